This is an optimization exercise on Yosys and OpenROAD, whose aim is small area, a short achievable clock period and few clock cycles, not a production implementation. Where RTL was checked, it was by simulation tests only, not by an equivalence proof against the original. The runs stand in the order in which they began. Some may have run side by side, so a run need not build on the results above it, and the first need not be the original design. Some runs may be left out. An edit can pass the tests and still lose a function that they never use. For runs 2 to 8 and 13 to 16, only the layout was checked, not whether the RTL still works. Power and IR drop assume default switching activity.

$ cat config.mk
export PLATFORM = sky130hd
export DESIGN_NAME = e20_top
export DESIGN_NICKNAME = e20_top
export VERILOG_FILES = /design/flow/design.v
export SDC_FILE = /design/flow/constraint.sdc
export NUM_CORES = 4
export LEC_CHECK = 0
export CAP_MARGIN = 20
export CORE_MARGIN = 2
export CORE_UTILIZATION = 40
export SLEW_MARGIN = 20
$ cat constraint.sdc
create_clock -name core_clock -period 8.0 [get_ports {clk}]
set_input_delay 1.6000 -clock core_clock [delete_from_list [all_inputs] [get_ports {clk}]]
set_output_delay 1.6000 -clock core_clock [all_outputs]
set_load 0.01 [all_outputs]
$ cat design.v
module e20_cache_level #(
    parameter BLK_BITS = 2,    
    parameter ROW_BITS = 3,    
    parameter WAYS     = 2
) (
    input  wire                 clk,
    input  wire                 rst,
    input  wire                 access,    
    input  wire [12:0]          addr,
    output wire [ROW_BITS-1:0]  row,
    output reg                  hit
);
    localparam TAG_BITS = 13 - BLK_BITS - ROW_BITS;
    localparam ROWS     = 1 << ROW_BITS;
    localparam LINES    = ROWS * WAYS;
    wire [TAG_BITS-1:0] tag = addr[12:BLK_BITS+ROW_BITS];
    assign row = addr[BLK_BITS+ROW_BITS-1:BLK_BITS];
    wire [LINES*TAG_BITS-1:0] tags_flat;
    wire [LINES-1:0]          valid_flat;
    wire [WAYS*TAG_BITS-1:0] row_tags  = tags_flat[row*WAYS*TAG_BITS +: WAYS*TAG_BITS];
    wire [WAYS-1:0]          row_valid = valid_flat[row*WAYS +: WAYS];
    integer i;
    reg [WAYS-1:0] shift;      
    always @(*) begin
        hit   = 1'b0;
        shift = {WAYS{1'b1}};  
        for (i = 0; i < WAYS; i = i + 1) begin
            if (row_valid[i] && row_tags[i*TAG_BITS +: TAG_BITS] == tag)
                hit = 1'b1;
        end
        if (hit) begin
            for (i = 0; i < WAYS; i = i + 1)
                shift[i] = 1'b0;
            for (i = 0; i < WAYS; i = i + 1) begin
                if (row_valid[i] && row_tags[i*TAG_BITS +: TAG_BITS] == tag)
                    shift = ~((1 << i) - 1);    
            end
        end
    end
    genvar r, p;
    generate
        for (r = 0; r < ROWS; r = r + 1) begin : g_row
            wire upd = access && (row == r);
            for (p = 0; p < WAYS; p = p + 1) begin : g_line
                reg [TAG_BITS-1:0] tag_q;
                reg                valid_q;
                wire [TAG_BITS-1:0] tag_in;
                wire                valid_in;
                if (p == WAYS - 1) begin : g_end
                    assign tag_in   = tag;
                    assign valid_in = 1'b1;
                end else begin : g_mid
                    assign tag_in   = tags_flat[(r*WAYS+p+1)*TAG_BITS +: TAG_BITS];
                    assign valid_in = valid_flat[r*WAYS+p+1];
                end
                always @(posedge clk) begin
                    if (rst) begin
                        valid_q <= 1'b0;
                    end else if (upd && shift[p]) begin
                        tag_q   <= tag_in;
                        valid_q <= valid_in;
                    end
                end
                assign tags_flat[(r*WAYS+p)*TAG_BITS +: TAG_BITS] = tag_q;
                assign valid_flat[r*WAYS+p] = valid_q;
            end
        end
    endgenerate
endmodule
module e20_top (
    input  wire        clk,
    input  wire        rst,
    output reg         mem_req,
    output reg         mem_we,
    output reg  [12:0] mem_addr,
    output reg  [15:0] mem_wdata,
    input  wire [15:0] mem_rdata,
    input  wire        mem_ready,
    output wire        ev1_valid,
    output wire [1:0]  ev1_status,    
    output wire [15:0] ev1_pc,
    output wire [12:0] ev1_addr,
    output wire [2:0]  ev1_row,
    output wire        ev2_valid,
    output wire [1:0]  ev2_status,
    output wire [15:0] ev2_pc,
    output wire [12:0] ev2_addr,
    output wire [3:0]  ev2_row,
    output wire        halted,
    output wire [15:0] pc_out,
    input  wire [2:0]  dbg_sel,
    output wire [15:0] dbg_reg
);
    localparam [2:0] S_FETCH = 3'd0,
                     S_EXEC  = 3'd1,
                     S_L1    = 3'd2,
                     S_L2    = 3'd3,
                     S_MEM   = 3'd4,
                     S_HALT  = 3'd5;
    localparam [1:0] ST_HIT = 2'd0, ST_MISS = 2'd1, ST_STORE = 2'd2;
    reg [2:0]  state;
    reg [15:0] pc;
    reg [15:0] ir;
    reg [12:0] maddr;           
    reg [15:0] regs [1:7];
    wire [2:0]  opcode  = ir[15:13];
    wire [2:0]  rA      = ir[12:10];
    wire [2:0]  rB      = ir[9:7];
    wire [2:0]  rD      = ir[6:4];
    wire [3:0]  func    = ir[3:0];
    wire [15:0] imm     = {{9{ir[6]}}, ir[6:0]};
    wire [15:0] target  = {3'b000, ir[12:0]};
    wire [15:0] va = (rA == 3'd0) ? 16'd0 : regs[rA];
    wire [15:0] vb = (rB == 3'd0) ? 16'd0 : regs[rB];
    wire is_store = (opcode == 3'd5);
    wire       l1_hit, l2_hit;
    wire [2:0] l1_row;
    wire [3:0] l2_row;
    e20_cache_level #(.BLK_BITS(2), .ROW_BITS(3), .WAYS(2)) u_l1 (
        .clk(clk), .rst(rst), .access(state == S_L1), .addr(maddr),
        .row(l1_row), .hit(l1_hit)
    );
    e20_cache_level #(.BLK_BITS(3), .ROW_BITS(4), .WAYS(4)) u_l2 (
        .clk(clk), .rst(rst), .access(state == S_L2), .addr(maddr),
        .row(l2_row), .hit(l2_hit)
    );
    assign ev1_valid  = (state == S_L1);
    assign ev1_status = is_store ? ST_STORE : (l1_hit ? ST_HIT : ST_MISS);
    assign ev1_pc     = pc;
    assign ev1_addr   = maddr;
    assign ev1_row    = l1_row;
    assign ev2_valid  = (state == S_L2);
    assign ev2_status = is_store ? ST_STORE : (l2_hit ? ST_HIT : ST_MISS);
    assign ev2_pc     = pc;
    assign ev2_addr   = maddr;
    assign ev2_row    = l2_row;
    assign halted  = (state == S_HALT);
    assign pc_out  = pc;
    assign dbg_reg = (dbg_sel == 3'd0) ? 16'd0 : regs[dbg_sel];
    always @(*) begin
        mem_req   = 1'b0;
        mem_we    = 1'b0;
        mem_addr  = pc[12:0];
        mem_wdata = vb;
        if (state == S_FETCH) begin
            mem_req  = 1'b1;
        end else if (state == S_MEM) begin
            mem_req  = 1'b1;
            mem_we   = is_store;
            mem_addr = maddr;
        end
    end
    reg        wr_en;
    reg [2:0]  wr_idx;
    reg [15:0] wr_val;
    reg [15:0] next_pc;
    reg [2:0]  next_state;
    always @(*) begin
        wr_en      = 1'b0;
        wr_idx     = rD;
        wr_val     = 16'd0;
        next_pc    = pc + 16'd1;
        next_state = S_FETCH;
        case (opcode)
            3'd0: begin
                case (func)
                    4'd0: begin wr_en = 1'b1; wr_val = va + vb; end
                    4'd1: begin wr_en = 1'b1; wr_val = va - vb; end
                    4'd2: begin wr_en = 1'b1; wr_val = va | vb; end
                    4'd3: begin wr_en = 1'b1; wr_val = va & vb; end
                    4'd4: begin wr_en = 1'b1; wr_val = (va < vb) ? 16'd1 : 16'd0; end
                    4'd8: next_pc = va;
                    default: next_pc = pc;       
                endcase
            end
            3'd1: begin wr_en = 1'b1; wr_idx = rB; wr_val = va + imm; end
            3'd2: begin
                if (target == pc) begin
                    next_pc    = pc;
                    next_state = S_HALT;
                end else begin
                    next_pc = target;
                end
            end
            3'd3: begin wr_en = 1'b1; wr_idx = 3'd7; wr_val = pc + 16'd1; next_pc = target; end
            3'd4, 3'd5: begin next_pc = pc; next_state = S_L1; end
            3'd6: if (va == vb) next_pc = pc + 16'd1 + imm;
            3'd7: begin wr_en = 1'b1; wr_idx = rB; wr_val = (va < imm) ? 16'd1 : 16'd0; end
        endcase
    end
    wire [15:0] eff = va + imm;
    integer k;
    always @(posedge clk) begin
        if (rst) begin
            state <= S_FETCH;
            pc    <= 16'd0;
            for (k = 1; k < 8; k = k + 1)
                regs[k] <= 16'd0;
        end else begin
            case (state)
                S_FETCH: begin
                    if (mem_ready) begin
                        ir    <= mem_rdata;
                        state <= S_EXEC;
                    end
                end
                S_EXEC: begin
                    if (wr_en && wr_idx != 3'd0)
                        regs[wr_idx] <= wr_val;
                    pc    <= next_pc;
                    maddr <= eff[12:0];
                    state <= next_state;
                end
                S_L1: begin
                    state <= (is_store || !l1_hit) ? S_L2 : S_MEM;
                end
                S_L2: begin
                    state <= S_MEM;
                end
                S_MEM: begin
                    if (mem_ready) begin
                        if (!is_store && rB != 3'd0)
                            regs[rB] <= mem_rdata;
                        pc    <= pc + 16'd1;
                        state <= S_FETCH;
                    end
                end
                default: state <= S_HALT;
            endcase
        end
    end
endmodule
$ cat run.sh
#!/bin/bash
# synth_recipe.tcl (not shown) runs the flow's synth.tcl, then flattens the netlist and writes it again
# the make line also repeats each setting of config.mk as NAME=value (left out here)
make -C /OpenROAD-flow-scripts/flow DESIGN_CONFIG=/design/flow/config.mk WORK_HOME=/design/flow/orfs CLKGATE_MAP_FILE= SYNTH_SCRIPT=/design/flow/synth_recipe.tcl finish
==> run_results.csv, run 1 <==
group,metric,value,unit
outcome,status,"timing/DRC/antenna clean",
die,fp-row-count,115,
route,vias,26259,
route,wl,120,mm
sta,fin_crit_sh,84.6,%
cells_and_area,layout-drive-gt1-share,15.2,%
synth,syn-instance-count,3023,
route,wl_per_cell,26.9,µm
setup_path,crit_path_end_kind,"output port",
route,first_iter_violations,3208,
die,core_area,0.0986,mm²
cells_and_area,fin_cells,4451,
die,dieWidth,320,µm
route,drcViolationCount,0,
job,cap_violations,0,
power_and_ir_drop,leakagePower,15.6,nW
clocking,clkTransAtPathRegs,0.06,ns
global_routing,gr-total-overflow,0,
synth,syn-cell-area,0.0399,mm²
global_routing,grt_max_degree,101,
placement,placed_area,0.0422,mm²
sta,slew_headroom,16.5,%
synth,synth_seq_area_share,55.7,%
synth,ys_ff_latch,774,
clocking,clk_latency,0.67,ns
cells_and_area,nets,3220,
synth,avgSynthCellArea,13.2,µm²
sta,fmax,148,MHz
placement,gp_congestion,0.958,
synth,synthTopCellsByArea,"edfxtp_1, mux4_2, dfxtp_1, ha_1, nor2_1",
sta,hold_viol,0,
synth,synth-edff-count,669,
setup_path,start_kind,"flop",
cells_and_area,final.fill_count,8746,
setup_path,worstPathMaxFanout,99,
sta,hold_ws,0.422,ns
global_routing,grt_usage,23.2,%
global_routing,grt_pass1_wl,176,mm
die,ios,157,
clocking,clock_path_buffers,3,
synth,yosysWarnings,3,
sta,finalMaxSlewViolations,0,
cells_and_area,diodes,0,
worst_hold_path,hold_class,"reg2reg",
die,start_util,40.4,%
synth,synth_ff_type,"edfxtp_1",
clocking,numCtsBuffers,85,
cells_and_area,stdcell_area,0.0450,mm²
clocking,postCtsHoldBufs,0,
power_and_ir_drop,vdd_drop_max,198,µV
power_and_ir_drop,powerDensity,219,mW/mm²
clocking,cts_tree,"done",
setup_path,critPathKind,"reg2out",
synth,synth.largest_area_cell,"edfxtp_1",
die,die-area,0.102,mm²
sta,setup_viol,0,
sta,finalSetupTns,0,ns
setup_path,crit_arrival,5.16,ns
sta,worst_slew_pin_slew,1.24,ns
placement,hpwlAfterDp,86.5,mm
sta,rsz0062_at_grt,"false",
setup_path,cp.required,6.40,ns
route,via_per_inst,5.90,
clocking,ctsResizeCount,0,
clocking,post-cts-setup-buffer-count,0,
cells_and_area,fin_util,45.7,%
global_routing,grt_pass1_vias,25815,
sta,fin_crit,6.76,ns
placement,port_buffers,156,
route,drtPass1Iterations,5,
clocking,htree_num_levels,3,
die,die_y,320,µm
synth,async_reset_ff_share,0,%
cells_and_area,area_delta_synth_final,12.9,%
global_routing,antenna_found_initial,2,
synth,synth_top_area_share,50.4,%
clocking,cts_sinks,774,
clocking,ctsRootBufferMaster,"clkbuf_16",
route,ant_nets,0,
sta,finClkSkew,0.0432,ns
synth,yosysUniqueCellTypes,85,
placement,place_inst,4291,
-- cells in the mapped netlist, drive strengths merged (6+ instances only) --
cell    instances
or2             9
a21o           27
nor2          293
nor4           12
o21bai          9
a21oi         136
o22ai          19
clkbuf        111
dfxtp         105
nand3b          6
a211oi         11
a22oi           9
buf           133
o221ai         13
nor2b          35
nand3          41
and3           10
a221oi         34
or4b           16
o21a           10
o211ai         24
edfxtp        669
or4             7
and2            8
nand2b         53
mux2i         100
o21ai         123
inv           154
a31oi           9
nor3b           6
nor3           90
mux2           28
ha            101
nand2         162
xor2           28
nand4          14
mux4          228
or3            10
xnor2          84
o31ai          26
-- report_power, final --
part           internal [W]  leakage, nW  switching [W]
clock network       0.00226         1.36        0.00169
registers           0.00441         7.04      0.0000821
logic              0.000570         7.17       0.000841
total               0.00724         15.6        0.00261
-- cells in the final DEF (no fill, tap or decap), types with 19 or more instances in the layout --
master           count
mux2i_1            100
o21ai_1             23
nor2b_1             35
nor3_1              82
a221oi_1            32
dfxtp_1            103
xnor2_1             84
xor2_1              28
a21oi_1            136
o22ai_1             19
inv_1              154
mux4_2             223
nor2_1             291
ha_1               101
nand2_1            161
mux2_2              28
buf_4               52
edfxtp_1           669
clkbuf_16           85
o31ai_1             24
o21ai_0            100
o211ai_1            24
a21o_1              27
clkdlybuf4s50_1    154
nand2b_1            53
clkinv_2            21
nand3_1             41
-- routing by layer --
| metal | track usage (%) | vias to the layer above | share of wire [%] | wire, µm |
|---|---|---|---|---|
| li1 | - | 11564 | - | - |
| met4 | 8.24 | 2 | 3.6 | 4350 |
| met3 | 4.22 | 236 | 8.1 | 9760 |
| met5 | 0 | - | 0.0083 | 10 |
| met1 | 32.3 | 13260 | 42 | 50400 |
| met2 | 36.6 | 1197 | 46 | 55200 |
-- sequential cells by signal, summed over array words and instances, names as in the netlist, named ones only --
name                       cells
u_l1.g_row.g_line.tag_q      128
u_l2.g_row.g_line.tag_q      384
pc                            16
regs                         128
u_l1.g_row.g_line.valid_q     16
u_l2.g_row.g_line.valid_q     64
state                          3
ir                            16
maddr                         13
-- final timing paths --
check / cells after the start / slack (ns) / end / startpoint
max: 10 / 1.24 / ev2_status[0] / maddr[3]$_DFFE_PP_
min: 0 / 0.42 / u_l2.g_row[10].g_line[2].tag_q[1]$_DFFE_PP_ / u_l2.g_row[10].g_line[3].tag_q[1]$_DFFE_PP_
max reg2reg: 15 / 2.17 / regs[2][7]$_SDFFCE_PN0P_ / flop
min reg2reg: 0 / 0.42 / u_l2.g_row[10].g_line[2].tag_q[1]$_DFFE_PP_ / u_l2.g_row[10].g_line[3].tag_q[1]$_DFFE_PP_
-- critical path, cell delays in order (launching register included) --
cell and delay, ns:
edfxtp_1 0.65, buf_12 0.60, mux4_2 0.66, xor2_1 0.17, o21a_1 0.18, o32ai_1 0.29
nand4_1 0.19, nor3_1 0.70, or3_1 0.26, nor3_1 0.10, clkdlybuf4s50_1 0.54
-- layout make-up --
cell class	instances	area, µm²	area share (%)
sequential	774	22200	49.3
clock inverter	61	611	1.36
multi-input combinational	1866	15800	35.2
tap	1287	1610	3.58
timing repair buffer	212	2000	4.44
inverter	154	578	1.28
clock buffer	97	2200	4.89
-- kinds of logic after synthesis --
logic type / after synthesis / synth area share (%)
other cells: 1 / 0.00941
buf+inv: 398 / 4.91
xor+xnor: 112 / 2.46
simple gates: 775 / 9.22
compound gates: 502 / 8.13
fa+ha+maj: 105 / 3.37
mux: 356 / 16.2
flops: 774 / 55.7
-- through the flow --
stage | power, W | setup WS (ns)
after floorplan | 0.00548 | 2.71
after global placement | 0.00597 | 1.93
after detailed placement | 0.00596 | 1.93
after CTS | 0.00988 | 1.23
after global routing | 0.0102 | 0.941
final | 0.00985 | 1.24
Testbench counts, summed over its fixed seeds: cycles 88,691.
==> run 2: changes to the inputs <==
==> design.v (replaced) <==
module e20_cache_level #(
    parameter BLK_BITS = 2,    
    parameter ROW_BITS = 3,    
    parameter WAYS     = 2
) (
    input  wire                 clk,
    input  wire                 rst,
    input  wire                 access,    
    input  wire [12:0]          addr,
    output wire [ROW_BITS-1:0]  row,
    output reg                  hit
);
    localparam TAG_BITS = 13 - BLK_BITS - ROW_BITS;
    localparam ROWS     = 1 << ROW_BITS;
    localparam LINES    = ROWS * WAYS;
    wire [TAG_BITS-1:0] tag = addr[12:BLK_BITS+ROW_BITS];
    assign row = addr[BLK_BITS+ROW_BITS-1:BLK_BITS];
    wire [LINES*TAG_BITS-1:0] tags_flat;
    wire [LINES-1:0]          valid_flat;
    wire [WAYS*TAG_BITS-1:0] row_tags  = tags_flat[row*WAYS*TAG_BITS +: WAYS*TAG_BITS];
    wire [WAYS-1:0]          row_valid = valid_flat[row*WAYS +: WAYS];
    integer i;
    reg [WAYS-1:0] shift;      
    always @(*) begin
        hit   = 1'b0;
        shift = {WAYS{1'b1}};  
        for (i = 0; i < WAYS; i = i + 1) begin
            if (row_valid[i] && row_tags[i*TAG_BITS +: TAG_BITS] == tag)
                hit = 1'b1;
        end
        if (hit) begin
            for (i = 0; i < WAYS; i = i + 1)
                shift[i] = 1'b0;
            for (i = 0; i < WAYS; i = i + 1) begin
                if (row_valid[i] && row_tags[i*TAG_BITS +: TAG_BITS] == tag)
                    shift = ~((1 << i) - 1);    
            end
        end
    end
    genvar r, p;
    generate
        for (r = 0; r < ROWS; r = r + 1) begin : g_row
            wire upd = access && (row == r);
            for (p = 0; p < WAYS; p = p + 1) begin : g_line
                reg [TAG_BITS-1:0] tag_q;
                reg                valid_q;
                wire [TAG_BITS-1:0] tag_in;
                wire                valid_in;
                if (p == WAYS - 1) begin : g_end
                    assign tag_in   = tag;
                    assign valid_in = 1'b1;
                end else begin : g_mid
                    assign tag_in   = tags_flat[(r*WAYS+p+1)*TAG_BITS +: TAG_BITS];
                    assign valid_in = valid_flat[r*WAYS+p+1];
                end
                always @(posedge clk) begin
                    if (rst) begin
                        valid_q <= 1'b0;
                    end else if (upd && shift[p]) begin
                        tag_q   <= tag_in;
                        valid_q <= valid_in;
                    end
                end
                assign tags_flat[(r*WAYS+p)*TAG_BITS +: TAG_BITS] = tag_q;
                assign valid_flat[r*WAYS+p] = valid_q;
            end
        end
    endgenerate
endmodule
module e20_top (
    input  wire        clk,
    input  wire        rst,
    output reg         mem_req,
    output reg         mem_we,
    output reg  [12:0] mem_addr,
    output reg  [15:0] mem_wdata,
    input  wire [15:0] mem_rdata,
    input  wire        mem_ready,
    output wire        ev1_valid,
    output wire [1:0]  ev1_status,    
    output wire [15:0] ev1_pc,
    output wire [12:0] ev1_addr,
    output wire [2:0]  ev1_row,
    output wire        ev2_valid,
    output wire [1:0]  ev2_status,
    output wire [15:0] ev2_pc,
    output wire [12:0] ev2_addr,
    output wire [3:0]  ev2_row,
    output wire        halted,
    output wire [15:0] pc_out,
    input  wire [2:0]  dbg_sel,
    output wire [15:0] dbg_reg
);
    reg [15:0] pc;           
    reg [15:0] ir;
    reg        irv;          
    reg        halt_q;
    reg [15:0] regs [1:7];
    reg        mact;
    reg        mst;          
    reg        looked;       
    reg [12:0] maddr;
    reg [15:0] mpc;
    reg [15:0] mwdata;
    reg [2:0]  mrd;
    reg        evv;
    reg        ev_st;
    reg        ev_h1;
    reg        ev_h2;
    wire [2:0]  opcode = ir[15:13];
    wire [2:0]  rA     = ir[12:10];
    wire [2:0]  rB     = ir[9:7];
    wire [2:0]  rD     = ir[6:4];
    wire [3:0]  func   = ir[3:0];
    wire [15:0] imm    = {{9{ir[6]}}, ir[6:0]};
    wire [15:0] target = {3'b000, ir[12:0]};
    wire [15:0] va = (rA == 3'd0) ? 16'd0 : regs[rA];
    wire [15:0] vb = (rB == 3'd0) ? 16'd0 : regs[rB];
    wire [15:0] pc1 = pc + 16'd1;
    wire op_rrr  = (opcode == 3'd0);
    wire op_alu  = op_rrr && (func[3:2] == 2'b00 || func == 4'd4) && func != 4'd5 && func != 4'd6 && func != 4'd7;
    wire op_jr   = op_rrr && (func == 4'd8);
    wire op_bad  = op_rrr && !op_alu && !op_jr;
    wire op_j    = (opcode == 3'd2);
    wire op_jal  = (opcode == 3'd3);
    wire op_mem  = (opcode == 3'd4) || (opcode == 3'd5);
    wire op_jeq  = (opcode == 3'd6);
    wire do_halt = op_j && (target == pc);
    wire jeq_tk  = op_jeq && (va == vb);
    wire exec = irv && !mact && !halt_q;
    wire       look = mact && !looked;
    wire       l1_hit, l2_hit;
    wire [2:0] l1_row;
    wire [3:0] l2_row;
    e20_cache_level #(.BLK_BITS(2), .ROW_BITS(3), .WAYS(2)) u_l1 (
        .clk(clk), .rst(rst), .access(look), .addr(maddr),
        .row(l1_row), .hit(l1_hit)
    );
    e20_cache_level #(.BLK_BITS(3), .ROW_BITS(4), .WAYS(4)) u_l2 (
        .clk(clk), .rst(rst), .access(look && (mst || !l1_hit)), .addr(maddr),
        .row(l2_row), .hit(l2_hit)
    );
    assign ev1_valid  = evv;
    assign ev1_status = ev_st ? 2'd2 : {1'b0, !ev_h1};
    assign ev1_pc     = mpc;
    assign ev1_addr   = maddr;
    assign ev1_row    = maddr[4:2];
    assign ev2_valid  = evv && (ev_st || !ev_h1);
    assign ev2_status = ev_st ? 2'd2 : {1'b0, !ev_h2};
    assign ev2_pc     = mpc;
    assign ev2_addr   = maddr;
    assign ev2_row    = maddr[6:3];
    assign halted  = halt_q;
    assign pc_out  = pc;
    assign dbg_reg = (dbg_sel == 3'd0) ? 16'd0 : regs[dbg_sel];
    wire redirect = op_j || op_jal;       
    wire bubble   = op_jr || jeq_tk;      
    always @(*) begin
        mem_we    = 1'b0;
        mem_wdata = mwdata;
        if (mact) begin
            mem_req  = 1'b1;
            mem_we   = mst;
            mem_addr = maddr;
        end else if (!irv) begin
            mem_req  = !halt_q;
            mem_addr = pc[12:0];
        end else begin
            mem_req  = !halt_q;
            mem_addr = redirect ? ir[12:0] : pc1[12:0];
        end
    end
    reg        wr_en;
    reg [2:0]  wr_idx;
    reg [15:0] wr_val;
    always @(*) begin
        wr_en  = 1'b0;
        wr_idx = rD;
        wr_val = 16'd0;
        case (opcode)
            3'd0: begin
                wr_en = op_alu;
                case (func[2:0])
                    3'd0: wr_val = va + vb;
                    3'd1: wr_val = va - vb;
                    3'd2: wr_val = va | vb;
                    3'd3: wr_val = va & vb;
                    default: wr_val = {15'd0, va < vb};
                endcase
            end
            3'd1: begin wr_en = 1'b1; wr_idx = rB; wr_val = va + imm; end
            3'd3: begin wr_en = 1'b1; wr_idx = 3'd7; wr_val = pc1; end
            3'd7: begin wr_en = 1'b1; wr_idx = rB; wr_val = {15'd0, va < imm}; end
            default: ;
        endcase
    end
    wire [15:0] eff = va + imm;
    integer k;
    always @(posedge clk) begin
        if (rst) begin
            pc     <= 16'd0;
            irv    <= 1'b0;
            halt_q <= 1'b0;
            mact   <= 1'b0;
            looked <= 1'b0;
            evv    <= 1'b0;
            for (k = 1; k < 8; k = k + 1)
                regs[k] <= 16'd0;
        end else begin
            evv    <= look;
            looked <= mact && !mem_ready;
            if (look) begin
                ev_st <= mst;
                ev_h1 <= l1_hit;
                ev_h2 <= l2_hit;
            end
            if (mact) begin
                if (mem_ready) begin
                    mact <= 1'b0;
                    if (!mst && mrd != 3'd0)
                        regs[mrd] <= mem_rdata;
                    if (mst && maddr == pc[12:0])
                        irv <= 1'b0;
                end
            end else if (!irv) begin
                if (!halt_q && mem_ready) begin
                    ir  <= mem_rdata;
                    irv <= 1'b1;
                end
            end else if (!halt_q && !op_bad) begin
                if (do_halt) begin
                    halt_q <= 1'b1;
                end else begin
                    if (wr_en && wr_idx != 3'd0)
                        regs[wr_idx] <= wr_val;
                    if (op_mem) begin
                        mact   <= 1'b1;
                        mst    <= opcode[0];
                        maddr  <= eff[12:0];
                        mpc    <= pc;
                        mwdata <= vb;
                        mrd    <= rB;
                    end
                    if (bubble) begin
                        pc  <= op_jr ? va : pc1 + imm;
                        irv <= 1'b0;
                    end else begin
                        pc  <= redirect ? target : pc1;
                        ir  <= mem_rdata;
                        irv <= mem_ready;
                    end
                end
            end
        end
    end
endmodule
--- a/config.mk
+++ b/config.mk
@@ -5,7 +5,9 @@
 export SDC_FILE = /design/flow/constraint.sdc
 export NUM_CORES = 4
 export LEC_CHECK = 0
+export ABC_CLOCK_PERIOD_IN_PS = 4000
 export CAP_MARGIN = 20
 export CORE_MARGIN = 2
 export CORE_UTILIZATION = 40
+export SETUP_SLACK_MARGIN = 3.5
 export SLEW_MARGIN = 20
==> run_results.csv, run 2 <==
group,metric,value,unit
outcome,status,"timing/DRC/antenna clean",
synth,synth_comb_area_leader,"multiplexers",
placement,hpwlAfterDp,85.0,mm
clocking,cts_sinks,815,
setup_path,r2r-end,"regs[2][8]$_SDFFCE_PN0P_",
sta,finClkSkew,0.0298,ns
cells_and_area,final.fill_count,8962,
clocking,cts_tree,"done",
clocking,clk_latency,0.67,ns
sta,rsz0062_at_grt,"true",
cells_and_area,top_register,"u_l2.g_row.g_line.tag_q",
clocking,clkTransAtPathRegs,0.06,ns
sta,fin_crit,4.49,ns
synth,muxShareOfSynthArea,15.3,%
route,wl_per_cell,26.7,µm
synth,avgSynthCellArea,13.4,µm²
cells_and_area,diodes,0,
synth,synth_seq_area_share,57.3,%
setup_path,r2r_slack,3.57,ns
power_and_ir_drop,power.total,0.0104,W
placement,port_buffers,156,
job,cap_violations,0,
cells_and_area,stdcell_area,0.0482,mm²
synth,synth.largest_area_cell,"edfxtp_1",
sta,hold_viol,0,
global_routing,grt_pass1_wl,182,mm
synth,syn-cell-area,0.0409,mm²
clocking,ctsRootBufferMaster,"clkbuf_16",
die,die-area,0.105,mm²
worst_hold_path,hold_class,"reg2reg",
cells_and_area,reg_top3,"u_l2.g_row.g_line.tag_q: 384 flops, regs: 128 flops, u_l1.g_row.g_line.tag_q: 128 flops",
placement,gp_congestion,0.924,
power_and_ir_drop,powerDensity,215,mW/mm²
sta,finalMaxSlewViolations,0,
cells_and_area,layout-drive-gt1-share,21.7,%
setup_path,critPathKind,"reg2out",
die,fp-row-count,117,
die,start_util,40.2,%
route,wl,124,mm
setup_path,reg2reg_depth,18,
synth,synthSimpleGateAreaFrac,9.02,%
die,dieWidth,324,µm
setup_path,crit_path_end_kind,"output port",
global_routing,grt_pass1_vias,26450,
synth,synth-edff-count,708,
synth,async_reset_ff_share,0,%
synth,yosysWarnings,3,
setup_path,critPathLaunch,"ir[14]$_DFFE_PP_",
power_and_ir_drop,leakagePower,17.0,nW
route,drtPass1Iterations,6,
global_routing,gr-total-overflow,0,
sta,worst_slew_pin_slew,1.15,ns
route,first_iter_violations,2984,
route,ant_nets,0,
placement,placed_area,0.0435,mm²
setup_path,worstPathMaxFanout,14,
cells_and_area,area_delta_synth_final,18.0,%
synth,yosysUniqueCellTypes,85,
setup_path,worstSetupEndpoint,"mem_addr[5]",
cells_and_area,largest_register_ffs,384,
synth,synthXorXnorAreaFrac,2.79,%
worst_hold_path,whs_path_depth,0,
route,drcViolationCount,0,
global_routing,grt_usage,23.7,%
die,die_y,324,µm
route,via_per_inst,5.75,
synth,synth_most_common_cell,"edfxtp_1",
die,core_area,0.102,mm²
die,ios,157,
synth,synth_compound_area_share,7.94,%
synth,synthTopCellsByCount,"edfxtp_1, nor2_1, mux4_2",
synth,synthTopCellsByArea,"edfxtp_1, mux4_2, dfxtp_1, ha_1, nor2_1",
sta,fmax,223,MHz
synth,synth_top_area_share,52.0,%
sta,hold_ws,0.435,ns
clocking,clock_path_buffers,3,
sta,fin_crit_sh,56.1,%
synth,ys_ff_latch,815,
power_and_ir_drop,vdd_drop_max,177,µV
global_routing,antenna_found_initial,2,
clocking,htree_num_levels,3,
sta,slew_headroom,22.8,%
setup_path,crit_arrival,2.89,ns
setup_path,start_kind,"flop",
clocking,numCtsBuffers,87,
cells_and_area,mostFrequentLayoutCell,"edfxtp_1",
cells_and_area,nets,3353,
sta,finalSetupTns,0,ns
synth,synth_fa_ha_area_share,3.29,%
synth,synth_ff_type,"edfxtp_1",
global_routing,grt_max_degree,91,
cells_and_area,fin_util,47.5,%
setup_path,cp.required,6.40,ns
sta,setup_viol,0,
cells_and_area,final_cell_mix,"edfxtp_1, nor2_1, mux4_2, nand2_1, inv_1",
route,vias,26805,
synth,syn-instance-count,3058,
## run 2: layer usage
metal,vias up,global-route usage (%),share of wire (%)
met5,-,0,0.0080
li1,11841,-,-
met3,204,4.22,8.2
met1,13524,32.4,41
met2,1234,38.2,47
met4,2,8.06,3.2
## run 2: cell type report
cell class                 count  area [µm²]  area share (%)
clock inverter                41         470           0.976
clock buffer                 116        2440            5.07
tap                         1368        1710            3.55
inverter                     141         538            1.12
multi-input combinational   1895       16600            34.5
sequential                   815       23400            48.6
timing repair buffer         286        2990            6.19
## run 2: metrics by stage
| stage | setup slack [ns] | std cells |
|---|---|---|
| finish | 3.51 | 4662 |
| global route | 3.42 | 4662 |
| CTS | 3.40 | 4644 |
| detailed placement | 2.19 | 4428 |
| global placement | 2.25 | 4427 |
| floorplan | 3.52 | 3073 |
## run 2: repair_timing
| action | 4_1_cts | 5_1_grt |
|---|---|---|
| resized for setup | 242 | 75 |
| setup endpoints to repair | 745 | 451 |
| pin swaps | 20 | 21 |
| setup buffers | 51 | 17 |
| hold buffers | 0 | 0 |
| cloned | 8 | 1 |
## run 2: where the power goes
part / switching [W] / leakage [nW] / internal (W)
Sequential: 0.0000808 / 7.41 / 0.00465
Clock: 0.00173 / 1.42 / 0.00239
Combinational: 0.000908 / 8.12 / 0.000623
Total: 0.00272 / 17.0 / 0.00766
## run 2: logic make-up (layout without fill, tap and decap cells)
| kind of cell | after synthesis | count (layout) |
|---|---|---|
| AOI/OAI and AO/OA | 494 | 495 |
| muxes | 367 | 367 |
| and+or+nand+nor | 781 | 782 |
| xor gates and xnor gates | 130 | 130 |
| buffers and inverters | 365 | 584 |
| adders and majority gates | 105 | 105 |
| DFF | 815 | 815 |
| other | 1 | 16 |
## run 2: worst max-delay path, stage by stage (launching register included)
cell	delay, ns
edfxtp_1	0.59
nor2b_2	0.27
buf_6	0.20
nor2_1	0.08
a21oi_2	0.21
mux2i_1	0.12
o21ai_0	0.18
clkdlybuf4s50_1	0.58
## run 2: how the worst min path moves through the flow
stage	start	end	slack [ns]
2_1_floorplan	u_l1.g_row[3].g_line[1].tag_q[0]$_DFFE_PP_	u_l1.g_row[3].g_line[0].tag_q[0]$_DFFE_PP_	0.42
3_3_place_gp	u_l1.g_row[2].g_line[1].tag_q[2]$_DFFE_PP_	u_l1.g_row[2].g_line[0].tag_q[2]$_DFFE_PP_	0.42
3_5_place_dp	u_l1.g_row[2].g_line[1].tag_q[2]$_DFFE_PP_	u_l1.g_row[2].g_line[0].tag_q[2]$_DFFE_PP_	0.42
4_1_cts	u_l2.g_row[6].g_line[1].tag_q[5]$_DFFE_PP_	u_l2.g_row[6].g_line[0].tag_q[5]$_DFFE_PP_	0.43
5_1_grt	u_l2.g_row[6].g_line[1].tag_q[5]$_DFFE_PP_	u_l2.g_row[6].g_line[0].tag_q[5]$_DFFE_PP_	0.44
6_report	u_l2.g_row[6].g_line[1].tag_q[5]$_DFFE_PP_	u_l2.g_row[6].g_line[0].tag_q[5]$_DFFE_PP_	0.43
==> run 3: changes to the inputs <==
--- a/design.v
+++ b/design.v
@@ -73,7 +73,7 @@
     output reg         mem_req,
     output reg         mem_we,
     output reg  [12:0] mem_addr,
-    output reg  [15:0] mem_wdata,
+    output wire [15:0] mem_wdata,
     input  wire [15:0] mem_rdata,
     input  wire        mem_ready,
     output wire        ev1_valid,
@@ -91,22 +91,19 @@
     input  wire [2:0]  dbg_sel,
     output wire [15:0] dbg_reg
 );
-    reg [15:0] pc;           
-    reg [15:0] ir;
-    reg        irv;          
+    reg [15:0] pc;
     reg        halt_q;
     reg [15:0] regs [1:7];
     reg        mact;
     reg        mst;          
-    reg        looked;       
     reg [12:0] maddr;
-    reg [15:0] mpc;
     reg [15:0] mwdata;
     reg [2:0]  mrd;
     reg        evv;
     reg        ev_st;
     reg        ev_h1;
     reg        ev_h2;
+    wire [15:0] ir     = mem_rdata;
     wire [2:0]  opcode = ir[15:13];
     wire [2:0]  rA     = ir[12:10];
     wire [2:0]  rB     = ir[9:7];
@@ -118,17 +115,12 @@
     wire [15:0] vb = (rB == 3'd0) ? 16'd0 : regs[rB];
     wire [15:0] pc1 = pc + 16'd1;
     wire op_rrr  = (opcode == 3'd0);
-    wire op_alu  = op_rrr && (func[3:2] == 2'b00 || func == 4'd4) && func != 4'd5 && func != 4'd6 && func != 4'd7;
+    wire op_alu  = op_rrr && (func[3:2] == 2'b00 || func == 4'd4);
     wire op_jr   = op_rrr && (func == 4'd8);
-    wire op_bad  = op_rrr && !op_alu && !op_jr;
-    wire op_j    = (opcode == 3'd2);
-    wire op_jal  = (opcode == 3'd3);
     wire op_mem  = (opcode == 3'd4) || (opcode == 3'd5);
-    wire op_jeq  = (opcode == 3'd6);
-    wire do_halt = op_j && (target == pc);
-    wire jeq_tk  = op_jeq && (va == vb);
-    wire exec = irv && !mact && !halt_q;
-    wire       look = mact && !looked;
+    wire do_halt = (opcode == 3'd2) && (target == pc);
+    wire exec = !mact && !halt_q && mem_ready;
+    wire       look = mact && mem_ready;
     wire       l1_hit, l2_hit;
     wire [2:0] l1_row;
     wire [3:0] l2_row;
@@ -140,43 +132,35 @@
         .clk(clk), .rst(rst), .access(look && (mst || !l1_hit)), .addr(maddr),
         .row(l2_row), .hit(l2_hit)
     );
+    wire [15:0] ev_pc = pc - 16'd1;
     assign ev1_valid  = evv;
     assign ev1_status = ev_st ? 2'd2 : {1'b0, !ev_h1};
-    assign ev1_pc     = mpc;
+    assign ev1_pc     = ev_pc;
     assign ev1_addr   = maddr;
     assign ev1_row    = maddr[4:2];
     assign ev2_valid  = evv && (ev_st || !ev_h1);
     assign ev2_status = ev_st ? 2'd2 : {1'b0, !ev_h2};
-    assign ev2_pc     = mpc;
+    assign ev2_pc     = ev_pc;
     assign ev2_addr   = maddr;
     assign ev2_row    = maddr[6:3];
     assign halted  = halt_q;
     assign pc_out  = pc;
     assign dbg_reg = (dbg_sel == 3'd0) ? 16'd0 : regs[dbg_sel];
-    wire redirect = op_j || op_jal;       
-    wire bubble   = op_jr || jeq_tk;      
+    assign mem_wdata = mwdata;
     always @(*) begin
-        mem_we    = 1'b0;
-        mem_wdata = mwdata;
-        if (mact) begin
-            mem_req  = 1'b1;
-            mem_we   = mst;
-            mem_addr = maddr;
-        end else if (!irv) begin
-            mem_req  = !halt_q;
-            mem_addr = pc[12:0];
-        end else begin
-            mem_req  = !halt_q;
-            mem_addr = redirect ? ir[12:0] : pc1[12:0];
-        end
+        mem_req  = !halt_q;
+        mem_we   = mact && mst;
+        mem_addr = mact ? maddr : pc[12:0];
     end
     reg        wr_en;
     reg [2:0]  wr_idx;
     reg [15:0] wr_val;
+    reg [15:0] next_pc;
     always @(*) begin
-        wr_en  = 1'b0;
-        wr_idx = rD;
-        wr_val = 16'd0;
+        wr_en   = 1'b0;
+        wr_idx  = rD;
+        wr_val  = 16'd0;
+        next_pc = pc1;
         case (opcode)
             3'd0: begin
                 wr_en = op_alu;
@@ -187,9 +171,12 @@
                     3'd3: wr_val = va & vb;
                     default: wr_val = {15'd0, va < vb};
                 endcase
+                if (op_jr) next_pc = va;
             end
             3'd1: begin wr_en = 1'b1; wr_idx = rB; wr_val = va + imm; end
-            3'd3: begin wr_en = 1'b1; wr_idx = 3'd7; wr_val = pc1; end
+            3'd2: next_pc = target;
+            3'd3: begin wr_en = 1'b1; wr_idx = 3'd7; wr_val = pc1; next_pc = target; end
+            3'd6: if (va == vb) next_pc = pc1 + imm;
             3'd7: begin wr_en = 1'b1; wr_idx = rB; wr_val = {15'd0, va < imm}; end
             default: ;
         endcase
@@ -199,56 +186,35 @@
     always @(posedge clk) begin
         if (rst) begin
             pc     <= 16'd0;
-            irv    <= 1'b0;
             halt_q <= 1'b0;
             mact   <= 1'b0;
-            looked <= 1'b0;
             evv    <= 1'b0;
             for (k = 1; k < 8; k = k + 1)
                 regs[k] <= 16'd0;
         end else begin
-            evv    <= look;
-            looked <= mact && !mem_ready;
+            evv <= look;
             if (look) begin
                 ev_st <= mst;
                 ev_h1 <= l1_hit;
                 ev_h2 <= l2_hit;
-            end
-            if (mact) begin
-                if (mem_ready) begin
-                    mact <= 1'b0;
-                    if (!mst && mrd != 3'd0)
-                        regs[mrd] <= mem_rdata;
-                    if (mst && maddr == pc[12:0])
-                        irv <= 1'b0;
-                end
-            end else if (!irv) begin
-                if (!halt_q && mem_ready) begin
-                    ir  <= mem_rdata;
-                    irv <= 1'b1;
-                end
-            end else if (!halt_q && !op_bad) begin
+                mact  <= 1'b0;
+                pc    <= pc1;
+                if (!mst && mrd != 3'd0)
+                    regs[mrd] <= mem_rdata;
+            end
+            if (exec) begin
                 if (do_halt) begin
                     halt_q <= 1'b1;
-                end else begin
+                end else if (op_mem) begin
+                    mact   <= 1'b1;
+                    mst    <= opcode[0];
+                    maddr  <= eff[12:0];
+                    mwdata <= vb;
+                    mrd    <= rB;
+                end else if (!(op_rrr && !op_alu && !op_jr)) begin
                     if (wr_en && wr_idx != 3'd0)
                         regs[wr_idx] <= wr_val;
-                    if (op_mem) begin
-                        mact   <= 1'b1;
-                        mst    <= opcode[0];
-                        maddr  <= eff[12:0];
-                        mpc    <= pc;
-                        mwdata <= vb;
-                        mrd    <= rB;
-                    end
-                    if (bubble) begin
-                        pc  <= op_jr ? va : pc1 + imm;
-                        irv <= 1'b0;
-                    end else begin
-                        pc  <= redirect ? target : pc1;
-                        ir  <= mem_rdata;
-                        irv <= mem_ready;
-                    end
+                    pc <= next_pc;
                 end
             end
         end
--- a/config.mk
+++ b/config.mk
@@ -5,9 +5,9 @@
 export SDC_FILE = /design/flow/constraint.sdc
 export NUM_CORES = 4
 export LEC_CHECK = 0
-export ABC_CLOCK_PERIOD_IN_PS = 4000
+export ABC_CLOCK_PERIOD_IN_PS = 3500
 export CAP_MARGIN = 20
 export CORE_MARGIN = 2
 export CORE_UTILIZATION = 40
-export SETUP_SLACK_MARGIN = 3.5
+export SETUP_SLACK_MARGIN = 4.5
 export SLEW_MARGIN = 20
==> run_results.csv, run 3 <==
group,metric,value,unit
outcome,status,"timing/DRC/antenna clean",
global_routing,antenna_found_initial,1,
cells_and_area,fin_cells,4867,
global_routing,grt_pass1_vias,29161,
synth,ys_ff_latch,763,
clocking,clk_latency,0.68,ns
cells_and_area,nets,3628,
clocking,cts_sinks,763,
clocking,cts_tree,"done",
placement,place_inst,4294,
sta,finalMaxSlewViolations,0,
global_routing,grt_max_degree,67,
sta,slew_headroom,24.9,%
die,die_y,319,µm
cells_and_area,reg_top3,"u_l2.g_row.g_line.tag_q: 384 flops, u_l1.g_row.g_line.tag_q: 128 flops, regs: 116 flops",
cells_and_area,layout-drive-gt1-share,41.3,%
die,dieWidth,319,µm
synth,yosysWarnings,3,
setup_path,reg2reg_depth,13,
placement,hpwlAfterDp,89.6,mm
worst_hold_path,whs_path_depth,0,
synth,synth_most_common_cell,"edfxtp_1",
cells_and_area,diodes,0,
cells_and_area,stdcell_area,0.0543,mm²
setup_path,critPathKind,"in2reg",
cells_and_area,area_delta_synth_final,37.1,%
die,ios,157,
route,drtPass1Iterations,6,
synth,synthTopCellsByCount,"edfxtp_1, nor2_1, mux4_2",
setup_path,worstPathMaxFanout,7,
die,start_util,40.3,%
clocking,postCtsHoldBufs,0,
clocking,htree_num_levels,3,
setup_path,cpPeakStageDelay,0.38,ns
worst_hold_path,hold_class,"reg2reg",
power_and_ir_drop,vdd_drop_max,146,µV
setup_path,cpMaxStageDelayCell,"a2111o_1",
setup_path,crit_top_cell,"mux2_4",
setup_path,start_kind,"primary input",
synth,synth_top_area_share,50.3,%
route,wl,147,mm
sta,finalSetupTns,0,ns
cells_and_area,mostFrequentLayoutCell,"edfxtp_1",
cells_and_area,final_cell_mix,"edfxtp_1, buf_4, mux4_2, nor2_1, nand2_1",
synth,synth-edff-count,664,
setup_path,r2r_slack,3.85,ns
synth,synth_seq_area_share,55.4,%
synth,syn-instance-count,3018,
die,fp-row-count,115,
placement,port_buffers,156,
setup_path,crit_path_end_kind,"flop",
sta,fmax,210,MHz
clocking,ctsRootBufferMaster,"clkbuf_16",
synth,synth_ff_type,"edfxtp_1",
clocking,clock_path_buffers,3,
setup_path,path_cells,"buf_12, buf_12, mux2_4, a22o_1, mux2_4, ha_4, inv_2, fa_2, o21bai_4, a2111o_1, a32oi_2, a21oi_4, a21oi_2, mux2_4, o31ai_4, a41o_4, nor2_2",
sta,worst_slew_pin_slew,1.12,ns
route,first_iter_violations,3103,
sta,hold_viol,0,
synth,syn-cell-area,0.0396,mm²
job,cap_violations,0,
route,via_per_inst,6.01,
synth,yosysUniqueCellTypes,103,
sta,rsz0062_at_grt,"true",
cells_and_area,top_register,"u_l2.g_row.g_line.tag_q",
setup_path,cp.required,8.41,ns
synth,avgSynthCellArea,13.1,µm²
clocking,numCtsBuffers,83,
sta,finClkSkew,0.0266,ns
placement,place_ws,1.17,ns
route,ant_nets,0,
placement,placed_area,0.0429,mm²
die,core_area,0.0983,mm²
global_routing,gr-total-overflow,0,
sta,setup_slack,3.25,ns
power_and_ir_drop,powerDensity,188,mW/mm²
sta,fin_crit,4.75,ns
synth,synthTopCellsByArea,"edfxtp_1, mux4_2, dfxtp_1, mux2i_1, ha_1",
route,wl_per_cell,30.2,µm
route,vias,29231,
global_routing,grt_pass1_wl,206,mm
synth,synth.largest_area_cell,"edfxtp_1",
placement,gp_congestion,0.958,
setup_path,crit_arrival,5.16,ns
cells_and_area,largest_register_ffs,384,
die,die-area,0.102,mm²
synth,async_reset_ff_share,0,%
power_and_ir_drop,leakagePower,19.4,nW
route,drcViolationCount,0,
sta,setup_viol,0,
clocking,clkTransAtPathRegs,0.06,ns
global_routing,grt_usage,28.0,%
sta,fin_crit_sh,59.4,%
[run 3: cell types whose count changed in the layout (fill, tap and decap cells not counted), moves of 30 or more]
cell | previous run | this run
ha_1 | 98 | 63
inv_1 | 136 | 105
nor2_1 | 301 | 154
buf_4 | 91 | 232
buf_12 | 24 | 94
a21oi_1 | 116 | 42
buf_6 | 6 | 114
nor3_1 | 31 | 67
clkdlybuf4s50_1 | 129 | 58
nor2_4 | 8 | 90
edfxtp_1 | 708 | 664
xnor2_1 | 98 | 68
[run 3: metal layers]
metal	vias to the layer above	part of all wire, %	GRT usage [%]	wire length [µm]
li1	12465	-	-	-
met2	1592	49	47.1	71800
met4	0	6.2	14.6	9110
met5	-	0	0	0
met3	402	7.7	4.90	11300
met1	14772	37	34.4	54700
[run 3: power by group]
part           total (W)  leakage, nW  switching (W)  internal [W]
clock network    0.00389         1.33        0.00166       0.00223
logic            0.00195         11.1        0.00104      0.000907
registers        0.00439         6.94      0.0000584       0.00433
[run 3: path summary, 6_finish.rpt]
check,start,to
max,mem_rdata[8],regs[3][14]$_SDFFCE_PN0P_
min reg2reg,u_l1.g_row[4].g_line[1].tag_q[3]$_DFFE_PP_,u_l1.g_row[4].g_line[0].tag_q[3]$_DFFE_PP_
max reg2reg,pc[2]$_SDFF_PP0_,pc[15]$_SDFF_PP0_
min,u_l1.g_row[4].g_line[1].tag_q[3]$_DFFE_PP_,u_l1.g_row[4].g_line[0].tag_q[3]$_DFFE_PP_
[run 3: cell type report]
type / count / area (µm²)
clock buffers: 107 / 2250
clock inverters: 44 / 487
fillers: 7739 / 44000
inverters: 134 / 531
multi-input cells: 1898 / 19800
flip-flops and latches: 763 / 22000
well taps: 1287 / 1610
repair buffers: 633 / 7690
repair inverters: 1 / 5.00
[run 3: timing repair]
| item | CTS | global route |
|---|---|---|
| setup endpoints to repair | 962 | 746 |
| gates cloned | 41 | 10 |
| setup buffers | 282 | 89 |
| pin swaps | 117 | 164 |
| resized for setup | 861 | 325 |
[run 3: through the flow]
stage                     utilization (%)  power [W]  hold slack, ns
after global routing                 55.3     0.0105           0.445
final                                55.3     0.0102           0.440
after floorplan                         -    0.00533           0.418
after CTS                            52.8     0.0101           0.440
after detailed placement             43.6    0.00578           0.429
after global placement               43.6    0.00577           0.424
[run 3: kinds of logic (layout without fill, tap and decap cells)]
kind of cell             Yosys count  after routing  synth area share, %
AND/OR/NAND/NOR                  803            805                 9.93
flip-flops                       763            763                 55.4
AO/OA/AOI/OAI                    464            468                 8.29
multiplexers                     392            392                 15.9
buffers and inverters            366            919                 4.49
XOR/XNOR                         136            136                 3.01
adder cells (fa/ha/maj)           93             93                 3.01
other                              1              4              0.00947
[run 3: critical path, delay by kind of cell]
family	cells	cell delay, ns
buffers and inverters	3	0.30
muxes	3	0.96
AOI/OAI and AO/OA	8	1.82
adders and majority gates	2	0.41
and+or+nand+nor	1	0.06
==> run 4: changes to the inputs <==
==> design.v: back to that of run 2 <==
==> run_results.csv, run 4 <==
group,metric,value,unit
placement,port_buffers,156,
synth,ys_ff_latch,815,
clocking,cts_tree,"done",
sta,finalMaxSlewViolations,0,
synth,synth_most_common_cell,"edfxtp_1",
route,first_iter_violations,3259,
global_routing,grt_usage,26.6,%
setup_path,start_kind,"primary input",
power_and_ir_drop,leakagePower,20.1,nW
power_and_ir_drop,vdd_drop_max,191,µV
setup_path,worstPathMaxFanout,8,
global_routing,grt_use_met1,33.6,%
clocking,numCtsBuffers,86,
synth,yosysUniqueCellTypes,85,
power_and_ir_drop,p_int,0.00794,W
setup_path,crit_top_cell,"buf_12",
die,dieWidth,324,µm
power_and_ir_drop,switchingPower,0.00302,W
route,drcViolationCount,0,
global_routing,grt_max_degree,75,
outcome,status,"timing/DRC/antenna clean",
power_and_ir_drop,p_comb_share,20.2,%
worst_hold_path,hold_end,"u_l2.g_row[9].g_line[1].tag_q[2]$_DFFE_PP_",
power_and_ir_drop,powerDensity,195,mW/mm²
cells_and_area,layout-drive-gt1-share,41.0,%
synth,synth-edff-count,708,
setup_path,cpPeakStageDelay,0.30,ns
clocking,ctsRootBufferMaster,"clkbuf_16",
setup_path,r2r_slack,3.76,ns
clocking,htree_num_levels,3,
worst_hold_path,hold_class,"reg2reg",
global_routing,met3_usage,4.50,%
worst_hold_path,hp-start,"u_l2.g_row[9].g_line[2].tag_q[2]$_DFFE_PP_",
synth,synth_seq_area_share,57.3,%
cells_and_area,area_delta_synth_final,37.3,%
power_and_ir_drop,power.total,0.0110,W
worst_hold_path,whs_path_depth,0,
route,wl,146,mm
route,vias,29961,
die,core_area,0.102,mm²
sta,setup_viol,0,
setup_path,reg2reg_depth,19,
synth,synth.largest_area_cell,"edfxtp_1",
placement,gp_congestion,0.899,
die,ios,157,
synth,async_reset_ff_share,0,%
sta,fin_crit,4.40,ns
clocking,clkTransAtPathRegs,0.06,ns
synth,avgSynthCellArea,13.4,µm²
power_and_ir_drop,clock_power_share,36.7,%
cells_and_area,reg_top3,"u_l2.g_row.g_line.tag_q: 384 flops, regs: 128 flops, u_l1.g_row.g_line.tag_q: 128 flops",
sta,rsz0062_at_grt,"true",
sta,worst_slew_pin_slew,0.983,ns
route,drtPass1Iterations,6,
die,die_y,324,µm
sta,finClkSkew,0.0483,ns
setup_path,crit_arrival,2.80,ns
global_routing,antenna_found_initial,3,
synth,synthTopCellsByCount,"edfxtp_1, nor2_1, mux4_2",
cells_and_area,nets,3748,
global_routing,grtUsageMet2,44.9,%
cells_and_area,multi_input_area,0.0196,mm²
clocking,clk_latency,0.69,ns
synth,yosysWarnings,3,
route,ant_nets,0,
job,cap_violations,0,
clocking,clock_path_buffers,3,
global_routing,grt_pass1_vias,29182,
cells_and_area,top_register,"u_l2.g_row.g_line.tag_q",
die,die-area,0.105,mm²
setup_path,critPathKind,"in2out",
setup_path,critPathTopFamily,"buffers and inverters",
cells_and_area,final_cell_mix,"edfxtp_1, buf_4, nor2_1, mux4_2, nand2_1",
route,wl_per_cell,28.8,µm
sta,hold_viol,0,
global_routing,gr-total-overflow,0,
setup_path,crit_path_end_kind,"output port",
cells_and_area,register_area,0.0235,mm²
clocking,cts_sinks,815,
synth,synth_top_area_share,52.0,%
setup_path,path_cells,"buf_12, buf_12, buf_8, mux2_4, a221oi_2, a21oi_2, buf_2",
die,fp-row-count,117,
clocking,postCtsHoldBufs,0,
power_and_ir_drop,p_seq_share,43.1,%
sta,finalSetupTns,0,ns
cells_and_area,final.fill_count,8019,
synth,syn-cell-area,0.0409,mm²
global_routing,grt_busiest_layer,"met2",
setup_path,cp.buffers_inverters,4,
die,start_util,40.2,%
sta,fin_crit_sh,55.1,%
setup_path,cp.required,6.40,ns
cells_and_area,largest_register_ffs,384,
cells_and_area,mostFrequentLayoutCell,"edfxtp_1",
synth,synthTopCellsByArea,"edfxtp_1, mux4_2, dfxtp_1, ha_1, nor2_1",
sta,slew_headroom,34.4,%
power_and_ir_drop,switching_share,27.5,%
synth,syn-instance-count,3058,
synth,synth_ff_type,"edfxtp_1",
route,via_per_inst,5.92,
placement,hpwlAfterDp,84.4,mm
setup_path,r2r-end,"regs[1][14]$_SDFFCE_PN0P_",
global_routing,grt_pass1_wl,201,mm
setup_path,cpMaxStageDelayCell,"mux2_4",
sta,fmax,227,MHz
[run 4: power groups by stage]
stage / Sequential (W) / Clock (W) / Combinational (W)
2_1_floorplan: 0.00478 / 0 / 0.00102
3_3_place_gp: 0.00483 / 0 / 0.00136
3_5_place_dp: 0.00483 / 0 / 0.00136
4_1_cts: 0.00473 / 0.00404 / 0.00190
5_1_grt: 0.00473 / 0.00422 / 0.00231
6_report: 0.00473 / 0.00402 / 0.00221
[run 4: how the worst max path moves through the flow]
stage | slack [ns] | cells past startpoint | end | start
CTS | 3.60 | 7 | dbg_reg[7] | dbg_sel[1]
global placement | 2.38 | 7 | dbg_reg[15] | dbg_sel[1]
detailed placement | 2.41 | 7 | dbg_reg[15] | dbg_sel[1]
finish | 3.60 | 7 | dbg_reg[7] | dbg_sel[1]
global route | 3.57 | 7 | dbg_reg[10] | dbg_sel[1]
floorplan | 3.90 | 5 | dbg_reg[12] | dbg_sel[0]
[run 4: routing by layer]
metal  routed length, µm  share of wire, %
met1               54600                37
met2               70500                48
met3               12100               8.3
met4                8560               5.9
met5                  13            0.0089
[run 4: kinds of logic after synthesis]
logic type | synth area share [%]
flops | 57.3
mux | 15.3
other cells | 0.00918
buf+inv | 4.35
compound gates | 7.94
fa+ha+maj | 3.29
simple gates | 9.02
xor+xnor | 2.79
[run 4: final cells by class]
cell class              count  area share [%]
multi-input cells        1900            34.9
clock inverters            46           0.867
clock buffers             113            4.15
well taps                1368            3.05
diodes                      1         0.00446
repair buffers            677            14.2
flip-flops and latches    815            41.8
inverters                 141            1.00
[run 4: per-stage QoR]
| stage | util (%) | cells | hold slack, ns | area [µm²] | setup slack, ns |
|---|---|---|---|---|---|
| floorplan | - | 3073 | 0.417 | 41900 | 3.90 |
| global placement | 43.3 | 4427 | 0.423 | 44000 | 2.38 |
| detailed placement | 43.3 | 4427 | 0.428 | 44000 | 2.41 |
| CTS | 52.3 | 4903 | 0.438 | 53200 | 3.60 |
| global route | 55.2 | 5060 | 0.445 | 56100 | 3.57 |
| finish | 55.2 | 5061 | 0.430 | 56100 | 3.60 |
[run 4: worst reg2reg max path, stage by stage, from the launching register on]
cell	delay (ns)
dfxtp_4	0.43
buf_8	0.13
buf_12	0.10
buf_6	0.09
buf_12	0.10
buf_8	0.12
buf_6	0.11
mux4_2	0.51
mux2i_2	0.20
or2_4	0.21
clkinvlp_4	0.21
ha_4	0.35
nor2b_1	0.05
o21ai_0	0.21
a21oi_1	0.12
a2111oi_1	0.41
o211ai_1	0.23
o22ai_4	0.19
buf_12	0.17
nor2_1	0.06
[run 4: what timing repair did]
item,CTS,global route
gates cloned,42,10
setup buffers,275,147
endpoints found under the setup margin,935,791
pin swaps,185,243
gates resized for setup,846,354
==> run 5: changes to the inputs <==
--- a/design.v
+++ b/design.v
@@ -73,7 +73,7 @@
     output reg         mem_req,
     output reg         mem_we,
     output reg  [12:0] mem_addr,
-    output reg  [15:0] mem_wdata,
+    output wire [15:0] mem_wdata,
     input  wire [15:0] mem_rdata,
     input  wire        mem_ready,
     output wire        ev1_valid,
@@ -91,22 +91,19 @@
     input  wire [2:0]  dbg_sel,
     output wire [15:0] dbg_reg
 );
-    reg [15:0] pc;           
-    reg [15:0] ir;
-    reg        irv;          
+    reg [15:0] pc;
     reg        halt_q;
     reg [15:0] regs [1:7];
     reg        mact;
     reg        mst;          
-    reg        looked;       
     reg [12:0] maddr;
-    reg [15:0] mpc;
     reg [15:0] mwdata;
     reg [2:0]  mrd;
     reg        evv;
     reg        ev_st;
     reg        ev_h1;
     reg        ev_h2;
+    wire [15:0] ir     = mem_rdata;
     wire [2:0]  opcode = ir[15:13];
     wire [2:0]  rA     = ir[12:10];
     wire [2:0]  rB     = ir[9:7];
@@ -118,17 +115,20 @@
     wire [15:0] vb = (rB == 3'd0) ? 16'd0 : regs[rB];
     wire [15:0] pc1 = pc + 16'd1;
     wire op_rrr  = (opcode == 3'd0);
-    wire op_alu  = op_rrr && (func[3:2] == 2'b00 || func == 4'd4) && func != 4'd5 && func != 4'd6 && func != 4'd7;
+    wire op_alu  = op_rrr && (func[3:2] == 2'b00 || func == 4'd4);
     wire op_jr   = op_rrr && (func == 4'd8);
     wire op_bad  = op_rrr && !op_alu && !op_jr;
-    wire op_j    = (opcode == 3'd2);
-    wire op_jal  = (opcode == 3'd3);
     wire op_mem  = (opcode == 3'd4) || (opcode == 3'd5);
-    wire op_jeq  = (opcode == 3'd6);
-    wire do_halt = op_j && (target == pc);
-    wire jeq_tk  = op_jeq && (va == vb);
-    wire exec = irv && !mact && !halt_q;
-    wire       look = mact && !looked;
+    wire do_halt = (opcode == 3'd2) && (target == pc);
+    wire exec = !mact && !halt_q && mem_ready;
+    wire        use_imm = !op_rrr;
+    wire        inv     = op_rrr ? (func[2:0] == 3'd1 || func[2:0] == 3'd4) : (opcode == 3'd7);
+    wire [15:0] bx      = (use_imm ? imm : vb) ^ {16{inv}};
+    wire [15:0] sum;
+    wire        cout;
+    e20_add16 u_add (.a(va), .b(bx), .cin(inv), .sum(sum), .cout(cout));
+    wire        lt = !cout;      
+    wire       look = mact && mem_ready;
     wire       l1_hit, l2_hit;
     wire [2:0] l1_row;
     wire [3:0] l2_row;
@@ -140,117 +140,141 @@
         .clk(clk), .rst(rst), .access(look && (mst || !l1_hit)), .addr(maddr),
         .row(l2_row), .hit(l2_hit)
     );
+    wire [15:0] ev_pc = pc - 16'd1;
     assign ev1_valid  = evv;
     assign ev1_status = ev_st ? 2'd2 : {1'b0, !ev_h1};
-    assign ev1_pc     = mpc;
+    assign ev1_pc     = ev_pc;
     assign ev1_addr   = maddr;
     assign ev1_row    = maddr[4:2];
     assign ev2_valid  = evv && (ev_st || !ev_h1);
     assign ev2_status = ev_st ? 2'd2 : {1'b0, !ev_h2};
-    assign ev2_pc     = mpc;
+    assign ev2_pc     = ev_pc;
     assign ev2_addr   = maddr;
     assign ev2_row    = maddr[6:3];
     assign halted  = halt_q;
     assign pc_out  = pc;
     assign dbg_reg = (dbg_sel == 3'd0) ? 16'd0 : regs[dbg_sel];
-    wire redirect = op_j || op_jal;       
-    wire bubble   = op_jr || jeq_tk;      
+    assign mem_wdata = mwdata;
     always @(*) begin
-        mem_we    = 1'b0;
-        mem_wdata = mwdata;
-        if (mact) begin
-            mem_req  = 1'b1;
-            mem_we   = mst;
-            mem_addr = maddr;
-        end else if (!irv) begin
-            mem_req  = !halt_q;
-            mem_addr = pc[12:0];
-        end else begin
-            mem_req  = !halt_q;
-            mem_addr = redirect ? ir[12:0] : pc1[12:0];
-        end
+        mem_req  = !halt_q;
+        mem_we   = mact && mst;
+        mem_addr = mact ? maddr : pc[12:0];
     end
     reg        wr_en;
     reg [2:0]  wr_idx;
     reg [15:0] wr_val;
+    reg [15:0] next_pc;
     always @(*) begin
-        wr_en  = 1'b0;
-        wr_idx = rD;
-        wr_val = 16'd0;
+        wr_en   = 1'b0;
+        wr_idx  = rB;
+        wr_val  = sum;
+        next_pc = pc1;
         case (opcode)
             3'd0: begin
-                wr_en = op_alu;
+                wr_en  = op_alu;
+                wr_idx = rD;
                 case (func[2:0])
-                    3'd0: wr_val = va + vb;
-                    3'd1: wr_val = va - vb;
                     3'd2: wr_val = va | vb;
                     3'd3: wr_val = va & vb;
-                    default: wr_val = {15'd0, va < vb};
+                    3'd4: wr_val = {15'd0, lt};
+                    default: wr_val = sum;
                 endcase
-            end
-            3'd1: begin wr_en = 1'b1; wr_idx = rB; wr_val = va + imm; end
-            3'd3: begin wr_en = 1'b1; wr_idx = 3'd7; wr_val = pc1; end
-            3'd7: begin wr_en = 1'b1; wr_idx = rB; wr_val = {15'd0, va < imm}; end
+                if (op_jr) next_pc = va;
+            end
+            3'd1: wr_en = 1'b1;
+            3'd2: next_pc = target;
+            3'd3: begin wr_en = 1'b1; wr_idx = 3'd7; wr_val = pc1; next_pc = target; end
+            3'd6: if (va == vb) next_pc = pc1 + imm;
+            3'd7: begin wr_en = 1'b1; wr_val = {15'd0, lt}; end
             default: ;
         endcase
     end
-    wire [15:0] eff = va + imm;
     integer k;
     always @(posedge clk) begin
         if (rst) begin
             pc     <= 16'd0;
-            irv    <= 1'b0;
             halt_q <= 1'b0;
             mact   <= 1'b0;
-            looked <= 1'b0;
             evv    <= 1'b0;
             for (k = 1; k < 8; k = k + 1)
                 regs[k] <= 16'd0;
         end else begin
-            evv    <= look;
-            looked <= mact && !mem_ready;
+            evv <= look;
             if (look) begin
                 ev_st <= mst;
                 ev_h1 <= l1_hit;
                 ev_h2 <= l2_hit;
-            end
-            if (mact) begin
-                if (mem_ready) begin
-                    mact <= 1'b0;
-                    if (!mst && mrd != 3'd0)
-                        regs[mrd] <= mem_rdata;
-                    if (mst && maddr == pc[12:0])
-                        irv <= 1'b0;
-                end
-            end else if (!irv) begin
-                if (!halt_q && mem_ready) begin
-                    ir  <= mem_rdata;
-                    irv <= 1'b1;
-                end
-            end else if (!halt_q && !op_bad) begin
+                mact  <= 1'b0;
+                pc    <= pc1;
+                if (!mst && mrd != 3'd0)
+                    regs[mrd] <= mem_rdata;
+            end
+            if (exec) begin
                 if (do_halt) begin
                     halt_q <= 1'b1;
-                end else begin
+                end else if (op_mem) begin
+                    mact   <= 1'b1;
+                    mst    <= opcode[0];
+                    maddr  <= sum[12:0];
+                    mwdata <= vb;
+                    mrd    <= rB;
+                end else if (!op_bad) begin
                     if (wr_en && wr_idx != 3'd0)
                         regs[wr_idx] <= wr_val;
-                    if (op_mem) begin
-                        mact   <= 1'b1;
-                        mst    <= opcode[0];
-                        maddr  <= eff[12:0];
-                        mpc    <= pc;
-                        mwdata <= vb;
-                        mrd    <= rB;
-                    end
-                    if (bubble) begin
-                        pc  <= op_jr ? va : pc1 + imm;
-                        irv <= 1'b0;
-                    end else begin
-                        pc  <= redirect ? target : pc1;
-                        ir  <= mem_rdata;
-                        irv <= mem_ready;
-                    end
+                    pc <= next_pc;
                 end
             end
         end
     end
 endmodule
+module e20_add16 (
+    input  wire [15:0] a,
+    input  wire [15:0] b,
+    input  wire        cin,
+    output wire [15:0] sum,
+    output wire        cout
+);
+    wire [15:0] p = a ^ b;
+    wire [15:0] g0 = (a & b) | {15'd0, p[0] & cin};
+    wire [15:0] pp0 = p;
+    wire [15:0] g1, g2, g3, g4, pp1, pp2, pp3;
+    genvar i;
+    generate
+        for (i = 0; i < 16; i = i + 1) begin : g_l1
+            if (i >= 1) begin : g_c
+                assign g1[i]  = g0[i] | (pp0[i] & g0[i-1]);
+                assign pp1[i] = pp0[i] & pp0[i-1];
+            end else begin : g_p
+                assign g1[i]  = g0[i];
+                assign pp1[i] = pp0[i];
+            end
+        end
+        for (i = 0; i < 16; i = i + 1) begin : g_l2
+            if (i >= 2) begin : g_c
+                assign g2[i]  = g1[i] | (pp1[i] & g1[i-2]);
+                assign pp2[i] = pp1[i] & pp1[i-2];
+            end else begin : g_p
+                assign g2[i]  = g1[i];
+                assign pp2[i] = pp1[i];
+            end
+        end
+        for (i = 0; i < 16; i = i + 1) begin : g_l3
+            if (i >= 4) begin : g_c
+                assign g3[i]  = g2[i] | (pp2[i] & g2[i-4]);
+                assign pp3[i] = pp2[i] & pp2[i-4];
+            end else begin : g_p
+                assign g3[i]  = g2[i];
+                assign pp3[i] = pp2[i];
+            end
+        end
+        for (i = 0; i < 16; i = i + 1) begin : g_l4
+            if (i >= 8) begin : g_c
+                assign g4[i] = g3[i] | (pp3[i] & g3[i-8]);
+            end else begin : g_p
+                assign g4[i] = g3[i];
+            end
+        end
+    endgenerate
+    assign sum  = p ^ {g4[14:0], cin};
+    assign cout = g4[15];
+endmodule
--- a/config.mk
+++ b/config.mk
@@ -5,9 +5,10 @@
 export SDC_FILE = /design/flow/constraint.sdc
 export NUM_CORES = 4
 export LEC_CHECK = 0
-export ABC_CLOCK_PERIOD_IN_PS = 3500
+export ABC_CLOCK_PERIOD_IN_PS = 4000
 export CAP_MARGIN = 20
 export CORE_MARGIN = 2
 export CORE_UTILIZATION = 40
-export SETUP_SLACK_MARGIN = 4.5
+export SETUP_SLACK_MARGIN = 3.8
 export SLEW_MARGIN = 20
+export TNS_END_PERCENT = 0
==> run_results.csv, run 5 <==
group,metric,value,unit
outcome,status,"timing/DRC/antenna clean",
synth,ys_ff_latch,766,
synth,synth_top_area_share,53.0,%
global_routing,grt_pass1_vias,25276,
synth,async_reset_ff_share,0,%
sta,hold_viol,0,
cells_and_area,area_delta_synth_final,19.5,%
setup_path,r2r_slack,3.52,ns
clocking,postCtsHoldBufs,0,
setup_path,cp.required,8.51,ns
die,core_area,0.0935,mm²
sta,finClkSkew,0.0303,ns
setup_path,r2r-start,"maddr[3]$_DFFE_PP_",
route,drtPass1Iterations,5,
synth,syn-instance-count,2742,
die,die_y,311,µm
setup_path,r2r-end,"u_l2.g_row[0].g_line[1].tag_q[4]$_DFFE_PP_",
placement,gp_congestion,0.921,
route,drcViolationCount,0,
cells_and_area,layout-drive-gt1-share,25.2,%
global_routing,gr-total-overflow,0,
setup_path,cp.buffers_inverters,2,
worst_hold_path,hold_class,"reg2reg",
setup_path,reg2reg_depth,10,
route,ant_nets,0,
route,vias,25041,
setup_path,worstPathMaxFanout,8,
worst_hold_path,hp-start,"u_l2.g_row[13].g_line[3].tag_q[2]$_DFFE_PP_",
die,dieWidth,311,µm
synth,synth.largest_area_cell,"edfxtp_1",
clocking,cts_sinks,766,
global_routing,grt_pass1_wl,174,mm
sta,slew_headroom,20.4,%
synth,synth_ff_type,"edfxtp_1",
global_routing,antenna_found_initial,4,
global_routing,grt_max_degree,66,
placement,placed_area,0.0404,mm²
cells_and_area,fin_util,48.3,%
route,wl,119,mm
clocking,htree_num_levels,3,
placement,place_ws,1.05,ns
power_and_ir_drop,leakagePower,15.7,nW
setup_path,start_kind,"primary input",
synth,synth-edff-count,667,
clocking,ctsRootBufferMaster,"clkbuf_16",
setup_path,cpPeakStageDelay,0.55,ns
setup_path,critPathKind,"in2reg",
placement,hpwlAfterDp,81.7,mm
cells_and_area,stdcell_area,0.0451,mm²
clocking,clkTransAtPathRegs,0.06,ns
power_and_ir_drop,powerDensity,211,mW/mm²
setup_path,crit_arrival,5.09,ns
sta,finalMaxSlewViolations,0,
clocking,clk_latency,0.67,ns
setup_path,critPathTopFamily,"compound AO/OA/AOI/OAI gates",
die,ios,157,
sta,hold_ws,0.436,ns
sta,fin_crit_sh,57.3,%
synth,synthTopCellsByArea,"edfxtp_1, mux4_2, dfxtp_1, nor2_1, mux2i_1",
cells_and_area,nets,3018,
setup_path,cpMaxStageDelayCell,"mux4_2",
route,wl_per_cell,28.1,µm
synth,syn-cell-area,0.0378,mm²
clocking,clock_path_buffers,3,
setup_path,crit_path_end_kind,"flop",
sta,worst_slew_pin_slew,1.19,ns
sta,rsz0062_at_grt,"true",
die,fp-row-count,112,
die,die-area,0.0969,mm²
worst_hold_path,whs_path_depth,0,
clocking,numCtsBuffers,83,
sta,fin_crit,4.58,ns
synth,synthTopCellsByCount,"edfxtp_1, nor2_1, mux4_2",
cells_and_area,final_cell_mix,"edfxtp_1, nor2_1, mux4_2, nand2_1, buf_4",
synth,yosysUniqueCellTypes,77,
setup_path,path_cells,"buf_16, mux4_2, nor2_4, a221oi_4, a21oi_2, xnor2_2, inv_1, fa_2, nor2b_2, o21ai_2, a21boi_2, o21ai_2, a21oi_2, a31oi_4, xnor2_1, a21oi_1, o21bai_2, nor2_1",
power_and_ir_drop,vdd_drop_max,158,µV
sta,setup_slack,3.42,ns
sta,setup_viol,0,
global_routing,grt_usage,24.3,%
die,start_util,40.4,%
job,cap_violations,0,
cells_and_area,largest_register_ffs,384,
synth,synth_seq_area_share,58.3,%
worst_hold_path,hold_end,"u_l2.g_row[13].g_line[2].tag_q[2]$_DFFE_PP_",
sta,fmax,218,MHz
cells_and_area,mostFrequentLayoutCell,"edfxtp_1",
synth,synth_most_common_cell,"edfxtp_1",
setup_path,critPathLaunch,"mem_rdata[7]",
route,via_per_inst,5.89,
route,first_iter_violations,2833,
synth,yosysWarnings,3,
placement,port_buffers,156,
cells_and_area,reg_top3,"u_l2.g_row.g_line.tag_q: 384 flops, u_l1.g_row.g_line.tag_q: 128 flops, regs: 119 flops",
sta,finalSetupTns,0,ns
clocking,cts_tree,"done",
cells_and_area,top_register,"u_l2.g_row.g_line.tag_q",
cells_and_area,diodes,0,
synth,avgSynthCellArea,13.8,µm²
==> run 5: worst max-delay path by stage <==
stage / endpoint / slack (ns) / cells after the start
2_1_floorplan: regs[4][11]$_SDFFCE_PN0P_ / 3.11 / 16
3_3_place_gp: pc[13]$_SDFF_PP0_ / 1.10 / 12
3_5_place_dp: pc[4]$_SDFF_PP0_ / 1.05 / 12
4_1_cts: regs[5][12]$_SDFFCE_PN0P_ / 3.48 / 18
5_1_grt: regs[2][14]$_SDFFCE_PN0P_ / 3.33 / 19
6_report: regs[1][10]$_SDFFCE_PN0P_ / 3.42 / 18
==> run 5: area by class of cell <==
class                           count  area, µm²
Clock buffer                      110       2230
Clock inverter                     45        489
Fill cell                        8095      48400
Inverter                          105        400
Multi-Input combinational cell   1656      15200
Sequential cell                   766      22000
Tap cell                         1254       1570
Timing Repair Buffer              318       3240
==> run 5: cell families (layout without fill, tap and decap cells) <==
group                    count (synthesis)  in the layout  share of synthesized area (%)
multiplexers                           360            360                           16.9
AO/OA/AOI/OAI                          377            377                           6.67
adder cells (fa/ha/maj)                 66             66                           2.23
XOR/XNOR                               140            140                           3.25
flip-flops                             766            766                           58.3
AND/OR/NAND/NOR                        705            706                           8.42
other                                    1              7                        0.00993
buffers and inverters                  327            578                           4.21
==> run 5: where the power goes <==
group          internal [W]  leakage [nW]  switching (W)  total [W]
clock network       0.00218          1.32        0.00163    0.00380
logic              0.000551          7.45       0.000738    0.00129
registers           0.00436          6.97      0.0000629    0.00442
total               0.00708          15.7        0.00243    0.00951
==> run 5: per-layer routing <==
metal | vias to the layer above | global-route usage, % | share of wire, %
li1 | 10762 | - | -
met4 | 6 | 9.16 | 4.3
met1 | 12782 | 32.0 | 40
met3 | 273 | 4.26 | 7.3
met5 | - | 0 | 0.029
met2 | 1218 | 40.2 | 48
==> run 5: repair_timing <==
item | CTS | global route
setup endpoints to repair | 785 | 787
gates resized for setup | 327 | 39
cloned | 7 | 2
pin swaps | 30 | 22
setup buffers | 66 | 13
==> run 5: metrics by stage <==
step	total power (W)	std cells
floorplan	0.00519	2748
global placement	0.00561	4009
detailed placement	0.00562	4011
CTS	0.00952	4239
global route	0.00978	4254
finish	0.00951	4254
==> run 6: changes to the inputs <==
--- a/config.mk
+++ b/config.mk
@@ -5,6 +5,7 @@
 export SDC_FILE = /design/flow/constraint.sdc
 export NUM_CORES = 4
 export LEC_CHECK = 0
+export ABC_AREA = 1
 export ABC_CLOCK_PERIOD_IN_PS = 4000
 export CAP_MARGIN = 20
 export CORE_MARGIN = 2
==> run_results.csv, run 6 <==
group,metric,value,unit
power_and_ir_drop,leakagePower,16.9,nW
die,core_area,0.0963,mm²
setup_path,critPathKind,"in2out",
clocking,clock_path_buffers,3,
route,drcViolationCount,0,
route,ant_nets,0,
power_and_ir_drop,powerDensity,215,mW/mm²
clocking,cts_sinks,775,
setup_path,cp.required,6.40,ns
job,cap_violations,0,
cells_and_area,nets,4213,
sta,fmax,219,MHz
die,start_util,40.2,%
setup_path,crit_arrival,2.96,ns
sta,finClkSkew,0.0292,ns
global_routing,grt_pass1_wl,190,mm
synth,syn-cell-area,0.0387,mm²
setup_path,r2r-start,"maddr[3]$_DFFE_PP_",
cells_and_area,stdcell_area,0.0454,mm²
clocking,clk_latency,0.67,ns
sta,hold_viol,0,
die,die-area,0.0992,mm²
cells_and_area,top_register,"u_l2.g_row.g_line.tag_q",
die,dieWidth,315,µm
route,wl_per_cell,24.2,µm
cells_and_area,final.fill_count,8939,
power_and_ir_drop,power.total,0.00978,W
synth,syn-instance-count,3992,
global_routing,grt_usage,26.0,%
clocking,postCtsHoldBufs,0,
cells_and_area,final_cell_mix,"nand2_1, edfxtp_1, nor2_1, o21ai_0, inv_1",
synth,synthTopCellsByCount,"nand2_1, edfxtp_1, nor2_1",
cells_and_area,layout-drive-gt1-share,11.4,%
sta,fin_crit_sh,57.0,%
sta,setup_slack,3.44,ns
sta,finalSetupTns,0,ns
setup_path,critPathLaunch,"dbg_sel[0]",
synth,synth.largest_area_cell,"edfxtp_1",
cells_and_area,area_delta_synth_final,17.3,%
clocking,cts_tree,"done",
cells_and_area,reg_top3,"u_l2.g_row.g_line.tag_q: 384 flops, regs: 128 flops, u_l1.g_row.g_line.tag_q: 128 flops",
clocking,ctsRootBufferMaster,"clkbuf_16",
worst_hold_path,hold_class,"reg2reg",
synth,synth_most_common_cell,"nand2_1",
global_routing,gr-total-overflow,0,
worst_hold_path,hp-start,"u_l1.g_row[0].g_line[1].tag_q[3]$_DFFE_PP_",
cells_and_area,register_area,0.0223,mm²
placement,placed_area,0.0411,mm²
global_routing,grt_max_degree,87,
power_and_ir_drop,vdd_drop_max,180,µV
sta,finalMaxSlewViolations,0,
cells_and_area,multi_input_area,0.0145,mm²
placement,hpwlAfterDp,89.5,mm
synth,avgSynthCellArea,9.69,µm²
synth,synth_seq_area_share,57.6,%
setup_path,crit_path_end_kind,"output port",
die,ios,157,
die,die_y,315,µm
sta,slew_headroom,32.5,%
synth,async_reset_ff_share,0,%
synth,ys_ff_latch,775,
route,first_iter_violations,3728,
route,drtPass1Iterations,8,
placement,gp_congestion,0.975,
global_routing,antenna_found_initial,2,
sta,setup_viol,0,
global_routing,grt_pass1_vias,29422,
sta,fin_crit,4.56,ns
setup_path,start_kind,"primary input",
synth,yosysWarnings,3,
cells_and_area,mostFrequentLayoutCell,"nand2_1",
route,via_per_inst,5.70,
placement,place_ws,1.62,ns
placement,port_buffers,156,
die,fp-row-count,114,
setup_path,worstPathMaxFanout,10,
clocking,clkTransAtPathRegs,0.06,ns
clocking,numCtsBuffers,85,
route,vias,31178,
synth,synthTopCellsByArea,"edfxtp_1, nand2_1, dfxtp_1, o21ai_0, a22oi_1",
outcome,status,"timing/DRC/antenna clean",
clocking,htree_num_levels,3,
cells_and_area,largest_register_ffs,384,
synth,synth_top_area_share,52.5,%
synth,synth_ff_type,"edfxtp_1",
sta,hold_ws,0.433,ns
route,wl,132,mm
synth,yosysUniqueCellTypes,68,
synth,synth-edff-count,676,
sta,worst_slew_pin_slew,1.01,ns
sta,rsz0062_at_grt,"true",
-- run 6: changes by cell type after synthesis, moves of 72 or more --
cell / delta
nand2_1: +550
o21ai_0: +298
inv_1: +213
mux4_2: -207
a22oi_1: +203
a21oi_1: +182
nand3_1: +98
mux2i_1: -93
xnor2_1: -79
nor2_1: +72
-- run 6: final cells by class --
cell class,instances,area share (%)
Clock buffer,117,5.20
Tap cell,1276,3.52
Timing Repair Buffer,286,6.35
Clock inverter,42,0.998
Antenna cell,1,0.00552
Timing Repair inverter,1,0.0165
Sequential cell,775,49.1
Multi-Input combinational cell,2642,31.9
Inverter,334,2.86
-- run 6: worst max-delay path, cell delays in order --
cell and delay (ns):
buf_12 0.11, buf_12 0.13, clkinvlp_4 0.09, buf_8 0.14, buf_8 0.15, nor2_1 0.05, o21ai_0 0.16, o21ai_1 0.09
a31oi_2 0.24, buf_4 0.19
-- run 6: repair_timing --
item | in CTS | in global routing
resized for setup | 258 | 102
setup buffers | 37 | 19
cloned | 10 | 2
endpoints found under the setup margin | 724 | 713
pin swaps | 21 | 24
-- run 6: final timing paths --
check / depth (start not counted) / slack, ns / endpoint
max: 10 / 3.44 / dbg_reg[12]
min: 0 / 0.43 / u_l1.g_row[0].g_line[0].tag_q[3]$_DFFE_PP_
max reg2reg: 13 / 3.60 / u_l2.g_row[7].g_line[2].tag_q[1]$_DFFE_PP_
min reg2reg: 0 / 0.43 / u_l1.g_row[0].g_line[0].tag_q[3]$_DFFE_PP_
-- run 6: metal layers --
layer	wire (µm)	up-vias	GRT usage, %
met5	27	-	0
met3	10800	387	3.97
li1	-	14293	-
met4	7640	4	13.7
met2	61000	1611	41.7
met1	52800	14883	34.0
-- run 6: per-stage QoR --
step | utilization, % | instances
2_1_floorplan | - | 4007
3_3_place_gp | 42.7 | 5246
3_5_place_dp | 42.7 | 5246
4_1_cts | 46.6 | 5452
5_1_grt | 47.1 | 5473
6_report | 47.1 | 5474
-- run 6: cell families (layout without fill, tap and decap cells) --
family                     after synthesis  count (layout)  share of synthesized area [%]
buffers and inverters                  593             780                           6.65
DFF                                    775             775                           57.6
AOI/OAI and AO/OA                     1079            1079                           16.6
other                                    1              17                        0.00969
adders and majority gates               66              66                           2.17
and+or+nand+nor                       1418            1421                           15.7
xor gates and xnor gates                60              60                           1.36
-- run 6: report_power, final --
part	internal [W]	leakage, nW	switching, W
logic	0.000468	8.53	0.000871
registers	0.00441	7.04	0.0000526
clock network	0.00233	1.36	0.00164
total	0.00721	16.9	0.00256
==> run 7: changes to the inputs <==
--- a/design.v
+++ b/design.v
@@ -114,6 +114,10 @@
     wire [15:0] va = (rA == 3'd0) ? 16'd0 : regs[rA];
     wire [15:0] vb = (rB == 3'd0) ? 16'd0 : regs[rB];
     wire [15:0] pc1 = pc + 16'd1;
+    wire [7:0]  btlo   = {1'b0, pc1[6:0]} + {1'b0, ir[6:0]};
+    wire [8:0]  bt_inc = pc1[15:7] + 9'd1;
+    wire [8:0]  bt_dec = pc1[15:7] - 9'd1;
+    wire [15:0] btgt   = {(btlo[7] == ir[6]) ? pc1[15:7] : (btlo[7] ? bt_inc : bt_dec), btlo[6:0]};
     wire op_rrr  = (opcode == 3'd0);
     wire op_alu  = op_rrr && (func[3:2] == 2'b00 || func == 4'd4);
     wire op_jr   = op_rrr && (func == 4'd8);
@@ -184,7 +188,7 @@
             3'd1: wr_en = 1'b1;
             3'd2: next_pc = target;
             3'd3: begin wr_en = 1'b1; wr_idx = 3'd7; wr_val = pc1; next_pc = target; end
-            3'd6: if (va == vb) next_pc = pc1 + imm;
+            3'd6: if (va == vb) next_pc = btgt;
             3'd7: begin wr_en = 1'b1; wr_val = {15'd0, lt}; end
             default: ;
         endcase
--- a/config.mk
+++ b/config.mk
@@ -5,7 +5,6 @@
 export SDC_FILE = /design/flow/constraint.sdc
 export NUM_CORES = 4
 export LEC_CHECK = 0
-export ABC_AREA = 1
 export ABC_CLOCK_PERIOD_IN_PS = 4000
 export CAP_MARGIN = 20
 export CORE_MARGIN = 2
==> run_results.csv, run 7 <==
group,metric,value,unit
sta,slew_headroom,28.6,%
setup_path,worstPathMaxFanout,8,
route,wl_per_cell,27.6,µm
sta,finalMaxSlewViolations,0,
sta,finClkSkew,0.0456,ns
power_and_ir_drop,switchingPower,0.00244,W
setup_path,start_kind,"primary input",
clocking,numCtsBuffers,84,
route,drcViolationCount,0,
route,first_iter_violations,2830,
synth,synthTopCellsByCount,"edfxtp_1, nor2_1, mux4_2",
placement,hpwlAfterDp,79.2,mm
global_routing,grt_max_degree,141,
job,cap_violations,0,
synth,syn-cell-area,0.0372,mm²
sta,hold_viol,0,
cells_and_area,mostFrequentLayoutCell,"edfxtp_1",
clocking,cts_sinks,762,
clocking,clock_path_buffers,3,
cells_and_area,final_cell_mix,"edfxtp_1, nor2_1, mux4_2, nand2_1, inv_1",
die,dieWidth,309,µm
global_routing,grt_usage,24.2,%
setup_path,critPathKind,"in2reg",
power_and_ir_drop,p_seq_share,44.4,%
cells_and_area,nets,2990,
worst_hold_path,hold_class,"reg2reg",
setup_path,critPathLaunch,"mem_rdata[8]",
global_routing,gr-total-overflow,0,
sta,fin_crit_sh,60.4,%
setup_path,worstSetupEndpoint,"regs[3][15]$_SDFFCE_PN0P_",
clocking,postCtsHoldBufs,0,
route,via_per_inst,5.81,
synth,syn-instance-count,2733,
cells_and_area,reg_top3,"u_l2.g_row.g_line.tag_q: 384 flops, u_l1.g_row.g_line.tag_q: 128 flops, regs: 115 flops",
die,core_area,0.0919,mm²
clocking,cts_tree,"done",
sta,fin_crit,4.83,ns
sta,finalSetupTns,0,ns
route,drtPass1Iterations,6,
power_and_ir_drop,vdd_drop_max,192,µV
sta,setup_viol,0,
clocking,ctsRootBufferMaster,"clkbuf_16",
power_and_ir_drop,p_int,0.00743,W
cells_and_area,top_register,"u_l2.g_row.g_line.tag_q",
route,ant_nets,0,
power_and_ir_drop,powerDensity,221,mW/mm²
synth,synthTopCellsByArea,"edfxtp_1, mux4_2, dfxtp_1, nor2_1, xnor2_1",
power_and_ir_drop,clock_power_share,42.2,%
sta,rsz0062_at_grt,"true",
synth,synth_top_area_share,53.5,%
power_and_ir_drop,leakagePower,15.7,nW
sta,hold_ws,0.443,ns
placement,port_buffers,156,
die,die-area,0.0956,mm²
die,die_y,309,µm
setup_path,crit_arrival,5.19,ns
route,wl,116,mm
sta,fmax,207,MHz
cells_and_area,area_delta_synth_final,20.2,%
cells_and_area,largest_register_ffs,384,
global_routing,grt_pass1_vias,24651,
sta,worst_slew_pin_slew,1.07,ns
global_routing,antenna_found_initial,0,
die,fp-row-count,111,
synth,yosysUniqueCellTypes,72,
synth,synth.largest_area_cell,"edfxtp_1",
global_routing,grt_pass1_wl,169,mm
setup_path,r2r-end,"pc[11]$_SDFF_PP0_",
setup_path,cp.required,8.36,ns
setup_path,r2r-start,"pc[0]$_SDFF_PP0_",
power_and_ir_drop,p_comb_share,13.4,%
synth,synth_ff_type,"edfxtp_1",
synth,avgSynthCellArea,13.6,µm²
setup_path,r2r_slack,3.43,ns
setup_path,reg2reg_depth,18,
cells_and_area,layout-drive-gt1-share,24.9,%
synth,ys_ff_latch,762,
placement,gp_congestion,0.947,
synth,yosysWarnings,3,
die,start_util,40.5,%
synth,async_reset_ff_share,0,%
synth,synth-edff-count,663,
outcome,status,"timing/DRC/antenna clean",
cells_and_area,final.fill_count,7890,
cells_and_area,fin_util,48.7,%
synth,synth_seq_area_share,58.8,%
clocking,clkTransAtPathRegs,0.06,ns
clocking,htree_num_levels,3,
route,vias,24498,
setup_path,crit_path_end_kind,"flop",
synth,synth_most_common_cell,"edfxtp_1",
die,ios,157,
clocking,clk_latency,0.67,ns
power_and_ir_drop,switching_share,24.7,%
==> run 7: cell count changes after synthesis, sizes merged, moves of 85 or more <==
cell,before,now
a22oi,212,5
o21ai,414,98
a21oi,301,123
xnor2,9,94
nand2,705,177
inv,333,142
nand3,157,56
mux4,0,224
nor2,431,319
==> run 7: layout make-up <==
type                    instances  area (µm²)  share of cell area (%)
flip-flops and latches        762       21900                    48.9
multi-input cells            1609       14500                    32.3
repair buffers                305        3300                    7.38
clock buffers                 110        2290                    5.12
well taps                    1243        1560                    3.47
clock inverters                48         691                    1.54
inverters                     142         543                    1.21
diodes                          1        2.50                 0.00559
==> run 7: power groups by stage <==
stage	sequential, W	combinational (W)	clock [W]
final	0.00439	0.00132	0.00416
after global routing	0.00439	0.00139	0.00438
after CTS	0.00438	0.00130	0.00422
after detailed placement	0.00447	0.00114	0
after global placement	0.00446	0.00114	0
after floorplan	0.00444	0.000736	0
==> run 7: what timing repair did <==
action                     4_1_cts  5_1_grt
setup endpoints to repair      766      747
setup buffers                   79        4
gates cloned                    12        0
pin swaps                       38       10
resized for setup              302       15
==> run 7: kinds of logic (layout without fill, tap and decap cells) <==
group,after synthesis,count (layout),synth area share (%)
compound gates,379,379,6.55
xor+xnor,138,138,3.25
other cells,1,4,0.0101
fa+ha+maj,64,64,2.21
simple gates,696,696,8.29
flops,762,762,58.8
mux,329,329,16.5
buf+inv,364,605,4.36
==> run 7: worst min path at each step <==
stage	startpoint	to	slack [ns]	cells past startpoint
finish	u_l1.g_row[6].g_line[1].tag_q[1]$_DFFE_PP_	u_l1.g_row[6].g_line[0].tag_q[1]$_DFFE_PP_	0.44	0
floorplan	u_l1.g_row[2].g_line[1].tag_q[0]$_DFFE_PP_	u_l1.g_row[2].g_line[0].tag_q[0]$_DFFE_PP_	0.42	0
global route	u_l1.g_row[0].g_line[1].tag_q[5]$_DFFE_PP_	u_l1.g_row[0].g_line[0].tag_q[5]$_DFFE_PP_	0.45	0
global placement	u_l1.g_row[1].g_line[1].tag_q[3]$_DFFE_PP_	u_l1.g_row[1].g_line[0].tag_q[3]$_DFFE_PP_	0.42	0
detailed placement	u_l2.g_row[3].g_line[2].tag_q[2]$_DFFE_PP_	u_l2.g_row[3].g_line[1].tag_q[2]$_DFFE_PP_	0.43	0
CTS	u_l2.g_row[6].g_line[1].tag_q[5]$_DFFE_PP_	u_l2.g_row[6].g_line[0].tag_q[5]$_DFFE_PP_	0.45	0
==> run 7: critical path, stage by stage <==
cell	delay, ns
buf_16	0.12
inv_2	0.05
nor2_1	0.14
buf_6	0.18
buf_12	0.14
buf_4	0.13
a221oi_1	0.08
nor2_1	0.50
a21oi_1	0.19
xnor2_1	0.17
ha_1	0.41
a21oi_1	0.39
o21bai_1	0.10
a21oi_1	0.18
xnor2_1	0.11
mux2i_2	0.21
o21ai_0	0.13
o21ai_2	0.23
nor2_1	0.11
==> run 7: layer usage <==
metal	track usage, %	up-vias	wire [µm]	part of all wire [%]
li1	-	10617	-	-
met3	3.91	235	8060	6.9
met5	0	-	0	0
met2	40.4	1172	57200	49
met4	8.76	0	4210	3.6
met1	32.0	12474	46900	40
==> run 7: metrics by stage <==
step           cell area, µm²  worst slack, ns  instances  total power (W)
6_report                44800             3.17       4220          0.00987
2_1_floorplan           37500             3.00       2735          0.00518
5_1_grt                 44800             3.11       4219           0.0102
4_1_cts                 44700             3.36       4215          0.00991
3_3_place_gp            39800            0.566       3966          0.00560
3_5_place_dp            39800            0.453       3966          0.00561
==> run 8: changes to the inputs <==
--- a/config.mk
+++ b/config.mk
@@ -8,7 +8,9 @@
 export ABC_CLOCK_PERIOD_IN_PS = 4000
 export CAP_MARGIN = 20
 export CORE_MARGIN = 2
-export CORE_UTILIZATION = 40
+export CORE_UTILIZATION = 55
+export CTS_BUF_LIST = sky130_fd_sc_hd__clkbuf_8
+export CTS_CLUSTER_SIZE = 30
 export SETUP_SLACK_MARGIN = 3.8
 export SLEW_MARGIN = 20
 export TNS_END_PERCENT = 0
==> run_results.csv, run 8 <==
group,metric,value,unit
sta,worst_slew_pin_slew,1.05,ns
synth,synth_compound_area_share,6.55,%
clocking,cts_sinks,762,
clocking,ctsRootBufferMaster,"clkbuf_8",
synth,synth_top_area_share,53.5,%
die,die_y,264,µm
synth,synth_fa_ha_area_share,2.21,%
setup_path,crit_cells,18,
route,wl,109,mm
placement,place_inst,3615,
sta,finalSetupTns,0,ns
die,core_area,0.0672,mm²
die,dieWidth,264,µm
cells_and_area,area_delta_synth_final,15.1,%
sta,fin_crit_sh,60.7,%
clocking,postCtsHoldBufs,0,
setup_path,crit_path_end_kind,"flop",
cells_and_area,reg_top3,"u_l2.g_row.g_line.tag_q: 384 flops, u_l1.g_row.g_line.tag_q: 128 flops, regs: 115 flops",
cells_and_area,layout-drive-gt1-share,22.8,%
setup_path,critPathKind,"in2reg",
route,wl_per_cell,28.1,µm
die,ios,157,
sta,setup_viol,0,
die,fp-row-count,95,
clocking,numCtsBuffers,119,
global_routing,grt_pass1_vias,24396,
sta,hold_ws,0.441,ns
synth,synth_most_common_cell,"edfxtp_1",
clocking,clock_path_buffers,3,
synth,async_reset_ff_share,0,%
route,drtPass1Iterations,6,
sta,fin_crit,4.85,ns
global_routing,grt_usage,31.4,%
synth,ys_ff_latch,762,
sta,finClkSkew,0.0487,ns
setup_path,cp.buffers_inverters,3,
cells_and_area,largest_register_ffs,384,
synth,yosysUniqueCellTypes,72,
placement,gp_congestion,0.937,
global_routing,grt_pass1_wl,161,mm
synth,avgSynthCellArea,13.6,µm²
worst_hold_path,whs_path_depth,0,
synth,synthXorXnorAreaFrac,3.25,%
cells_and_area,fin_cells,3890,
power_and_ir_drop,powerDensity,203,mW/mm²
route,drcViolationCount,0,
sta,finalMaxSlewViolations,0,
cells_and_area,final.fill_count,4968,
setup_path,worstPathMaxFanout,15,
setup_path,cpMaxStageDelayCell,"mux4_2",
synth,syn-instance-count,2733,
route,vias,24535,
placement,port_buffers,156,
route,ant_nets,0,
outcome,status,"timing/DRC/antenna clean",
synth,synthTopCellsByArea,"edfxtp_1, mux4_2, dfxtp_1, nor2_1, xnor2_1",
die,start_util,55.5,%
synth,synth_seq_area_share,58.8,%
cells_and_area,mostFrequentLayoutCell,"edfxtp_1",
cells_and_area,register_area,0.0219,mm²
cells_and_area,multi_input_area,0.0142,mm²
power_and_ir_drop,leakagePower,15.3,nW
synth,synthTopCellsByCount,"edfxtp_1, nor2_1, mux4_2",
sta,slew_headroom,30.0,%
setup_path,cpPeakStageDelay,0.51,ns
sta,fmax,206,MHz
synth,synth.largest_area_cell,"edfxtp_1",
synth,synthSimpleGateAreaFrac,8.29,%
global_routing,gr-total-overflow,0,
clocking,clkTransAtPathRegs,0.06,ns
cells_and_area,fin_util,63.8,%
setup_path,path_cells,"buf_16, buf_8, mux2i_1, mux4_2, buf_4, o21a_1, o21ai_2, fa_2, nor2b_1, o21ai_1, a21boi_2, o211ai_1, nand4_1, a31oi_2, o21bai_1, xnor2_2, a31o_4, nor2_1",
synth,synth-edff-count,663,
route,first_iter_violations,2780,
sta,hold_viol,0,
synth,muxShareOfSynthArea,16.5,%
global_routing,antenna_found_initial,2,
worst_hold_path,hold_class,"reg2reg",
job,cap_violations,0,
cells_and_area,nets,3004,
setup_path,crit_arrival,5.33,ns
cells_and_area,top_register,"u_l2.g_row.g_line.tag_q",
setup_path,critPathTopFamily,"compound AO/OA/AOI/OAI gates",
die,die-area,0.0698,mm²
cells_and_area,final_cell_mix,"edfxtp_1, nor2_1, mux4_2, inv_1, nand2_1",
placement,hpwlAfterDp,76.1,mm
clocking,cts_tree,"done",
synth,yosysWarnings,3,
clocking,htree_num_levels,3,
route,via_per_inst,6.31,
setup_path,start_kind,"primary input",
power_and_ir_drop,power.total,0.00868,W
synth,synth_comb_area_leader,"multiplexers",
synth,syn-cell-area,0.0372,mm²
clocking,clk_latency,0.75,ns
sta,rsz0062_at_grt,"true",
setup_path,reg2reg_depth,12,
synth,synth_ff_type,"edfxtp_1",
global_routing,grt_max_degree,94,
power_and_ir_drop,vdd_drop_max,127,µV
setup_path,cp.required,8.48,ns
## run 8: metal layers
layer	share of wire, %	track usage, %	vias to the layer above
met4	4.1	13.3	2
met5	0.010	0	-
met1	40	43.2	12441
met2	48	50.6	1194
li1	-	-	10656
met3	7.2	4.49	242
## run 8: cell families after synthesis
logic type                 after synthesis
AOI/OAI and AO/OA                      379
adders and majority gates               64
muxes                                  329
xor gates and xnor gates               138
and+or+nand+nor                        696
buffers and inverters                  364
DFF                                    762
other                                    1
## run 8: cell type report
type | instances | area share [%]
flip-flops and latches | 762 | 51.1
well taps | 873 | 2.55
clock inverters | 97 | 1.26
multi-input cells | 1609 | 33.2
inverters | 142 | 1.26
clock buffers | 121 | 3.89
diodes | 2 | 0.0117
repair buffers | 284 | 6.73
## run 8: power breakdown
group          internal [W]  total [W]  switching [W]  leakage (nW)
logic              0.000538    0.00123       0.000689          7.03
clock network       0.00152    0.00306        0.00154          1.32
registers           0.00433    0.00439      0.0000602          6.92
## run 8: stage by stage
stage	setup slack [ns]	area [µm²]
finish	3.15	42900
global route	3.04	42900
CTS	3.29	42600
detailed placement	1.26	39400
global placement	1.35	39400
floorplan	3.00	37500
## run 8: timing repair
action	CTS	global route
setup buffers	40	9
resized for setup	193	31
setup endpoints to repair	752	743
gates cloned	5	1
pin swaps	32	19
## run 8: path summary, 6_finish.rpt
| path | start | endpoint | slack (ns) |
|---|---|---|---|
| setup / recovery | mem_rdata[8] | regs[6][14]$_SDFFCE_PN0P_ | 3.15 |
| setup reg to reg | maddr[3]$_DFFE_PP_ | u_l2.g_row[15].g_line[0].tag_q[4]$_DFFE_PP_ | 3.46 |
| hold reg to reg | u_l1.g_row[3].g_line[1].tag_q[5]$_DFFE_PP_ | u_l1.g_row[3].g_line[0].tag_q[5]$_DFFE_PP_ | 0.44 |
| hold / removal | u_l1.g_row[3].g_line[1].tag_q[5]$_DFFE_PP_ | u_l1.g_row[3].g_line[0].tag_q[5]$_DFFE_PP_ | 0.44 |
==> run 9: changes to the inputs <==
--- a/design.v
+++ b/design.v
@@ -13,56 +13,58 @@
     localparam TAG_BITS = 13 - BLK_BITS - ROW_BITS;
     localparam ROWS     = 1 << ROW_BITS;
     localparam LINES    = ROWS * WAYS;
+    localparam CNT_BITS = (WAYS < 2) ? 1 : (WAYS < 4) ? 2 : (WAYS < 8) ? 3 : 4;
     wire [TAG_BITS-1:0] tag = addr[12:BLK_BITS+ROW_BITS];
     assign row = addr[BLK_BITS+ROW_BITS-1:BLK_BITS];
     wire [LINES*TAG_BITS-1:0] tags_flat;
-    wire [LINES-1:0]          valid_flat;
-    wire [WAYS*TAG_BITS-1:0] row_tags  = tags_flat[row*WAYS*TAG_BITS +: WAYS*TAG_BITS];
-    wire [WAYS-1:0]          row_valid = valid_flat[row*WAYS +: WAYS];
+    wire [ROWS*CNT_BITS-1:0]  cnt_flat;
+    wire [WAYS*TAG_BITS-1:0] row_tags = tags_flat[row*WAYS*TAG_BITS +: WAYS*TAG_BITS];
+    wire [CNT_BITS-1:0]      row_cnt  = cnt_flat[row*CNT_BITS +: CNT_BITS];
     integer i;
     reg [WAYS-1:0] shift;      
     always @(*) begin
         hit   = 1'b0;
         shift = {WAYS{1'b1}};  
         for (i = 0; i < WAYS; i = i + 1) begin
-            if (row_valid[i] && row_tags[i*TAG_BITS +: TAG_BITS] == tag)
+            if (row_cnt >= WAYS - i && row_tags[i*TAG_BITS +: TAG_BITS] == tag)
                 hit = 1'b1;
         end
         if (hit) begin
             for (i = 0; i < WAYS; i = i + 1)
                 shift[i] = 1'b0;
             for (i = 0; i < WAYS; i = i + 1) begin
-                if (row_valid[i] && row_tags[i*TAG_BITS +: TAG_BITS] == tag)
+                if (row_cnt >= WAYS - i && row_tags[i*TAG_BITS +: TAG_BITS] == tag)
                     shift = ~((1 << i) - 1);    
             end
         end
     end
+    wire                cnt_up  = !hit && row_cnt != WAYS;
+    wire [CNT_BITS-1:0] cnt_new = row_cnt + 1'b1;
     genvar r, p;
     generate
         for (r = 0; r < ROWS; r = r + 1) begin : g_row
             wire upd = access && (row == r);
+            reg [CNT_BITS-1:0] cnt_q;
+            always @(posedge clk) begin
+                if (rst)
+                    cnt_q <= {CNT_BITS{1'b0}};
+                else if (upd && cnt_up)
+                    cnt_q <= cnt_new;
+            end
+            assign cnt_flat[r*CNT_BITS +: CNT_BITS] = cnt_q;
             for (p = 0; p < WAYS; p = p + 1) begin : g_line
                 reg [TAG_BITS-1:0] tag_q;
-                reg                valid_q;
                 wire [TAG_BITS-1:0] tag_in;
-                wire                valid_in;
                 if (p == WAYS - 1) begin : g_end
-                    assign tag_in   = tag;
-                    assign valid_in = 1'b1;
+                    assign tag_in = tag;
                 end else begin : g_mid
-                    assign tag_in   = tags_flat[(r*WAYS+p+1)*TAG_BITS +: TAG_BITS];
-                    assign valid_in = valid_flat[r*WAYS+p+1];
+                    assign tag_in = tags_flat[(r*WAYS+p+1)*TAG_BITS +: TAG_BITS];
                 end
                 always @(posedge clk) begin
-                    if (rst) begin
-                        valid_q <= 1'b0;
-                    end else if (upd && shift[p]) begin
-                        tag_q   <= tag_in;
-                        valid_q <= valid_in;
-                    end
+                    if (upd && shift[p])
+                        tag_q <= tag_in;
                 end
                 assign tags_flat[(r*WAYS+p)*TAG_BITS +: TAG_BITS] = tag_q;
-                assign valid_flat[r*WAYS+p] = valid_q;
             end
         end
     endgenerate
==> config.mk (replaced) <==
export PLATFORM = sky130hd
export DESIGN_NAME = e20_top
export DESIGN_NICKNAME = e20_top
export VERILOG_FILES = /design/flow/design.v
export SDC_FILE = /design/flow/constraint.sdc
export NUM_CORES = 4
export LEC_CHECK = 0
export ABC_AREA = 1
export ABC_CLOCK_PERIOD_IN_PS = 4000
export CAP_MARGIN = 20
export CORE_MARGIN = 2
export CORE_UTILIZATION = 40
export SETUP_SLACK_MARGIN = 3.8
export SLEW_MARGIN = 20
export TNS_END_PERCENT = 0
==> run_results.csv, run 9 <==
group,metric,value,unit
outcome,status,"timing/DRC/antenna clean",
sta,fin_crit,4.58,ns
worst_hold_path,hold_class,"reg2reg",
setup_path,worstPathMaxFanout,44,
clocking,clkTransAtPathRegs,0.06,ns
setup_path,critPathTopFamily,"simple AND/OR/NAND/NOR gates",
synth,syn-instance-count,3971,
power_and_ir_drop,clock_power_share,39.2,%
clocking,htree_num_levels,3,
route,wl,132,mm
synth,async_reset_ff_share,0,%
sta,finalSetupTns,0,ns
clocking,clk_latency,0.66,ns
power_and_ir_drop,switching_share,27.0,%
setup_path,crit_path_end_kind,"flop",
route,first_iter_violations,3902,
placement,placed_area,0.0408,mm²
synth,synth_most_common_cell,"nand2_1",
die,fp-row-count,113,
sta,worst_slew_pin_slew,1.15,ns
cells_and_area,layout-drive-gt1-share,14.1,%
job,cap_violations,0,
setup_path,cp.buffers_inverters,7,
route,wl_per_cell,24.3,µm
die,core_area,0.0952,mm²
die,die-area,0.0988,mm²
global_routing,grt_pass1_vias,29260,
placement,gp_congestion,0.948,
synth,yosysUniqueCellTypes,67,
synth,synth_ff_type,"edfxtp_1",
die,ios,157,
route,via_per_inst,5.67,
cells_and_area,reg_top3,"u_l2.g_row.g_line.tag_q: 384 flops, regs: 128 flops, u_l1.g_row.g_line.tag_q: 128 flops",
setup_path,cpMaxStageDelayCell,"or2_2",
power_and_ir_drop,leakagePower,17.2,nW
setup_path,cpPeakStageDelay,0.38,ns
setup_path,crit_arrival,5.09,ns
power_and_ir_drop,p_comb_share,15.1,%
route,drcViolationCount,0,
cells_and_area,mostFrequentLayoutCell,"nand2_1",
sta,finClkSkew,0.0394,ns
cells_and_area,final_cell_mix,"nand2_1, edfxtp_1, nor2_1, o21ai_0, a22oi_1",
cells_and_area,top_register,"u_l2.g_row.g_line.tag_q",
sta,fin_crit_sh,57.3,%
die,dieWidth,314,µm
route,ant_nets,0,
synth,yosysWarnings,3,
power_and_ir_drop,p_int,0.00701,W
cells_and_area,nets,4219,
setup_path,cp.required,8.51,ns
die,die_y,314,µm
synth,synthTopCellsByArea,"edfxtp_1, nand2_1, o21ai_0, a22oi_1, nor2_1",
setup_path,path_cells,"buf_12, inv_1, buf_8, a21oi_2, buf_6, clkbuf_4, nand2_1, nand2_2, inv_1, ha_1, nor4_1, and2_1, nand2_2, clkinv_4, o21ai_0, or2_2, a211oi_1, a211oi_1",
clocking,cts_sinks,759,
sta,slew_headroom,23.5,%
power_and_ir_drop,power.total,0.00961,W
clocking,cts_tree,"done",
global_routing,grt_usage,25.9,%
placement,hpwlAfterDp,85.9,mm
global_routing,antenna_found_initial,0,
synth,synth.largest_area_cell,"edfxtp_1",
placement,port_buffers,156,
sta,hold_viol,0,
synth,syn-cell-area,0.0385,mm²
cells_and_area,stdcell_area,0.0455,mm²
clocking,postCtsHoldBufs,0,
sta,fmax,218,MHz
cells_and_area,diodes,0,
clocking,numCtsBuffers,81,
cells_and_area,largest_register_ffs,384,
global_routing,grt_pass1_wl,191,mm
setup_path,start_kind,"primary input",
power_and_ir_drop,vdd_drop_max,160,µV
synth,synth-edff-count,676,
power_and_ir_drop,switchingPower,0.00260,W
die,start_util,40.5,%
clocking,clock_path_buffers,3,
synth,synthTopCellsByCount,"nand2_1, edfxtp_1, nor2_1",
sta,finalMaxSlewViolations,0,
synth,ys_ff_latch,759,
clocking,ctsRootBufferMaster,"clkbuf_16",
power_and_ir_drop,p_seq_share,45.7,%
route,vias,30919,
cells_and_area,area_delta_synth_final,18.2,%
global_routing,grt_max_degree,85,
global_routing,gr-total-overflow,0,
synth,synth_seq_area_share,57.0,%
synth,avgSynthCellArea,9.70,µm²
route,drtPass1Iterations,6,
sta,rsz0062_at_grt,"true",
sta,setup_viol,0,
synth,synth_top_area_share,52.7,%
setup_path,critPathKind,"in2reg",
power_and_ir_drop,powerDensity,211,mW/mm²
run 9: final cells by class:
cell class              count  area (µm²)
fillers                  8813       49600
flip-flops and latches    759       22000
repair buffers            308        3140
inverters                 282        1140
clock inverters            34         410
repair inverters            1        7.51
well taps                1265        1580
multi-input cells        2694       15100
clock buffers             106        2180
run 9: path summary, 6_finish.rpt:
path	cells past startpoint	start	end	slack (ns)
max	18	mem_rdata[10]	pc[4]$_SDFF_PP0_	3.42
min	0	u_l2.g_row[7].g_line[2].tag_q[3]$_DFFE_PP_	u_l2.g_row[7].g_line[1].tag_q[3]$_DFFE_PP_	0.44
max reg2reg	16	maddr[2]$_DFFE_PP_	u_l2.g_row[14].g_line[2].tag_q[1]$_DFFE_PP_	3.64
min reg2reg	0	u_l2.g_row[7].g_line[2].tag_q[3]$_DFFE_PP_	u_l2.g_row[7].g_line[1].tag_q[3]$_DFFE_PP_	0.44
run 9: routing by layer:
metal	global-route usage [%]	wire [µm]
met2	42.2	62300
met3	3.79	9980
met1	34.1	53200
met5	0	0
met4	12.2	6640
run 9: metrics by stage:
step | cells | setup slack, ns | utilization (%) | hold WS (ns)
detailed placement | 5200 | 1.72 | 42.8 | 0.432
floorplan | 3986 | 3.39 | - | 0.427
global placement | 5200 | 1.74 | 42.8 | 0.430
global route | 5449 | 3.37 | 47.8 | 0.445
CTS | 5409 | 3.53 | 47.2 | 0.437
finish | 5449 | 3.42 | 47.8 | 0.436
run 9: cell families after synthesis:
group / after synthesis / synth area share [%]
AND/OR/NAND/NOR: 1528 / 16.7
AO/OA/AOI/OAI: 987 / 15.5
flip-flops: 759 / 57.0
buffers and inverters: 542 / 6.45
XOR/XNOR: 83 / 1.89
adder cells (fa/ha/maj): 70 / 2.33
other: 1 / 0.00974
multiplexers: 1 / 0.0260
run 9: power by group through the flow:
stage	Sequential, W	Combinational, W	Clock [W]
finish	0.00439	0.00145	0.00377
global route	0.00439	0.00155	0.00394
CTS	0.00439	0.00138	0.00380
detailed placement	0.00447	0.00125	0
global placement	0.00447	0.00125	0
floorplan	0.00446	0.000788	0
run 9: what timing repair did:
action,in CTS,in global routing
setup endpoints to repair,723,643
resized for setup,366,85
cloned,15,3
setup buffers,54,35
pin swaps,33,42
Testbench counts for the RTL of run 9, summed over its fixed seeds: cycles 41,504.
==> run 10: changes to the inputs <==
--- a/config.mk
+++ b/config.mk
@@ -9,7 +9,7 @@
 export ABC_CLOCK_PERIOD_IN_PS = 4000
 export CAP_MARGIN = 20
 export CORE_MARGIN = 2
-export CORE_UTILIZATION = 40
+export CORE_UTILIZATION = 55
 export SETUP_SLACK_MARGIN = 3.8
 export SLEW_MARGIN = 20
 export TNS_END_PERCENT = 0
==> run_results.csv, run 10 <==
group,metric,value,unit
outcome,status,"timing/DRC/antenna clean",
synth,yosysUniqueCellTypes,67,
synth,synth_ff_type,"edfxtp_1",
cells_and_area,top_register,"u_l2.g_row.g_line.tag_q",
route,via_per_inst,6.24,
sta,fmax,221,MHz
clocking,clock_path_buffers,3,
placement,port_buffers,156,
power_and_ir_drop,leakagePower,17.7,nW
setup_path,critPathKind,"in2out",
global_routing,grt_pass1_vias,30345,
cells_and_area,final_cell_mix,"nand2_1, edfxtp_1, nor2_1, o21ai_0, a22oi_1",
setup_path,worstPathMaxFanout,8,
cells_and_area,area_delta_synth_final,19.9,%
global_routing,grt_max_degree,86,
synth,synth_most_common_cell,"nand2_1",
cells_and_area,largest_register_ffs,384,
sta,hold_viol,0,
sta,worst_slew_pin_slew,1.11,ns
clocking,cts_sinks,759,
global_routing,grt_usage,35.9,%
global_routing,gr-total-overflow,0,
worst_hold_path,hold_class,"reg2reg",
placement,placed_area,0.0405,mm²
power_and_ir_drop,vdd_drop_max,170,µV
synth,synth_seq_area_share,57.0,%
synth,async_reset_ff_share,0,%
route,first_iter_violations,4459,
die,dieWidth,269,µm
synth,synth-edff-count,676,
job,cap_violations,0,
route,vias,32294,
synth,syn-cell-area,0.0385,mm²
route,wl,133,mm
route,ant_nets,0,
cells_and_area,fin_util,66.3,%
cells_and_area,reg_top3,"u_l2.g_row.g_line.tag_q: 384 flops, regs: 128 flops, u_l1.g_row.g_line.tag_q: 128 flops",
route,drtPass1Iterations,7,
route,wl_per_cell,25.8,µm
clocking,numCtsBuffers,81,
sta,slew_headroom,25.4,%
setup_path,crit_arrival,2.92,ns
power_and_ir_drop,power.total,0.00999,W
clocking,cts_tree,"done",
synth,avgSynthCellArea,9.70,µm²
setup_path,cp.required,6.40,ns
synth,synth_top_area_share,52.7,%
cells_and_area,mostFrequentLayoutCell,"nand2_1",
cells_and_area,layout-drive-gt1-share,16.0,%
setup_path,start_kind,"primary input",
sta,rsz0062_at_grt,"true",
clocking,clk_latency,0.66,ns
sta,setup_viol,0,
synth,syn-instance-count,3971,
global_routing,grt_pass1_wl,192,mm
setup_path,crit_path_end_kind,"output port",
sta,finClkSkew,0.0386,ns
power_and_ir_drop,powerDensity,216,mW/mm²
die,fp-row-count,97,
global_routing,antenna_found_initial,2,
clocking,ctsRootBufferMaster,"clkbuf_16",
cells_and_area,stdcell_area,0.0462,mm²
placement,hpwlAfterDp,84.7,mm
synth,synthTopCellsByArea,"edfxtp_1, nand2_1, o21ai_0, a22oi_1, nor2_1",
clocking,postCtsHoldBufs,0,
clocking,clkTransAtPathRegs,0.06,ns
sta,fin_crit,4.52,ns
synth,synth.largest_area_cell,"edfxtp_1",
route,drcViolationCount,0,
die,die_y,269,µm
die,start_util,55.3,%
synth,yosysWarnings,3,
die,die-area,0.0721,mm²
sta,finalSetupTns,0,ns
placement,gp_congestion,0.962,
synth,synthTopCellsByCount,"nand2_1, edfxtp_1, nor2_1",
die,core_area,0.0697,mm²
sta,fin_crit_sh,56.6,%
sta,finalMaxSlewViolations,0,
clocking,htree_num_levels,3,
synth,ys_ff_latch,759,
die,ios,157,
cells_and_area,nets,4257,
==> run 10: repair_timing <==
action,4_1_cts,5_1_grt
pin swaps,30,60
setup buffers,56,50
endpoints found under the setup margin,746,649
resized for setup,290,199
cloned,21,9
==> run 10: layout make-up <==
type	instances	area [µm²]
sequential	759	22000
antenna	1	2.50
clock inverter	51	728
fill	5546	23500
inverter	282	1130
timing repair inverter	1	5.00
timing repair buffer	345	3680
clock buffer	99	2180
tap	940	1180
multi-input combinational	2695	15300
==> run 10: path summary, 6_finish.rpt <==
path / startpoint / end / slack, ns / depth (start not counted)
worst min register to register: u_l1.g_row[6].g_line[1].tag_q[2]$_DFFE_PP_ / u_l1.g_row[6].g_line[0].tag_q[2]$_DFFE_PP_ / 0.43 / 0
worst min-delay path: u_l1.g_row[6].g_line[1].tag_q[2]$_DFFE_PP_ / u_l1.g_row[6].g_line[0].tag_q[2]$_DFFE_PP_ / 0.43 / 0
worst max register to register: maddr[2]$_DFFE_PP_ / u_l2.g_row[3].g_line[0].tag_q[1]$_DFFE_PP_ / 3.68 / 17
worst max-delay path: dbg_sel[0] / dbg_reg[6] / 3.48 / 8
==> run 10: kinds of logic (layout without fill, tap and decap cells) <==
logic type | after synthesis | in the layout | synth area share, %
buf+inv | 542 | 778 | 6.45
other cells | 1 | 17 | 0.00974
xor+xnor | 83 | 83 | 1.89
mux | 1 | 1 | 0.0260
flops | 759 | 759 | 57.0
compound gates | 987 | 987 | 15.5
fa+ha+maj | 70 | 70 | 2.33
simple gates | 1528 | 1538 | 16.7
==> run 10: where the power goes <==
| part | internal (W) | leakage, nW | switching [W] |
|---|---|---|---|
| combinational | 0.000566 | 9.37 | 0.000970 |
| sequential | 0.00434 | 6.90 | 0.0000572 |
| clock | 0.00239 | 1.41 | 0.00167 |
==> run 10: worst max-delay path, cell delays in order <==
cell and delay (ns):
buf_8 0.13, inv_4 0.09, bufbuf_16 0.29, nor2_1 0.05, o21ai_1 0.15, o21ai_0 0.11, a31oi_2 0.31, buf_2 0.20
==> run 10: stage by stage <==
| step | hold slack, ns | instances | worst slack [ns] |
|---|---|---|---|
| floorplan | 0.427 | 3986 | 3.39 |
| global placement | 0.428 | 4884 | 1.48 |
| detailed placement | 0.432 | 4886 | 1.48 |
| CTS | 0.428 | 5113 | 3.53 |
| global route | 0.446 | 5172 | 3.45 |
| finish | 0.429 | 5173 | 3.48 |
==> run 10: layer usage <==
metal  track usage (%)  routed length (µm)  share of wire, %  vias up
met4              17.3                6790               5.1        4
met2              58.0               62700                47     2026
met3              5.21               13400                10      405
met1              47.9               50200                38    15524
li1                  -                   -                 -    14335
met5                 0                  23             0.017        -
==> run 11: changes to the inputs <==
--- a/config.mk
+++ b/config.mk
@@ -5,11 +5,12 @@
 export SDC_FILE = /design/flow/constraint.sdc
 export NUM_CORES = 4
 export LEC_CHECK = 0
-export ABC_AREA = 1
 export ABC_CLOCK_PERIOD_IN_PS = 4000
 export CAP_MARGIN = 20
 export CORE_MARGIN = 2
 export CORE_UTILIZATION = 55
+export CTS_BUF_LIST = sky130_fd_sc_hd__clkbuf_8
+export CTS_CLUSTER_SIZE = 30
 export SETUP_SLACK_MARGIN = 3.8
 export SLEW_MARGIN = 20
 export TNS_END_PERCENT = 0
==> run_results.csv, run 11 <==
group,metric,value,unit
synth,muxShareOfSynthArea,16.8,%
placement,hpwlAfterDp,77.7,mm
global_routing,grt_usage,32.5,%
sta,rsz0062_at_grt,"true",
die,fp-row-count,96,
route,ant_nets,0,
sta,setup_viol,0,
setup_path,cpMaxStageDelayCell,"nor2_2",
route,drtPass1Iterations,6,
power_and_ir_drop,p_seq_share,49.3,%
sta,fin_crit_sh,60.2,%
route,via_per_inst,6.34,
sta,worst_slew_pin_slew,0.993,ns
setup_path,cpPeakStageDelay,0.41,ns
sta,fmax,208,MHz
sta,finalMaxSlewViolations,0,
route,drcViolationCount,0,
die,core_area,0.0685,mm²
power_and_ir_drop,vdd_drop_max,138,µV
worst_hold_path,hold_class,"reg2reg",
clocking,cts_tree,"done",
synth,synth_fa_ha_area_share,2.37,%
die,dieWidth,267,µm
power_and_ir_drop,p_comb_share,15.1,%
setup_path,worstPathMaxFanout,22,
synth,syn-instance-count,2773,
route,vias,25368,
die,ios,157,
synth,synth_seq_area_share,57.2,%
cells_and_area,register_area,0.0217,mm²
synth,synth_comb_area_leader,"multiplexers",
synth,synthTopCellsByArea,"edfxtp_1, mux4_2, dfxtp_1, mux2i_1, mux2_2",
clocking,clkTransAtPathRegs,0.07,ns
cells_and_area,layout-drive-gt1-share,26.4,%
clocking,clk_latency,0.77,ns
cells_and_area,nets,3101,
clocking,numCtsBuffers,119,
setup_path,cp.required,8.61,ns
cells_and_area,reg_top3,"u_l2.g_row.g_line.tag_q: 384 flops, u_l1.g_row.g_line.tag_q: 128 flops, regs: 118 flops",
setup_path,crit_path_end_kind,"flop",
setup_path,crit_top_cell,"inv_1",
global_routing,antenna_found_initial,4,
cells_and_area,area_delta_synth_final,17.6,%
placement,port_buffers,156,
synth,synth_most_common_cell,"edfxtp_1",
clocking,ctsRootBufferMaster,"clkbuf_8",
global_routing,grt_pass1_vias,25501,
sta,fin_crit,4.81,ns
power_and_ir_drop,switchingPower,0.00239,W
clocking,htree_num_levels,3,
synth,yosysWarnings,3,
setup_path,r2r-start,"maddr[4]$_DFFE_PP_",
power_and_ir_drop,switching_share,27.3,%
placement,place_inst,3666,
power_and_ir_drop,powerDensity,197,mW/mm²
synth,ys_ff_latch,749,
die,die-area,0.0710,mm²
sta,hold_ws,0.419,ns
placement,gp_congestion,0.934,
placement,placed_area,0.0402,mm²
setup_path,start_kind,"primary input",
sta,finClkSkew,0.0577,ns
route,wl,115,mm
synth,synthSimpleGateAreaFrac,9.40,%
synth,synth-edff-count,666,
synth,yosysUniqueCellTypes,82,
synth,synthTopCellsByCount,"edfxtp_1, nor2_1, mux2i_1",
route,first_iter_violations,2558,
cells_and_area,final_cell_mix,"edfxtp_1, nor2_1, mux2i_1, mux4_2, buf_4",
route,wl_per_cell,28.7,µm
setup_path,crit_arrival,5.42,ns
global_routing,grt_max_degree,73,
cells_and_area,multi_input_area,0.0156,mm²
global_routing,gr-total-overflow,0,
power_and_ir_drop,clock_power_share,35.6,%
global_routing,grt_pass1_wl,168,mm
setup_path,critPathLaunch,"mem_rdata[11]",
power_and_ir_drop,p_int,0.00638,W
synth,synthXorXnorAreaFrac,2.98,%
synth,synth.largest_area_cell,"edfxtp_1",
cells_and_area,final.fill_count,5047,
setup_path,critPathTopFamily,"simple AND/OR/NAND/NOR gates",
sta,finalSetupTns,0,ns
synth,async_reset_ff_share,0,%
power_and_ir_drop,power.total,0.00878,W
clocking,cts_sinks,749,
synth,synth_compound_area_share,6.86,%
setup_path,path_cells,"buf_8, inv_1, nor2_1, buf_4, a221oi_1, nor2_2, inv_1, ha_1, nor4_1, nand4_1, inv_1, a2bb2oi_1, a222oi_1, o21ai_0, nor2_1, a211oi_1",
cells_and_area,top_register,"u_l2.g_row.g_line.tag_q",
synth,avgSynthCellArea,13.7,µm²
cells_and_area,largest_register_ffs,384,
synth,synth_top_area_share,52.8,%
cells_and_area,fin_cells,4000,
die,die_y,267,µm
worst_hold_path,hp-start,"u_l2.g_row[10].g_line[3].tag_q[1]$_DFFE_PP_",
outcome,status,"timing/DRC/antenna clean",
job,cap_violations,0,
die,start_util,55.4,%
synth,synth_ff_type,"edfxtp_1",
sta,hold_viol,0,
cells_and_area,stdcell_area,0.0446,mm²
setup_path,critPathKind,"in2reg",
setup_path,cp.buffers_inverters,5,
sta,slew_headroom,33.8,%
clocking,postCtsHoldBufs,0,
cells_and_area,mostFrequentLayoutCell,"edfxtp_1",
power_and_ir_drop,leakagePower,16.1,nW
synth,syn-cell-area,0.0379,mm²
clocking,clock_path_buffers,3,
==> run 11: cell types whose count changed after synthesis, moves of 64 or more <==
cell / change
nand2_1: -664
o21ai_0: -309
a22oi_1: -231
nor2_1: -220
mux2i_1: +163
mux4_2: +162
inv_1: -133
a21oi_1: -125
nand3_1: -94
mux2_2: +92
nand2b_1: +73
xnor2_1: +64
==> run 11: cell type report <==
cell class | instances | share of cell area [%]
clock inverter | 106 | 1.40
sequential | 749 | 48.6
multi-input combinational | 1684 | 35.0
antenna | 3 | 0.0168
timing repair buffer | 337 | 7.74
clock buffer | 121 | 3.74
inverter | 118 | 1.03
tap | 882 | 2.48
==> run 11: cell families (layout without fill, tap and decap cells) <==
logic type,count (synthesis),in the layout
mux,420,420
compound gates,379,379
flops,749,749
other cells,1,9
fa+ha+maj,70,70
xor+xnor,129,129
buf+inv,346,682
simple gates,679,680
==> run 11: power by group through the flow <==
stage	sequential, W	combinational [W]	clock (W)
2_1_floorplan	0.00438	0.000761	0
3_3_place_gp	0.00441	0.00115	0
3_5_place_dp	0.00441	0.00116	0
4_1_cts	0.00432	0.00129	0.00318
5_1_grt	0.00433	0.00139	0.00335
6_report	0.00433	0.00132	0.00313
==> run 11: repair_timing <==
action,4_1_cts,5_1_grt
pin swaps,43,15
cloned,10,0
setup buffers,89,5
setup endpoints to repair,822,741
resized for setup,312,25
==> run 11: metal layers <==
metal	wire (µm)	global-route usage (%)	vias to the layer above	share of wire, %
met1	45800	43.5	12746	40
met2	54200	51.7	1303	47
met3	8850	5.45	296	7.7
met5	34	0	-	0.030
li1	-	-	11019	-
met4	6060	16.1	4	5.3
==> run 11: worst paths after layout <==
path / endpoint / slack, ns / cells past startpoint
worst min-delay path: u_l2.g_row[10].g_line[2].tag_q[1]$_DFFE_PP_ / 0.42 / 0
worst max register to register: u_l2.g_row[13].g_line[3].tag_q[0]$_DFFE_PP_ / 3.41 / 13
worst max-delay path: pc[2]$_SDFF_PP0_ / 3.19 / 16
worst min register to register: u_l2.g_row[10].g_line[2].tag_q[1]$_DFFE_PP_ / 0.42 / 0
==> run 11: per-stage QoR <==
stage,util (%),setup slack [ns]
floorplan,-,2.81
global placement,58.7,0.516
detailed placement,58.7,0.605
CTS,64.9,3.37
global route,65.1,3.17
finish,65.1,3.19
==> run 12: changes to the inputs <==
--- a/config.mk
+++ b/config.mk
@@ -9,7 +9,7 @@
 export CAP_MARGIN = 20
 export CORE_MARGIN = 2
 export CORE_UTILIZATION = 55
-export CTS_BUF_LIST = sky130_fd_sc_hd__clkbuf_8
+export CTS_BUF_LIST = sky130_fd_sc_hd__clkbuf_4
 export CTS_CLUSTER_SIZE = 30
 export SETUP_SLACK_MARGIN = 3.8
 export SLEW_MARGIN = 20
==> run_results.csv, run 12 <==
group,metric,value,unit
sta,slew_headroom,24.8,%
clocking,clkTransAtPathRegs,0.08,ns
die,fp-row-count,96,
global_routing,gr-total-overflow,0,
power_and_ir_drop,vdd_drop_max,110,µV
setup_path,cpPeakStageDelay,0.50,ns
sta,fmax,207,MHz
sta,worst_slew_pin_slew,1.13,ns
synth,synthTopCellsByCount,"edfxtp_1, nor2_1, mux2i_1",
clocking,cts_sinks,749,
clocking,ctsRootBufferMaster,"clkbuf_4",
synth,synth_most_common_cell,"edfxtp_1",
setup_path,path_cells,"clkdlybuf4s15_2, buf_4, o21ai_0, a221oi_4, inv_1, ha_1, nor4_1, nand4_1, buf_4, nor2_2, a222oi_1, o21ai_0, nor2_1, a211oi_1",
power_and_ir_drop,powerDensity,201,mW/mm²
job,cap_violations,0,
synth,synth.largest_area_cell,"edfxtp_1",
placement,gp_congestion,0.934,
die,ios,157,
cells_and_area,largest_register_ffs,384,
setup_path,cp.required,9.00,ns
sta,hold_viol,0,
sta,fin_crit_sh,60.5,%
synth,synth-edff-count,666,
placement,hpwlAfterDp,77.7,mm
clocking,clk_latency,1.10,ns
die,start_util,55.4,%
route,drtPass1Iterations,8,
clocking,htree_num_levels,4,
sta,finClkSkew,0.116,ns
synth,yosysWarnings,3,
synth,async_reset_ff_share,0,%
route,via_per_inst,6.33,
sta,finalMaxSlewViolations,0,
setup_path,start_kind,"primary input",
route,ant_nets,0,
route,wl,115,mm
die,die_y,267,µm
cells_and_area,mostFrequentLayoutCell,"edfxtp_1",
synth,synth_ff_type,"edfxtp_1",
setup_path,cp.buffers_inverters,4,
clocking,clock_path_buffers,3,
setup_path,crit_arrival,5.83,ns
synth,synth_top_area_share,52.8,%
synth,synthTopCellsByArea,"edfxtp_1, mux4_2, dfxtp_1, mux2i_1, mux2_2",
die,die-area,0.0710,mm²
synth,yosysUniqueCellTypes,82,
synth,syn-instance-count,2773,
clocking,postCtsHoldBufs,0,
placement,place_inst,3666,
route,first_iter_violations,2679,
route,wl_per_cell,28.2,µm
cells_and_area,nets,3147,
power_and_ir_drop,leakagePower,16.1,nW
sta,setup_viol,0,
cells_and_area,layout-drive-gt1-share,29.0,%
clocking,numCtsBuffers,188,
sta,finalSetupTns,0,ns
cells_and_area,fin_cells,4084,
sta,rsz0062_at_grt,"true",
setup_path,crit_path_end_kind,"flop",
route,drcViolationCount,0,
cells_and_area,final_cell_mix,"edfxtp_1, clkbuf_4, nor2_1, mux2i_1, mux4_2",
cells_and_area,reg_top3,"u_l2.g_row.g_line.tag_q: 384 flops, u_l1.g_row.g_line.tag_q: 128 flops, regs: 118 flops",
clocking,cts_tree,"done",
cells_and_area,top_register,"u_l2.g_row.g_line.tag_q",
die,dieWidth,267,µm
global_routing,grt_pass1_vias,25947,
sta,fin_crit,4.84,ns
global_routing,grt_usage,32.5,%
placement,port_buffers,156,
sta,hold_ws,0.413,ns
global_routing,grt_max_degree,73,
global_routing,antenna_found_initial,4,
power_and_ir_drop,power.total,0.00890,W
setup_path,cpMaxStageDelayCell,"clkdlybuf4s15_2",
synth,synth_seq_area_share,57.2,%
setup_path,critPathKind,"in2reg",
synth,syn-cell-area,0.0379,mm²
die,core_area,0.0685,mm²
global_routing,grt_pass1_wl,168,mm
outcome,status,"timing/DRC/antenna clean",
setup_path,worstPathMaxFanout,20,
synth,avgSynthCellArea,13.7,µm²
synth,ys_ff_latch,749,
setup_path,critPathTopFamily,"compound AO/OA/AOI/OAI gates",
worst_hold_path,hold_class,"reg2reg",
route,vias,25833,
cells_and_area,area_delta_synth_final,16.9,%
==> run 12: cell counts after synthesis <==
No cell type changed its count.
==> run 12: cells by family after synthesis <==
group | Yosys count | synth area share [%]
DFF | 749 | 57.2
AOI/OAI and AO/OA | 379 | 6.86
and+or+nand+nor | 679 | 9.40
other | 1 | 0.00989
buffers and inverters | 346 | 4.45
adders and majority gates | 70 | 2.37
muxes | 420 | 16.8
xor gates and xnor gates | 129 | 2.98
==> run 12: repair_timing <==
action,CTS,global route
gates cloned,6,1
pin swaps,13,15
gates resized for setup,275,36
endpoints found under the setup margin,853,753
setup buffers,53,21
==> run 12: final timing paths <==
kind | startpoint | to | slack [ns] | cells after the start
max | mem_rdata[12] | pc[2]$_SDFF_PP0_ | 3.16 | 14
min | u_l2.g_row[11].g_line[3].tag_q[5]$_DFFE_PP_ | u_l2.g_row[11].g_line[2].tag_q[5]$_DFFE_PP_ | 0.41 | 0
max reg2reg | pc[1]$_SDFF_PP0_ | pc[15]$_SDFF_PP0_ | 3.44 | 18
min reg2reg | u_l2.g_row[11].g_line[3].tag_q[5]$_DFFE_PP_ | u_l2.g_row[11].g_line[2].tag_q[5]$_DFFE_PP_ | 0.41 | 0
==> run 12: report_power, final <==
part	switching [W]	internal (W)
Clock	0.00159	0.00171
Sequential	0.0000513	0.00427
Combinational	0.000741	0.000541
==> run 12: worst register-to-register path, stage by stage, from the launching register on <==
cell and delay (ns):
dfxtp_2 0.46, ha_1 0.28, nand3_2 0.23, nor2_2 0.26, xor2_1 0.15, ha_1 0.27
nor3_1 0.27, o2111ai_2 0.27, nand2_4 0.20, ha_1 0.29, nor2b_1 0.15, o21ai_1 0.23
nand4_1 0.16, a2111oi_1 0.44, nor3_1 0.11, mux2i_1 0.16, o21bai_1 0.14, a21oi_1 0.08
o31a_1 0.29
==> run 12: through the flow <==
stage | util (%) | setup slack (ns) | instance area (µm²)
global route | 64.7 | 3.20 | 44300
CTS | 64.3 | 3.36 | 44000
detailed placement | 58.7 | 0.605 | 40200
finish | 64.7 | 3.16 | 44300
floorplan | - | 2.81 | 38300
global placement | 58.7 | 0.516 | 40200
==> run 12: per-layer routing <==
layer  part of all wire (%)  up-vias  global-route usage, %
met5                  0.012        -                      0
met4                    4.6        2                   15.6
met3                    8.3      310                   6.73
met2                     48     1417                   52.1
met1                     39    12899                   42.6
li1                       -    11205                      -
==> run 12: layout make-up <==
| type | instances | area (µm²) |
|---|---|---|
| Timing Repair Buffer | 314 | 3140 |
| Clock buffer | 279 | 2090 |
| Inverter | 118 | 453 |
| Fill cell | 5170 | 24100 |
| Multi-Input combinational cell | 1684 | 15500 |
| Tap cell | 882 | 1100 |
| Antenna cell | 2 | 5.00 |
| Sequential cell | 749 | 21700 |
| Clock inverter | 56 | 369 |
==> run 13: changes to the inputs <==
==> design.v: back to that of run 7 <==
==> flow/run.sh (new file) <==
#!/bin/bash
# Own layout flow: the standard ORFS flow (standard.sh, standard synthesis
# unchanged), with the resizer allowed to swap cells of other footprints
# (MATCH_CELL_FOOTPRINT=0) so it can replace slow port and logic buffers.
set -euo pipefail
bash standard.sh MATCH_CELL_FOOTPRINT=0 finish > orfs_make.log 2>&1
==> standard.sh (new file) <==
#!/bin/bash
# synth_recipe.tcl (not shown) runs the flow's synth.tcl, then flattens the netlist and writes it again
# the make line also repeats each setting of config.mk as NAME=value (left out here)
make -C /OpenROAD-flow-scripts/flow DESIGN_CONFIG=/design/flow/config.mk WORK_HOME=/design/flow/orfs CLKGATE_MAP_FILE= SYNTH_SCRIPT=/design/flow/synth_recipe.tcl "${@:-finish}"
--- a/config.mk
+++ b/config.mk
@@ -9,7 +9,7 @@
 export CAP_MARGIN = 20
 export CORE_MARGIN = 2
 export CORE_UTILIZATION = 55
-export CTS_BUF_LIST = sky130_fd_sc_hd__clkbuf_4
+export CTS_BUF_LIST = sky130_fd_sc_hd__clkbuf_8
 export CTS_CLUSTER_SIZE = 30
 export SETUP_SLACK_MARGIN = 3.8
 export SLEW_MARGIN = 20
removed: run.sh
==> run_results.csv, run 13 <==
group,metric,value,unit
synth,yosysWarnings,3,
route,drcViolationCount,0,
setup_path,crit_path_end_kind,"flop",
sta,slew_headroom,31.9,%
die,fp-row-count,95,
placement,place_inst,3606,
die,core_area,0.0672,mm²
clocking,cts_sinks,762,
clocking,postCtsHoldBufs,0,
placement,port_buffers,156,
sta,fin_crit,4.86,ns
route,wl_per_cell,29.0,µm
synth,syn-instance-count,2733,
die,dieWidth,264,µm
route,wl,113,mm
cells_and_area,final_cell_mix,"edfxtp_1, nor2_1, mux4_2, inv_1, nand2_1",
synth,synthTopCellsByArea,"edfxtp_1, mux4_2, dfxtp_1, nor2_1, xnor2_1",
setup_path,critPathKind,"in2reg",
clocking,cts_tree,"done",
sta,finClkSkew,0.0494,ns
cells_and_area,fin_cells,3909,
power_and_ir_drop,leakagePower,15.5,nW
cells_and_area,mostFrequentLayoutCell,"edfxtp_1",
cells_and_area,largest_register_ffs,384,
synth,yosysUniqueCellTypes,72,
setup_path,worstPathMaxFanout,15,
setup_path,cpMaxStageDelayCell,"o211ai_1",
global_routing,antenna_found_initial,3,
global_routing,grt_pass1_wl,166,mm
clocking,clock_path_buffers,3,
clocking,htree_num_levels,3,
route,via_per_inst,6.38,
global_routing,gr-total-overflow,0,
setup_path,cp.buffers_inverters,3,
setup_path,cp.required,8.48,ns
clocking,numCtsBuffers,117,
cells_and_area,reg_top3,"u_l2.g_row.g_line.tag_q: 384 flops, u_l1.g_row.g_line.tag_q: 128 flops, regs: 115 flops",
cells_and_area,layout-drive-gt1-share,23.0,%
synth,syn-cell-area,0.0372,mm²
sta,fmax,206,MHz
route,vias,24933,
setup_path,crit_arrival,5.33,ns
synth,ys_ff_latch,762,
die,start_util,55.5,%
synth,synth.largest_area_cell,"edfxtp_1",
sta,rsz0062_at_grt,"true",
synth,synth_most_common_cell,"edfxtp_1",
sta,finalSetupTns,0,ns
placement,hpwlAfterDp,77.4,mm
sta,fin_crit_sh,60.7,%
sta,finalMaxSlewViolations,0,
clocking,clk_latency,0.77,ns
power_and_ir_drop,switchingPower,0.00236,W
global_routing,grt_pass1_vias,25165,
synth,synthTopCellsByCount,"edfxtp_1, nor2_1, mux4_2",
die,die_y,264,µm
placement,gp_congestion,1.02,
die,ios,157,
sta,setup_viol,0,
synth,avgSynthCellArea,13.6,µm²
global_routing,grt_max_degree,101,
power_and_ir_drop,p_comb_share,14.3,%
synth,async_reset_ff_share,0,%
power_and_ir_drop,powerDensity,204,mW/mm²
worst_hold_path,hold_class,"reg2reg",
sta,worst_slew_pin_slew,1.02,ns
route,drtPass1Iterations,6,
route,first_iter_violations,2714,
sta,hold_viol,0,
synth,synth_ff_type,"edfxtp_1",
job,cap_violations,0,
setup_path,path_cells,"buf_16, inv_1, nor2_1, buf_6, a221o_1, o21ai_4, o21ai_2, xnor2_2, ha_1, nor2b_2, o21ai_2, a21boi_2, o211ai_1, nand4_1, a31oi_2, o21bai_1, xnor2_1, a31o_2, nor2_1",
power_and_ir_drop,vdd_drop_max,133,µV
setup_path,critPathTopFamily,"compound AO/OA/AOI/OAI gates",
power_and_ir_drop,switching_share,26.9,%
global_routing,grt_usage,32.6,%
synth,synth_top_area_share,53.5,%
setup_path,start_kind,"primary input",
setup_path,cpPeakStageDelay,0.39,ns
cells_and_area,top_register,"u_l2.g_row.g_line.tag_q",
route,ant_nets,0,
outcome,status,"timing/DRC/antenna clean",
cells_and_area,area_delta_synth_final,15.5,%
synth,synth_seq_area_share,58.8,%
die,die-area,0.0698,mm²
cells_and_area,nets,3017,
clocking,clkTransAtPathRegs,0.07,ns
synth,synth-edff-count,663,
power_and_ir_drop,p_int,0.00640,W
power_and_ir_drop,clock_power_share,35.5,%
power_and_ir_drop,p_seq_share,50.1,%
clocking,ctsRootBufferMaster,"clkbuf_8",
-- run 13: cell count changes in the layout (fill, tap and decap cells not counted), moves of 28 or more --
cell	change
clkbuf_4	-278
clkbuf_8	+120
mux2i_1	-113
nor2_1	+91
nand2_1	+81
inv_1	+73
mux4_2	+62
nand2b_1	-58
a21oi_1	+41
mux2_2	-39
nand3_1	+33
dlygate4sd2_1	-30
or3_1	-28
-- run 13: power by group through the flow --
stage | logic (W) | clock network [W] | registers, W
2_1_floorplan | 0.000739 | 0 | 0.00444
3_3_place_gp | 0.00111 | 0 | 0.00447
3_5_place_dp | 0.00111 | 0 | 0.00447
4_1_cts | 0.00120 | 0.00316 | 0.00439
5_1_grt | 0.00132 | 0.00332 | 0.00439
6_report | 0.00126 | 0.00311 | 0.00439
-- run 13: metrics by stage --
step                hold slack, ns  power [W]  utilization (%)  instance area, µm²  setup WS (ns)
floorplan                    0.421    0.00518                -               37500           3.09
global placement             0.423    0.00559             58.7               39400          0.745
detailed placement           0.428    0.00559             58.7               39400           1.10
CTS                          0.404    0.00874             63.7               42800           3.31
global route                 0.430    0.00904             64.1               43000           3.12
finish                       0.434    0.00876             64.1               43000           3.14
-- run 13: final timing paths --
path	depth (start not counted)	slack, ns	startpoint	endpoint
min reg2reg	0	0.43	u_l2.g_row[7].g_line[2].tag_q[2]$_DFFE_PP_	u_l2.g_row[7].g_line[1].tag_q[2]$_DFFE_PP_
max	19	3.14	mem_rdata[8]	regs[5][14]$_SDFFCE_PN0P_
min	0	0.43	u_l2.g_row[7].g_line[2].tag_q[2]$_DFFE_PP_	u_l2.g_row[7].g_line[1].tag_q[2]$_DFFE_PP_
max reg2reg	11	3.35	maddr[2]$_DFFE_PP_	u_l2.g_row[15].g_line[0].tag_q[0]$_DFFE_PP_
-- run 13: cell families after synthesis --
kind of cell,count (synthesis),share of synthesized area [%]
AOI/OAI and AO/OA,379,6.55
xor gates and xnor gates,138,3.25
adders and majority gates,64,2.21
buffers and inverters,364,4.36
DFF,762,58.8
muxes,329,16.5
other,1,0.0101
and+or+nand+nor,696,8.29
-- run 13: timing repair --
action,in CTS,in global routing
cloned,6,0
setup endpoints to repair,747,733
setup buffers,57,16
gates resized for setup,178,31
pin swaps,25,25
-- run 13: layout make-up --
type	count	area, µm²
Tap cell	873	1090
Clock buffer	120	1650
Inverter	142	544
Multi-Input combinational cell	1610	14200
Timing Repair Buffer	298	2990
Antenna cell	2	5.00
Fill cell	4945	24100
Clock inverter	102	603
Sequential cell	762	21900
-- run 13: layer usage --
| layer | up-vias | part of all wire [%] | global-route usage, % |
|---|---|---|---|
| met5 | - | 0.0097 | 0 |
| met4 | 2 | 4.8 | 15.1 |
| met3 | 291 | 7.6 | 5.04 |
| met2 | 1306 | 48 | 53.1 |
| met1 | 12646 | 39 | 43.6 |
| li1 | 10688 | - | - |
==> run 14: changes to the inputs <==
--- a/design.v
+++ b/design.v
@@ -91,7 +91,12 @@
     input  wire [2:0]  dbg_sel,
     output wire [15:0] dbg_reg
 );
-    reg [15:0] pc;
+    reg [15:0] pc;           
+    reg [15:0] ir;
+    reg        irv;          
+    reg [15:0] va_q;         
+    reg [15:0] vb_q;         
+    reg        eq_q;         
     reg        halt_q;
     reg [15:0] regs [1:7];
     reg        mact;
@@ -103,16 +108,14 @@
     reg        ev_st;
     reg        ev_h1;
     reg        ev_h2;
-    wire [15:0] ir     = mem_rdata;
     wire [2:0]  opcode = ir[15:13];
-    wire [2:0]  rA     = ir[12:10];
     wire [2:0]  rB     = ir[9:7];
     wire [2:0]  rD     = ir[6:4];
     wire [3:0]  func   = ir[3:0];
     wire [15:0] imm    = {{9{ir[6]}}, ir[6:0]};
     wire [15:0] target = {3'b000, ir[12:0]};
-    wire [15:0] va = (rA == 3'd0) ? 16'd0 : regs[rA];
-    wire [15:0] vb = (rB == 3'd0) ? 16'd0 : regs[rB];
+    wire [15:0] va = va_q;
+    wire [15:0] vb = vb_q;
     wire [15:0] pc1 = pc + 16'd1;
     wire [7:0]  btlo   = {1'b0, pc1[6:0]} + {1'b0, ir[6:0]};
     wire [8:0]  bt_inc = pc1[15:7] + 9'd1;
@@ -124,7 +127,9 @@
     wire op_bad  = op_rrr && !op_alu && !op_jr;
     wire op_mem  = (opcode == 3'd4) || (opcode == 3'd5);
     wire do_halt = (opcode == 3'd2) && (target == pc);
-    wire exec = !mact && !halt_q && mem_ready;
+    wire exec    = irv && !mact && !halt_q;
+    wire advance = exec && !op_bad && !do_halt;
+    wire fetch   = !mact && !halt_q && (!irv || advance);
     wire        use_imm = !op_rrr;
     wire        inv     = op_rrr ? (func[2:0] == 3'd1 || func[2:0] == 3'd4) : (opcode == 3'd7);
     wire [15:0] bx      = (use_imm ? imm : vb) ^ {16{inv}};
@@ -132,7 +137,54 @@
     wire        cout;
     e20_add16 u_add (.a(va), .b(bx), .cin(inv), .sum(sum), .cout(cout));
     wire        lt = !cout;      
+    reg        wr_en;
+    reg [2:0]  wr_idx;
+    reg [15:0] wr_val;
+    reg [15:0] next_pc;
+    always @(*) begin
+        wr_en   = 1'b0;
+        wr_idx  = rB;
+        wr_val  = sum;
+        next_pc = pc1;
+        case (opcode)
+            3'd0: begin
+                wr_en  = op_alu;
+                wr_idx = rD;
+                case (func[2:0])
+                    3'd2: wr_val = va | vb;
+                    3'd3: wr_val = va & vb;
+                    3'd4: wr_val = {15'd0, lt};
+                    default: wr_val = sum;
+                endcase
+                if (op_jr) next_pc = va;
+            end
+            3'd1: wr_en = 1'b1;
+            3'd2: next_pc = target;
+            3'd3: begin wr_en = 1'b1; wr_idx = 3'd7; wr_val = pc1; next_pc = target; end
+            3'd6: if (eq_q) next_pc = btgt;
+            3'd7: begin wr_en = 1'b1; wr_val = {15'd0, lt}; end
+            default: ;
+        endcase
+    end
+    wire wr_e = advance && wr_en && wr_idx != 3'd0;    
     wire       look = mact && mem_ready;
+    wire       wr_m = look && !mst && mrd != 3'd0;     
+    wire [2:0]  fa = mem_rdata[12:10];
+    wire [2:0]  fb = mem_rdata[9:7];
+    wire [15:0] ra = (fa == 3'd0) ? 16'd0 : (wr_e && wr_idx == fa) ? wr_val : regs[fa];
+    wire [15:0] rb = (fb == 3'd0) ? 16'd0 : (wr_e && wr_idx == fb) ? wr_val : regs[fb];
+    reg [15:0] va_d, vb_d;
+    always @(*) begin
+        va_d = va_q;
+        vb_d = vb_q;
+        if (fetch) begin
+            va_d = ra;
+            vb_d = rb;
+        end else if (wr_m) begin
+            if (ir[12:10] == mrd) va_d = mem_rdata;
+            if (ir[9:7] == mrd)   vb_d = mem_rdata;
+        end
+    end
     wire       l1_hit, l2_hit;
     wire [2:0] l1_row;
     wire [3:0] l2_row;
@@ -162,41 +214,16 @@
     always @(*) begin
         mem_req  = !halt_q;
         mem_we   = mact && mst;
-        mem_addr = mact ? maddr : pc[12:0];
-    end
-    reg        wr_en;
-    reg [2:0]  wr_idx;
-    reg [15:0] wr_val;
-    reg [15:0] next_pc;
-    always @(*) begin
-        wr_en   = 1'b0;
-        wr_idx  = rB;
-        wr_val  = sum;
-        next_pc = pc1;
-        case (opcode)
-            3'd0: begin
-                wr_en  = op_alu;
-                wr_idx = rD;
-                case (func[2:0])
-                    3'd2: wr_val = va | vb;
-                    3'd3: wr_val = va & vb;
-                    3'd4: wr_val = {15'd0, lt};
-                    default: wr_val = sum;
-                endcase
-                if (op_jr) next_pc = va;
-            end
-            3'd1: wr_en = 1'b1;
-            3'd2: next_pc = target;
-            3'd3: begin wr_en = 1'b1; wr_idx = 3'd7; wr_val = pc1; next_pc = target; end
-            3'd6: if (va == vb) next_pc = btgt;
-            3'd7: begin wr_en = 1'b1; wr_val = {15'd0, lt}; end
-            default: ;
-        endcase
+        mem_addr = mact ? maddr : (irv ? next_pc[12:0] : pc[12:0]);
     end
     integer k;
     always @(posedge clk) begin
+        va_q <= va_d;
+        vb_q <= vb_d;
+        eq_q <= (va_d == vb_d);
         if (rst) begin
             pc     <= 16'd0;
+            irv    <= 1'b0;
             halt_q <= 1'b0;
             mact   <= 1'b0;
             evv    <= 1'b0;
@@ -209,24 +236,28 @@
                 ev_h1 <= l1_hit;
                 ev_h2 <= l2_hit;
                 mact  <= 1'b0;
-                pc    <= pc1;
-                if (!mst && mrd != 3'd0)
+                if (wr_m)
                     regs[mrd] <= mem_rdata;
-            end
-            if (exec) begin
-                if (do_halt) begin
-                    halt_q <= 1'b1;
-                end else if (op_mem) begin
+                if (mst && maddr == pc[12:0])
+                    irv <= 1'b0;
+            end
+            if (exec && do_halt)
+                halt_q <= 1'b1;
+            if (advance) begin
+                pc <= next_pc;
+                if (wr_e)
+                    regs[wr_idx] <= wr_val;
+                if (op_mem) begin
                     mact   <= 1'b1;
                     mst    <= opcode[0];
                     maddr  <= sum[12:0];
                     mwdata <= vb;
                     mrd    <= rB;
-                end else if (!op_bad) begin
-                    if (wr_en && wr_idx != 3'd0)
-                        regs[wr_idx] <= wr_val;
-                    pc <= next_pc;
                 end
+            end
+            if (fetch) begin
+                ir  <= mem_rdata;
+                irv <= mem_ready;
             end
         end
     end
==> run.sh (new file) <==
#!/bin/bash
# synth_recipe.tcl (not shown) runs the flow's synth.tcl, then flattens the netlist and writes it again
# the make line also repeats each setting of config.mk as NAME=value (left out here)
make -C /OpenROAD-flow-scripts/flow DESIGN_CONFIG=/design/flow/config.mk WORK_HOME=/design/flow/orfs CLKGATE_MAP_FILE= SYNTH_SCRIPT=/design/flow/synth_recipe.tcl finish
removed: flow/run.sh
removed: standard.sh
==> run_results.csv, run 14 <==
group,metric,value,unit
route,wl,118,mm
clocking,ctsRootBufferMaster,"clkbuf_8",
cells_and_area,area_delta_synth_final,13.5,%
route,via_per_inst,6.37,
placement,place_ws,1.84,ns
sta,fmax,166,MHz
clocking,cts_sinks,825,
synth,synthTopCellsByArea,"edfxtp_1, mux4_2, dfxtp_1, nor2_1, mux2i_1",
route,ant_nets,0,
sta,fin_crit_sh,75.5,%
cells_and_area,reg_top3,"u_l2.g_row.g_line.tag_q: 384 flops, regs: 128 flops, u_l1.g_row.g_line.tag_q: 128 flops",
cells_and_area,nets,3097,
sta,setup_viol,0,
global_routing,grt_pass1_wl,174,mm
setup_path,cpPeakStageDelay,0.49,ns
cells_and_area,fin_util,63.4,%
clocking,clk_latency,0.83,ns
route,first_iter_violations,2849,
synth,synth.largest_area_cell,"edfxtp_1",
power_and_ir_drop,powerDensity,214,mW/mm²
synth,synthTopCellsByCount,"edfxtp_1, nor2_1, mux4_2",
placement,port_buffers,156,
die,dieWidth,274,µm
setup_path,cp.required,6.40,ns
synth,async_reset_ff_share,0,%
synth,synth_fa_ha_area_share,1.39,%
sta,slew_headroom,25.0,%
setup_path,cpMaxStageDelayCell,"a2111o_1",
route,drtPass1Iterations,8,
cells_and_area,layout-drive-gt1-share,20.4,%
sta,finClkSkew,0.0540,ns
die,fp-row-count,98,
synth,synth_comb_area_leader,"multiplexers",
clocking,htree_num_levels,4,
global_routing,gr-total-overflow,0,
placement,hpwlAfterDp,82.7,mm
global_routing,antenna_found_initial,3,
synth,synth-edff-count,692,
die,die-area,0.0750,mm²
route,vias,26117,
clocking,clkTransAtPathRegs,0.06,ns
clocking,clock_path_buffers,3,
global_routing,grt_pass1_vias,26096,
clocking,postCtsHoldBufs,0,
outcome,status,"timing/DRC/antenna clean",
cells_and_area,largest_register_ffs,384,
worst_hold_path,hold_class,"reg2reg",
synth,synth_most_common_cell,"edfxtp_1",
synth,yosysWarnings,3,
route,wl_per_cell,28.9,µm
sta,finalMaxSlewViolations,0,
synth,synth_compound_area_share,6.62,%
power_and_ir_drop,leakagePower,16.0,nW
die,die_y,274,µm
cells_and_area,top_register,"u_l2.g_row.g_line.tag_q",
synth,synthSimpleGateAreaFrac,8.00,%
sta,rsz0062_at_grt,"true",
setup_path,crit_arrival,4.44,ns
sta,worst_slew_pin_slew,1.13,ns
power_and_ir_drop,vdd_drop_max,144,µV
setup_path,worstPathMaxFanout,7,
synth,yosysUniqueCellTypes,91,
global_routing,grt_max_degree,137,
synth,synth_top_area_share,51.9,%
global_routing,grt_usage,32.0,%
cells_and_area,final.fill_count,5340,
setup_path,critPathKind,"reg2out",
synth,syn-instance-count,2869,
cells_and_area,final_cell_mix,"edfxtp_1, nor2_1, mux4_2, clkbuf_8, clkdlybuf4s50_1",
setup_path,path_cells,"inv_8, ha_4, ha_4, a21o_1, a21oi_2, o21bai_1, a2111o_1, nand2_4, ha_1, a21o_1, a21oi_2, xnor2_1, o221ai_2, mux2i_1, o21ai_1, clkdlybuf4s15_2",
synth,avgSynthCellArea,14.0,µm²
synth,ys_ff_latch,825,
synth,synthXorXnorAreaFrac,3.24,%
synth,muxShareOfSynthArea,18.6,%
sta,hold_viol,0,
setup_path,start_kind,"flop",
die,start_util,55.8,%
synth,synth_seq_area_share,58.5,%
synth,synth_ff_type,"edfxtp_1",
route,drcViolationCount,0,
setup_path,crit_path_end_kind,"output port",
sta,finalSetupTns,0,ns
cells_and_area,mostFrequentLayoutCell,"edfxtp_1",
synth,syn-cell-area,0.0401,mm²
sta,fin_crit,6.04,ns
placement,gp_congestion,0.981,
clocking,numCtsBuffers,138,
die,ios,157,
die,core_area,0.0717,mm²
clocking,cts_tree,"done",
sta,setup_slack,1.96,ns
job,cap_violations,0,
==> run 14: cell types whose count changed in the layout (fill, tap and decap cells not counted), sizes merged, moves of 34 or more <==
cell | previous run | this run
nand2 | 177 | 110
dfxtp | 99 | 133
buf | 146 | 91
nor2 | 319 | 384
mux2i | 52 | 134
inv | 192 | 153
==> run 14: logic make-up (layout without fill, tap and decap cells) <==
group           Yosys count  after routing
simple gates            713            713
mux                     420            420
buf+inv                 319            587
fa+ha+maj                45             45
other cells               1             17
flops                   825            825
xor+xnor                148            148
compound gates          398            398
==> run 14: power breakdown <==
part           switching (W)  internal (W)  leakage [nW]
Clock                0.00176       0.00183          1.54
Combinational       0.000752      0.000562          7.02
Sequential          0.000138       0.00470          7.49
Total                0.00265       0.00709          16.0
==> run 14: through the flow <==
step | area, µm² | power [W] | hold slack [ns] | cells
2_1_floorplan | 40300 | 0.00569 | 0.421 | 2884
3_3_place_gp | 42300 | 0.00617 | 0.425 | 3816
3_5_place_dp | 42300 | 0.00617 | 0.428 | 3816
4_1_cts | 45300 | 0.00977 | 0.422 | 4092
5_1_grt | 45500 | 0.0101 | 0.437 | 4103
6_report | 45500 | 0.00975 | 0.419 | 4103
==> run 14: final timing paths <==
kind | startpoint | endpoint | slack, ns | cells past startpoint
worst min-delay path | u_l1.g_row[6].g_line[1].tag_q[2]$_DFFE_PP_ | u_l1.g_row[6].g_line[0].tag_q[2]$_DFFE_PP_ | 0.42 | 0
worst max register to register | maddr[3]$_DFFE_PP_ | u_l2.g_row[14].g_line[0].tag_q[0]$_DFFE_PP_ | 2.16 | 11
worst max-delay path | pc[0]$_SDFFE_PP0P_ | mem_addr[11] | 1.96 | 16
worst min register to register | u_l1.g_row[6].g_line[1].tag_q[2]$_DFFE_PP_ | u_l1.g_row[6].g_line[0].tag_q[2]$_DFFE_PP_ | 0.42 | 0
==> run 14: worst max-delay path, delay by kind of cell, from the launching register on <==
family / cells / cell delay (ns)
compound gates: 8 / 1.73
xor+xnor: 1 / 0.11
fa+ha+maj: 3 / 0.79
buf+inv: 2 / 0.32
flops: 1 / 0.41
mux: 1 / 0.13
simple gates: 1 / 0.14
==> run 14: timing repair <==
item	CTS	global route
resized for setup	45	6
cloned	0	0
setup endpoints to repair	791	786
pin swaps	16	14
setup buffers	25	9
==> run 14: final cells by class <==
class / count / area (µm²) / share of cell area (%)
flip-flops and latches: 825 / 23500 / 51.6
multi-input cells: 1740 / 15600 / 34.2
repair buffers: 240 / 2210 / 4.86
clock buffers: 147 / 2020 / 4.45
well taps: 950 / 1190 / 2.61
clock inverters: 104 / 636 / 1.40
inverters: 96 / 370 / 0.815
diodes: 1 / 2.50 / 0.00550
==> run 14: per-layer routing <==
metal | global-route usage (%) | wire length, µm | vias up
met2 | 51.5 | 57300 | 1276
met4 | 12.2 | 4390 | 0
met5 | 0 | 0 | -
met3 | 5.71 | 8740 | 257
li1 | - | - | 11328
met1 | 43.9 | 48100 | 13256
==> run 15: changes to the inputs <==
--- a/design.v
+++ b/design.v
@@ -97,6 +97,9 @@
     reg [15:0] va_q;         
     reg [15:0] vb_q;         
     reg        eq_q;         
+    reg        d_tgt;        
+    reg        d_jr;         
+    reg        d_jeq;        
     reg        halt_q;
     reg [15:0] regs [1:7];
     reg        mact;
@@ -214,7 +217,18 @@
     always @(*) begin
         mem_req  = !halt_q;
         mem_we   = mact && mst;
-        mem_addr = mact ? maddr : (irv ? next_pc[12:0] : pc[12:0]);
+        if (mact)
+            mem_addr = maddr;
+        else if (!irv)
+            mem_addr = pc[12:0];
+        else if (d_tgt)
+            mem_addr = ir[12:0];
+        else if (d_jr)
+            mem_addr = va_q[12:0];
+        else if (d_jeq && eq_q)
+            mem_addr = btgt[12:0];
+        else
+            mem_addr = pc1[12:0];
     end
     integer k;
     always @(posedge clk) begin
@@ -256,8 +270,11 @@
                 end
             end
             if (fetch) begin
-                ir  <= mem_rdata;
-                irv <= mem_ready;
+                ir    <= mem_rdata;
+                irv   <= mem_ready;
+                d_tgt <= mem_rdata[15:14] == 2'b01;
+                d_jr  <= mem_rdata[15:13] == 3'd0 && mem_rdata[3:0] == 4'd8;
+                d_jeq <= mem_rdata[15:13] == 3'd6;
             end
         end
     end
==> run_results.csv, run 15 <==
group,metric,value,unit
outcome,status,"timing/DRC/antenna clean",
synth,synth_top_area_share,51.0,%
die,core_area,0.0741,mm²
route,vias,27666,
placement,placed_area,0.0433,mm²
route,drcViolationCount,0,
synth,yosysWarnings,3,
global_routing,grt_pass1_vias,27431,
global_routing,grt_max_degree,136,
clocking,ctsRootBufferMaster,"clkbuf_8",
setup_path,crit_path_end_kind,"output port",
sta,finClkSkew,0.0509,ns
sta,rsz0062_at_grt,"true",
clocking,cts_tree,"done",
sta,worst_slew_pin_slew,1.11,ns
synth,syn-cell-area,0.0409,mm²
synth,synth_seq_area_share,57.5,%
clocking,clk_latency,0.82,ns
cells_and_area,mostFrequentLayoutCell,"edfxtp_1",
synth,synthTopCellsByArea,"edfxtp_1, mux4_2, dfxtp_1, nor2_1, mux2i_1",
global_routing,antenna_found_initial,4,
die,start_util,55.3,%
synth,yosysUniqueCellTypes,85,
synth,synthTopCellsByCount,"edfxtp_1, nor2_1, mux4_2",
placement,gp_congestion,0.978,
route,via_per_inst,6.52,
global_routing,grt_pass1_wl,183,mm
sta,hold_viol,0,
cells_and_area,largest_register_ffs,384,
setup_path,start_kind,"flop",
power_and_ir_drop,vdd_drop_max,147,µV
sta,fmax,156,MHz
cells_and_area,final_cell_mix,"edfxtp_1, nor2_1, mux4_2, nand2_1, clkdlybuf4s50_1",
synth,syn-instance-count,2995,
sta,finalMaxSlewViolations,0,
sta,slew_headroom,26.1,%
cells_and_area,nets,3219,
worst_hold_path,hold_class,"reg2reg",
cells_and_area,reg_top3,"u_l2.g_row.g_line.tag_q: 384 flops, regs: 128 flops, u_l1.g_row.g_line.tag_q: 128 flops",
cells_and_area,stdcell_area,0.0461,mm²
route,first_iter_violations,3271,
synth,synth_most_common_cell,"edfxtp_1",
route,ant_nets,0,
synth,synth_ff_type,"edfxtp_1",
cells_and_area,layout-drive-gt1-share,19.4,%
synth,synth-edff-count,695,
power_and_ir_drop,leakagePower,16.3,nW
die,dieWidth,277,µm
sta,fin_crit,6.42,ns
sta,setup_viol,0,
clocking,htree_num_levels,4,
synth,ys_ff_latch,828,
route,wl,124,mm
placement,port_buffers,156,
cells_and_area,area_delta_synth_final,12.6,%
synth,async_reset_ff_share,0,%
setup_path,crit_arrival,4.82,ns
power_and_ir_drop,powerDensity,211,mW/mm²
clocking,clkTransAtPathRegs,0.06,ns
die,ios,157,
die,die-area,0.0766,mm²
sta,finalSetupTns,0,ns
global_routing,grt_usage,32.3,%
setup_path,critPathKind,"reg2out",
global_routing,gr-total-overflow,0,
sta,fin_crit_sh,80.2,%
clocking,clock_path_buffers,3,
die,fp-row-count,100,
route,drtPass1Iterations,9,
route,wl_per_cell,29.1,µm
cells_and_area,top_register,"u_l2.g_row.g_line.tag_q",
clocking,numCtsBuffers,139,
job,cap_violations,0,
setup_path,cp.required,6.40,ns
die,die_y,277,µm
synth,synth.largest_area_cell,"edfxtp_1",
placement,hpwlAfterDp,86.9,mm
synth,avgSynthCellArea,13.7,µm²
setup_path,worstPathMaxFanout,5,
clocking,cts_sinks,828,
## run 15: cell count changes in the layout (fill, tap and decap cells not counted), sizes merged, moves of 11 or more
cell,previous run,this run
inv,153,125
or3,8,20
a211oi,17,28
or2,26,7
mux2,30,43
buf,91,105
nand4,21,35
o31ai,8,21
a21oi,127,115
nor3,31,45
nand3,48,34
nand2,110,190
## run 15: metal layers
layer  wire length (µm)  track usage [%]  vias to the layer above
met5                 20                0                        -
met4               4880             12.8                        2
met3               9680             5.38                      295
met2              57400             50.3                     1549
met1              51500             45.8                    13951
li1                   -                -                    11869
## run 15: timing repair
item | in CTS | in global routing
setup endpoints to repair | 788 | 794
hold buffers | 0 | 0
setup buffers | 13 | 1
pin swaps | 12 | 2
resized for setup | 28 | 5
## run 15: final cells by class
class	count	area [µm²]
sequential	828	23500
timing repair buffer	254	2320
tap	969	1210
clock buffer	139	1910
fill	5652	28000
inverter	70	272
multi-input combinational	1870	16200
clock inverter	110	633
antenna	1	2.50
## run 15: critical path: stages, from the launching register on
cell and delay [ns]:
dfxtp_4 0.39, clkinvlp_4 0.12, ha_4 0.26, ha_4 0.23
a21o_1 0.17, a21oi_2 0.19, o21bai_2 0.11, a2111o_1 0.41
and2_4 0.18, inv_6 0.07, ha_4 0.18, a21boi_1 0.13
o21a_1 0.21, o21a_1 0.21, o31ai_2 0.25, and3_1 0.21
a211o_1 0.15, a31oi_4 0.11, o31ai_2 0.24, buf_2 0.18
## run 15: power breakdown
| group | switching, W | internal, W | total, W |
|---|---|---|---|
| logic | 0.000799 | 0.000569 | 0.00137 |
| registers | 0.000138 | 0.00472 | 0.00486 |
| clock network | 0.00177 | 0.00172 | 0.00349 |
| total | 0.00271 | 0.00701 | 0.00972 |
## run 15: final timing paths
| path | cells past startpoint | slack [ns] | start | to |
|---|---|---|---|---|
| setup reg to reg | 16 | 2.05 | ir[15]$_DFFE_PP_ | regs[4][14]$_SDFFCE_PN0P_ |
| setup / recovery | 19 | 1.58 | pc[0]$_SDFFE_PP0P_ | mem_addr[12] |
| hold / removal | 0 | 0.43 | u_l1.g_row[3].g_line[1].tag_q[3]$_DFFE_PP_ | u_l1.g_row[3].g_line[0].tag_q[3]$_DFFE_PP_ |
| hold reg to reg | 0 | 0.43 | u_l1.g_row[3].g_line[1].tag_q[3]$_DFFE_PP_ | u_l1.g_row[3].g_line[0].tag_q[3]$_DFFE_PP_ |
## run 15: cells by family after synthesis
group / synth area share, %
other: 0.00916
AND/OR/NAND/NOR: 8.89
buffers and inverters: 3.56
multiplexers: 18.3
adder cells (fa/ha/maj): 1.39
XOR/XNOR: 3.12
flip-flops: 57.5
AO/OA/AOI/OAI: 7.25
## run 15: per-stage QoR
step | std cells | utilization, % | setup slack, ns | hold WS, ns | power [W]
after detailed placement | 3976 | 58.4 | 1.57 | 0.430 | 0.00625
after floorplan | 3010 | - | 2.66 | 0.421 | 0.00574
final | 4241 | 62.2 | 1.58 | 0.429 | 0.00972
after CTS | 4238 | 62.1 | 1.53 | 0.420 | 0.00975
after global placement | 3975 | 58.4 | 1.64 | 0.423 | 0.00624
after global routing | 4241 | 62.2 | 1.42 | 0.434 | 0.0100
==> run 16: changes to the inputs <==
--- a/config.mk
+++ b/config.mk
@@ -11,6 +11,5 @@
 export CORE_UTILIZATION = 55
 export CTS_BUF_LIST = sky130_fd_sc_hd__clkbuf_8
 export CTS_CLUSTER_SIZE = 30
-export SETUP_SLACK_MARGIN = 3.8
+export SETUP_SLACK_MARGIN = 3.5
 export SLEW_MARGIN = 20
-export TNS_END_PERCENT = 0
==> run_results.csv, run 16 <==
group,metric,value,unit
clocking,htree_num_levels,4,
synth,synth_top_area_share,51.0,%
clocking,cts_tree,"done",
setup_path,r2r_slack,3.56,ns
cells_and_area,reg_top3,"u_l2.g_row.g_line.tag_q: 384 flops, regs: 128 flops, u_l1.g_row.g_line.tag_q: 128 flops",
global_routing,antenna_found_initial,1,
route,vias,28252,
cells_and_area,layout-drive-gt1-share,27.6,%
synth,synth-edff-count,695,
die,die_y,277,µm
synth,yosysWarnings,3,
synth,synth_most_common_cell,"edfxtp_1",
clocking,cts_sinks,828,
clocking,clkTransAtPathRegs,0.06,ns
route,wl,127,mm
clocking,clk_latency,0.81,ns
power_and_ir_drop,powerDensity,210,mW/mm²
sta,finalMaxSlewViolations,0,
cells_and_area,top_register,"u_l2.g_row.g_line.tag_q",
setup_path,crit_path_end_kind,"output port",
setup_path,start_kind,"flop",
route,wl_per_cell,29.3,µm
synth,synthTopCellsByArea,"edfxtp_1, mux4_2, dfxtp_1, nor2_1, mux2i_1",
die,ios,157,
sta,hold_viol,0,
job,cap_violations,0,
sta,hold_ws,0.413,ns
placement,port_buffers,156,
sta,slew_headroom,24.3,%
synth,async_reset_ff_share,0,%
power_and_ir_drop,power.total,0.0101,W
power_and_ir_drop,leakagePower,17.1,nW
cells_and_area,final_cell_mix,"edfxtp_1, nor2_1, mux4_2, nand2_1, buf_4",
die,start_util,55.3,%
cells_and_area,mostFrequentLayoutCell,"edfxtp_1",
synth,synth_ff_type,"edfxtp_1",
placement,gp_congestion,0.964,
global_routing,grt_pass1_wl,185,mm
route,via_per_inst,6.53,
sta,finalSetupTns,0,ns
setup_path,critPathKind,"reg2out",
clocking,postCtsHoldBufs,0,
clocking,ctsRootBufferMaster,"clkbuf_8",
die,dieWidth,277,µm
synth,synth.largest_area_cell,"edfxtp_1",
sta,fin_crit,6.30,ns
synth,synth_seq_area_share,57.5,%
sta,fmax,159,MHz
die,die-area,0.0766,mm²
synth,yosysUniqueCellTypes,85,
sta,setup_viol,0,
outcome,status,"timing/DRC/antenna clean",
die,fp-row-count,100,
cells_and_area,largest_register_ffs,384,
clocking,clock_path_buffers,3,
setup_path,crit_arrival,4.70,ns
route,drtPass1Iterations,6,
die,core_area,0.0741,mm²
global_routing,grt_usage,32.9,%
setup_path,worstPathMaxFanout,4,
cells_and_area,area_delta_synth_final,17.1,%
route,ant_nets,0,
setup_path,cp.required,6.40,ns
route,first_iter_violations,3387,
synth,syn-cell-area,0.0409,mm²
global_routing,grt_max_degree,80,
sta,rsz0062_at_grt,"true",
power_and_ir_drop,vdd_drop_max,129,µV
cells_and_area,nets,3301,
route,drcViolationCount,0,
synth,avgSynthCellArea,13.7,µm²
placement,hpwlAfterDp,87.0,mm
clocking,numCtsBuffers,139,
synth,synthTopCellsByCount,"edfxtp_1, nor2_1, mux4_2",
sta,fin_crit_sh,78.7,%
sta,worst_slew_pin_slew,1.13,ns
synth,ys_ff_latch,828,
synth,syn-instance-count,2995,
worst_hold_path,hold_class,"reg2reg",
global_routing,gr-total-overflow,0,
global_routing,grt_pass1_vias,27947,
sta,finClkSkew,0.0413,ns
## run 16: cells by family after synthesis
| family | count (synthesis) | synth area share, % |
|---|---|---|
| buffers and inverters | 312 | 3.56 |
| flip-flops | 828 | 57.5 |
| adder cells (fa/ha/maj) | 46 | 1.39 |
| AND/OR/NAND/NOR | 809 | 8.89 |
| XOR/XNOR | 146 | 3.12 |
| other | 1 | 0.00916 |
| multiplexers | 427 | 18.3 |
| AO/OA/AOI/OAI | 426 | 7.25 |
## run 16: repair_timing
item                                    CTS  global route
gates resized for setup                 257           150
gates cloned                              4             1
hold endpoints to repair                  0             0
setup buffers                            57            32
pin swaps                                41            42
endpoints found under the setup margin  722           594
## run 16: layout make-up
cell class | instances | area, µm²
tap | 969 | 1210
timing repair buffer | 336 | 3130
sequential | 828 | 23600
fill | 5489 | 26100
clock inverter | 106 | 664
multi-input combinational | 1870 | 17100
inverter | 70 | 275
clock buffer | 143 | 1970
antenna | 3 | 7.51
## run 16: power breakdown
| part | leakage, nW | switching (W) | internal [W] |
|---|---|---|---|
| registers | 7.51 | 0.000131 | 0.00472 |
| logic | 8.05 | 0.000914 | 0.000697 |
| clock network | 1.54 | 0.00178 | 0.00183 |
| total | 17.1 | 0.00282 | 0.00724 |
## run 16: critical path, cell delays in order, from the launching register on
cell and delay, ns:
dfxtp_4 0.40, clkinvlp_4 0.13, ha_4 0.27, ha_4 0.23
a21o_1 0.16, a21oi_2 0.18, o21bai_2 0.09, a2111o_1 0.40
and2_4 0.19, buf_4 0.15, fa_2 0.36, nor2b_2 0.15
o21ai_2 0.08, a21boi_2 0.17, nor2_2 0.08, mux2_2 0.27
mux2i_1 0.17, a31oi_1 0.13, dlygate4sd2_1 0.30
## run 16: routing by layer
metal	vias up	part of all wire, %	GRT usage (%)	wire [µm]
met4	0	4.5	14.5	5650
met3	325	8.4	5.37	10700
met5	-	0	0	0
li1	12043	-	-	-
met2	1597	47	51.3	59000
met1	14287	41	46.0	51400
## run 16: through the flow
step                      instance area [µm²]  std cells  util (%)  setup slack (ns)
after floorplan                         41100       3010         -              2.66
after global placement                  43300       3979      58.5              1.70
after detailed placement                43300       3979      58.5              1.62
after CTS                               47100       4289      63.6              1.58
after global routing                    48000       4325      64.8              1.56
final                                   48000       4325      64.8              1.70
## run 16: path summary, 6_finish.rpt
check                                              from                                    endpoint  depth (start not counted)
max                                  pc[0]$_SDFFE_PP0P_                                mem_addr[11]                         18
min          u_l1.g_row[5].g_line[1].tag_q[3]$_DFFE_PP_  u_l1.g_row[5].g_line[0].tag_q[3]$_DFFE_PP_                          0
max reg2reg                            ir[14]$_DFFE_PP_                                eq_q$_DFF_P_                         20
min reg2reg  u_l1.g_row[5].g_line[1].tag_q[3]$_DFFE_PP_  u_l1.g_row[5].g_line[0].tag_q[3]$_DFFE_PP_                          0
==> run 17: changes to the inputs <==
--- a/design.v
+++ b/design.v
@@ -100,6 +100,11 @@
     reg        d_tgt;        
     reg        d_jr;         
     reg        d_jeq;        
+    reg        d_imm;        
+    reg        d_inv;        
+    reg        d_wr;         
+    reg [2:0]  d_widx;
+    reg [2:0]  d_res;        
     reg        halt_q;
     reg [15:0] regs [1:7];
     reg        mact;
@@ -119,11 +124,12 @@
     wire [15:0] target = {3'b000, ir[12:0]};
     wire [15:0] va = va_q;
     wire [15:0] vb = vb_q;
-    wire [15:0] pc1 = pc + 16'd1;
-    wire [7:0]  btlo   = {1'b0, pc1[6:0]} + {1'b0, ir[6:0]};
-    wire [8:0]  bt_inc = pc1[15:7] + 9'd1;
-    wire [8:0]  bt_dec = pc1[15:7] - 9'd1;
-    wire [15:0] btgt   = {(btlo[7] == ir[6]) ? pc1[15:7] : (btlo[7] ? bt_inc : bt_dec), btlo[6:0]};
+    wire [15:0] pc1;
+    wire [15:0] pcm1;
+    e20_incdec u_pcid (.x(pc), .inc(pc1), .dec(pcm1));
+    wire [15:0] btgt;
+    wire        btgt_co;
+    e20_add16 u_bt (.a(pc), .b(imm), .cin(1'b1), .sum(btgt), .cout(btgt_co));
     wire op_rrr  = (opcode == 3'd0);
     wire op_alu  = op_rrr && (func[3:2] == 2'b00 || func == 4'd4);
     wire op_jr   = op_rrr && (func == 4'd8);
@@ -133,8 +139,8 @@
     wire exec    = irv && !mact && !halt_q;
     wire advance = exec && !op_bad && !do_halt;
     wire fetch   = !mact && !halt_q && (!irv || advance);
-    wire        use_imm = !op_rrr;
-    wire        inv     = op_rrr ? (func[2:0] == 3'd1 || func[2:0] == 3'd4) : (opcode == 3'd7);
+    wire        use_imm = d_imm;
+    wire        inv     = d_inv;
     wire [15:0] bx      = (use_imm ? imm : vb) ^ {16{inv}};
     wire [15:0] sum;
     wire        cout;
@@ -169,13 +175,53 @@
             default: ;
         endcase
     end
-    wire wr_e = advance && wr_en && wr_idx != 3'd0;    
+    wire        wr_e = advance && d_wr;                  
+    reg  [15:0] res;
+    always @(*) begin
+        case (d_res)
+            3'd1:    res = va | vb;
+            3'd2:    res = va & vb;
+            3'd3:    res = {15'd0, lt};
+            3'd4:    res = pc1;
+            default: res = sum;
+        endcase
+    end
+    wire [2:0] n_op = mem_rdata[15:13];
+    wire [3:0] n_fn = mem_rdata[3:0];
+    wire       n_rrr = (n_op == 3'd0);
+    wire       n_alu = n_rrr && (n_fn[3:2] == 2'b00 || n_fn == 4'd4);
+    reg        n_wr;
+    reg [2:0]  n_widx;
+    reg [2:0]  n_res;
+    always @(*) begin
+        n_wr   = 1'b0;
+        n_widx = mem_rdata[9:7];
+        n_res  = 3'd0;
+        case (n_op)
+            3'd0: begin
+                n_wr   = n_alu;
+                n_widx = mem_rdata[6:4];
+                case (n_fn[2:0])
+                    3'd2: n_res = 3'd1;
+                    3'd3: n_res = 3'd2;
+                    3'd4: n_res = 3'd3;
+                    default: n_res = 3'd0;
+                endcase
+            end
+            3'd1: n_wr = 1'b1;
+            3'd3: begin n_wr = 1'b1; n_widx = 3'd7; n_res = 3'd4; end
+            3'd7: begin n_wr = 1'b1; n_res = 3'd3; end
+            default: ;
+        endcase
+        if (n_widx == 3'd0)
+            n_wr = 1'b0;
+    end
     wire       look = mact && mem_ready;
     wire       wr_m = look && !mst && mrd != 3'd0;     
     wire [2:0]  fa = mem_rdata[12:10];
     wire [2:0]  fb = mem_rdata[9:7];
-    wire [15:0] ra = (fa == 3'd0) ? 16'd0 : (wr_e && wr_idx == fa) ? wr_val : regs[fa];
-    wire [15:0] rb = (fb == 3'd0) ? 16'd0 : (wr_e && wr_idx == fb) ? wr_val : regs[fb];
+    wire [15:0] ra = (fa == 3'd0) ? 16'd0 : (wr_e && d_widx == fa) ? res : regs[fa];
+    wire [15:0] rb = (fb == 3'd0) ? 16'd0 : (wr_e && d_widx == fb) ? res : regs[fb];
     reg [15:0] va_d, vb_d;
     always @(*) begin
         va_d = va_q;
@@ -199,7 +245,7 @@
         .clk(clk), .rst(rst), .access(look && (mst || !l1_hit)), .addr(maddr),
         .row(l2_row), .hit(l2_hit)
     );
-    wire [15:0] ev_pc = pc - 16'd1;
+    wire [15:0] ev_pc = pcm1;
     assign ev1_valid  = evv;
     assign ev1_status = ev_st ? 2'd2 : {1'b0, !ev_h1};
     assign ev1_pc     = ev_pc;
@@ -260,7 +306,7 @@
             if (advance) begin
                 pc <= next_pc;
                 if (wr_e)
-                    regs[wr_idx] <= wr_val;
+                    regs[d_widx] <= res;
                 if (op_mem) begin
                     mact   <= 1'b1;
                     mst    <= opcode[0];
@@ -275,6 +321,11 @@
                 d_tgt <= mem_rdata[15:14] == 2'b01;
                 d_jr  <= mem_rdata[15:13] == 3'd0 && mem_rdata[3:0] == 4'd8;
                 d_jeq <= mem_rdata[15:13] == 3'd6;
+                d_imm  <= !n_rrr;
+                d_inv  <= n_rrr ? (n_fn[2:0] == 3'd1 || n_fn[2:0] == 3'd4) : (n_op == 3'd7);
+                d_wr   <= n_wr;
+                d_widx <= n_widx;
+                d_res  <= n_res;
             end
         end
     end
@@ -330,3 +381,21 @@
     assign sum  = p ^ {g4[14:0], cin};
     assign cout = g4[15];
 endmodule
+module e20_incdec (
+    input  wire [15:0] x,
+    output wire [15:0] inc,
+    output wire [15:0] dec
+);
+    genvar i;
+    generate
+        for (i = 0; i < 16; i = i + 1) begin : g_bit
+            if (i == 0) begin : g_0
+                assign inc[i] = ~x[0];
+                assign dec[i] = ~x[0];
+            end else begin : g_i
+                assign inc[i] = x[i] ^ (&x[i-1:0]);
+                assign dec[i] = x[i] ^ ~(|x[i-1:0]);
+            end
+        end
+    endgenerate
+endmodule
--- a/config.mk
+++ b/config.mk
@@ -11,5 +11,6 @@
 export CORE_UTILIZATION = 55
 export CTS_BUF_LIST = sky130_fd_sc_hd__clkbuf_8
 export CTS_CLUSTER_SIZE = 30
-export SETUP_SLACK_MARGIN = 3.5
+export SETUP_SLACK_MARGIN = 3.8
 export SLEW_MARGIN = 20
+export TNS_END_PERCENT = 0
==> run_results.csv, run 17 <==
group,metric,value,unit
die,ios,157,
synth,synth_ff_type,"edfxtp_1",
cells_and_area,largest_register_ffs,384,
cells_and_area,layout-drive-gt1-share,20.0,%
clocking,clkTransAtPathRegs,0.06,ns
setup_path,worstPathMaxFanout,13,
clocking,ctsRootBufferMaster,"clkbuf_8",
sta,setup_viol,0,
clocking,htree_num_levels,4,
route,ant_nets,0,
sta,slew_headroom,22.0,%
sta,finalMaxSlewViolations,0,
cells_and_area,final_cell_mix,"edfxtp_1, nor2_1, mux4_2, nand2_1",
placement,port_buffers,156,
sta,hold_ws,0.422,ns
global_routing,antenna_found_initial,2,
cells_and_area,mostFrequentLayoutCell,"edfxtp_1",
clocking,numCtsBuffers,143,
route,via_per_inst,6.37,
synth,synth_seq_area_share,58.0,%
die,core_area,0.0741,mm²
die,die-area,0.0768,mm²
clocking,clock_path_buffers,3,
setup_path,cpMaxStageDelayCell,"clkdlybuf4s50_1",
route,drcViolationCount,0,
sta,fmax,185,MHz
setup_path,cp.required,6.40,ns
sta,finalSetupTns,0,ns
global_routing,grt_max_degree,83,
setup_path,crit_path_end_kind,"output port",
cells_and_area,top_register,"u_l2.g_row.g_line.tag_q",
synth,yosysUniqueCellTypes,87,
synth,synth_top_area_share,51.5,%
route,maxUsedRoutingLayer,"met4",
setup_path,cpPeakStageDelay,0.60,ns
cells_and_area,fin_util,61.9,%
cells_and_area,area_delta_synth_final,11.9,%
synth,synthTopCellsByArea,"edfxtp_1, mux4_2, dfxtp_1, nor2_1, mux2i_1",
setup_path,path_cells,"clkdlybuf4s18_2, nor2b_2, buf_4, a221oi_1, a21oi_1, clkdlybuf4s50_1",
worst_hold_path,hold_class,"reg2reg",
cells_and_area,reg_top3,"u_l2.g_row.g_line.tag_q: 384 flops, regs: 128 flops, u_l1.g_row.g_line.tag_q: 128 flops",
synth,synthTopCellsByCount,"edfxtp_1, nor2_1, mux4_2",
cells_and_area,nets,3173,
die,dieWidth,277,µm
route,wl,120,mm
die,fp-row-count,100,
die,start_util,55.4,%
route,wl_met1,49.2,mm
synth,syn-cell-area,0.0410,mm²
synth,synth-edff-count,704,
global_routing,grt_pass1_vias,26890,
outcome,status,"timing/DRC/antenna clean",
placement,place_ws,1.93,ns
sta,setup_slack,2.60,ns
power_and_ir_drop,powerDensity,210,mW/mm²
setup_path,start_kind,"primary input",
global_routing,gr-total-overflow,0,
global_routing,grt_usage,31.3,%
synth,async_reset_ff_share,0,%
clocking,cts_sinks,837,
sta,rsz0062_at_grt,"true",
setup_path,critPathKind,"in2out",
clocking,postCtsHoldBufs,0,
synth,syn-instance-count,2986,
route,wl_met2,56.6,mm
setup_path,crit_arrival,3.80,ns
global_routing,grt_pass1_wl,176,mm
sta,fin_crit,5.40,ns
placement,gp_congestion,0.931,
cells_and_area,fin_cells,4194,
synth,yosysWarnings,3,
route,first_iter_violations,2973,
route,met3_wirelength,9.04,mm
placement,hpwlAfterDp,82.7,mm
placement,place_inst,3915,
job,cap_violations,0,
route,drtPass1Iterations,7,
route,vias,26734,
sta,fin_crit_sh,67.5,%
sta,finClkSkew,0.0574,ns
synth,synth_most_common_cell,"edfxtp_1",
sta,worst_slew_pin_slew,1.16,ns
synth,avgSynthCellArea,13.7,µm²
clocking,clk_latency,0.81,ns
clocking,cts_tree,"done",
die,die_y,277,µm
synth,synth.largest_area_cell,"edfxtp_1",
sta,hold_viol,0,
power_and_ir_drop,vdd_drop_max,131,µV
power_and_ir_drop,leakagePower,16.3,nW
route,wl_per_cell,28.5,µm
synth,ys_ff_latch,837,
run 17: changes by cell type after synthesis, sizes merged, moves of 12 or more:
cell,change
inv,+23
mux2,-18
nand4,-24
nor2b,+19
o31ai,-15
maj3,-12
nand2,-36
nand2b,+13
run 17: kinds of logic after synthesis:
group | after synthesis | share of synthesized area (%)
AO/OA/AOI/OAI | 424 | 6.84
XOR/XNOR | 145 | 3.10
AND/OR/NAND/NOR | 794 | 8.90
flip-flops | 837 | 58.0
buffers and inverters | 330 | 3.81
multiplexers | 415 | 18.0
adder cells (fa/ha/maj) | 41 | 1.29
run 17: metal layers:
| layer | vias up | track usage (%) |
|---|---|---|
| met3 | 244 | 5.30 |
| met4 | 0 | 12.7 |
| met1 | 13538 | 43.4 |
| li1 | 11636 | - |
| met2 | 1316 | 49.6 |
| met5 | - | 0 |
run 17: worst paths after layout:
path                                                     from                                     endpoint  slack [ns]  depth (start not counted)
setup reg to reg                           maddr[4]$_DFFE_PP_   u_l2.g_row[6].g_line[1].tag_q[3]$_DFFE_PP_        2.96                          9
hold / removal    u_l2.g_row[11].g_line[2].tag_q[4]$_DFFE_PP_  u_l2.g_row[11].g_line[1].tag_q[4]$_DFFE_PP_        0.42                          0
hold reg to reg   u_l2.g_row[11].g_line[2].tag_q[4]$_DFFE_PP_  u_l2.g_row[11].g_line[1].tag_q[4]$_DFFE_PP_        0.42                          0
setup / recovery                                   dbg_sel[1]                                   dbg_reg[0]        2.60                          6
run 17: area by class of cell:
cell class / count / area (µm²)
inverter: 94 / 353
multi-input combinational: 1819 / 15900
clock inverter: 111 / 581
fill: 5753 / 28200
timing repair buffer: 215 / 1990
antenna: 2 / 5.00
clock buffer: 147 / 2020
sequential: 837 / 23800
tap: 969 / 1210
run 17: report_power, final:
part           total, W  switching (W)  internal [W]  leakage [nW]
Clock           0.00354        0.00180       0.00174          1.55
Sequential      0.00489       0.000123       0.00476          7.59
Combinational   0.00118       0.000675      0.000510          7.16
run 17: through the flow:
stage / total power (W) / cell area (µm²)
2_1_floorplan: 0.00569 / 41100
3_3_place_gp: 0.00610 / 42900
3_5_place_dp: 0.00611 / 42900
4_1_cts: 0.00964 / 45700
5_1_grt: 0.00996 / 45900
6_report: 0.00961 / 45900
run 17: what timing repair did:
item,CTS,global route
gates resized for setup,57,31
pin swaps,23,15
setup endpoints to repair,748,785
setup buffers,12,6
run 17: worst max-delay path, delay by kind of cell:
family / cells / cell delay (ns)
AO/OA/AOI/OAI: 2 / 0.43
buffers and inverters: 3 / 1.36
AND/OR/NAND/NOR: 1 / 0.38
Testbench counts for the RTL of run 17, summed over its fixed seeds: cycles 41,552.
==> run 18: changes to the inputs <==
--- a/design.v
+++ b/design.v
@@ -91,20 +91,7 @@
     input  wire [2:0]  dbg_sel,
     output wire [15:0] dbg_reg
 );
-    reg [15:0] pc;           
-    reg [15:0] ir;
-    reg        irv;          
-    reg [15:0] va_q;         
-    reg [15:0] vb_q;         
-    reg        eq_q;         
-    reg        d_tgt;        
-    reg        d_jr;         
-    reg        d_jeq;        
-    reg        d_imm;        
-    reg        d_inv;        
-    reg        d_wr;         
-    reg [2:0]  d_widx;
-    reg [2:0]  d_res;        
+    reg [15:0] pc;
     reg        halt_q;
     reg [15:0] regs [1:7];
     reg        mact;
@@ -116,14 +103,16 @@
     reg        ev_st;
     reg        ev_h1;
     reg        ev_h2;
+    wire [15:0] ir     = mem_rdata;
     wire [2:0]  opcode = ir[15:13];
+    wire [2:0]  rA     = ir[12:10];
     wire [2:0]  rB     = ir[9:7];
     wire [2:0]  rD     = ir[6:4];
     wire [3:0]  func   = ir[3:0];
     wire [15:0] imm    = {{9{ir[6]}}, ir[6:0]};
     wire [15:0] target = {3'b000, ir[12:0]};
-    wire [15:0] va = va_q;
-    wire [15:0] vb = vb_q;
+    wire [15:0] va = (rA == 3'd0) ? 16'd0 : regs[rA];
+    wire [15:0] vb = (rB == 3'd0) ? 16'd0 : regs[rB];
     wire [15:0] pc1;
     wire [15:0] pcm1;
     e20_incdec u_pcid (.x(pc), .inc(pc1), .dec(pcm1));
@@ -136,104 +125,15 @@
     wire op_bad  = op_rrr && !op_alu && !op_jr;
     wire op_mem  = (opcode == 3'd4) || (opcode == 3'd5);
     wire do_halt = (opcode == 3'd2) && (target == pc);
-    wire exec    = irv && !mact && !halt_q;
-    wire advance = exec && !op_bad && !do_halt;
-    wire fetch   = !mact && !halt_q && (!irv || advance);
-    wire        use_imm = d_imm;
-    wire        inv     = d_inv;
+    wire exec = !mact && !halt_q && mem_ready;
+    wire        use_imm = !op_rrr;
+    wire        inv     = op_rrr ? (func[2:0] == 3'd1 || func[2:0] == 3'd4) : (opcode == 3'd7);
     wire [15:0] bx      = (use_imm ? imm : vb) ^ {16{inv}};
     wire [15:0] sum;
     wire        cout;
     e20_add16 u_add (.a(va), .b(bx), .cin(inv), .sum(sum), .cout(cout));
     wire        lt = !cout;      
-    reg        wr_en;
-    reg [2:0]  wr_idx;
-    reg [15:0] wr_val;
-    reg [15:0] next_pc;
-    always @(*) begin
-        wr_en   = 1'b0;
-        wr_idx  = rB;
-        wr_val  = sum;
-        next_pc = pc1;
-        case (opcode)
-            3'd0: begin
-                wr_en  = op_alu;
-                wr_idx = rD;
-                case (func[2:0])
-                    3'd2: wr_val = va | vb;
-                    3'd3: wr_val = va & vb;
-                    3'd4: wr_val = {15'd0, lt};
-                    default: wr_val = sum;
-                endcase
-                if (op_jr) next_pc = va;
-            end
-            3'd1: wr_en = 1'b1;
-            3'd2: next_pc = target;
-            3'd3: begin wr_en = 1'b1; wr_idx = 3'd7; wr_val = pc1; next_pc = target; end
-            3'd6: if (eq_q) next_pc = btgt;
-            3'd7: begin wr_en = 1'b1; wr_val = {15'd0, lt}; end
-            default: ;
-        endcase
-    end
-    wire        wr_e = advance && d_wr;                  
-    reg  [15:0] res;
-    always @(*) begin
-        case (d_res)
-            3'd1:    res = va | vb;
-            3'd2:    res = va & vb;
-            3'd3:    res = {15'd0, lt};
-            3'd4:    res = pc1;
-            default: res = sum;
-        endcase
-    end
-    wire [2:0] n_op = mem_rdata[15:13];
-    wire [3:0] n_fn = mem_rdata[3:0];
-    wire       n_rrr = (n_op == 3'd0);
-    wire       n_alu = n_rrr && (n_fn[3:2] == 2'b00 || n_fn == 4'd4);
-    reg        n_wr;
-    reg [2:0]  n_widx;
-    reg [2:0]  n_res;
-    always @(*) begin
-        n_wr   = 1'b0;
-        n_widx = mem_rdata[9:7];
-        n_res  = 3'd0;
-        case (n_op)
-            3'd0: begin
-                n_wr   = n_alu;
-                n_widx = mem_rdata[6:4];
-                case (n_fn[2:0])
-                    3'd2: n_res = 3'd1;
-                    3'd3: n_res = 3'd2;
-                    3'd4: n_res = 3'd3;
-                    default: n_res = 3'd0;
-                endcase
-            end
-            3'd1: n_wr = 1'b1;
-            3'd3: begin n_wr = 1'b1; n_widx = 3'd7; n_res = 3'd4; end
-            3'd7: begin n_wr = 1'b1; n_res = 3'd3; end
-            default: ;
-        endcase
-        if (n_widx == 3'd0)
-            n_wr = 1'b0;
-    end
     wire       look = mact && mem_ready;
-    wire       wr_m = look && !mst && mrd != 3'd0;     
-    wire [2:0]  fa = mem_rdata[12:10];
-    wire [2:0]  fb = mem_rdata[9:7];
-    wire [15:0] ra = (fa == 3'd0) ? 16'd0 : (wr_e && d_widx == fa) ? res : regs[fa];
-    wire [15:0] rb = (fb == 3'd0) ? 16'd0 : (wr_e && d_widx == fb) ? res : regs[fb];
-    reg [15:0] va_d, vb_d;
-    always @(*) begin
-        va_d = va_q;
-        vb_d = vb_q;
-        if (fetch) begin
-            va_d = ra;
-            vb_d = rb;
-        end else if (wr_m) begin
-            if (ir[12:10] == mrd) va_d = mem_rdata;
-            if (ir[9:7] == mrd)   vb_d = mem_rdata;
-        end
-    end
     wire       l1_hit, l2_hit;
     wire [2:0] l1_row;
     wire [3:0] l2_row;
@@ -263,27 +163,41 @@
     always @(*) begin
         mem_req  = !halt_q;
         mem_we   = mact && mst;
-        if (mact)
-            mem_addr = maddr;
-        else if (!irv)
-            mem_addr = pc[12:0];
-        else if (d_tgt)
-            mem_addr = ir[12:0];
-        else if (d_jr)
-            mem_addr = va_q[12:0];
-        else if (d_jeq && eq_q)
-            mem_addr = btgt[12:0];
-        else
-            mem_addr = pc1[12:0];
+        mem_addr = mact ? maddr : pc[12:0];
+    end
+    reg        wr_en;
+    reg [2:0]  wr_idx;
+    reg [15:0] wr_val;
+    reg [15:0] next_pc;
+    always @(*) begin
+        wr_en   = 1'b0;
+        wr_idx  = rB;
+        wr_val  = sum;
+        next_pc = pc1;
+        case (opcode)
+            3'd0: begin
+                wr_en  = op_alu;
+                wr_idx = rD;
+                case (func[2:0])
+                    3'd2: wr_val = va | vb;
+                    3'd3: wr_val = va & vb;
+                    3'd4: wr_val = {15'd0, lt};
+                    default: wr_val = sum;
+                endcase
+                if (op_jr) next_pc = va;
+            end
+            3'd1: wr_en = 1'b1;
+            3'd2: next_pc = target;
+            3'd3: begin wr_en = 1'b1; wr_idx = 3'd7; wr_val = pc1; next_pc = target; end
+            3'd6: if (va == vb) next_pc = btgt;
+            3'd7: begin wr_en = 1'b1; wr_val = {15'd0, lt}; end
+            default: ;
+        endcase
     end
     integer k;
     always @(posedge clk) begin
-        va_q <= va_d;
-        vb_q <= vb_d;
-        eq_q <= (va_d == vb_d);
         if (rst) begin
             pc     <= 16'd0;
-            irv    <= 1'b0;
             halt_q <= 1'b0;
             mact   <= 1'b0;
             evv    <= 1'b0;
@@ -296,37 +210,25 @@
                 ev_h1 <= l1_hit;
                 ev_h2 <= l2_hit;
                 mact  <= 1'b0;
-                if (wr_m)
+                pc    <= pc1;
+                if (!mst && mrd != 3'd0)
                     regs[mrd] <= mem_rdata;
-                if (mst && maddr == pc[12:0])
-                    irv <= 1'b0;
             end
-            if (exec && do_halt)
-                halt_q <= 1'b1;
-            if (advance) begin
-                pc <= next_pc;
-                if (wr_e)
-                    regs[d_widx] <= res;
-                if (op_mem) begin
+            if (exec) begin
+                if (do_halt) begin
+                    halt_q <= 1'b1;
+                end else if (op_mem) begin
                     mact   <= 1'b1;
                     mst    <= opcode[0];
                     maddr  <= sum[12:0];
                     mwdata <= vb;
                     mrd    <= rB;
+                end else if (!op_bad) begin
+                    if (wr_en && wr_idx != 3'd0)
+                        regs[wr_idx] <= wr_val;
+                    pc <= next_pc;
                 end
             end
-            if (fetch) begin
-                ir    <= mem_rdata;
-                irv   <= mem_ready;
-                d_tgt <= mem_rdata[15:14] == 2'b01;
-                d_jr  <= mem_rdata[15:13] == 3'd0 && mem_rdata[3:0] == 4'd8;
-                d_jeq <= mem_rdata[15:13] == 3'd6;
-                d_imm  <= !n_rrr;
-                d_inv  <= n_rrr ? (n_fn[2:0] == 3'd1 || n_fn[2:0] == 3'd4) : (n_op == 3'd7);
-                d_wr   <= n_wr;
-                d_widx <= n_widx;
-                d_res  <= n_res;
-            end
         end
     end
 endmodule
==> run_results.csv, run 18 <==
group,metric,value,unit
outcome,status,"timing/DRC/antenna clean",
clocking,postCtsHoldBufs,0,
worst_hold_path,hold_class,"reg2reg",
setup_path,critPathLaunch,"mem_rdata[12]",
cells_and_area,fin_cells,4008,
sta,finalMaxSlewViolations,0,
synth,synthTopCellsByCount,"edfxtp_1, nor2_1, nand2_1",
route,first_iter_violations,3101,
synth,ys_ff_latch,764,
power_and_ir_drop,p_seq_share,48.3,%
power_and_ir_drop,powerDensity,205,mW/mm²
sta,hold_viol,0,
cells_and_area,top_register,"u_l2.g_row.g_line.tag_q",
synth,synth-edff-count,665,
cells_and_area,final_cell_mix,"edfxtp_1, nor2_1, mux4_2, nand2_1, clkbuf_8",
route,via_per_inst,6.45,
die,die_y,266,µm
global_routing,grt_pass1_vias,25870,
die,ios,157,
cells_and_area,mostFrequentLayoutCell,"edfxtp_1",
power_and_ir_drop,clock_power_share,37.4,%
cells_and_area,largest_register_ffs,384,
setup_path,r2r_slack,3.33,ns
setup_path,start_kind,"primary input",
cells_and_area,area_delta_synth_final,17.6,%
cells_and_area,reg_top3,"u_l2.g_row.g_line.tag_q: 384 flops, u_l1.g_row.g_line.tag_q: 128 flops, regs: 117 flops",
die,core_area,0.0683,mm²
clocking,htree_num_levels,4,
setup_path,cp.required,8.65,ns
route,vias,25841,
power_and_ir_drop,p_comb_share,14.3,%
placement,place_inst,3702,
power_and_ir_drop,vdd_drop_max,162,µV
power_and_ir_drop,leakagePower,15.6,nW
die,start_util,55.3,%
clocking,ctsRootBufferMaster,"clkbuf_8",
route,ant_nets,0,
synth,yosysUniqueCellTypes,88,
setup_path,worstPathMaxFanout,25,
route,drcViolationCount,0,
global_routing,grt_usage,33.4,%
synth,synth_seq_area_share,58.0,%
setup_path,reg2reg_depth,10,
route,wl,118,mm
sta,rsz0062_at_grt,"true",
placement,port_buffers,156,
sta,setup_viol,0,
setup_path,r2r-start,"maddr[2]$_DFFE_PP_",
clocking,cts_tree,"done",
global_routing,grt_max_degree,88,
synth,syn-cell-area,0.0378,mm²
synth,async_reset_ff_share,0,%
clocking,numCtsBuffers,130,
synth,synthTopCellsByArea,"edfxtp_1, mux4_2, dfxtp_1, mux2i_1, nor2_1",
clocking,cts_sinks,764,
setup_path,crit_arrival,5.46,ns
synth,syn-instance-count,2787,
die,dieWidth,266,µm
cells_and_area,stdcell_area,0.0445,mm²
sta,worst_slew_pin_slew,1.24,ns
placement,gp_congestion,0.965,
synth,synth_top_area_share,52.8,%
power_and_ir_drop,switchingPower,0.00250,W
clocking,clkTransAtPathRegs,0.06,ns
sta,finalSetupTns,0,ns
cells_and_area,nets,3112,
synth,synth_most_common_cell,"edfxtp_1",
global_routing,gr-total-overflow,0,
clocking,clk_latency,0.83,ns
setup_path,critPathKind,"in2reg",
synth,avgSynthCellArea,13.6,µm²
die,die-area,0.0709,mm²
synth,synth.largest_area_cell,"edfxtp_1",
job,cap_violations,0,
placement,hpwlAfterDp,79.5,mm
clocking,clock_path_buffers,3,
route,drtPass1Iterations,5,
sta,finClkSkew,0.0580,ns
route,wl_per_cell,29.4,µm
setup_path,worstSetupEndpoint,"regs[7][11]$_SDFFCE_PN0P_",
setup_path,crit_path_end_kind,"flop",
global_routing,grt_pass1_wl,172,mm
die,fp-row-count,96,
power_and_ir_drop,switching_share,27.4,%
setup_path,r2r-end,"u_l2.g_row[10].g_line[1].tag_q[4]$_DFFE_PP_",
sta,fin_crit,4.80,ns
sta,slew_headroom,17.0,%
placement,placed_area,0.0403,mm²
sta,fin_crit_sh,60.0,%
power_and_ir_drop,p_int,0.00662,W
cells_and_area,layout-drive-gt1-share,25.1,%
synth,synth_ff_type,"edfxtp_1",
synth,yosysWarnings,3,
global_routing,antenna_found_initial,2,
sta,fmax,208,MHz
==> run 18: layout make-up <==
| type | instances | area, µm² |
|---|---|---|
| diodes | 4 | 10.0 |
| clock buffers | 138 | 1900 |
| clock inverters | 98 | 601 |
| fillers | 5030 | 23900 |
| inverters | 95 | 374 |
| multi-input cells | 1702 | 15400 |
| flip-flops and latches | 764 | 22000 |
| well taps | 882 | 1100 |
| repair buffers | 325 | 3170 |
==> run 18: worst min-delay path by stage <==
stage / start / endpoint / cells after the start
after floorplan: u_l1.g_row[5].g_line[1].tag_q[1]$_DFFE_PP_ / u_l1.g_row[5].g_line[0].tag_q[1]$_DFFE_PP_ / 0
after global placement: u_l1.g_row[7].g_line[1].tag_q[6]$_DFFE_PP_ / u_l1.g_row[7].g_line[0].tag_q[6]$_DFFE_PP_ / 0
after detailed placement: u_l1.g_row[7].g_line[1].tag_q[1]$_DFFE_PP_ / u_l1.g_row[7].g_line[0].tag_q[1]$_DFFE_PP_ / 0
after CTS: u_l1.g_row[7].g_line[1].tag_q[1]$_DFFE_PP_ / u_l1.g_row[7].g_line[0].tag_q[1]$_DFFE_PP_ / 0
after global routing: u_l1.g_row[7].g_line[1].tag_q[1]$_DFFE_PP_ / u_l1.g_row[7].g_line[0].tag_q[1]$_DFFE_PP_ / 0
final: u_l1.g_row[6].g_line[1].tag_q[6]$_DFFE_PP_ / u_l1.g_row[6].g_line[0].tag_q[6]$_DFFE_PP_ / 0
==> run 18: cells by family after synthesis <==
| kind of cell | after synthesis | synth area share [%] |
|---|---|---|
| DFF | 764 | 58.0 |
| other | 1 | 0.00991 |
| xor gates and xnor gates | 119 | 2.76 |
| adders and majority gates | 72 | 2.42 |
| AOI/OAI and AO/OA | 418 | 7.56 |
| muxes | 367 | 16.4 |
| and+or+nand+nor | 721 | 8.79 |
| buffers and inverters | 325 | 3.99 |
==> run 18: per-layer routing <==
metal	part of all wire, %	up-vias	track usage (%)
met2	47	1399	52.6
met3	8.0	295	6.41
met4	4.8	0	16.2
met5	0	-	0
li1	-	11145	-
met1	40	13002	44.9
==> run 18: worst max-delay path, stage by stage <==
cell             delay [ns]
clkdlybuf4s50_1        0.56
buf_8                  0.27
nor2_1                 0.11
a21oi_2                0.41
inv_1                  0.15
ha_1                   0.42
nand2_1                0.19
o21ai_1                0.10
or3_4                  0.38
nor3_4                 0.35
nor3_2                 0.10
or4b_4                 0.57
a21oi_1                0.18
==> run 18: stage by stage <==
step                      worst slack, ns  power [W]  utilization, %  hold WS [ns]
after floorplan                      2.81    0.00522               -         0.420
after global placement               1.18    0.00566            59.0         0.425
after detailed placement             1.25    0.00566            59.0         0.429
after CTS                            3.24    0.00911            64.4         0.417
after global routing                 3.14    0.00941            65.1         0.446
final                                3.20    0.00912            65.1         0.435
==> run 18: repair_timing <==
action,in CTS,in global routing
setup endpoints to repair,837,796
setup buffers,46,17
pin swaps,22,18
resized for setup,212,72
gates cloned,3,0
==> run 18: power by group through the flow <==
stage	combinational, W	sequential (W)	clock, W
floorplan	0.000754	0.00446	0
global placement	0.00117	0.00448	0
global route	0.00137	0.00441	0.00363
finish	0.00130	0.00440	0.00341
CTS	0.00126	0.00440	0.00345
detailed placement	0.00117	0.00449	0
Testbench counts for the RTL of run 18, summed over its fixed seeds: cycles 41,504.
==> run 19: changes to the inputs <==
==> design.v: back to that of run 17 <==
--- a/config.mk
+++ b/config.mk
@@ -13,4 +13,4 @@
 export CTS_CLUSTER_SIZE = 30
 export SETUP_SLACK_MARGIN = 3.8
 export SLEW_MARGIN = 20
-export TNS_END_PERCENT = 0
+export TNS_END_PERCENT = 5
==> run_results.csv, run 19 <==
group,metric,value,unit
outcome,status,"timing/DRC/antenna clean",
power_and_ir_drop,p_comb_share,12.7,%
synth,synth-edff-count,704,
setup_path,worstPathMaxFanout,3,
power_and_ir_drop,switching_share,27.1,%
setup_path,r2r-start,"ir[6]$_DFFE_PP_",
synth,synth_fa_ha_area_share,1.29,%
setup_path,critPathKind,"reg2out",
clocking,cts_sinks,837,
die,die_y,277,µm
synth,synthTopCellsByArea,"edfxtp_1, mux4_2, dfxtp_1, nor2_1, mux2i_1",
cells_and_area,top_register,"u_l2.g_row.g_line.tag_q",
synth,avgSynthCellArea,13.7,µm²
sta,fin_crit_sh,66.8,%
route,wl,121,mm
cells_and_area,layout-drive-gt1-share,22.5,%
setup_path,cpMaxStageDelayCell,"edfxtp_1",
synth,yosysWarnings,3,
sta,slew_headroom,23.5,%
route,ant_nets,0,
die,start_util,55.4,%
worst_hold_path,whs_path_depth,0,
clocking,clkTransAtPathRegs,0.06,ns
setup_path,r2r_slack,3.00,ns
setup_path,start_kind,"flop",
setup_path,path_cells,"ha_1, nor2b_1, o21ai_1, a21boi_2, o21ai_2, a211oi_2, nor3_1, xor2_1, o21ai_1, a22oi_2, a211oi_2, a21o_1, clkdlybuf4s15_2",
setup_path,critPathTopFamily,"compound AO/OA/AOI/OAI gates",
synth,synthXorXnorAreaFrac,3.10,%
synth,synthTopCellsByCount,"edfxtp_1, nor2_1, mux4_2",
synth,syn-cell-area,0.0410,mm²
power_and_ir_drop,vdd_drop_max,128,µV
die,ios,157,
route,vias,27003,
synth,yosysUniqueCellTypes,87,
setup_path,reg2reg_depth,15,
global_routing,met3_usage,5.21,%
synth,synth_most_common_cell,"edfxtp_1",
sta,worst_slew_pin_slew,1.13,ns
synth,synth_comb_area_leader,"multiplexers",
cells_and_area,mostFrequentLayoutCell,"edfxtp_1",
worst_hold_path,hold_class,"reg2reg",
worst_hold_path,hp-start,"u_l2.g_row[6].g_line[3].tag_q[0]$_DFFE_PP_",
global_routing,grt_pass1_vias,27162,
cells_and_area,area_delta_synth_final,13.3,%
placement,hpwlAfterDp,82.7,mm
cells_and_area,final_cell_mix,"edfxtp_1, nor2_1, mux4_2, clkbuf_8",
power_and_ir_drop,p_int,0.00704,W
synth,synth_ff_type,"edfxtp_1",
die,core_area,0.0741,mm²
setup_path,r2r-end,"eq_q$_DFF_P_",
die,die-area,0.0768,mm²
route,via_per_inst,6.39,
route,first_iter_violations,2993,
job,cap_violations,0,
synth,synth_seq_area_share,58.0,%
power_and_ir_drop,p_seq_share,50.6,%
synth,synth.largest_area_cell,"edfxtp_1",
power_and_ir_drop,switchingPower,0.00262,W
synth,syn-instance-count,2986,
power_and_ir_drop,leakagePower,16.7,nW
worst_hold_path,hold_end,"u_l2.g_row[6].g_line[2].tag_q[0]$_DFFE_PP_",
placement,port_buffers,156,
sta,hold_ws,0.423,ns
setup_path,cpPeakStageDelay,0.43,ns
cells_and_area,largest_register_ffs,384,
global_routing,grtUsageMet2,50.5,%
clocking,numCtsBuffers,143,
synth,async_reset_ff_share,0,%
route,drtPass1Iterations,8,
clocking,htree_num_levels,4,
clocking,clk_latency,0.82,ns
placement,gp_congestion,0.931,
sta,fmax,187,MHz
synth,synthSimpleGateAreaFrac,8.90,%
global_routing,gr-total-overflow,0,
route,wl_per_cell,28.6,µm
global_routing,antenna_found_initial,2,
global_routing,grt_pass1_wl,179,mm
cells_and_area,nets,3201,
sta,rsz0062_at_grt,"true",
sta,finalSetupTns,0,ns
setup_path,crit_arrival,3.74,ns
clocking,ctsRootBufferMaster,"clkbuf_8",
setup_path,cp.required,6.40,ns
die,fp-row-count,100,
global_routing,grt_use_met1,44.3,%
clocking,cts_tree,"done",
setup_path,crit_cells,13,
global_routing,grt_max_degree,83,
synth,synth_top_area_share,51.5,%
sta,setup_viol,0,
cells_and_area,reg_top3,"u_l2.g_row.g_line.tag_q: 384 flops, regs: 128 flops, u_l1.g_row.g_line.tag_q: 128 flops",
global_routing,grt_usage,31.8,%
synth,synth_compound_area_share,6.84,%
sta,fin_crit,5.34,ns
synth,ys_ff_latch,837,
route,drcViolationCount,0,
power_and_ir_drop,powerDensity,208,mW/mm²
sta,finalMaxSlewViolations,0,
setup_path,cp.buffers_inverters,1,
global_routing,grt_busiest_layer,"met2",
setup_path,crit_path_end_kind,"output port",
clocking,clock_path_buffers,3,
die,dieWidth,277,µm
sta,hold_viol,0,
sta,finClkSkew,0.0586,ns
synth,muxShareOfSynthArea,18.0,%
power_and_ir_drop,clock_power_share,36.7,%
run 19: cell types whose count changed in the layout (fill, tap and decap cells not counted), sizes merged, moves of 17 or more:
cell,change
nor2,+133
buf,-60
mux4,+59
nor4,-47
nand2,-44
edfxtp,+39
mux2,-37
dfxtp,+34
xnor2,+34
ha,-31
mux2i,+26
nor3,-20
a221oi,-17
run 19: cells by family (layout without fill, tap and decap cells):
logic type | Yosys count | after routing
AO/OA/AOI/OAI | 424 | 424
XOR/XNOR | 145 | 145
adder cells (fa/ha/maj) | 41 | 41
buffers and inverters | 330 | 595
flip-flops | 837 | 837
multiplexers | 415 | 415
other | 0 | 4
AND/OR/NAND/NOR | 794 | 794
run 19: how the worst max path moves through the flow:
| stage | start | to |
|---|---|---|
| after global placement | dbg_sel[1] | dbg_reg[0] |
| after global routing | ir[0]$_DFFE_PP_ | mem_addr[10] |
| after detailed placement | dbg_sel[1] | dbg_reg[0] |
| after CTS | ir[0]$_DFFE_PP_ | mem_addr[10] |
| after floorplan | pc[0]$_SDFFE_PP0P_ | mem_addr[12] |
| final | ir[1]$_DFFE_PP_ | mem_addr[9] |
run 19: layout make-up:
| type | count | area [µm²] |
|---|---|---|
| diodes | 4 | 10.0 |
| clock buffers | 147 | 2020 |
| clock inverters | 111 | 581 |
| fillers | 5676 | 27600 |
| inverters | 94 | 360 |
| multi-input cells | 1819 | 16100 |
| flip-flops and latches | 837 | 23800 |
| well taps | 969 | 1210 |
| repair buffers | 243 | 2330 |
run 19: timing repair:
item,in CTS,in global routing
gates cloned,4,0
gates resized for setup,253,28
pin swaps,50,5
setup buffers,41,1
endpoints found under the hold margin,0,0
setup endpoints to repair,748,763
hold buffers,0,0
run 19: metal layers:
| metal | share of wire [%] | wire length, µm |
|---|---|---|
| met1 | 41 | 50000 |
| met2 | 47 | 57400 |
| met3 | 7.1 | 8650 |
| met4 | 4.1 | 4910 |
| met5 | 0.011 | 13 |
run 19: power groups by stage:
stage	logic (W)	clock network [W]	registers, W
after floorplan	0.000788	0	0.00490
after global placement	0.00113	0	0.00497
after detailed placement	0.00114	0	0.00497
after CTS	0.00121	0.00360	0.00488
after global routing	0.00131	0.00381	0.00489
final	0.00123	0.00354	0.00489
run 19: stage by stage:
| stage | util (%) | std cells | total power, W | cell area (µm²) | setup slack (ns) |
|---|---|---|---|---|---|
| 6_report | 62.7 | 4224 | 0.00966 | 46500 | 2.66 |
| 5_1_grt | 62.7 | 4222 | 0.0100 | 46500 | 2.53 |
| 4_1_cts | 62.6 | 4218 | 0.00969 | 46300 | 2.60 |
| 3_5_place_dp | 57.9 | 3915 | 0.00611 | 42900 | 1.93 |
| 3_3_place_gp | 58.0 | 3915 | 0.00610 | 42900 | 1.93 |
| 2_1_floorplan | - | 2986 | 0.00569 | 41100 | 3.59 |
Testbench counts for the RTL of run 19, summed over its fixed seeds: cycles 41,552.
==> run 20: changes to the inputs <==
==> design.v: back to that of run 18 <==
==> run_results.csv, run 20 <==
group,metric,value,unit
route,first_iter_violations,2875,
global_routing,gr-total-overflow,0,
cells_and_area,nets,3168,
route,drtPass1Iterations,6,
sta,setup_slack,3.22,ns
placement,place_ws,1.14,ns
synth,synthTopCellsByCount,"edfxtp_1, nor2_1, nand2_1",
synth,yosysWarnings,3,
clocking,cts_tree,"done",
power_and_ir_drop,leakagePower,16.4,nW
setup_path,critPathKind,"in2reg",
synth,synthTopCellsByArea,"edfxtp_1, mux4_2, dfxtp_1, mux2i_1, nor2_1",
sta,fmax,209,MHz
clocking,numCtsBuffers,121,
synth,synth_most_common_cell,"edfxtp_1",
synth,synth_comb_area_leader,"multiplexers",
cells_and_area,reg_top3,"u_l2.g_row.g_line.tag_q: 384 flops, u_l1.g_row.g_line.tag_q: 128 flops, regs: 117 flops",
synth,synth-edff-count,665,
setup_path,crit_arrival,5.37,ns
clocking,htree_num_levels,3,
global_routing,grt_usage,34.2,%
sta,finalSetupTns,0,ns
sta,fin_crit_sh,59.8,%
synth,synth_fa_ha_area_share,2.42,%
global_routing,antenna_found_initial,2,
synth,synth_top_area_share,52.8,%
placement,gp_congestion,0.938,
synth,synth_seq_area_share,58.0,%
clocking,postCtsHoldBufs,0,
sta,finClkSkew,0.0537,ns
sta,hold_viol,0,
global_routing,grt_pass1_wl,177,mm
synth,yosysUniqueCellTypes,88,
cells_and_area,area_delta_synth_final,21.1,%
placement,port_buffers,156,
synth,ys_ff_latch,764,
route,wl,121,mm
sta,worst_slew_pin_slew,1.07,ns
synth,async_reset_ff_share,0,%
cells_and_area,layout-drive-gt1-share,28.3,%
setup_path,cp.required,8.59,ns
clocking,clkTransAtPathRegs,0.07,ns
synth,synth_ff_type,"edfxtp_1",
synth,syn-instance-count,2787,
die,core_area,0.0683,mm²
global_routing,grt_max_degree,84,
cells_and_area,largest_register_ffs,384,
sta,finalMaxSlewViolations,0,
setup_path,start_kind,"primary input",
die,fp-row-count,96,
route,wl_per_cell,29.8,µm
power_and_ir_drop,powerDensity,203,mW/mm²
cells_and_area,mostFrequentLayoutCell,"edfxtp_1",
route,ant_nets,0,
global_routing,grt_pass1_vias,26404,
outcome,status,"timing/DRC/antenna clean",
sta,slew_headroom,28.5,%
route,via_per_inst,6.47,
synth,synthXorXnorAreaFrac,2.76,%
route,drcViolationCount,0,
synth,synthSimpleGateAreaFrac,8.79,%
cells_and_area,top_register,"u_l2.g_row.g_line.tag_q",
setup_path,worstPathMaxFanout,8,
die,start_util,55.3,%
synth,muxShareOfSynthArea,16.4,%
synth,avgSynthCellArea,13.6,µm²
die,die_y,266,µm
synth,synth_compound_area_share,7.56,%
placement,hpwlAfterDp,79.4,mm
synth,syn-cell-area,0.0378,mm²
clocking,clk_latency,0.77,ns
die,dieWidth,266,µm
clocking,cts_sinks,764,
sta,setup_viol,0,
sta,rsz0062_at_grt,"true",
job,cap_violations,0,
clocking,ctsRootBufferMaster,"clkbuf_8",
synth,synth.largest_area_cell,"edfxtp_1",
die,ios,157,
power_and_ir_drop,power.total,0.00929,W
sta,fin_crit,4.78,ns
worst_hold_path,hold_class,"reg2reg",
power_and_ir_drop,vdd_drop_max,169,µV
setup_path,crit_path_end_kind,"flop",
route,vias,26325,
die,die-area,0.0709,mm²
clocking,clock_path_buffers,3,
cells_and_area,final_cell_mix,"edfxtp_1, nor2_1, mux4_2, nand2_1, buf_4",
run 20: critical path, stage by stage:
cell and delay, ns:
buf_4 0.19, nor2b_4 0.43, buf_4 0.27, a221oi_1 0.11
nor2_2 0.53, ha_1 0.36, nor4_1 0.28, nand4_1 0.40
nor2_1 0.29, nor2_1 0.20, a222oi_1 0.41, nor2b_1 0.19
a221oi_1 0.10
run 20: per-stage QoR:
| step | utilization [%] | cells | cell area, µm² | hold slack (ns) |
|---|---|---|---|---|
| after floorplan | - | 2791 | 38100 | 0.420 |
| after detailed placement | 59.0 | 3705 | 40300 | 0.429 |
| after CTS | 66.3 | 4045 | 45300 | 0.406 |
| after global placement | 59.0 | 3705 | 40300 | 0.424 |
| after global routing | 67.0 | 4066 | 45800 | 0.428 |
| final | 67.0 | 4066 | 45800 | 0.423 |
run 20: final cells by class:
type                            instances  area, µm²
Clock buffer                          143       1970
Sequential cell                       764      22000
Multi-Input combinational cell       1703      15700
Clock inverter                         89        614
Tap cell                              882       1100
Antenna cell                            1       2.50
Inverter                               95        369
Fill cell                            4934      22600
Timing Repair Buffer                  389       4120
run 20: final timing paths:
path / from / to / slack (ns) / cells past startpoint
hold / removal: u_l2.g_row[14].g_line[3].tag_q[4]$_DFFE_PP_ / u_l2.g_row[14].g_line[2].tag_q[4]$_DFFE_PP_ / 0.42 / 0
setup reg to reg: maddr[2]$_DFFE_PP_ / u_l2.g_row[1].g_line[3].valid_q$_SDFFE_PP0P_ / 3.49 / 10
setup / recovery: mem_rdata[11] / pc[5]$_SDFF_PP0_ / 3.22 / 13
hold reg to reg: u_l2.g_row[14].g_line[3].tag_q[4]$_DFFE_PP_ / u_l2.g_row[14].g_line[2].tag_q[4]$_DFFE_PP_ / 0.42 / 0
run 20: layer usage:
layer	track usage [%]	share of wire, %	vias up
met4	17.8	5.8	2
li1	-	-	11254
met1	45.7	39	13212
met2	54.4	47	1500
met3	5.73	8.4	357
met5	0	0.011	-
run 20: cell families (layout without fill, tap and decap cells):
group | Yosys count | in the layout
and+or+nand+nor | 721 | 722
adders and majority gates | 72 | 72
muxes | 367 | 367
other | 1 | 6
xor gates and xnor gates | 119 | 119
AOI/OAI and AO/OA | 418 | 418
buffers and inverters | 325 | 716
DFF | 764 | 764
run 20: power breakdown:
| group | switching [W] | internal, W | total, W |
|---|---|---|---|
| Sequential | 0.0000571 | 0.00435 | 0.00441 |
| Clock | 0.00161 | 0.00184 | 0.00346 |
| Combinational | 0.000806 | 0.000624 | 0.00143 |
run 20: what timing repair did:
| item | in CTS | in global routing |
|---|---|---|
| pin swaps | 81 | 10 |
| cloned | 18 | 2 |
| resized for setup | 357 | 54 |
| endpoints found under the setup margin | 746 | 716 |
| setup buffers | 90 | 18 |
Testbench counts for the RTL of run 20, summed over its fixed seeds: cycles 41,504.
==> run 21: changes to the inputs <==
--- a/design.v
+++ b/design.v
@@ -13,56 +13,58 @@
     localparam TAG_BITS = 13 - BLK_BITS - ROW_BITS;
     localparam ROWS     = 1 << ROW_BITS;
     localparam LINES    = ROWS * WAYS;
+    localparam CNT_BITS = (WAYS < 2) ? 1 : (WAYS < 4) ? 2 : (WAYS < 8) ? 3 : 4;
     wire [TAG_BITS-1:0] tag = addr[12:BLK_BITS+ROW_BITS];
     assign row = addr[BLK_BITS+ROW_BITS-1:BLK_BITS];
     wire [LINES*TAG_BITS-1:0] tags_flat;
-    wire [LINES-1:0]          valid_flat;
-    wire [WAYS*TAG_BITS-1:0] row_tags  = tags_flat[row*WAYS*TAG_BITS +: WAYS*TAG_BITS];
-    wire [WAYS-1:0]          row_valid = valid_flat[row*WAYS +: WAYS];
+    wire [ROWS*CNT_BITS-1:0]  cnt_flat;
+    wire [WAYS*TAG_BITS-1:0] row_tags = tags_flat[row*WAYS*TAG_BITS +: WAYS*TAG_BITS];
+    wire [CNT_BITS-1:0]      row_cnt  = cnt_flat[row*CNT_BITS +: CNT_BITS];
     integer i;
     reg [WAYS-1:0] shift;      
     always @(*) begin
         hit   = 1'b0;
         shift = {WAYS{1'b1}};  
         for (i = 0; i < WAYS; i = i + 1) begin
-            if (row_valid[i] && row_tags[i*TAG_BITS +: TAG_BITS] == tag)
+            if (row_cnt >= WAYS - i && row_tags[i*TAG_BITS +: TAG_BITS] == tag)
                 hit = 1'b1;
         end
         if (hit) begin
             for (i = 0; i < WAYS; i = i + 1)
                 shift[i] = 1'b0;
             for (i = 0; i < WAYS; i = i + 1) begin
-                if (row_valid[i] && row_tags[i*TAG_BITS +: TAG_BITS] == tag)
+                if (row_cnt >= WAYS - i && row_tags[i*TAG_BITS +: TAG_BITS] == tag)
                     shift = ~((1 << i) - 1);    
             end
         end
     end
+    wire                cnt_up  = !hit && row_cnt != WAYS;
+    wire [CNT_BITS-1:0] cnt_new = row_cnt + 1'b1;
     genvar r, p;
     generate
         for (r = 0; r < ROWS; r = r + 1) begin : g_row
             wire upd = access && (row == r);
+            reg [CNT_BITS-1:0] cnt_q;
+            always @(posedge clk) begin
+                if (rst)
+                    cnt_q <= {CNT_BITS{1'b0}};
+                else if (upd && cnt_up)
+                    cnt_q <= cnt_new;
+            end
+            assign cnt_flat[r*CNT_BITS +: CNT_BITS] = cnt_q;
             for (p = 0; p < WAYS; p = p + 1) begin : g_line
                 reg [TAG_BITS-1:0] tag_q;
-                reg                valid_q;
                 wire [TAG_BITS-1:0] tag_in;
-                wire                valid_in;
                 if (p == WAYS - 1) begin : g_end
-                    assign tag_in   = tag;
-                    assign valid_in = 1'b1;
+                    assign tag_in = tag;
                 end else begin : g_mid
-                    assign tag_in   = tags_flat[(r*WAYS+p+1)*TAG_BITS +: TAG_BITS];
-                    assign valid_in = valid_flat[r*WAYS+p+1];
+                    assign tag_in = tags_flat[(r*WAYS+p+1)*TAG_BITS +: TAG_BITS];
                 end
                 always @(posedge clk) begin
-                    if (rst) begin
-                        valid_q <= 1'b0;
-                    end else if (upd && shift[p]) begin
-                        tag_q   <= tag_in;
-                        valid_q <= valid_in;
-                    end
+                    if (upd && shift[p])
+                        tag_q <= tag_in;
                 end
                 assign tags_flat[(r*WAYS+p)*TAG_BITS +: TAG_BITS] = tag_q;
-                assign valid_flat[r*WAYS+p] = valid_q;
             end
         end
     endgenerate
==> config.mk (replaced) <==
export PLATFORM = sky130hd
export DESIGN_NAME = e20_top
export DESIGN_NICKNAME = e20_top
export VERILOG_FILES = /design/flow/design.v
export SDC_FILE = /design/flow/constraint.sdc
export NUM_CORES = 4
export LEC_CHECK = 0
export ABC_AREA = 1
export ABC_CLOCK_PERIOD_IN_PS = 4000
export CAP_MARGIN = 20
export CORE_MARGIN = 2
export CORE_UTILIZATION = 40
export SETUP_SLACK_MARGIN = 3.8
export SLEW_MARGIN = 20
export TNS_END_PERCENT = 0
==> run_results.csv, run 21 <==
group,metric,value,unit
power_and_ir_drop,leakagePower,17.2,nW
global_routing,grt_usage,26.0,%
route,ant_nets,0,
synth,synth.largest_area_cell,"edfxtp_1",
route,first_iter_violations,3768,
setup_path,critPathTopFamily,"buffers and inverters",
route,drtPass1Iterations,6,
route,via_per_inst,5.68,
job,cap_violations,0,
global_routing,antenna_found_initial,0,
synth,synth_ff_type,"edfxtp_1",
synth,syn-cell-area,0.0386,mm²
synth,synthTopCellsByArea,"edfxtp_1, nand2_1, nor2_1, o21ai_0, dfxtp_1",
cells_and_area,largest_register_ffs,384,
clocking,ctsRootBufferMaster,"clkbuf_16",
synth,synthTopCellsByCount,"nand2_1, edfxtp_1, nor2_1",
sta,hold_viol,0,
cells_and_area,reg_top3,"u_l2.g_row.g_line.tag_q: 384 flops, regs: 128 flops, u_l1.g_row.g_line.tag_q: 128 flops",
setup_path,cpMaxStageDelayCell,"a31oi_1",
route,wl,133,mm
clocking,htree_num_levels,3,
sta,rsz0062_at_grt,"true",
global_routing,gr-total-overflow,0,
die,core_area,0.0953,mm²
die,die-area,0.0991,mm²
sta,fin_crit,4.51,ns
sta,finalSetupTns,0,ns
clocking,clock_path_buffers,3,
sta,setup_viol,0,
cells_and_area,mostFrequentLayoutCell,"nand2_1",
global_routing,grt_max_degree,67,
cells_and_area,area_delta_synth_final,18.6,%
synth,synth_top_area_share,52.6,%
sta,finalMaxSlewViolations,0,
sta,worst_slew_pin_slew,1.15,ns
setup_path,path_cells,"buf_8, clkinvlp_4, buf_12, nand3_4, buf_12, buf_12, o21ai_1, a31oi_1, buf_2",
route,drcViolationCount,0,
clocking,clkTransAtPathRegs,0.06,ns
cells_and_area,nets,4392,
cells_and_area,final.fill_count,8935,
synth,synth-edff-count,676,
setup_path,crit_path_end_kind,"output port",
die,die_y,315,µm
outcome,status,"timing/DRC/antenna clean",
clocking,cts_tree,"done",
placement,hpwlAfterDp,87.4,mm
route,vias,31936,
setup_path,cpPeakStageDelay,0.28,ns
placement,port_buffers,156,
power_and_ir_drop,powerDensity,210,mW/mm²
clocking,cts_sinks,759,
setup_path,start_kind,"primary input",
power_and_ir_drop,vdd_drop_max,176,µV
setup_path,crit_arrival,2.91,ns
synth,async_reset_ff_share,0,%
cells_and_area,top_register,"u_l2.g_row.g_line.tag_q",
cells_and_area,final_cell_mix,"nand2_1, edfxtp_1, nor2_1, o21ai_0, inv_1",
synth,synth_seq_area_share,56.9,%
placement,gp_congestion,1.01,
die,fp-row-count,113,
synth,syn-instance-count,4144,
setup_path,cp.required,6.40,ns
setup_path,cp.buffers_inverters,6,
die,dieWidth,315,µm
global_routing,grt_pass1_vias,30331,
global_routing,grt_pass1_wl,194,mm
placement,place_inst,5378,
setup_path,worstPathMaxFanout,8,
cells_and_area,fin_cells,5619,
sta,finClkSkew,0.0362,ns
clocking,numCtsBuffers,82,
setup_path,crit_top_cell,"buf_12",
cells_and_area,diodes,0,
worst_hold_path,hold_class,"reg2reg",
die,ios,157,
synth,synth_most_common_cell,"nand2_1",
synth,avgSynthCellArea,9.32,µm²
sta,fmax,222,MHz
route,wl_per_cell,23.7,µm
synth,yosysUniqueCellTypes,68,
die,start_util,40.5,%
clocking,clk_latency,0.66,ns
cells_and_area,layout-drive-gt1-share,13.2,%
synth,yosysWarnings,3,
setup_path,critPathKind,"in2out",
synth,ys_ff_latch,759,
sta,fin_crit_sh,56.4,%
sta,slew_headroom,23.0,%
[run 21: cell count changes after synthesis, moves of 83 or more]
cell / change
nand2_1: +767
o21ai_0: +304
nor2_1: +257
mux4_2: -197
inv_1: +177
a22oi_1: +150
mux2i_1: -108
a21oi_1: +99
nand4_1: +87
nand3_1: +83
[run 21: worst reg2reg max path, stage by stage (launching register included)]
cell and delay (ns):
edfxtp_1 0.36, buf_4 0.25, nor2_4 0.58, inv_1 0.13, o21ai_0 0.19, o32ai_1 0.16
ha_1 0.24, inv_1 0.06, nand3_1 0.15, nand2_1 0.10, nor2_1 0.04, nand2_1 0.05
nor2_1 0.05, nand2_2 0.10, nand2_8 0.21, a21oi_4 0.48, inv_2 0.18, nor2_1 0.57
[run 21: power breakdown]
group	total [W]	internal, W	switching (W)
Sequential	0.00440	0.00434	0.0000544
Combinational	0.00141	0.000490	0.000920
Clock	0.00379	0.00219	0.00160
[run 21: cell families (layout without fill, tap and decap cells)]
kind of cell | count (synthesis) | after routing | synth area share [%]
adders and majority gates | 78 | 78 | 2.57
and+or+nand+nor | 1789 | 1795 | 19.2
other | 1 | 16 | 0.00971
buffers and inverters | 568 | 757 | 6.59
DFF | 759 | 759 | 56.9
AOI/OAI and AO/OA | 903 | 903 | 13.8
xor gates and xnor gates | 46 | 46 | 1.04
[run 21: layout make-up]
cell class / instances / area [µm²] / share of cell area, %
flip-flops and latches: 759 / 22000 / 48.0
well taps: 1265 / 1580 / 3.46
multi-input cells: 2838 / 15100 / 33.1
inverters: 308 / 1260 / 2.76
repair inverters: 2 / 11.3 / 0.0246
clock buffers: 103 / 2170 / 4.75
clock inverters: 43 / 467 / 1.02
repair buffers: 301 / 3180 / 6.95
[run 21: worst paths after layout]
kind,to,from,cells after the start,slack [ns]
worst max-delay path,dbg_reg[2],dbg_sel[0],9,3.49
worst min-delay path,u_l1.g_row[4].g_line[0].tag_q[1]$_DFFE_PP_,u_l1.g_row[4].g_line[1].tag_q[1]$_DFFE_PP_,0,0.43
worst max register to register,u_l2.g_row[8].g_line[2].tag_q[3]$_DFFE_PP_,maddr[2]$_DFFE_PP_,17,3.75
worst min register to register,u_l1.g_row[4].g_line[0].tag_q[1]$_DFFE_PP_,u_l1.g_row[4].g_line[1].tag_q[1]$_DFFE_PP_,0,0.43
[run 21: repair_timing]
| item | CTS | global route |
|---|---|---|
| setup buffers | 39 | 33 |
| pin swaps | 25 | 44 |
| gates resized for setup | 366 | 112 |
| endpoints found under the setup margin | 746 | 641 |
| hold buffers | 0 | 0 |
| gates cloned | 15 | 8 |
[run 21: layer usage]
metal / track usage, % / vias up / wire length [µm] / share of wire (%)
met3: 4.06 / 325 / 10500 / 7.9
li1: - / 14639 / - / -
met5: 0 / - / 0 / 0
met1: 33.9 / 15345 / 53200 / 40
met2: 42.3 / 1627 / 62200 / 47
met4: 12.8 / 0 / 7280 / 5.5
[run 21: stage by stage]
| step | setup WS, ns | total power (W) | instance area [µm²] | hold slack (ns) | utilization (%) |
|---|---|---|---|---|---|
| after detailed placement | 1.44 | 0.00569 | 41000 | 0.432 | 43.0 |
| final | 3.49 | 0.00960 | 45800 | 0.430 | 48.1 |
| after global placement | 1.55 | 0.00569 | 41000 | 0.429 | 43.0 |
| after floorplan | 3.54 | 0.00521 | 38900 | 0.425 | - |
| after global routing | 3.49 | 0.00989 | 45800 | 0.445 | 48.1 |
| after CTS | 3.57 | 0.00953 | 45100 | 0.430 | 47.3 |
Testbench counts for the RTL of run 21, summed over its fixed seeds: cycles 41,504.
==> run 22: changes to the inputs <==
--- a/config.mk
+++ b/config.mk
@@ -9,7 +9,9 @@
 export ABC_CLOCK_PERIOD_IN_PS = 4000
 export CAP_MARGIN = 20
 export CORE_MARGIN = 2
-export CORE_UTILIZATION = 40
+export CORE_UTILIZATION = 55
+export CTS_BUF_LIST = sky130_fd_sc_hd__clkbuf_8
+export CTS_CLUSTER_SIZE = 30
 export SETUP_SLACK_MARGIN = 3.8
 export SLEW_MARGIN = 20
 export TNS_END_PERCENT = 0
==> run_results.csv, run 22 <==
group,metric,value,unit
setup_path,start_kind,"primary input",
route,wl_met2,60.3,mm
setup_path,cp.buffers_inverters,3,
power_and_ir_drop,vdd_drop_max,151,µV
sta,hold_viol,0,
sta,fin_crit,4.49,ns
die,ios,157,
power_and_ir_drop,switchingPower,0.00256,W
cells_and_area,largest_register_ffs,384,
cells_and_area,final.fill_count,5748,
global_routing,grt_pass1_vias,30022,
route,first_iter_violations,4271,
route,drtPass1Iterations,8,
route,wl,130,mm
cells_and_area,area_delta_synth_final,17.1,%
global_routing,grt_usage,35.1,%
setup_path,reg2reg_depth,19,
clocking,cts_tree,"done",
sta,slew_headroom,29.3,%
power_and_ir_drop,clock_power_share,36.7,%
sta,rsz0062_at_grt,"true",
cells_and_area,fin_cells,5384,
cells_and_area,stdcell_area,0.0452,mm²
setup_path,critPathTopFamily,"compound AO/OA/AOI/OAI gates",
clocking,numCtsBuffers,121,
synth,synthTopCellsByCount,"nand2_1, edfxtp_1, nor2_1",
setup_path,path_cells,"buf_16, buf_4, o21ai_0, a31oi_1, clkdlybuf4s15_2",
sta,fin_crit_sh,56.2,%
sta,finalMaxSlewViolations,0,
power_and_ir_drop,p_comb_share,15.2,%
synth,syn-instance-count,4144,
die,core_area,0.0698,mm²
placement,hpwlAfterDp,83.1,mm
setup_path,crit_arrival,2.89,ns
sta,finClkSkew,0.0557,ns
die,fp-row-count,97,
route,met3_wirelength,11.5,mm
setup_path,r2r-end,"u_l2.g_row[3].g_line[1].tag_q[0]$_DFFE_PP_",
synth,synth-edff-count,676,
clocking,clk_latency,0.77,ns
clocking,ctsRootBufferMaster,"clkbuf_8",
cells_and_area,nets,4442,
outcome,status,"timing/DRC/antenna clean",
power_and_ir_drop,powerDensity,202,mW/mm²
synth,synth_most_common_cell,"nand2_1",
global_routing,grt_pass1_wl,188,mm
die,start_util,55.3,%
setup_path,crit_path_end_kind,"output port",
cells_and_area,mostFrequentLayoutCell,"nand2_1",
global_routing,gr-total-overflow,0,
cells_and_area,final_cell_mix,"nand2_1, edfxtp_1, nor2_1, o21ai_0, inv_1",
worst_hold_path,hold_class,"reg2reg",
power_and_ir_drop,leakagePower,17.5,nW
clocking,clock_path_buffers,3,
synth,synth_seq_area_share,56.9,%
sta,fmax,222,MHz
sta,setup_viol,0,
synth,avgSynthCellArea,9.32,µm²
route,maxUsedRoutingLayer,"met4",
clocking,htree_num_levels,3,
route,drcViolationCount,0,
route,ant_nets,0,
die,die_y,269,µm
sta,finalSetupTns,0,ns
synth,synth_ff_type,"edfxtp_1",
worst_hold_path,hp-start,"u_l2.g_row[1].g_line[2].tag_q[1]$_DFFE_PP_",
placement,gp_congestion,0.994,
setup_path,cpPeakStageDelay,0.58,ns
cells_and_area,reg_top3,"u_l2.g_row.g_line.tag_q: 384 flops, regs: 128 flops, u_l1.g_row.g_line.tag_q: 128 flops",
power_and_ir_drop,p_seq_share,48.1,%
synth,synth.largest_area_cell,"edfxtp_1",
route,wl_per_cell,24.1,µm
setup_path,r2r_slack,3.68,ns
cells_and_area,top_register,"u_l2.g_row.g_line.tag_q",
setup_path,critPathKind,"in2out",
synth,async_reset_ff_share,0,%
setup_path,worstPathMaxFanout,8,
global_routing,antenna_found_initial,1,
synth,ys_ff_latch,759,
placement,placed_area,0.0406,mm²
sta,hold_ws,0.437,ns
placement,port_buffers,156,
setup_path,cpMaxStageDelayCell,"o21ai_0",
route,vias,31969,
setup_path,crit_cells,5,
synth,yosysUniqueCellTypes,68,
synth,yosysWarnings,3,
power_and_ir_drop,switching_share,28.0,%
setup_path,r2r-start,"maddr[5]$_DFFE_PP_",
setup_path,critPathLaunch,"dbg_sel[0]",
clocking,cts_sinks,759,
power_and_ir_drop,p_int,0.00657,W
job,cap_violations,0,
setup_path,cp.required,6.40,ns
clocking,clkTransAtPathRegs,0.06,ns
synth,synthTopCellsByArea,"edfxtp_1, nand2_1, nor2_1, o21ai_0, dfxtp_1",
global_routing,grt_max_degree,100,
route,via_per_inst,5.94,
die,die-area,0.0724,mm²
sta,worst_slew_pin_slew,1.06,ns
route,wl_met1,50.9,mm
die,dieWidth,269,µm
cells_and_area,layout-drive-gt1-share,13.6,%
synth,syn-cell-area,0.0386,mm²
synth,synth_top_area_share,52.6,%
placement,place_inst,5054,
setup_path,worstSetupEndpoint,"dbg_reg[10]",
## run 22: power by group through the flow
stage | clock [W] | sequential (W) | combinational, W
after detailed placement | 0 | 0.00447 | 0.00119
after global placement | 0 | 0.00447 | 0.00120
final | 0.00335 | 0.00439 | 0.00138
after global routing | 0.00354 | 0.00439 | 0.00148
after CTS | 0.00337 | 0.00439 | 0.00129
after floorplan | 0 | 0.00446 | 0.000751
## run 22: timing repair
| action | in CTS | in global routing |
|---|---|---|
| cloned | 17 | 7 |
| setup endpoints to repair | 655 | 638 |
| resized for setup | 333 | 113 |
| endpoints found under the hold margin | 0 | 0 |
| setup buffers | 49 | 31 |
| pin swaps | 24 | 33 |
| hold buffers | 0 | 0 |
## run 22: logic make-up (layout without fill, tap and decap cells)
logic type / after synthesis / after routing / share of synthesized area [%]
AO/OA/AOI/OAI: 903 / 903 / 13.8
AND/OR/NAND/NOR: 1789 / 1795 / 19.2
other: 1 / 17 / 0.00971
adder cells (fa/ha/maj): 78 / 78 / 2.57
flip-flops: 759 / 759 / 56.9
XOR/XNOR: 46 / 46 / 1.04
buffers and inverters: 568 / 846 / 6.59
## run 22: per-stage QoR
stage | worst slack, ns | power, W | utilization [%]
after floorplan | 3.54 | 0.00521 | -
after global placement | 1.81 | 0.00567 | 58.1
after detailed placement | 1.78 | 0.00567 | 58.1
after CTS | 3.60 | 0.00905 | 63.8
after global routing | 3.49 | 0.00941 | 64.8
final | 3.51 | 0.00913 | 64.8
## run 22: routing by layer
metal	vias up	track usage [%]
met5	-	0
met4	0	18.2
met3	390	5.70
met2	1796	56.3
met1	15032	46.3
li1	14751	-
## run 22: worst reg2reg max path: cells and delay by family (launching register included)
| kind | cells | cell delay, ns |
|---|---|---|
| AOI/OAI and AO/OA | 1 | 0.19 |
| adders and majority gates | 1 | 0.25 |
| buffers and inverters | 9 | 1.95 |
| DFF | 1 | 0.32 |
| and+or+nand+nor | 8 | 1.31 |
## run 22: worst min path at each step
stage,end,slack (ns),depth (start not counted)
6_report,u_l2.g_row[1].g_line[1].tag_q[1]$_DFFE_PP_,0.44,0
5_1_grt,u_l2.g_row[2].g_line[2].tag_q[1]$_DFFE_PP_,0.44,0
4_1_cts,u_l2.g_row[1].g_line[1].tag_q[1]$_DFFE_PP_,0.44,0
3_5_place_dp,u_l2.g_row[10].g_line[2].tag_q[3]$_DFFE_PP_,0.43,0
3_3_place_gp,u_l1.g_row[6].g_line[0].tag_q[1]$_DFFE_PP_,0.43,0
2_1_floorplan,u_l1.g_row[0].cnt_q[0]$_SDFFE_PP0P_,0.42,2
## run 22: area by class of cell
type | instances | area [µm²] | share of cell area [%]
clock inverters | 94 | 654 | 1.45
inverters | 308 | 1270 | 2.80
multi-input cells | 2838 | 15000 | 33.2
clock buffers | 130 | 1790 | 3.96
well taps | 940 | 1180 | 2.60
repair inverters | 2 | 12.5 | 0.0277
flip-flops and latches | 759 | 22000 | 48.6
repair buffers | 312 | 3320 | 7.34
diodes | 1 | 2.50 | 0.00553

## afterwards: timing with drivers on the ports
How much do the figures lean on ideal ports? The routed layouts below were timed once more, with nothing changed but the port constraints. Step 1: set_driving_cell puts a clkbuf_16 on clk and a buf_2 on each other input, an assumption about the parent block. Step 2 moves the port delays by t, midway between the first and last clock arrival at a register: inputs arrive t later, outputs are due t later. That takes back most of the time a late clock gives input paths. a / b / c = no drivers / after step 1 / after step 2; a / b = the first two.
run	t (ns)	slack for setup (ns)	worst setup path after step 2	worst register clock-pin slew, ns	pins driven straight from the clock port
run 1	0.714	1.235 / 1.166 / 1.880	register to output	0.06 / 0.06	1
run 2	0.718	3.515 / 3.448 / 3.215	input to register	0.07 / 0.07	1
run 3	0.729	3.248 / 3.129 / 2.400	input to register	0.07 / 0.07	1
run 4	0.733	3.596 / 3.461 / 3.461	input to output	0.07 / 0.07	1
run 5	0.720	3.418 / 3.275 / 2.556	input to register	0.06 / 0.06	1
run 6	0.720	3.437 / 3.373 / 2.790	input to register	0.06 / 0.06	1
run 7	0.719	3.171 / 3.013 / 2.294	input to register	0.07 / 0.07	1
run 8	0.784	3.145 / 3.066 / 2.283	input to register	0.07 / 0.07	1
run 9	0.714	3.419 / 3.334 / 2.621	input to register	0.07 / 0.07	1
run 10	0.702	3.475 / 3.433 / 2.732	input to register	0.07 / 0.07	1
run 11	0.802	3.185 / 3.175 / 2.373	input to register	0.07 / 0.07	1
run 12	1.103	3.162 / 3.199 / 2.096	input to register	0.08 / 0.08	1
run 13	0.815	3.143 / 3.014 / 2.200	input to register	0.07 / 0.07	1
run 14	0.867	1.964 / 1.894 / 2.150	input to output	0.07 / 0.07	1
run 15	0.855	1.583 / 1.519 / 1.871	input to output	0.07 / 0.07	1
run 16	0.858	1.702 / 1.635 / 2.493	register to output	0.07 / 0.07	1
run 17	0.849	2.599 / 2.569 / 2.391	input to register	0.07 / 0.07	1
run 18	0.863	3.197 / 3.150 / 2.348	input to register	0.07 / 0.07	1
run 19	0.849	2.659 / 2.598 / 2.374	input to register	0.07 / 0.07	1
run 20	0.808	3.217 / 3.056 / 2.248	input to register	0.08 / 0.08	1
run 21	0.708	3.491 / 3.346 / 2.880	input to register	0.06 / 0.06	1
run 22	0.803	3.506 / 3.379 / 2.843	input to register	0.07 / 0.07	1
After both steps every run listed still meets setup and hold. For run 12, which loses most, drivers alone change the setup slack by +0.037 ns; drivers and shift together by -1.066 ns.
